Background: an optimization exercise with open tools, aiming at small area, a short achievable clock period and few clock cycles per item. Do not read the settings as production practice. Function was checked by simulation only, so behaviour that the tests miss may differ from the original. The runs stand in the order in which they began. Some may have run side by side, so a run need not build on the results above it, and the first need not be the original design. The series may have gaps, and a smaller design here may also do less where the tests do not look.

## flow/config.mk

```make
export PLATFORM = sky130hd
export DESIGN_NAME = arith_compress
export DESIGN_NICKNAME = arith_compress
export VERILOG_FILES = /design/flow/design.v
export SDC_FILE = /design/flow/constraint.sdc
export NUM_CORES = 4
export LEC_CHECK = 0
export CAP_MARGIN = 20
export CORE_MARGIN = 2
export CORE_UTILIZATION = 30
export SLEW_MARGIN = 20
```

## flow/constraint.sdc

```tcl
create_clock -name core_clock -period 28.0 [get_ports {clk}]
set_input_delay 5.6000 -clock core_clock [delete_from_list [all_inputs] [get_ports {clk}]]
set_output_delay 5.6000 -clock core_clock [all_outputs]
set_load 0.01 [all_outputs]
```

## flow/design.v

```verilog
module arith_fadd (
    input  wire [31:0] a,
    input  wire [31:0] b,
    output reg  [31:0] y
);
    wire        a_zero = (a[30:23] == 8'd0);
    wire        b_zero = (b[30:23] == 8'd0);
    wire        a_big  = (a[30:0] >= b[30:0]);
    wire [31:0] big    = a_big ? a : b;
    wire [31:0] sml  = a_big ? b : a;
    wire [23:0] m_big  = (big[30:23]   == 8'd0) ? 24'd0 : {1'b1, big[22:0]};
    wire [23:0] m_sml  = (sml[30:23] == 8'd0) ? 24'd0 : {1'b1, sml[22:0]};
    wire [7:0]  diff   = big[30:23] - sml[30:23];
    wire [5:0]  shamt  = (diff > 8'd63) ? 6'd63 : diff[5:0];
    wire        eff_sub = a[31] ^ b[31];
    wire [99:0] sml_wide = {m_sml, 26'd0, 50'd0} >> shamt;
    wire [49:0] sml_al   = sml_wide[99:50];
    wire        sticky   = |sml_wide[49:0];
    wire [51:0] opa = {1'b0, m_big, 26'd0, 1'b0};
    wire [51:0] opb = {1'b0, sml_al, sticky};
    wire [51:0] sum = eff_sub ? (opa - opb) : (opa + opb);
    reg  [5:0] lead;
    integer i;
    always @* begin
        lead = 6'd0;
        for (i = 0; i < 52; i = i + 1)
            if (sum[i]) lead = i[5:0];
    end
    wire [51:0] norm  = sum << (6'd51 - lead);
    wire [23:0] mant  = norm[51:28];
    wire        guard = norm[27];
    wire        rest  = |norm[26:0];
    wire        inc   = guard & (rest | mant[0]);
    wire [24:0] mant_r = {1'b0, mant} + {24'd0, inc};
    wire [8:0]  exp_n  = {1'b0, big[30:23]} + {3'd0, lead} - 9'd50;
    wire [8:0]  exp_r  = mant_r[24] ? exp_n + 9'd1 : exp_n;
    wire [22:0] frac_r = mant_r[24] ? mant_r[23:1] : mant_r[22:0];
    always @* begin
        if (sum == 52'd0)
            y = {(a_zero & b_zero) ? (a[31] & b[31]) : 1'b0, 31'd0};
        else
            y = {big[31], exp_r[7:0], frac_r};
    end
endmodule
module arith_fmul (
    input  wire [31:0] a,
    input  wire [31:0] b,
    output reg  [31:0] y
);
    wire        zero = (a[30:23] == 8'd0) || (b[30:23] == 8'd0);
    wire        sign = a[31] ^ b[31];
    wire [47:0] prod = {1'b1, a[22:0]} * {1'b1, b[22:0]};
    wire        top  = prod[47];
    wire [23:0] mant  = top ? prod[47:24] : prod[46:23];
    wire        guard = top ? prod[23]    : prod[22];
    wire        rest  = top ? |prod[22:0] : |prod[21:0];
    wire        inc   = guard & (rest | mant[0]);
    wire [24:0] mant_r = {1'b0, mant} + {24'd0, inc};
    wire [9:0]  exp_n  = {2'd0, a[30:23]} + {2'd0, b[30:23]} - 10'd127 + {9'd0, top};
    wire [9:0]  exp_r  = mant_r[24] ? exp_n + 10'd1 : exp_n;
    wire [22:0] frac_r = mant_r[24] ? mant_r[23:1] : mant_r[22:0];
    always @* begin
        if (zero)
            y = {sign, 31'd0};
        else
            y = {sign, exp_r[7:0], frac_r};
    end
endmodule
module arith_fdivi (
    input  wire        clk,
    input  wire        rst,
    input  wire        start,
    input  wire [7:0]  n,
    input  wire [7:0]  d,
    output reg         done,
    output wire [31:0] y
);
    reg [2:0] lz_n, lz_d;
    integer i;
    always @* begin
        lz_n = 3'd0;
        lz_d = 3'd0;
        for (i = 0; i < 8; i = i + 1) begin
            if (n[i]) lz_n = 3'd7 - i[2:0];
            if (d[i]) lz_d = 3'd7 - i[2:0];
        end
    end
    wire [7:0] n_norm = n << lz_n;
    wire [7:0] d_norm = d << lz_d;
    wire       n_ge   = (n_norm >= d_norm);
    reg        busy;
    reg        zero;
    reg [4:0]  count;
    reg [8:0]  rem;
    reg [7:0]  div;
    reg [24:0] q;         
    reg [7:0]  expo;
    wire [8:0] diff = rem - {1'b0, div};
    wire       fits = (rem >= {1'b0, div});
    always @(posedge clk) begin
        done <= 1'b0;
        if (rst) begin
            busy <= 1'b0;
        end else if (start) begin
            zero  <= (n == 8'd0);
            div   <= d_norm;
            rem   <= n_ge ? {1'b0, n_norm} : {n_norm, 1'b0};
            expo  <= 8'd127 + {5'd0, lz_d} - {5'd0, lz_n} - {7'd0, ~n_ge};
            count <= 5'd0;
            q     <= 25'd0;
            busy  <= (n != 8'd0);
            done  <= (n == 8'd0);
        end else if (busy) begin
            q     <= {q[23:0], fits};
            rem   <= {(fits ? diff[7:0] : rem[7:0]), 1'b0};
            count <= count + 5'd1;
            if (count == 5'd24) begin
                busy <= 1'b0;
                done <= 1'b1;
            end
        end
    end
    wire        sticky = (rem != 9'd0);
    wire        inc    = q[0] & (sticky | q[1]);
    wire [24:0] mant_r = {1'b0, q[24:1]} + {24'd0, inc};
    wire [7:0]  exp_r  = mant_r[24] ? expo + 8'd1 : expo;
    wire [22:0] frac_r = mant_r[24] ? mant_r[23:1] : mant_r[22:0];
    assign y = zero ? 32'd0 : {1'b0, exp_r, frac_r};
endmodule
module arith_compress (
    input  wire        clk,
    input  wire        rst,         
    input  wire        in_valid,
    output wire        in_ready,
    input  wire [95:0] in_pix,      
    input  wire [7:0]  in_denom,
    output reg         out_valid,
    output reg  [31:0] out_cw,
    output reg  [1:0]  out_fault    
);
    localparam [31:0] F_ZERO    = 32'h00000000;
    localparam [31:0] F_ONE     = 32'h3F800000;
    localparam [31:0] F_HALF    = 32'h3F000000;
    localparam [31:0] F_MHALF   = 32'hBF000000;
    localparam [31:0] F_LIM     = 32'h3E99999A;   
    localparam [31:0] F_MLIM    = 32'hBE99999A;
    localparam [31:0] K_0299    = 32'h3E991687;
    localparam [31:0] K_0587    = 32'h3F1645A2;
    localparam [31:0] K_0114    = 32'h3DE978D5;
    localparam [31:0] K_M168736 = 32'hBE2CC921;   
    localparam [31:0] K_331264  = 32'h3EA99B6F;
    localparam [31:0] K_05      = 32'h3F000000;
    localparam [31:0] K_418688  = 32'h3ED65E46;
    localparam [31:0] K_081312  = 32'h3DA686E8;
    localparam [31:0] K_1033    = 32'h42CE999A;   
    localparam [3:0] R_Y0 = 4'd0, R_Y1 = 4'd1, R_Y2 = 4'd2, R_Y3 = 4'd3;
    localparam [3:0] R_SPB = 4'd4, R_SPR = 4'd5;
    localparam [3:0] R_FR = 4'd6, R_FG = 4'd7, R_FB = 4'd8;
    localparam [3:0] R_T1 = 4'd9, R_T2 = 4'd10, R_T3 = 4'd11;
    localparam [2:0] OP_DIV = 3'd0, OP_MULK = 3'd1, OP_ADD = 3'd2, OP_SUB = 3'd3,
                     OP_MOV = 3'd4, OP_DIV4 = 3'd5;
    localparam [1:0] CL_NONE = 2'd0, CL_01 = 2'd1, CL_CHR = 2'd2, CL_03 = 2'd3;
    localparam [1:0] S_IDLE = 2'd0, S_LANE = 2'd1, S_TAIL = 2'd2, S_DONE = 2'd3;
    reg [1:0]  state;
    reg [1:0]  lane;
    reg [4:0]  step;
    reg [95:0] pix;
    reg [7:0]  denom;
    reg [31:0] rf [0:11];
    assign in_ready = (state == S_IDLE);
    function [31:0] fkey(input [31:0] x);
        if (x[30:0] == 31'd0) fkey = 32'h80000000;
        else if (x[31])       fkey = ~x;
        else                  fkey = {1'b1, x[30:0]};
    endfunction
    function flt(input [31:0] x, input [31:0] z);
        flt = fkey(x) < fkey(z);
    endfunction
    function [31:0] clampf(input [31:0] x, input [31:0] lo, input [31:0] hi);
        if (flt(x, lo))      clampf = lo;
        else if (flt(hi, x)) clampf = hi;
        else                 clampf = x;
    endfunction
    function [3:0] chroma_index(input [31:0] v);
        reg [31:0] edges [1:15];
        integer j;
        begin
            edges[1]  = 32'hBEE00000; edges[2]  = 32'hBEC00000; edges[3]  = 32'hBEA00000;
            edges[4]  = 32'hBE800000; edges[5]  = 32'hBE400000; edges[6]  = 32'hBE000000;
            edges[7]  = 32'hBD800000; edges[8]  = 32'h00000000; edges[9]  = 32'h3D800000;
            edges[10] = 32'h3E000000; edges[11] = 32'h3E400000; edges[12] = 32'h3E800000;
            edges[13] = 32'h3EA00000; edges[14] = 32'h3EC00000; edges[15] = 32'h3EE00000;
            chroma_index = 4'd0;
            for (j = 1; j <= 15; j = j + 1)
                if (!flt(v, edges[j])) chroma_index = chroma_index + 4'd1;
        end
    endfunction
    function [6:0] quant_a(input [31:0] x);
        reg [7:0] sh;
        reg [23:0] m;
        begin
            m  = {1'b1, x[22:0]};
            sh = 8'd144 - x[30:23];
            if (x[30:23] == 8'd0 || sh > 8'd23) quant_a = 7'd0;
            else                               quant_a = m >> sh;
        end
    endfunction
    function [5:0] trunc6(input [31:0] x);
        reg [7:0] sh;
        reg [23:0] m;
        reg [5:0] mag;
        begin
            m  = {1'b1, x[22:0]};
            sh = 8'd150 - x[30:23];
            if (x[30:23] == 8'd0 || sh > 8'd23) mag = 6'd0;
            else                               mag = m >> sh;
            trunc6 = x[31] ? (6'd0 - mag) : mag;
        end
    endfunction
    reg [2:0]  op;
    reg [3:0]  dst, src_a, src_b;
    reg [31:0] kconst;
    reg [1:0]  chan;    
    reg [1:0]  clamp;
    always @* begin
        op = OP_MOV; dst = R_T1; src_a = R_T1; src_b = R_T2;
        kconst = F_ZERO; chan = 2'd0; clamp = CL_NONE;
        if (state == S_LANE) begin
            case (step)
            5'd0:  begin op = OP_DIV; dst = R_FR; chan = 2'd0; end
            5'd1:  begin op = OP_DIV; dst = R_FG; chan = 2'd1; end
            5'd2:  begin op = OP_DIV; dst = R_FB; chan = 2'd2; end
            5'd3:  begin op = OP_MULK; dst = R_T1; src_a = R_FR; kconst = K_0299; end
            5'd4:  begin op = OP_MULK; dst = R_T2; src_a = R_FG; kconst = K_0587; end
            5'd5:  begin op = OP_ADD;  dst = R_T1; src_a = R_T1; src_b = R_T2; end
            5'd6:  begin op = OP_MULK; dst = R_T2; src_a = R_FB; kconst = K_0114; end
            5'd7:  begin op = OP_ADD;  dst = {2'b00, lane}; src_a = R_T1; src_b = R_T2; clamp = CL_01; end
            5'd8:  begin op = OP_MULK; dst = R_T1; src_a = R_FR; kconst = K_M168736; end
            5'd9:  begin op = OP_MULK; dst = R_T2; src_a = R_FG; kconst = K_331264; end
            5'd10: begin op = OP_SUB;  dst = R_T1; src_a = R_T1; src_b = R_T2; end
            5'd11: begin op = OP_MULK; dst = R_T2; src_a = R_FB; kconst = K_05; end
            5'd12: begin op = OP_ADD;  dst = R_T1; src_a = R_T1; src_b = R_T2; clamp = CL_CHR; end
            5'd13: begin
                       dst = R_SPB;
                       if (lane == 2'd0) begin op = OP_MOV; src_a = R_T1; end
                       else begin op = OP_ADD; src_a = R_SPB; src_b = R_T1; end
                   end
            5'd14: begin op = OP_MULK; dst = R_T1; src_a = R_FR; kconst = K_05; end
            5'd15: begin op = OP_MULK; dst = R_T2; src_a = R_FG; kconst = K_418688; end
            5'd16: begin op = OP_SUB;  dst = R_T1; src_a = R_T1; src_b = R_T2; end
            5'd17: begin op = OP_MULK; dst = R_T2; src_a = R_FB; kconst = K_081312; end
            5'd18: begin op = OP_SUB;  dst = R_T1; src_a = R_T1; src_b = R_T2; clamp = CL_CHR; end
            default: begin
                       dst = R_SPR;
                       if (lane == 2'd0) begin op = OP_MOV; src_a = R_T1; end
                       else begin op = OP_ADD; src_a = R_SPR; src_b = R_T1; end
                   end
            endcase
        end else if (state == S_TAIL) begin
            case (step)
            5'd0:  begin op = OP_DIV4; dst = R_SPB; src_a = R_SPB; clamp = CL_CHR; end
            5'd1:  begin op = OP_DIV4; dst = R_SPR; src_a = R_SPR; clamp = CL_CHR; end
            5'd2:  begin op = OP_ADD; dst = R_T1; src_a = R_Y3; src_b = R_Y2; end   
            5'd3:  begin op = OP_ADD; dst = R_FR; src_a = R_T1; src_b = R_Y1; end
            5'd4:  begin op = OP_ADD; dst = R_FR; src_a = R_FR; src_b = R_Y0; end   
            5'd5:  begin op = OP_SUB; dst = R_FG; src_a = R_T1; src_b = R_Y1; end
            5'd6:  begin op = OP_SUB; dst = R_FG; src_a = R_FG; src_b = R_Y0; end   
            5'd7:  begin op = OP_SUB; dst = R_T2; src_a = R_Y3; src_b = R_Y2; end   
            5'd8:  begin op = OP_ADD; dst = R_FB; src_a = R_T2; src_b = R_Y1; end
            5'd9:  begin op = OP_SUB; dst = R_FB; src_a = R_FB; src_b = R_Y0; end   
            5'd10: begin op = OP_SUB; dst = R_T3; src_a = R_T2; src_b = R_Y1; end
            5'd11: begin op = OP_ADD; dst = R_T3; src_a = R_T3; src_b = R_Y0; end   
            5'd12: begin op = OP_DIV4; dst = R_FR; src_a = R_FR; clamp = CL_01; end   
            5'd13: begin op = OP_DIV4; dst = R_FG; src_a = R_FG; clamp = CL_03; end   
            5'd14: begin op = OP_DIV4; dst = R_FB; src_a = R_FB; clamp = CL_03; end   
            5'd15: begin op = OP_DIV4; dst = R_T3; src_a = R_T3; clamp = CL_03; end   
            5'd16: begin op = OP_MULK; dst = R_FG; src_a = R_FG; kconst = K_1033; end
            5'd17: begin op = OP_MULK; dst = R_FB; src_a = R_FB; kconst = K_1033; end
            default: begin op = OP_MULK; dst = R_T3; src_a = R_T3; kconst = K_1033; end
            endcase
        end
    end
    wire [31:0] opa = rf[src_a];
    wire [31:0] opb = rf[src_b];
    wire [23:0] lane_px = pix[24*lane +: 24];
    reg  [7:0]  chan_val;
    always @* begin
        case (chan)
        2'd0:    chan_val = lane_px[23:16];
        2'd1:    chan_val = lane_px[15:8];
        default: chan_val = lane_px[7:0];
        endcase
    end
    reg         div_wait;
    wire        div_done;
    wire        is_div   = (state == S_LANE) && (op == OP_DIV);
    wire        div_start = is_div && !div_wait;
    wire        advance  = !is_div || (div_wait && div_done);
    wire [31:0] div_y, mul_y, add_y;
    arith_fdivi u_div (.clk(clk), .rst(rst), .start(div_start), .n(chan_val), .d(denom),
                       .done(div_done), .y(div_y));
    arith_fmul  u_mul (.a(opa), .b(kconst), .y(mul_y));
    arith_fadd  u_add (.a(opa), .b((op == OP_SUB) ? {~opb[31], opb[30:0]} : opb), .y(add_y));
    reg [31:0] alu_y;
    always @* begin
        case (op)
        OP_DIV:  alu_y = div_y;
        OP_MULK: alu_y = mul_y;
        OP_ADD,
        OP_SUB:  alu_y = add_y;
        OP_DIV4: alu_y = (opa[30:23] == 8'd0) ? opa : {opa[31], opa[30:23] - 8'd2, opa[22:0]};
        default: alu_y = opa;
        endcase
    end
    reg [31:0] wr_y;
    always @* begin
        case (clamp)
        CL_01:   wr_y = clampf(alu_y, F_ZERO, F_ONE);
        CL_CHR:  wr_y = clampf(alu_y, F_MHALF, F_HALF);
        CL_03:   wr_y = clampf(alu_y, F_MLIM, F_LIM);
        default: wr_y = alu_y;
        endcase
    end
    wire [6:0] q_a   = quant_a(rf[R_FR]);
    wire [5:0] q_b   = trunc6(rf[R_FG]);
    wire [5:0] q_c   = trunc6(rf[R_FB]);
    wire [5:0] q_d   = trunc6(rf[R_T3]);
    wire [3:0] q_ipb = chroma_index(rf[R_SPB]);
    wire [3:0] q_ipr = chroma_index(rf[R_SPR]);
    always @(posedge clk) begin
        if ((state == S_LANE || state == S_TAIL) && advance)
            rf[dst] <= wr_y;
    end
    always @(posedge clk) begin
        if (rst)             div_wait <= 1'b0;
        else if (div_start)  div_wait <= 1'b1;
        else if (div_done)   div_wait <= 1'b0;
    end
    always @(posedge clk) begin
        if (rst) begin
            state     <= S_IDLE;
            lane      <= 2'd0;
            step      <= 5'd0;
            out_valid <= 1'b0;
        end else begin
            out_valid <= 1'b0;
            case (state)
            S_IDLE: begin
                if (in_valid) begin
                    pix   <= in_pix;
                    denom <= in_denom;
                    lane  <= 2'd0;
                    step  <= 5'd0;
                    state <= (in_denom == 8'd0) ? S_DONE : S_LANE;
                end
            end
            S_LANE: begin
                if (!advance) begin
                end else if (step == 5'd19) begin
                    step <= 5'd0;
                    lane <= lane + 2'd1;
                    if (lane == 2'd3) state <= S_TAIL;
                end else begin
                    step <= step + 5'd1;
                end
            end
            S_TAIL: begin
                if (step == 5'd18) state <= S_DONE;
                else               step  <= step + 5'd1;
            end
            default: begin   
                out_valid <= 1'b1;
                if (denom == 8'd0) begin
                    out_fault <= 2'd2;
                    out_cw    <= 32'd0;
                end else if (q_a > 7'd63) begin
                    out_fault <= 2'd1;
                    out_cw    <= 32'd0;
                end else begin
                    out_fault <= 2'd0;
                    out_cw    <= {q_a[5:0], q_b, q_c, q_d, q_ipb, q_ipr};
                end
                state <= S_IDLE;
            end
            endcase
        end
    end
endmodule
```

## flow/run.sh

```bash
#!/bin/bash
# synth_recipe.tcl (not shown) runs the flow's synth.tcl, then flattens the netlist and writes it again
# the make line also repeats each setting of config.mk as NAME=value (left out here)
make -C /OpenROAD-flow-scripts/flow DESIGN_CONFIG=/design/flow/config.mk WORK_HOME=/design/flow/orfs CLKGATE_MAP_FILE= SYNTH_SCRIPT=/design/flow/synth_recipe.tcl finish
```

==> impl.org, run 1 <==
** Clocking
- Postcts setup bufs :: 0
- Clock-pin slew was measured on the worst setup and hold paths at 0.06 ns.
- Max Buffers Root-to-Sink :: 3
- Post-CTS sizing :: 0
- CTS built an H-tree with a depth of 3.
- TritonCTS built the clock tree.
- Number of buffers added by the clock tree synthesis step :: 69
- Clock insertion delay at the later pin of the skew report :: 0.74 ns
- Root buffer selected by CTS :: clkbuf_16
- Count of hold buffers inserted by post-cts repair :: 0
- Clock sink count :: 607

** Timing
- The worst path in the final design needs a cycle of 25.46 ns, including I/O delays and setup.
- Unrepaired setup endpoints after global routing :: no
- Setup TNS :: 0 ns
- For the final database, setup skew stands at 0.0594 ns.
- Worst hold margin :: 0.494 ns
- Dividing the final minimum period by the clock period gives 90.9%.
- Hold violation total from the final report :: 0
- Setup slack on the critical path of the routed design comes to 2.54 ns.
- Highest Clock Rate :: 39.3 MHz
- The number of pins with negative max-slew slack in the final report came to 0.
- Setup violations remaining at the end of the flow were counted as 0.
- Remaining max-slew budget at the tightest pin :: 15.5%
- At the pin with the least slew margin, the transition time is 1.27 ns.

** Final layout
- Filler instances :: 26359
- For this run, the number of standard cells in the final layout without fillers is 12249.
- Area Overhead vs Synth :: 10.7%
- Cells with a size suffix above 1 make up 9.86% of the layout.
- Layout Nets :: 9790
- Footprint of the flip-flops and latches :: 17900 um2
- Summing all multi-input logic gate instances after layout gives 53800 um2.

** Placed design
- Gp weighted congestion :: 1.05
- Setup slack at placement :: 3.51 ns
- During placement, the flow inserted port buffers numbering 142.
- Number of cells after detailed placement :: 12116
- Placed wire-length estimate after detailed placement :: 287 mm

** Worst setup path
- At the worst endpoint, the required time is 28.34 ns.
- Together, buffers and inverters on the worst path number 7.
- STA classifies the critical path endpoint as a register.
- Startpoint-to-endpoint class of the critical path :: reg -> reg
- Maximum fanout along the worst path :: 36
- Worst reg2reg endpoint :: rf[7][8]$_DFFE_PP_
- Across all register-to-register paths, the minimum setup slack is 2.54 ns.
- Standard cell with the maximum stage delay on the critical path :: a21oi_1
- Arrival time at the worst endpoint :: 25.81 ns
- Broken down by cell family, the worst path's largest delay share belongs to compound AO/OA/AOI/OAI gates.
- Counting cells, the worst reg-to-reg path comes to 76.
- STA classifies the critical path startpoint as a register.
- For this run, the slowest stage of the critical path takes 0.94 ns.
- FF-to-FF Start :: step[4]$_SDFFE_PP0P_
- Cell repeated most along the worst path :: a21oi_1

** Hold path
- The min-delay analysis places its worst path in the category reg -> reg.
- Origin of the worst min-delay path :: state[1]$_SDFFE_PP0P_
- Number of cells traversed by the worst hold path :: 2
- Worst Hold Endpoint :: state[1]$_SDFFE_PP0P_

** Floorplanning
- Area of the die :: 259000 um2
- The core region is 254000 um2.
- 143 I/O pins were placed.
- Die Height :: 509 um
- The die is 509 um wide.
- Initial core utilization :: 30.1%
- The floorplan has 185 rows.

** Drt
- Initial DRC Count :: 10083
- Highest routing layer actually used :: met5
- Total length of routed met2 wires :: 157 mm
- The count of nets left with antenna violations once routing finished came out at 0.
- DRC violations left :: 0
- Total number of vias :: 75192
- Post-detailed-route wirelength per cell :: 30.0 um
- In the detailed route, the total length drawn on met3 is 35.8 mm.
- Before antenna repair, the detailed router went through 7 iterations.
- For this block, the routed nets add up to 367 mm of wire.
- Dividing the detail-routed via count by the number of cells gives 6.14.
- The detailed router put a total of 147 mm of wire on met1.

** Yosys
- Async set or reset register ratio after synthesis :: 0%
- Yosys mapped a number of flops with a built-in enable equal to 577.
- Yosys printed 6 warnings.
- Cells after Synth :: 8850
- Sequential share of the synthesized area :: 23.4%
- The synthesized design contains 607 register bits.
- Most used DFF post-synth :: edfxtp_1
- Mean post-synth cell area :: 8.64 um2
- Cell area after synthesis :: 76500 um2
- Unique cell type count in the Yosys netlist :: 148

** GRT
- Summed over all layers, the global routing overflow is 0.
- The number of global-route vias before repair is 72099.
- Maximum number of pins on one net before global-route repair :: 69
- Initial antenna violation count :: 12
- Global-route wire length before repair :: 523 mm
- In the global route stage, overall resource usage came out at 27.5%.

** Status
- Result of the run :: timing/DRC/antenna clean

** Flow run
- Number of max-cap violations :: 0
cell type report:
class,count,area share (%)
diodes,3,0.00887
clock buffers,82,2.10
clock inverters,43,0.523
inverters,759,3.37
multi-input cells,6965,63.6
flip-flops and latches,607,21.2
well taps,3366,4.98
repair buffers,424,4.26
worst register-to-register path: cells and delay by family (launching register included):
kind,cells,cell delay [ns]
buf+inv,7,2.15
fa+ha+maj,5,2.09
simple gates,23,7.29
xor+xnor,1,0.11
mux,3,1.16
compound gates,37,11.53
flops,1,0.83
worst max path at each step:
stage,startpoint,to,slack (ns),depth (start not counted)
after global routing,step[4]$_SDFFE_PP0P_,rf[5][8]$_DFFE_PP_,1.09,76
after global placement,step[4]$_SDFFE_PP0P_,rf[11][2]$_DFFE_PP_,3.44,76
after CTS,step[4]$_SDFFE_PP0P_,rf[9][2]$_DFFE_PP_,3.44,77
after floorplan,step[2]$_SDFFE_PP0P_,rf[0][21]$_DFFE_PP_,7.11,105
final,step[4]$_SDFFE_PP0P_,rf[7][8]$_DFFE_PP_,2.54,76
after detailed placement,step[4]$_SDFFE_PP0P_,rf[11][8]$_DFFE_PP_,3.51,75
layer usage:
layer / track usage, % / vias up
met1: 36.1 / 37508
met2: 41.3 / 4585
li1: - / 32105
met5: 0 / -
met4: 17.3 / 6
met3: 5.73 / 988
sequential cells by signal, indices dropped and copies added, names as in the netlist, named ones only:
name / flops
rf: 384
pix: 96
out_cw: 32
u_div.q: 25
u_div.rem: 9
denom: 8
u_div.div: 8
u_div.expo: 7
step: 5
u_div.count: 5
lane: 2
out_fault: 2
state: 2
div_wait: 1
out_valid: 1
u_div.busy: 1
u_div.done: 1
u_div.zero: 1
through the flow:
step	instance area (um2)	util (%)
floorplan	76500	-
global placement	82300	32.4
detailed placement	82300	32.4
CTS	84500	33.3
global route	84600	33.4
finish	84600	33.4
kinds of logic (layout without fill, tap and decap cells):
kind of cell / count (synthesis) / count (layout) / share of synthesized area [%]
AND/OR/NAND/NOR: 3235 / 3235 / 20.1
AO/OA/AOI/OAI: 2192 / 2192 / 20.2
buffers and inverters: 1278 / 1308 / 6.82
adder cells (fa/ha/maj): 857 / 857 / 18.8
flip-flops: 607 / 607 / 23.4
multiplexers: 396 / 396 / 7.37
XOR/XNOR: 285 / 285 / 3.26
other: 0 / 3 / 0
synth_stat cells (39+ instances only):
master	number	area share [%]
a31oi_1	95	0.78
a211oi_1	110	1.1
clkbuf_1	345	1.7
nand2b_1	78	0.64
inv_1	739	3.6
mux4_2	126	3.7
and2_1	103	0.84
nor2b_1	60	0.49
nor4_1	63	0.52
a221oi_1	61	0.70
edfxtp_1	577	23
o21ai_1	69	0.45
mux2_2	65	0.96
o21ai_0	318	2.1
o21a_1	49	0.48
nand4_1	113	0.92
xnor2_1	200	2.3
mux2i_1	201	2.6
o211ai_1	99	0.97
fa_1	485	13
nor2_1	875	4.3
nor3_1	200	1.3
o221ai_1	64	0.73
o31ai_1	49	0.48
o21bai_1	40	0.39
and3_1	88	0.72
ha_1	372	6.1
nand2_1	1042	5.1
xor2_1	85	0.97
a21o_1	100	0.98
buf_2	82	0.54
nand3_1	304	2.0
a22oi_1	39	0.38
o22ai_1	83	0.68
or3_1	69	0.56
a21oi_1	489	3.2
placed cells by master, fill, tap and decap left out, types with 195 or more instances in the layout:
master | Yosys | layout
ha_1 | 372 | 371
buf_4 | 26 | 274
fa_1 | 485 | 485
inv_1 | 739 | 739
a21oi_1 | 489 | 479
nand3_1 | 304 | 303
edfxtp_1 | 577 | 577
nor2_1 | 875 | 859
nor3_1 | 200 | 195
mux2i_1 | 201 | 201
o21ai_0 | 318 | 311
xnor2_1 | 200 | 197
nand2_1 | 1042 | 1041
Testbench counts, summed over its fixed seeds: cycles 1,313,133, blocks 3,200.
Power of run 1 is not shown: default switching activity piles up to over one toggle a cycle in this logic, so the estimate is an artifact.
==> inputs of run 2 (changes only) <==
==> flow/design.v (replaced) <==
module arith_recip_rom (input wire [6:0] d, output reg [33:0] m);
    always @* begin
        case (d)
        7'd0: m = 34'h3ffffffff;
        7'd1: m = 34'h3f80fe03f;
        7'd2: m = 34'h3f03f03f0;
        7'd3: m = 34'h3e88cb3c9;
        7'd4: m = 34'h3e0f83e0f;
        7'd5: m = 34'h3d980f660;
        7'd6: m = 34'h3d226357e;
        7'd7: m = 34'h3cae75920;
        7'd8: m = 34'h3c3c3c3c3;
        7'd9: m = 34'h3bcbadc7f;
        7'd10: m = 34'h3b5cc0ed7;
        7'd11: m = 34'h3aef6ca97;
        7'd12: m = 34'h3a83a83a8;
        7'd13: m = 34'h3a196b1ed;
        7'd14: m = 34'h39b0ad120;
        7'd15: m = 34'h3949660ab;
        7'd16: m = 34'h38e38e38e;
        7'd17: m = 34'h387f1e038;
        7'd18: m = 34'h381c0e070;
        7'd19: m = 34'h37ba57132;
        7'd20: m = 34'h3759f2298;
        7'd21: m = 34'h36fad87bb;
        7'd22: m = 34'h369d0369d;
        7'd23: m = 34'h36406c80d;
        7'd24: m = 34'h35e50d794;
        7'd25: m = 34'h358ae0358;
        7'd26: m = 34'h3531dec0d;
        7'd27: m = 34'h34da034da;
        7'd28: m = 34'h348348348;
        7'd29: m = 34'h342da7f2f;
        7'd30: m = 34'h33d91d2a2;
        7'd31: m = 34'h3385a29dc;
        7'd32: m = 34'h333333333;
        7'd33: m = 34'h32e1c9f01;
        7'd34: m = 34'h329161f9a;
        7'd35: m = 34'h3241f693a;
        7'd36: m = 34'h31f3831f3;
        7'd37: m = 34'h31a6031a6;
        7'd38: m = 34'h3159721ed;
        7'd39: m = 34'h310dcbe15;
        7'd40: m = 34'h30c30c30c;
        7'd41: m = 34'h30792ef56;
        7'd42: m = 34'h303030303;
        7'd43: m = 34'h2fe80bfa0;
        7'd44: m = 34'h2fa0be82f;
        7'd45: m = 34'h2f5a4411c;
        7'd46: m = 34'h2f149902f;
        7'd47: m = 34'h2ecfb9c86;
        7'd48: m = 34'h2e8ba2e8b;
        7'd49: m = 34'h2e4850fe8;
        7'd50: m = 34'h2e05c0b81;
        7'd51: m = 34'h2dc3eed68;
        7'd52: m = 34'h2d82d82d8;
        7'd53: m = 34'h2d4279a2a;
        7'd54: m = 34'h2d02d02d0;
        7'd55: m = 34'h2cc3d8d4a;
        7'd56: m = 34'h2c8590b21;
        7'd57: m = 34'h2c47f4ee0;
        7'd58: m = 34'h2c0b02c0b;
        7'd59: m = 34'h2bceb771a;
        7'd60: m = 34'h2b9310572;
        7'd61: m = 34'h2b580ad60;
        7'd62: m = 34'h2b1da4610;
        7'd63: m = 34'h2ae3da78a;
        7'd64: m = 34'h2aaaaaaaa;
        7'd65: m = 34'h2a721291e;
        7'd66: m = 34'h2a3a0fd5c;
        7'd67: m = 34'h2a02a02a0;
        7'd68: m = 34'h29cbc14e5;
        7'd69: m = 34'h2995710e4;
        7'd70: m = 34'h295fad40a;
        7'd71: m = 34'h292a73c76;
        7'd72: m = 34'h28f5c28f5;
        7'd73: m = 34'h28c1978fe;
        7'd74: m = 34'h288df0cac;
        7'd75: m = 34'h285acc4ba;
        7'd76: m = 34'h282828282;
        7'd77: m = 34'h27f6027f6;
        7'd78: m = 34'h27c45979c;
        7'd79: m = 34'h27932b48f;
        7'd80: m = 34'h276276276;
        7'd81: m = 34'h273238583;
        7'd82: m = 34'h270270270;
        7'd83: m = 34'h26d31be7b;
        7'd84: m = 34'h26a439f65;
        7'd85: m = 34'h2675c8b6a;
        7'd86: m = 34'h2647c6945;
        7'd87: m = 34'h261a32026;
        7'd88: m = 34'h25ed097b4;
        7'd89: m = 34'h25c04b809;
        7'd90: m = 34'h2593f69b0;
        7'd91: m = 34'h2568095a0;
        7'd92: m = 34'h253c8253c;
        7'd93: m = 34'h251160251;
        7'd94: m = 34'h24e6a1710;
        7'd95: m = 34'h24bc44e10;
        7'd96: m = 34'h249249249;
        7'd97: m = 34'h2468acf13;
        7'd98: m = 34'h243f6f024;
        7'd99: m = 34'h24168e18c;
        7'd100: m = 34'h23ee08fb8;
        7'd101: m = 34'h23c5de767;
        7'd102: m = 34'h239e0d5b4;
        7'd103: m = 34'h237694808;
        7'd104: m = 34'h234f72c23;
        7'd105: m = 34'h2328a7011;
        7'd106: m = 34'h230230230;
        7'd107: m = 34'h22dc0d128;
        7'd108: m = 34'h22b63cbee;
        7'd109: m = 34'h2290be1c1;
        7'd110: m = 34'h226b90226;
        7'd111: m = 34'h2246b1ceb;
        7'd112: m = 34'h222222222;
        7'd113: m = 34'h21fde021f;
        7'd114: m = 34'h21d9ead7c;
        7'd115: m = 34'h21b641511;
        7'd116: m = 34'h2192e29f7;
        7'd117: m = 34'h216fcdd84;
        7'd118: m = 34'h214d0214d;
        7'd119: m = 34'h212a7e720;
        7'd120: m = 34'h210842108;
        7'd121: m = 34'h20e64c148;
        7'd122: m = 34'h20c49ba5e;
        7'd123: m = 34'h20a32fefa;
        7'd124: m = 34'h208208208;
        7'd125: m = 34'h2061236a3;
        7'd126: m = 34'h204081020;
        7'd127: m = 34'h202020202;
        default: m = 34'h0;
        endcase
    end
endmodule
module arith_div (
    input  wire [7:0]  n,
    input  wire [2:0]  lzd,
    input  wire [33:0] m,
    output wire [31:0] y
);
    reg [2:0] lzn;
    integer i;
    always @* begin
        lzn = 3'd0;
        for (i = 0; i < 8; i = i + 1)
            if (n[i]) lzn = 3'd7 - i[2:0];
    end
    wire [7:0]  nn   = n << lzn;
    wire [41:0] p    = nn * m;
    wire        top  = p[41];
    wire [23:0] mant = top ? p[41:18] : p[40:17];
    wire        g    = top ? p[17] : p[16];
    wire [24:0] mr   = {1'b0, mant} + {24'd0, g};
    wire [7:0]  e    = 8'd126 + {5'd0, lzd} - {5'd0, lzn} + {7'd0, top} + {7'd0, mr[24]};
    wire [22:0] fr   = mr[24] ? mr[23:1] : mr[22:0];
    assign y = (n == 8'd0) ? 32'd0 : {1'b0, e, fr};
endmodule
module arith_cmul_k0299 (input wire [31:0] x, output wire [31:0] y);
    wire [23:0] mx = {1'b1, x[22:0]};
    wire [49:0] pw = ({26'd0, mx} << 3) + ({26'd0, mx} << 7) + ({26'd0, mx} << 13) + ({26'd0, mx} << 16) + ({26'd0, mx} << 21) + ({26'd0, mx} << 23)
                    - ({26'd0, mx} << 0)
                    - ({26'd0, mx} << 9)
                    - ({26'd0, mx} << 11)
                    - ({26'd0, mx} << 19);
    wire [47:0] p  = pw[47:0];
    wire        top  = p[47];
    wire [23:0] mant = top ? p[47:24] : p[46:23];
    wire        g    = top ? p[23] : p[22];
    wire        st   = top ? |p[22:0] : |p[21:0];
    wire        inc  = g & (st | mant[0]);
    wire [24:0] mr   = {1'b0, mant} + {24'd0, inc};
    wire [7:0]  e    = x[30:23] + 8'd254 + {7'd0, top} + {7'd0, mr[24]};
    wire [22:0] fr   = mr[24] ? mr[23:1] : mr[22:0];
    assign y = (x[30:23] == 8'd0) ? 32'd0 : {1'b0, e, fr};
endmodule
module arith_cmul_k0587 (input wire [31:0] x, output wire [31:0] y);
    wire [23:0] mx = {1'b1, x[22:0]};
    wire [49:0] pw = ({26'd0, mx} << 1) + ({26'd0, mx} << 5) + ({26'd0, mx} << 11) + ({26'd0, mx} << 14) + ({26'd0, mx} << 21) + ({26'd0, mx} << 23)
                    - ({26'd0, mx} << 7)
                    - ({26'd0, mx} << 9)
                    - ({26'd0, mx} << 17)
                    - ({26'd0, mx} << 19);
    wire [47:0] p  = pw[47:0];
    wire        top  = p[47];
    wire [23:0] mant = top ? p[47:24] : p[46:23];
    wire        g    = top ? p[23] : p[22];
    wire        st   = top ? |p[22:0] : |p[21:0];
    wire        inc  = g & (st | mant[0]);
    wire [24:0] mr   = {1'b0, mant} + {24'd0, inc};
    wire [7:0]  e    = x[30:23] + 8'd255 + {7'd0, top} + {7'd0, mr[24]};
    wire [22:0] fr   = mr[24] ? mr[23:1] : mr[22:0];
    assign y = (x[30:23] == 8'd0) ? 32'd0 : {1'b0, e, fr};
endmodule
module arith_cmul_k0114 (input wire [31:0] x, output wire [31:0] y);
    wire [23:0] mx = {1'b1, x[22:0]};
    wire [49:0] pw = ({26'd0, mx} << 0) + ({26'd0, mx} << 2) + ({26'd0, mx} << 4) + ({26'd0, mx} << 8) + ({26'd0, mx} << 17) + ({26'd0, mx} << 19) + ({26'd0, mx} << 24)
                    - ({26'd0, mx} << 6)
                    - ({26'd0, mx} << 11)
                    - ({26'd0, mx} << 15)
                    - ({26'd0, mx} << 21);
    wire [47:0] p  = pw[47:0];
    wire        top  = p[47];
    wire [23:0] mant = top ? p[47:24] : p[46:23];
    wire        g    = top ? p[23] : p[22];
    wire        st   = top ? |p[22:0] : |p[21:0];
    wire        inc  = g & (st | mant[0]);
    wire [24:0] mr   = {1'b0, mant} + {24'd0, inc};
    wire [7:0]  e    = x[30:23] + 8'd252 + {7'd0, top} + {7'd0, mr[24]};
    wire [22:0] fr   = mr[24] ? mr[23:1] : mr[22:0];
    assign y = (x[30:23] == 8'd0) ? 32'd0 : {1'b0, e, fr};
endmodule
module arith_cmul_k168736 (input wire [31:0] x, output wire [31:0] y);
    wire [23:0] mx = {1'b1, x[22:0]};
    wire [49:0] pw = ({26'd0, mx} << 0) + ({26'd0, mx} << 5) + ({26'd0, mx} << 8) + ({26'd0, mx} << 11) + ({26'd0, mx} << 16) + ({26'd0, mx} << 24)
                    - ({26'd0, mx} << 14)
                    - ({26'd0, mx} << 18)
                    - ({26'd0, mx} << 20)
                    - ({26'd0, mx} << 22);
    wire [47:0] p  = pw[47:0];
    wire        top  = p[47];
    wire [23:0] mant = top ? p[47:24] : p[46:23];
    wire        g    = top ? p[23] : p[22];
    wire        st   = top ? |p[22:0] : |p[21:0];
    wire        inc  = g & (st | mant[0]);
    wire [24:0] mr   = {1'b0, mant} + {24'd0, inc};
    wire [7:0]  e    = x[30:23] + 8'd253 + {7'd0, top} + {7'd0, mr[24]};
    wire [22:0] fr   = mr[24] ? mr[23:1] : mr[22:0];
    assign y = (x[30:23] == 8'd0) ? 32'd0 : {1'b0, e, fr};
endmodule
module arith_cmul_k331264 (input wire [31:0] x, output wire [31:0] y);
    wire [23:0] mx = {1'b1, x[22:0]};
    wire [49:0] pw = ({26'd0, mx} << 13) + ({26'd0, mx} << 17) + ({26'd0, mx} << 19) + ({26'd0, mx} << 21) + ({26'd0, mx} << 23)
                    - ({26'd0, mx} << 0)
                    - ({26'd0, mx} << 4)
                    - ({26'd0, mx} << 7)
                    - ({26'd0, mx} << 10)
                    - ({26'd0, mx} << 15);
    wire [47:0] p  = pw[47:0];
    wire        top  = p[47];
    wire [23:0] mant = top ? p[47:24] : p[46:23];
    wire        g    = top ? p[23] : p[22];
    wire        st   = top ? |p[22:0] : |p[21:0];
    wire        inc  = g & (st | mant[0]);
    wire [24:0] mr   = {1'b0, mant} + {24'd0, inc};
    wire [7:0]  e    = x[30:23] + 8'd254 + {7'd0, top} + {7'd0, mr[24]};
    wire [22:0] fr   = mr[24] ? mr[23:1] : mr[22:0];
    assign y = (x[30:23] == 8'd0) ? 32'd0 : {1'b0, e, fr};
endmodule
module arith_cmul_k418688 (input wire [31:0] x, output wire [31:0] y);
    wire [23:0] mx = {1'b1, x[22:0]};
    wire [49:0] pw = ({26'd0, mx} << 3) + ({26'd0, mx} << 6) + ({26'd0, mx} << 15) + ({26'd0, mx} << 24)
                    - ({26'd0, mx} << 1)
                    - ({26'd0, mx} << 9)
                    - ({26'd0, mx} << 13)
                    - ({26'd0, mx} << 17)
                    - ({26'd0, mx} << 19)
                    - ({26'd0, mx} << 21);
    wire [47:0] p  = pw[47:0];
    wire        top  = p[47];
    wire [23:0] mant = top ? p[47:24] : p[46:23];
    wire        g    = top ? p[23] : p[22];
    wire        st   = top ? |p[22:0] : |p[21:0];
    wire        inc  = g & (st | mant[0]);
    wire [24:0] mr   = {1'b0, mant} + {24'd0, inc};
    wire [7:0]  e    = x[30:23] + 8'd254 + {7'd0, top} + {7'd0, mr[24]};
    wire [22:0] fr   = mr[24] ? mr[23:1] : mr[22:0];
    assign y = (x[30:23] == 8'd0) ? 32'd0 : {1'b0, e, fr};
endmodule
module arith_cmul_k081312 (input wire [31:0] x, output wire [31:0] y);
    wire [23:0] mx = {1'b1, x[22:0]};
    wire [49:0] pw = ({26'd0, mx} << 3) + ({26'd0, mx} << 11) + ({26'd0, mx} << 15) + ({26'd0, mx} << 19) + ({26'd0, mx} << 21) + ({26'd0, mx} << 23)
                    - ({26'd0, mx} << 5)
                    - ({26'd0, mx} << 8)
                    - ({26'd0, mx} << 17);
    wire [47:0] p  = pw[47:0];
    wire        top  = p[47];
    wire [23:0] mant = top ? p[47:24] : p[46:23];
    wire        g    = top ? p[23] : p[22];
    wire        st   = top ? |p[22:0] : |p[21:0];
    wire        inc  = g & (st | mant[0]);
    wire [24:0] mr   = {1'b0, mant} + {24'd0, inc};
    wire [7:0]  e    = x[30:23] + 8'd252 + {7'd0, top} + {7'd0, mr[24]};
    wire [22:0] fr   = mr[24] ? mr[23:1] : mr[22:0];
    assign y = (x[30:23] == 8'd0) ? 32'd0 : {1'b0, e, fr};
endmodule
module arith_qcoef (input wire [31:0] s, output wire [5:0] q);
    reg [4:0] mag;
    always @* begin
        mag = 5'd0;
        if (s[30:0] >= 31'h3d1e9b23) mag = 5'd1;
        if (s[30:0] >= 31'h3d9e9b23) mag = 5'd2;
        if (s[30:0] >= 31'h3dede8b4) mag = 5'd3;
        if (s[30:0] >= 31'h3e1e9b23) mag = 5'd4;
        if (s[30:0] >= 31'h3e4641eb) mag = 5'd5;
        if (s[30:0] >= 31'h3e6de8b4) mag = 5'd6;
        if (s[30:0] >= 31'h3e8ac7be) mag = 5'd7;
        if (s[30:0] >= 31'h3e9e9b23) mag = 5'd8;
        if (s[30:0] >= 31'h3eb26e87) mag = 5'd9;
        if (s[30:0] >= 31'h3ec641eb) mag = 5'd10;
        if (s[30:0] >= 31'h3eda1550) mag = 5'd11;
        if (s[30:0] >= 31'h3eede8b4) mag = 5'd12;
        if (s[30:0] >= 31'h3f00de0c) mag = 5'd13;
        if (s[30:0] >= 31'h3f0ac7be) mag = 5'd14;
        if (s[30:0] >= 31'h3f14b171) mag = 5'd15;
        if (s[30:0] >= 31'h3f1e9b23) mag = 5'd16;
        if (s[30:0] >= 31'h3f2884d5) mag = 5'd17;
        if (s[30:0] >= 31'h3f326e87) mag = 5'd18;
        if (s[30:0] >= 31'h3f3c5839) mag = 5'd19;
        if (s[30:0] >= 31'h3f4641eb) mag = 5'd20;
        if (s[30:0] >= 31'h3f502b9d) mag = 5'd21;
        if (s[30:0] >= 31'h3f5a1550) mag = 5'd22;
        if (s[30:0] >= 31'h3f63ff02) mag = 5'd23;
        if (s[30:0] >= 31'h3f6de8b4) mag = 5'd24;
        if (s[30:0] >= 31'h3f77d266) mag = 5'd25;
        if (s[30:0] >= 31'h3f80de0c) mag = 5'd26;
        if (s[30:0] >= 31'h3f85d2e5) mag = 5'd27;
        if (s[30:0] >= 31'h3f8ac7be) mag = 5'd28;
        if (s[30:0] >= 31'h3f8fbc98) mag = 5'd29;
        if (s[30:0] >= 31'h3f94b171) mag = 5'd30;
    end
    assign q = s[31] ? (6'd0 - {1'b0, mag}) : {1'b0, mag};
endmodule
module fp_lzc27 (input wire [26:0] x, output reg [4:0] n);
    integer i;
    always @* begin
        n = 5'd27;
        for (i = 0; i < 27; i = i + 1)
            if (x[i]) n = 5'd26 - i[4:0];
    end
endmodule
module fp_add (
    input  wire [31:0] a,
    input  wire [31:0] b,
    output wire [31:0] y
);
    wire        a_ge = (a[30:0] >= b[30:0]);
    wire [31:0] x    = a_ge ? a : b;
    wire [31:0] z    = a_ge ? b : a;
    wire        x_nz = |x[30:23];
    wire        z_nz = |z[30:23];
    wire [23:0] mx   = {x_nz, x[22:0]};
    wire [23:0] mz   = {z_nz, z[22:0]};
    wire [7:0]  d    = x[30:23] - z[30:23];
    wire        far  = (d > 8'd26);
    wire [4:0]  sh   = far ? 5'd27 : d[4:0];
    wire [53:0] zw   = {mz, 3'd0, 27'd0} >> sh;
    wire [26:0] zal  = {zw[53:28], zw[27] | (|zw[26:0])};
    wire        sub  = x[31] ^ z[31];
    wire [27:0] s    = sub ? ({1'b0, mx, 3'd0} - {1'b0, zal}) : ({1'b0, mx, 3'd0} + {1'b0, zal});
    wire [4:0]  lz;
    fp_lzc27 u_lz (.x(s[26:0]), .n(lz));
    wire [26:0] sl   = s[26:0] << lz;
    wire [23:0] m    = s[27] ? s[27:4] : sl[26:3];
    wire        g    = s[27] ? s[3]    : sl[2];
    wire        st   = s[27] ? |s[2:0] : |sl[1:0];
    wire [8:0]  e    = s[27] ? {1'b0, x[30:23]} + 9'd1 : {1'b0, x[30:23]} - {4'd0, lz};
    wire        inc  = g & (st | m[0]);
    wire [24:0] mr   = {1'b0, m} + {24'd0, inc};
    wire [7:0]  er   = mr[24] ? e[7:0] + 8'd1 : e[7:0];
    wire [22:0] fr   = mr[24] ? mr[23:1] : mr[22:0];
    assign y = (s == 28'd0) ? 32'd0 : {x[31], er, fr};
endmodule
module fp_add_ss (
    input  wire [31:0] a,
    input  wire [31:0] b,
    output wire [31:0] y
);
    wire        a_ge = (a[30:0] >= b[30:0]);
    wire [31:0] x    = a_ge ? a : b;
    wire [31:0] z    = a_ge ? b : a;
    wire        x_nz = |x[30:23];
    wire        z_nz = |z[30:23];
    wire [23:0] mx   = {x_nz, x[22:0]};
    wire [23:0] mz   = {z_nz, z[22:0]};
    wire [7:0]  d    = x[30:23] - z[30:23];
    wire        far  = (d > 8'd26);
    wire [4:0]  sh   = far ? 5'd27 : d[4:0];
    wire [53:0] zw   = {mz, 3'd0, 27'd0} >> sh;
    wire [26:0] zal  = {zw[53:28], zw[27] | (|zw[26:0])};
    wire [27:0] s    = {1'b0, mx, 3'd0} + {1'b0, zal};
    wire [23:0] m    = s[27] ? s[27:4] : s[26:3];
    wire        g    = s[27] ? s[3]    : s[2];
    wire        st   = s[27] ? |s[2:0] : |s[1:0];
    wire [7:0]  e    = s[27] ? x[30:23] + 8'd1 : x[30:23];
    wire        inc  = g & (st | m[0]);
    wire [24:0] mr   = {1'b0, m} + {24'd0, inc};
    wire [7:0]  er   = mr[24] ? e + 8'd1 : e;
    wire [22:0] fr   = mr[24] ? mr[23:1] : mr[22:0];
    assign y = x_nz ? {x[31], er, fr} : 32'd0;
endmodule
module arith_compress (
    input  wire        clk,
    input  wire        rst,         
    input  wire        in_valid,
    output wire        in_ready,
    input  wire [95:0] in_pix,      
    input  wire [7:0]  in_denom,
    output reg         out_valid,
    output reg  [31:0] out_cw,
    output reg  [1:0]  out_fault    
);
    localparam [30:0] F_ONE  = 31'h3F800000;
    localparam [30:0] F_HALF = 31'h3F000000;
    function [31:0] fneg(input [31:0] x);
        fneg = {~x[31], x[30:0]};
    endfunction
    function [31:0] fhalf(input [31:0] x);    
        fhalf = (x[30:23] == 8'd0) ? 32'd0 : {x[31], x[30:23] - 8'd1, x[22:0]};
    endfunction
    reg  [1:0] ph;
    assign in_ready = (ph == 2'd3);
    always @(posedge clk) begin
        if (rst)           ph <= 2'd0;
        else if (in_valid) ph <= ph + 2'd1;
    end
    wire [1:0]  lane = (ph == 2'd0) ? 2'd1 : (ph == 2'd1) ? 2'd0 : ph;
    wire [23:0] px   = in_pix[24*lane +: 24];
    reg [2:0] lzd;
    integer i;
    always @* begin
        lzd = 3'd0;
        for (i = 0; i < 8; i = i + 1)
            if (in_denom[i]) lzd = 3'd7 - i[2:0];
    end
    wire [7:0]  dn = in_denom << lzd;
    wire [33:0] rcp;
    arith_recip_rom u_rom (.d(dn[6:0]), .m(rcp));
    wire [31:0] fr, fg, fb;
    arith_div u_dr (.n(px[23:16]), .lzd(lzd), .m(rcp), .y(fr));
    arith_div u_dg (.n(px[15:8]),  .lzd(lzd), .m(rcp), .y(fg));
    arith_div u_db (.n(px[7:0]),   .lzd(lzd), .m(rcp), .y(fb));
    reg        v2, dz2;
    reg [1:0]  ph2;
    reg [31:0] r2, g2, b2;
    always @(posedge clk) begin
        v2  <= !rst && in_valid;
        ph2 <= ph;
        dz2 <= (in_denom == 8'd0);
        r2  <= fr;
        g2  <= fg;
        b2  <= fb;
    end
    wire [31:0] p_y_r, p_pb_r, p_y_g, p_pb_g, p_pr_g, p_y_b, p_pr_b;
    arith_cmul_k0299    u_m1 (.x(r2), .y(p_y_r));
    arith_cmul_k168736  u_m2 (.x(r2), .y(p_pb_r));
    arith_cmul_k0587    u_m3 (.x(g2), .y(p_y_g));
    arith_cmul_k331264  u_m4 (.x(g2), .y(p_pb_g));
    arith_cmul_k418688  u_m5 (.x(g2), .y(p_pr_g));
    arith_cmul_k0114    u_m6 (.x(b2), .y(p_y_b));
    arith_cmul_k081312  u_m7 (.x(b2), .y(p_pr_b));
    wire [31:0] y1, n1, pr1;
    fp_add_ss u_a1 (.a(p_y_r),  .b(p_y_g),        .y(y1));     
    fp_add_ss u_a2 (.a(p_pb_r), .b(p_pb_g),       .y(n1));     
    fp_add    u_a3 (.a(fhalf(r2)), .b(fneg(p_pr_g)), .y(pr1));  
    reg        v3, dz3;
    reg [1:0]  ph3;
    reg [31:0] y1_3, n1_3, pr1_3, pyb_3, hb_3, pprb_3;
    always @(posedge clk) begin
        v3     <= !rst && v2;
        ph3    <= ph2;
        dz3    <= dz2;
        y1_3   <= y1;
        n1_3   <= n1;
        pr1_3  <= pr1;
        pyb_3  <= p_y_b;
        hb_3   <= fhalf(b2);
        pprb_3 <= p_pr_b;
    end
    wire [31:0] y, pb, pr;
    fp_add_ss u_a4 (.a(y1_3),        .b(pyb_3),        .y(y));
    fp_add    u_a5 (.a(fneg(n1_3)),  .b(hb_3),         .y(pb));
    fp_add    u_a6 (.a(pr1_3),       .b(fneg(pprb_3)), .y(pr));
    wire [31:0] yc  = (y[30:0]  > F_ONE)  ? {1'b0, F_ONE}     : y;    
    wire [31:0] pbc = (pb[30:0] > F_HALF) ? {pb[31], F_HALF}  : pb;
    wire [31:0] prc = (pr[30:0] > F_HALF) ? {pr[31], F_HALF}  : pr;
    reg  [31:0] spb, spr;        
    reg  [31:0] yl0, yl1, yl2;   
    wire [31:0] spb_n, spr_n;
    fp_add u_c1 (.a(spb), .b(pbc), .y(spb_n));
    fp_add u_c2 (.a(spr), .b(prc), .y(spr_n));
    always @(posedge clk) begin
        if (v3) begin
            spb <= (ph3 == 2'd0) ? pbc : spb_n;
            spr <= (ph3 == 2'd0) ? prc : spr_n;
            if (ph3 == 2'd0) yl1 <= yc;
            if (ph3 == 2'd1) yl0 <= yc;
            if (ph3 == 2'd2) yl2 <= yc;
        end
    end
    wire c0 = v3 && (ph3 == 2'd3);
    reg  c1, c2, dz_c1, dz_c2;
    reg  [31:0] ra, rb, rc, rd;
    wire [31:0] ys  = c0 ? yl2 : c1 ? yl1 : yl0;
    wire [31:0] sa, sb, sc, sd;
    fp_add u_f1 (.a(c0 ? yc : ra),              .b(ys),                     .y(sa));
    fp_add u_f2 (.a(c0 ? yc : c1 ? ra : rb),    .b(fneg(ys)),               .y(sb));
    fp_add u_f3 (.a(c1 ? rb : rc),              .b(c1 ? yl1 : fneg(yl0)),   .y(sc));
    fp_add u_f4 (.a(c1 ? rb : rd),              .b(c1 ? fneg(yl1) : yl0),   .y(sd));
    reg [3:0] ipb, ipr;
    wire [3:0] ipb_n, ipr_n;
    arith_cidx u_i1 (.s(spb), .q(ipb_n));
    arith_cidx u_i2 (.s(spr), .q(ipr_n));
    always @(posedge clk) begin
        c1    <= !rst && c0;
        c2    <= !rst && c1;
        dz_c1 <= dz3;
        dz_c2 <= dz_c1;
        if (c0 || c1) begin
            ra <= sa;
            rb <= sb;
        end
        if (c1) begin
            rc  <= sc;
            rd  <= sd;
            ipb <= ipb_n;
            ipr <= ipr_n;
        end
    end
    wire        ovf = (sa[30:0] >= 31'h40800000);
    wire [7:0]  esh = sa[30:23] - 8'd123;
    wire [23:0] ma  = {1'b1, sa[22:0]} >> (5'd23 - esh[4:0]);
    wire [5:0]  na  = (sa[30:23] < 8'd123) ? 6'd0 : ma[5:0];
    wire [5:0]  nb, nc, nd;
    arith_qcoef u_q1 (.s(sb), .q(nb));
    arith_qcoef u_q2 (.s(sc), .q(nc));
    arith_qcoef u_q3 (.s(sd), .q(nd));
    always @(posedge clk) begin
        out_valid <= !rst && c2;
        if (c2) begin
            if (dz_c2) begin
                out_fault <= 2'd2;
                out_cw    <= 32'd0;
            end else if (ovf) begin
                out_fault <= 2'd1;
                out_cw    <= 32'd0;
            end else begin
                out_fault <= 2'd0;
                out_cw    <= {na, nb, nc, nd, ipb, ipr};
            end
        end
    end
endmodule
module arith_cidx (input wire [31:0] s, output reg [3:0] q);
    function [31:0] fkey(input [31:0] x);    
        if (x[30:0] == 31'd0) fkey = 32'h80000000;
        else if (x[31])       fkey = ~x;
        else                  fkey = {1'b1, x[30:0]};
    endfunction
    reg [31:0] edges [1:15];
    integer j;
    always @* begin
        edges[1]  = 32'hBFE00000; edges[2]  = 32'hBFC00000; edges[3]  = 32'hBFA00000;
        edges[4]  = 32'hBF800000; edges[5]  = 32'hBF400000; edges[6]  = 32'hBF000000;
        edges[7]  = 32'hBE800000; edges[8]  = 32'h00000000; edges[9]  = 32'h3E800000;
        edges[10] = 32'h3F000000; edges[11] = 32'h3F400000; edges[12] = 32'h3F800000;
        edges[13] = 32'h3FA00000; edges[14] = 32'h3FC00000; edges[15] = 32'h3FE00000;
        q = 4'd0;
        for (j = 1; j <= 15; j = j + 1)
            if (fkey(s) >= fkey(edges[j])) q = q + 4'd1;
    end
endmodule
==> run 2 against run 1 <==
Compared with the run above: the flow now stops in 1_2_yosys.
==> impl.org, run 2 <==
** Status
- Result of the run :: aborted with a tool error
- Progress stopped at 1_2_yosys.
- The tool reported: "ERROR: TCL interpreter returned an error: Source files actually used in the design:".

** Yosys
- Yosys printed 7 warnings.
Testbench counts for the RTL of run 2, summed over its fixed seeds: cycles 12,840, blocks 3,200.
==> inputs of run 3 (changes only) <==
--- a/flow/design.v
+++ b/flow/design.v
@@ -1,137 +1,72 @@
-module arith_recip_rom (input wire [6:0] d, output reg [33:0] m);
-    always @* begin
-        case (d)
-        7'd0: m = 34'h3ffffffff;
-        7'd1: m = 34'h3f80fe03f;
-        7'd2: m = 34'h3f03f03f0;
-        7'd3: m = 34'h3e88cb3c9;
-        7'd4: m = 34'h3e0f83e0f;
-        7'd5: m = 34'h3d980f660;
-        7'd6: m = 34'h3d226357e;
-        7'd7: m = 34'h3cae75920;
-        7'd8: m = 34'h3c3c3c3c3;
-        7'd9: m = 34'h3bcbadc7f;
-        7'd10: m = 34'h3b5cc0ed7;
-        7'd11: m = 34'h3aef6ca97;
-        7'd12: m = 34'h3a83a83a8;
-        7'd13: m = 34'h3a196b1ed;
-        7'd14: m = 34'h39b0ad120;
-        7'd15: m = 34'h3949660ab;
-        7'd16: m = 34'h38e38e38e;
-        7'd17: m = 34'h387f1e038;
-        7'd18: m = 34'h381c0e070;
-        7'd19: m = 34'h37ba57132;
-        7'd20: m = 34'h3759f2298;
-        7'd21: m = 34'h36fad87bb;
-        7'd22: m = 34'h369d0369d;
-        7'd23: m = 34'h36406c80d;
-        7'd24: m = 34'h35e50d794;
-        7'd25: m = 34'h358ae0358;
-        7'd26: m = 34'h3531dec0d;
-        7'd27: m = 34'h34da034da;
-        7'd28: m = 34'h348348348;
-        7'd29: m = 34'h342da7f2f;
-        7'd30: m = 34'h33d91d2a2;
-        7'd31: m = 34'h3385a29dc;
-        7'd32: m = 34'h333333333;
-        7'd33: m = 34'h32e1c9f01;
-        7'd34: m = 34'h329161f9a;
-        7'd35: m = 34'h3241f693a;
-        7'd36: m = 34'h31f3831f3;
-        7'd37: m = 34'h31a6031a6;
-        7'd38: m = 34'h3159721ed;
-        7'd39: m = 34'h310dcbe15;
-        7'd40: m = 34'h30c30c30c;
-        7'd41: m = 34'h30792ef56;
-        7'd42: m = 34'h303030303;
-        7'd43: m = 34'h2fe80bfa0;
-        7'd44: m = 34'h2fa0be82f;
-        7'd45: m = 34'h2f5a4411c;
-        7'd46: m = 34'h2f149902f;
-        7'd47: m = 34'h2ecfb9c86;
-        7'd48: m = 34'h2e8ba2e8b;
-        7'd49: m = 34'h2e4850fe8;
-        7'd50: m = 34'h2e05c0b81;
-        7'd51: m = 34'h2dc3eed68;
-        7'd52: m = 34'h2d82d82d8;
-        7'd53: m = 34'h2d4279a2a;
-        7'd54: m = 34'h2d02d02d0;
-        7'd55: m = 34'h2cc3d8d4a;
-        7'd56: m = 34'h2c8590b21;
-        7'd57: m = 34'h2c47f4ee0;
-        7'd58: m = 34'h2c0b02c0b;
-        7'd59: m = 34'h2bceb771a;
-        7'd60: m = 34'h2b9310572;
-        7'd61: m = 34'h2b580ad60;
-        7'd62: m = 34'h2b1da4610;
-        7'd63: m = 34'h2ae3da78a;
-        7'd64: m = 34'h2aaaaaaaa;
-        7'd65: m = 34'h2a721291e;
-        7'd66: m = 34'h2a3a0fd5c;
-        7'd67: m = 34'h2a02a02a0;
-        7'd68: m = 34'h29cbc14e5;
-        7'd69: m = 34'h2995710e4;
-        7'd70: m = 34'h295fad40a;
-        7'd71: m = 34'h292a73c76;
-        7'd72: m = 34'h28f5c28f5;
-        7'd73: m = 34'h28c1978fe;
-        7'd74: m = 34'h288df0cac;
-        7'd75: m = 34'h285acc4ba;
-        7'd76: m = 34'h282828282;
-        7'd77: m = 34'h27f6027f6;
-        7'd78: m = 34'h27c45979c;
-        7'd79: m = 34'h27932b48f;
-        7'd80: m = 34'h276276276;
-        7'd81: m = 34'h273238583;
-        7'd82: m = 34'h270270270;
-        7'd83: m = 34'h26d31be7b;
-        7'd84: m = 34'h26a439f65;
-        7'd85: m = 34'h2675c8b6a;
-        7'd86: m = 34'h2647c6945;
-        7'd87: m = 34'h261a32026;
-        7'd88: m = 34'h25ed097b4;
-        7'd89: m = 34'h25c04b809;
-        7'd90: m = 34'h2593f69b0;
-        7'd91: m = 34'h2568095a0;
-        7'd92: m = 34'h253c8253c;
-        7'd93: m = 34'h251160251;
-        7'd94: m = 34'h24e6a1710;
-        7'd95: m = 34'h24bc44e10;
-        7'd96: m = 34'h249249249;
-        7'd97: m = 34'h2468acf13;
-        7'd98: m = 34'h243f6f024;
-        7'd99: m = 34'h24168e18c;
-        7'd100: m = 34'h23ee08fb8;
-        7'd101: m = 34'h23c5de767;
-        7'd102: m = 34'h239e0d5b4;
-        7'd103: m = 34'h237694808;
-        7'd104: m = 34'h234f72c23;
-        7'd105: m = 34'h2328a7011;
-        7'd106: m = 34'h230230230;
-        7'd107: m = 34'h22dc0d128;
-        7'd108: m = 34'h22b63cbee;
-        7'd109: m = 34'h2290be1c1;
-        7'd110: m = 34'h226b90226;
-        7'd111: m = 34'h2246b1ceb;
-        7'd112: m = 34'h222222222;
-        7'd113: m = 34'h21fde021f;
-        7'd114: m = 34'h21d9ead7c;
-        7'd115: m = 34'h21b641511;
-        7'd116: m = 34'h2192e29f7;
-        7'd117: m = 34'h216fcdd84;
-        7'd118: m = 34'h214d0214d;
-        7'd119: m = 34'h212a7e720;
-        7'd120: m = 34'h210842108;
-        7'd121: m = 34'h20e64c148;
-        7'd122: m = 34'h20c49ba5e;
-        7'd123: m = 34'h20a32fefa;
-        7'd124: m = 34'h208208208;
-        7'd125: m = 34'h2061236a3;
-        7'd126: m = 34'h204081020;
-        7'd127: m = 34'h202020202;
-        default: m = 34'h0;
-        endcase
-    end
+module arith_recip_rom (input wire [6:0] d, output wire [33:0] m);
+    wire [127:0] t0 = 128'h205aa323225a8110050554d324e0af1b;
+    assign m[0] = t0[d];
+    wire [127:0] t1 = 128'hac13d12200abbac39ca1d63d68298f53;
+    assign m[1] = t1[d];
+    wire [127:0] t2 = 128'h0476506c11d1e7b60000f3e0a5c12e53;
+    assign m[2] = t2[d];
+    wire [127:0] t3 = 128'h1f4698991228ce478cbb714cbef3b25b;
+    assign m[3] = t3[d];
+    wire [127:0] t4 = 128'h0c1e0652f50d6b865850229d8b7e0e47;
+    assign m[4] = t4[d];
+    wire [127:0] t5 = 128'h6895dd741dbd2fb9332a5879602ef2e7;
+    assign m[5] = t5[d];
+    wire [127:0] t6 = 128'h0e54b021207d23b432da02509a04276d;
+    assign m[6] = t6[d];
+    wire [127:0] t7 = 128'h2830b0580d02ff3982578874c971bd0d;
+    assign m[7] = t7[d];
+    wire [127:0] t8 = 128'h03fc387a5d726006b98e2f7fb32971cd;
+    assign m[8] = t8[d];
+    wire [127:0] t9 = 128'hbc835433e13d7009cb770f8773711d3d;
+    assign m[9] = t9[d];
+    wire [127:0] t10 = 128'h28ac8172d91aecd4fe8b8a862d600671;
+    assign m[10] = t10[d];
+    wire [127:0] t11 = 128'h0c3491928678078727af9a8ea4800e91;
+    assign m[11] = t11[d];
+    wire [127:0] t12 = 128'h6c288a454b18c2f40820c8b7694862f9;
+    assign m[12] = t12[d];
+    wire [127:0] t13 = 128'h2dd5232c16c9a387ac091af9ac5fa07b;
+    assign m[13] = t13[d];
+    wire [127:0] t14 = 128'h0aa03aee84410a444a083308658fcba3;
+    assign m[14] = t14[d];
+    wire [127:0] t15 = 128'h1ea4387f0b3ad845a0b8db8255a77b2b;
+    assign m[15] = t15[d];
+    wire [127:0] t16 = 128'h0480f5a0049f46a29bf2d449443a0187;
+    assign m[16] = t16[d];
+    wire [127:0] t17 = 128'ha897b706649794e94a29964da290fbc7;
+    assign m[17] = t17[d];
+    wire [127:0] t18 = 128'h03be0125a6654db082fe20ce16b8accf;
+    assign m[18] = t18[d];
+    wire [127:0] t19 = 128'h4436e2aa54600f59cbddd09aa631561f;
+    assign m[19] = t19[d];
+    wire [127:0] t20 = 128'h2866412425688770d78d83dff553ba15;
+    assign m[20] = t20[d];
+    wire [127:0] t21 = 128'h1ab9d5dd44cfa8df9ef9a1311a2b1ad5;
+    assign m[21] = t21[d];
+    wire [127:0] t22 = 128'h066a99fcd17065604b04c0a0a1460d91;
+    assign m[22] = t22[d];
+    wire [127:0] t23 = 128'h01e64b5699801cd56c03aac06a7eafb9;
+    assign m[23] = t23[d];
+    wire [127:0] t24 = 128'h001e38cdb4aaa966700066554c7e6521;
+    assign m[24] = t24[d];
+    wire [127:0] t25 = 128'haaab5296d933318780001e33252b49c1;
+    assign m[25] = t25[d];
+    wire [127:0] t26 = 128'h6666c9b24b696b52aaaaab5a49b38e01;
+    assign m[26] = t26[d];
+    wire [127:0] t27 = 128'h1e1e3871c718e73199999936db695aab;
+    assign m[27] = t27[d];
+    wire [127:0] t28 = 128'h01fe07f03f07e0f0787878f1c718c667;
+    assign m[28] = t28[d];
+    wire [127:0] t29 = 128'h0001fff000ffe00ff807f80fc0f83e1f;
+    assign m[29] = t29[d];
+    wire [127:0] t30 = 128'h0000000fffffe00007fff8003ff801ff;
+    assign m[30] = t30[d];
+    wire [127:0] t31 = 128'h0000000000001ffffffff8000007ffff;
+    assign m[31] = t31[d];
+    wire [127:0] t32 = 128'h0000000000000000000007ffffffffff;
+    assign m[32] = t32[d];
+    wire [127:0] t33 = 128'hffffffffffffffffffffffffffffffff;
+    assign m[33] = t33[d];
 endmodule
 module arith_div (
     input  wire [7:0]  n,
@@ -415,15 +350,24 @@
         else if (in_valid) ph <= ph + 2'd1;
     end
     wire [1:0]  lane = (ph == 2'd0) ? 2'd1 : (ph == 2'd1) ? 2'd0 : ph;
-    wire [23:0] px   = in_pix[24*lane +: 24];
+    reg        v1;
+    reg [1:0]  ph1;
+    reg [23:0] px;
+    reg [7:0]  den;
+    always @(posedge clk) begin
+        v1  <= !rst && in_valid;
+        ph1 <= ph;
+        px  <= in_pix[24*lane +: 24];
+        den <= in_denom;
+    end
     reg [2:0] lzd;
     integer i;
     always @* begin
         lzd = 3'd0;
         for (i = 0; i < 8; i = i + 1)
-            if (in_denom[i]) lzd = 3'd7 - i[2:0];
+            if (den[i]) lzd = 3'd7 - i[2:0];
     end
-    wire [7:0]  dn = in_denom << lzd;
+    wire [7:0]  dn = den << lzd;
     wire [33:0] rcp;
     arith_recip_rom u_rom (.d(dn[6:0]), .m(rcp));
     wire [31:0] fr, fg, fb;
@@ -434,9 +378,9 @@
     reg [1:0]  ph2;
     reg [31:0] r2, g2, b2;
     always @(posedge clk) begin
-        v2  <= !rst && in_valid;
-        ph2 <= ph;
-        dz2 <= (in_denom == 8'd0);
+        v2  <= !rst && v1;
+        ph2 <= ph1;
+        dz2 <= (den == 8'd0);
         r2  <= fr;
         g2  <= fg;
         b2  <= fb;
@@ -449,46 +393,71 @@
     arith_cmul_k418688  u_m5 (.x(g2), .y(p_pr_g));
     arith_cmul_k0114    u_m6 (.x(b2), .y(p_y_b));
     arith_cmul_k081312  u_m7 (.x(b2), .y(p_pr_b));
-    wire [31:0] y1, n1, pr1;
-    fp_add_ss u_a1 (.a(p_y_r),  .b(p_y_g),        .y(y1));     
-    fp_add_ss u_a2 (.a(p_pb_r), .b(p_pb_g),       .y(n1));     
-    fp_add    u_a3 (.a(fhalf(r2)), .b(fneg(p_pr_g)), .y(pr1));  
     reg        v3, dz3;
     reg [1:0]  ph3;
-    reg [31:0] y1_3, n1_3, pr1_3, pyb_3, hb_3, pprb_3;
+    reg [31:0] pyr_3, ppbr_3, pyg_3, ppbg_3, pprg_3, hr_3, pyb_3, hb_3, pprb_3;
     always @(posedge clk) begin
         v3     <= !rst && v2;
         ph3    <= ph2;
         dz3    <= dz2;
-        y1_3   <= y1;
-        n1_3   <= n1;
-        pr1_3  <= pr1;
+        pyr_3  <= p_y_r;
+        ppbr_3 <= p_pb_r;
+        pyg_3  <= p_y_g;
+        ppbg_3 <= p_pb_g;
+        pprg_3 <= p_pr_g;
+        hr_3   <= fhalf(r2);
         pyb_3  <= p_y_b;
         hb_3   <= fhalf(b2);
         pprb_3 <= p_pr_b;
     end
+    wire [31:0] y1, n1, pr1;
+    fp_add_ss u_a1 (.a(pyr_3),  .b(pyg_3),        .y(y1));     
+    fp_add_ss u_a2 (.a(ppbr_3), .b(ppbg_3),       .y(n1));     
+    fp_add    u_a3 (.a(hr_3),   .b(fneg(pprg_3)), .y(pr1));    
+    reg        v4, dz4;
+    reg [1:0]  ph4;
+    reg [31:0] y1_4, n1_4, pr1_4, pyb_4, hb_4, pprb_4;
+    always @(posedge clk) begin
+        v4     <= !rst && v3;
+        ph4    <= ph3;
+        dz4    <= dz3;
+        y1_4   <= y1;
+        n1_4   <= n1;
+        pr1_4  <= pr1;
+        pyb_4  <= pyb_3;
+        hb_4   <= hb_3;
+        pprb_4 <= pprb_3;
+    end
     wire [31:0] y, pb, pr;
-    fp_add_ss u_a4 (.a(y1_3),        .b(pyb_3),        .y(y));
-    fp_add    u_a5 (.a(fneg(n1_3)),  .b(hb_3),         .y(pb));
-    fp_add    u_a6 (.a(pr1_3),       .b(fneg(pprb_3)), .y(pr));
-    wire [31:0] yc  = (y[30:0]  > F_ONE)  ? {1'b0, F_ONE}     : y;    
-    wire [31:0] pbc = (pb[30:0] > F_HALF) ? {pb[31], F_HALF}  : pb;
-    wire [31:0] prc = (pr[30:0] > F_HALF) ? {pr[31], F_HALF}  : pr;
+    fp_add_ss u_a4 (.a(y1_4),        .b(pyb_4),        .y(y));
+    fp_add    u_a5 (.a(fneg(n1_4)),  .b(hb_4),         .y(pb));
+    fp_add    u_a6 (.a(pr1_4),       .b(fneg(pprb_4)), .y(pr));
+    reg        v5, dz5;
+    reg [1:0]  ph5;
+    reg [31:0] yc, pbc, prc;
+    always @(posedge clk) begin
+        v5  <= !rst && v4;
+        ph5 <= ph4;
+        dz5 <= dz4;
+        yc  <= (y[30:0]  > F_ONE)  ? {1'b0, F_ONE}    : y;    
+        pbc <= (pb[30:0] > F_HALF) ? {pb[31], F_HALF} : pb;
+        prc <= (pr[30:0] > F_HALF) ? {pr[31], F_HALF} : pr;
+    end
     reg  [31:0] spb, spr;        
     reg  [31:0] yl0, yl1, yl2;   
     wire [31:0] spb_n, spr_n;
     fp_add u_c1 (.a(spb), .b(pbc), .y(spb_n));
     fp_add u_c2 (.a(spr), .b(prc), .y(spr_n));
     always @(posedge clk) begin
-        if (v3) begin
-            spb <= (ph3 == 2'd0) ? pbc : spb_n;
-            spr <= (ph3 == 2'd0) ? prc : spr_n;
-            if (ph3 == 2'd0) yl1 <= yc;
-            if (ph3 == 2'd1) yl0 <= yc;
-            if (ph3 == 2'd2) yl2 <= yc;
+        if (v5) begin
+            spb <= (ph5 == 2'd0) ? pbc : spb_n;
+            spr <= (ph5 == 2'd0) ? prc : spr_n;
+            if (ph5 == 2'd0) yl1 <= yc;
+            if (ph5 == 2'd1) yl0 <= yc;
+            if (ph5 == 2'd2) yl2 <= yc;
         end
     end
-    wire c0 = v3 && (ph3 == 2'd3);
+    wire c0 = v5 && (ph5 == 2'd3);
     reg  c1, c2, dz_c1, dz_c2;
     reg  [31:0] ra, rb, rc, rd;
     wire [31:0] ys  = c0 ? yl2 : c1 ? yl1 : yl0;
@@ -504,7 +473,7 @@
     always @(posedge clk) begin
         c1    <= !rst && c0;
         c2    <= !rst && c1;
-        dz_c1 <= dz3;
+        dz_c1 <= dz5;
         dz_c2 <= dz_c1;
         if (c0 || c1) begin
             ra <= sa;
@@ -517,18 +486,31 @@
             ipr <= ipr_n;
         end
     end
-    wire        ovf = (sa[30:0] >= 31'h40800000);
-    wire [7:0]  esh = sa[30:23] - 8'd123;
-    wire [23:0] ma  = {1'b1, sa[22:0]} >> (5'd23 - esh[4:0]);
-    wire [5:0]  na  = (sa[30:23] < 8'd123) ? 6'd0 : ma[5:0];
+    reg        c3, dz_c3;
+    reg [31:0] qa, qb, qc, qd;
+    reg [3:0]  qpb, qpr;
+    always @(posedge clk) begin
+        c3    <= !rst && c2;
+        dz_c3 <= dz_c2;
+        qa    <= sa;
+        qb    <= sb;
+        qc    <= sc;
+        qd    <= sd;
+        qpb   <= ipb;
+        qpr   <= ipr;
+    end
+    wire        ovf = (qa[30:0] >= 31'h40800000);
+    wire [7:0]  esh = qa[30:23] - 8'd123;
+    wire [23:0] ma  = {1'b1, qa[22:0]} >> (5'd23 - esh[4:0]);
+    wire [5:0]  na  = (qa[30:23] < 8'd123) ? 6'd0 : ma[5:0];
     wire [5:0]  nb, nc, nd;
-    arith_qcoef u_q1 (.s(sb), .q(nb));
-    arith_qcoef u_q2 (.s(sc), .q(nc));
-    arith_qcoef u_q3 (.s(sd), .q(nd));
+    arith_qcoef u_q1 (.s(qb), .q(nb));
+    arith_qcoef u_q2 (.s(qc), .q(nc));
+    arith_qcoef u_q3 (.s(qd), .q(nd));
     always @(posedge clk) begin
-        out_valid <= !rst && c2;
-        if (c2) begin
-            if (dz_c2) begin
+        out_valid <= !rst && c3;
+        if (c3) begin
+            if (dz_c3) begin
                 out_fault <= 2'd2;
                 out_cw    <= 32'd0;
             end else if (ovf) begin
@@ -536,7 +518,7 @@
                 out_cw    <= 32'd0;
             end else begin
                 out_fault <= 2'd0;
-                out_cw    <= {na, nb, nc, nd, ipb, ipr};
+                out_cw    <= {na, nb, nc, nd, qpb, qpr};
             end
         end
     end
==> run 3 against run 2 <==
Compared with the run above: the run now finishes clean.
==> impl.org, run 3 <==
** Drt
- After detailed routing, the number of vias per cell comes to 5.77.
- Initial DRC Count :: 25638
- Final antenna-violating net count :: 0
- Post-detailed-route wirelength per cell :: 22.5 um
- After detailed routing, the number of remaining DRC violations is 0.
- After detailed routing, the total wire length is 945 mm.
- For this run, the detailed router's first-pass iteration total came to 9.
- Total number of vias :: 242504

** Timing
- Highest Clock Rate :: 49.6 MHz
- Setup violation total in the final timing report :: 0
- The number of hold violations in the final report came to 0.
- Portion of the clock cycle consumed by the worst path in the final layout :: 72.0%
- The clock arrives with 0.0958 ns of skew.
- Time the final worst path needs with I/O delays and setup :: 20.16 ns
- Final Max Slew Viols :: 0
- Setup repair after global routing left no endpoint under its margin.
- At the pin with the least slew margin, the transition time is 1.26 ns.
- Remaining max-slew budget at the tightest pin :: 16.0%
- Adding up every negative setup slack in the final design gives 0 ns.

** Yosys
- Summing every instance area after synthesis gives 240000 um2.
- Yosys instantiated no cell more often than nand2_1.
- Biggest area consumer among synthesized cells :: fa_1
- Async set or reset register ratio after synthesis :: 0%
- The synthesized design contains 327 enable-type register cells.
- The Yosys step of the flow raised 6 warnings.
- The synthesized design devotes to its leading area cell type 13.1% of total area.
- Most used DFF post-synth :: dfxtp_1
- Flip-flop and latch count after synthesis :: 1173
- After synthesis, the cell types taking the most area are fa_1 13%, ha_1 12%, dfxtp_1 7.1%.
- Mean post-synth cell area :: 7.50 um2
- Sequential share of the synthesized area :: 11.2%
- The number of different library cells used by synthesis comes to 159.
- Counting instances in the post-synthesis netlist gives the leading cell types as 3468 x nand2_1, 3077 x inv_1, 2850 x nor2_1.
- Cells after Synth :: 32007

** Final layout
- Of the cells placed in the final design, the portion with a size suffix greater than 1 is 5.69%.
- For this run, the post-layout net count is 35298.
- Most common library cell in the layout ignoring fill and taps :: nand2_1
- Relative to the synthesized area, the layout overhead comes to 7.66%.
- Filler instances :: 84669
- The library cells used most frequently in the layout, excluding fill and tap cells, are 3460 x nand2_1, 3074 x inv_1, 2835 x nor2_1, 2273 x ha_1, 2205 x a21oi_1.

** GRT
- Remaining global-route overflow :: 0
- Maximum number of pins on one net before global-route repair :: 110
- For this run, the total global-route usage over all layers was measured as 22.2%.
- The first global-routing pass estimated 1430 mm of wire.
- The initial antenna violation count is 33.
- The number of global-route vias before repair was 232949.

** Floorplanning
- For this configuration, the core starts out at a cell density of 30.1%.
- 143 I/O pins were placed.
- Area of the die :: 807000 um2
- Placeable core region :: 797000 um2
- Number of placement rows :: 328
- Die width :: 898 um
- Measured along the y axis, the die boundary spans 898 um.

** Hold path
- Number of cells traversed by the worst hold path :: 0
- Worst Hold Endpoint :: hb_4[12]$_DFF_P_
- Origin of the worst min-delay path :: hb_3[12]$_SDFF_PN0_
- HP Class :: reg -> reg

** Worst setup path
- Worst Setup End Kind :: register
- STA puts the critical path data required time at 28.74 ns.
- The worst register-to-register path ends at rc[27]$_DFFE_PP_.
- In this design, the stage delay of the slowest critical-path cell is 0.95 ns.
- At the worst endpoint, the arrival time is 20.90 ns.
- In this design, the critical path's most frequently occurring cell is a21oi_1.
- The startpoint identified for the worst register-to-register timing path is c1$_DFF_P_.
- Critical path startpoint category :: register
- In this run the worst path has a maximum fanout of 72.
- The worst setup path is of the reg -> reg kind.
- Across all register-to-register paths, the minimum setup slack is 7.84 ns.
- Standard cell with the maximum stage delay on the critical path :: buf_4
- The number of cells on the worst reg-to-reg path is 65.

** Clocking
- Number of buffers added by the clock tree synthesis step :: 145
- At the later pin of the worst-skew pair, clock insertion delay measures 0.95 ns.
- After clock tree synthesis, the clock-pin slew on the worst setup and hold paths is 0.07 ns.
- Clock sink count :: 1173
- Post-CTS sizing :: 0
- Postcts setup bufs :: 0
- H-tree level count :: 4
- Max Buffers Root-to-Sink :: 4
- TritonCTS built the clock tree.
- Root buffer selected by CTS :: clkbuf_16
- After clock tree synthesis, the flow added hold-fix buffers numbering 0.

** Placed design
- Placed wire-length estimate after detailed placement :: 749 mm
- Count of input and output buffers :: 142
- The congestion estimate from routability-driven global placement came to 0.989.

** Flow run
- The tool flagged a number of max-cap violations equal to 0.

** Status
- The run finished with no timing, DRC or antenna violations.
## run 3: final cells by class
cell class / instances / area [um2] / share of cell area (%)
diodes: 10 / 25.0 / 0.00969
clock buffers: 180 / 4000 / 1.55
clock inverters: 84 / 1000 / 0.387
inverters: 3122 / 11700 / 4.54
multi-input cells: 26171 / 196000 / 75.8
flip-flops and latches: 1173 / 26800 / 10.4
well taps: 10560 / 13200 / 5.12
repair buffers: 733 / 5860 / 2.27
## run 3: logic make-up (layout without fill, tap and decap cells)
kind of cell | after synthesis | after routing | synth area share (%)
muxes | 1045 | 1045 | 4.70
DFF | 1173 | 1173 | 11.2
adders and majority gates | 3845 | 3845 | 25.0
AOI/OAI and AO/OA | 8835 | 8835 | 24.5
and+or+nand+nor | 10995 | 10995 | 21.8
other | 1 | 13 | 0.00156
buffers and inverters | 4665 | 4119 | 7.58
xor gates and xnor gates | 1448 | 1448 | 5.31
## run 3: how the worst max path moves through the flow
stage / start / depth (start not counted) / end / slack [ns]
6_report: c1$_DFF_P_ / 65 / rc[27]$_DFFE_PP_ / 7.84
5_1_grt: c1$_DFF_P_ / 65 / rc[27]$_DFFE_PP_ / 6.55
4_1_cts: c1$_DFF_P_ / 63 / rc[27]$_DFFE_PP_ / 8.22
3_5_place_dp: c1$_DFF_P_ / 63 / rc[27]$_DFFE_PP_ / 8.32
3_3_place_gp: c1$_DFF_P_ / 63 / rc[27]$_DFFE_PP_ / 7.99
2_1_floorplan: c1$_DFF_P_ / 76 / ra[25]$_DFFE_PP_ / 9.95
## run 3: worst max-delay path, delay by kind of cell, from the launching register on
kind	cells	cell delay, ns
AOI/OAI and AO/OA	31	6.94
xor gates and xnor gates	1	0.40
adders and majority gates	4	0.93
buffers and inverters	10	4.24
DFF	1	0.62
muxes	2	0.82
and+or+nand+nor	17	5.90
## run 3: stage by stage
| step | instances | hold slack (ns) | instance area (um2) | setup slack [ns] | utilization, % |
|---|---|---|---|---|---|
| 2_1_floorplan | 32009 | 0.310 | 240000 | 9.95 | - |
| 3_3_place_gp | 41756 | 0.311 | 253000 | 7.99 | 31.7 |
| 3_5_place_dp | 41757 | 0.312 | 253000 | 8.32 | 31.8 |
| 4_1_cts | 42021 | 0.309 | 258000 | 8.22 | 32.4 |
| 5_1_grt | 42026 | 0.316 | 258000 | 6.55 | 32.4 |
| 6_report | 42033 | 0.317 | 258000 | 7.84 | 32.4 |
## run 3: per-layer routing
| metal | track usage (%) | up-vias | share of wire (%) |
|---|---|---|---|
| met1 | 30.1 | 117449 | 43 |
| li1 | - | 112586 | - |
| met2 | 35.7 | 10635 | 44 |
| met4 | 8.53 | 16 | 4.6 |
| met3 | 3.27 | 1818 | 7.9 |
| met5 | 0 | - | 0.012 |
Testbench counts for the RTL of run 3, summed over its fixed seeds: cycles 12,872, blocks 3,200.
Power of run 3 is left out for the same reason.
==> inputs of run 4 (changes only) <==
==> flow/design.v (replaced) <==
module arith_recip_rom (input wire [6:0] d, output wire [33:0] m);
    wire [127:0] t0 = 128'h205aa323225a8110050554d324e0af1b;
    assign m[0] = t0[d];
    wire [127:0] t1 = 128'hac13d12200abbac39ca1d63d68298f53;
    assign m[1] = t1[d];
    wire [127:0] t2 = 128'h0476506c11d1e7b60000f3e0a5c12e53;
    assign m[2] = t2[d];
    wire [127:0] t3 = 128'h1f4698991228ce478cbb714cbef3b25b;
    assign m[3] = t3[d];
    wire [127:0] t4 = 128'h0c1e0652f50d6b865850229d8b7e0e47;
    assign m[4] = t4[d];
    wire [127:0] t5 = 128'h6895dd741dbd2fb9332a5879602ef2e7;
    assign m[5] = t5[d];
    wire [127:0] t6 = 128'h0e54b021207d23b432da02509a04276d;
    assign m[6] = t6[d];
    wire [127:0] t7 = 128'h2830b0580d02ff3982578874c971bd0d;
    assign m[7] = t7[d];
    wire [127:0] t8 = 128'h03fc387a5d726006b98e2f7fb32971cd;
    assign m[8] = t8[d];
    wire [127:0] t9 = 128'hbc835433e13d7009cb770f8773711d3d;
    assign m[9] = t9[d];
    wire [127:0] t10 = 128'h28ac8172d91aecd4fe8b8a862d600671;
    assign m[10] = t10[d];
    wire [127:0] t11 = 128'h0c3491928678078727af9a8ea4800e91;
    assign m[11] = t11[d];
    wire [127:0] t12 = 128'h6c288a454b18c2f40820c8b7694862f9;
    assign m[12] = t12[d];
    wire [127:0] t13 = 128'h2dd5232c16c9a387ac091af9ac5fa07b;
    assign m[13] = t13[d];
    wire [127:0] t14 = 128'h0aa03aee84410a444a083308658fcba3;
    assign m[14] = t14[d];
    wire [127:0] t15 = 128'h1ea4387f0b3ad845a0b8db8255a77b2b;
    assign m[15] = t15[d];
    wire [127:0] t16 = 128'h0480f5a0049f46a29bf2d449443a0187;
    assign m[16] = t16[d];
    wire [127:0] t17 = 128'ha897b706649794e94a29964da290fbc7;
    assign m[17] = t17[d];
    wire [127:0] t18 = 128'h03be0125a6654db082fe20ce16b8accf;
    assign m[18] = t18[d];
    wire [127:0] t19 = 128'h4436e2aa54600f59cbddd09aa631561f;
    assign m[19] = t19[d];
    wire [127:0] t20 = 128'h2866412425688770d78d83dff553ba15;
    assign m[20] = t20[d];
    wire [127:0] t21 = 128'h1ab9d5dd44cfa8df9ef9a1311a2b1ad5;
    assign m[21] = t21[d];
    wire [127:0] t22 = 128'h066a99fcd17065604b04c0a0a1460d91;
    assign m[22] = t22[d];
    wire [127:0] t23 = 128'h01e64b5699801cd56c03aac06a7eafb9;
    assign m[23] = t23[d];
    wire [127:0] t24 = 128'h001e38cdb4aaa966700066554c7e6521;
    assign m[24] = t24[d];
    wire [127:0] t25 = 128'haaab5296d933318780001e33252b49c1;
    assign m[25] = t25[d];
    wire [127:0] t26 = 128'h6666c9b24b696b52aaaaab5a49b38e01;
    assign m[26] = t26[d];
    wire [127:0] t27 = 128'h1e1e3871c718e73199999936db695aab;
    assign m[27] = t27[d];
    wire [127:0] t28 = 128'h01fe07f03f07e0f0787878f1c718c667;
    assign m[28] = t28[d];
    wire [127:0] t29 = 128'h0001fff000ffe00ff807f80fc0f83e1f;
    assign m[29] = t29[d];
    wire [127:0] t30 = 128'h0000000fffffe00007fff8003ff801ff;
    assign m[30] = t30[d];
    wire [127:0] t31 = 128'h0000000000001ffffffff8000007ffff;
    assign m[31] = t31[d];
    wire [127:0] t32 = 128'h0000000000000000000007ffffffffff;
    assign m[32] = t32[d];
    wire [127:0] t33 = 128'hffffffffffffffffffffffffffffffff;
    assign m[33] = t33[d];
endmodule
module arith_norm8 (
    input  wire [7:0] n,
    output wire [7:0] nn,
    output reg  [2:0] lz
);
    integer i;
    always @* begin
        lz = 3'd0;
        for (i = 0; i < 8; i = i + 1)
            if (n[i]) lz = 3'd7 - i[2:0];
    end
    assign nn = n << lz;
endmodule
module arith_div (
    input  wire [7:0]  nn,
    input  wire [2:0]  lzn,
    input  wire [2:0]  lzd,
    input  wire [33:0] m,
    output wire [31:0] y
);
    wire [41:0] p    = nn * m;
    wire        top  = p[41];
    wire [23:0] mant = top ? p[41:18] : p[40:17];
    wire        g    = top ? p[17] : p[16];
    wire [24:0] mr   = {1'b0, mant} + {24'd0, g};
    wire [7:0]  e    = 8'd126 + {5'd0, lzd} - {5'd0, lzn} + {7'd0, top} + {7'd0, mr[24]};
    wire [22:0] fr   = mr[24] ? mr[23:1] : mr[22:0];
    assign y = nn[7] ? {1'b0, e, fr} : 32'd0;
endmodule
module arith_cmul_k0299 (input wire [31:0] x, output wire [34:0] q);
    wire [23:0] mx = {1'b1, x[22:0]};
    wire [49:0] pw = ({26'd0, mx} << 3) + ({26'd0, mx} << 7) + ({26'd0, mx} << 13) + ({26'd0, mx} << 16) + ({26'd0, mx} << 21) + ({26'd0, mx} << 23)
                    - ({26'd0, mx} << 0)
                    - ({26'd0, mx} << 9)
                    - ({26'd0, mx} << 11)
                    - ({26'd0, mx} << 19);
    wire [47:0] p  = pw[47:0];
    wire        top  = p[47];
    wire [23:0] mant = top ? p[47:24] : p[46:23];
    wire        g    = top ? p[23] : p[22];
    wire        st   = top ? |p[22:0] : |p[21:0];
    wire [7:0]  e    = x[30:23] + 8'd254 + {7'd0, top};
    assign q = {x[30:23] != 8'd0, e, mant, g, st};
endmodule
module arith_cmul_k0587 (input wire [31:0] x, output wire [34:0] q);
    wire [23:0] mx = {1'b1, x[22:0]};
    wire [49:0] pw = ({26'd0, mx} << 1) + ({26'd0, mx} << 5) + ({26'd0, mx} << 11) + ({26'd0, mx} << 14) + ({26'd0, mx} << 21) + ({26'd0, mx} << 23)
                    - ({26'd0, mx} << 7)
                    - ({26'd0, mx} << 9)
                    - ({26'd0, mx} << 17)
                    - ({26'd0, mx} << 19);
    wire [47:0] p  = pw[47:0];
    wire        top  = p[47];
    wire [23:0] mant = top ? p[47:24] : p[46:23];
    wire        g    = top ? p[23] : p[22];
    wire        st   = top ? |p[22:0] : |p[21:0];
    wire [7:0]  e    = x[30:23] + 8'd255 + {7'd0, top};
    assign q = {x[30:23] != 8'd0, e, mant, g, st};
endmodule
module arith_cmul_k0114 (input wire [31:0] x, output wire [34:0] q);
    wire [23:0] mx = {1'b1, x[22:0]};
    wire [49:0] pw = ({26'd0, mx} << 0) + ({26'd0, mx} << 2) + ({26'd0, mx} << 4) + ({26'd0, mx} << 8) + ({26'd0, mx} << 17) + ({26'd0, mx} << 19) + ({26'd0, mx} << 24)
                    - ({26'd0, mx} << 6)
                    - ({26'd0, mx} << 11)
                    - ({26'd0, mx} << 15)
                    - ({26'd0, mx} << 21);
    wire [47:0] p  = pw[47:0];
    wire        top  = p[47];
    wire [23:0] mant = top ? p[47:24] : p[46:23];
    wire        g    = top ? p[23] : p[22];
    wire        st   = top ? |p[22:0] : |p[21:0];
    wire [7:0]  e    = x[30:23] + 8'd252 + {7'd0, top};
    assign q = {x[30:23] != 8'd0, e, mant, g, st};
endmodule
module arith_cmul_k168736 (input wire [31:0] x, output wire [34:0] q);
    wire [23:0] mx = {1'b1, x[22:0]};
    wire [49:0] pw = ({26'd0, mx} << 0) + ({26'd0, mx} << 5) + ({26'd0, mx} << 8) + ({26'd0, mx} << 11) + ({26'd0, mx} << 16) + ({26'd0, mx} << 24)
                    - ({26'd0, mx} << 14)
                    - ({26'd0, mx} << 18)
                    - ({26'd0, mx} << 20)
                    - ({26'd0, mx} << 22);
    wire [47:0] p  = pw[47:0];
    wire        top  = p[47];
    wire [23:0] mant = top ? p[47:24] : p[46:23];
    wire        g    = top ? p[23] : p[22];
    wire        st   = top ? |p[22:0] : |p[21:0];
    wire [7:0]  e    = x[30:23] + 8'd253 + {7'd0, top};
    assign q = {x[30:23] != 8'd0, e, mant, g, st};
endmodule
module arith_cmul_k331264 (input wire [31:0] x, output wire [34:0] q);
    wire [23:0] mx = {1'b1, x[22:0]};
    wire [49:0] pw = ({26'd0, mx} << 13) + ({26'd0, mx} << 17) + ({26'd0, mx} << 19) + ({26'd0, mx} << 21) + ({26'd0, mx} << 23)
                    - ({26'd0, mx} << 0)
                    - ({26'd0, mx} << 4)
                    - ({26'd0, mx} << 7)
                    - ({26'd0, mx} << 10)
                    - ({26'd0, mx} << 15);
    wire [47:0] p  = pw[47:0];
    wire        top  = p[47];
    wire [23:0] mant = top ? p[47:24] : p[46:23];
    wire        g    = top ? p[23] : p[22];
    wire        st   = top ? |p[22:0] : |p[21:0];
    wire [7:0]  e    = x[30:23] + 8'd254 + {7'd0, top};
    assign q = {x[30:23] != 8'd0, e, mant, g, st};
endmodule
module arith_cmul_k418688 (input wire [31:0] x, output wire [34:0] q);
    wire [23:0] mx = {1'b1, x[22:0]};
    wire [49:0] pw = ({26'd0, mx} << 3) + ({26'd0, mx} << 6) + ({26'd0, mx} << 15) + ({26'd0, mx} << 24)
                    - ({26'd0, mx} << 1)
                    - ({26'd0, mx} << 9)
                    - ({26'd0, mx} << 13)
                    - ({26'd0, mx} << 17)
                    - ({26'd0, mx} << 19)
                    - ({26'd0, mx} << 21);
    wire [47:0] p  = pw[47:0];
    wire        top  = p[47];
    wire [23:0] mant = top ? p[47:24] : p[46:23];
    wire        g    = top ? p[23] : p[22];
    wire        st   = top ? |p[22:0] : |p[21:0];
    wire [7:0]  e    = x[30:23] + 8'd254 + {7'd0, top};
    assign q = {x[30:23] != 8'd0, e, mant, g, st};
endmodule
module arith_cmul_k081312 (input wire [31:0] x, output wire [34:0] q);
    wire [23:0] mx = {1'b1, x[22:0]};
    wire [49:0] pw = ({26'd0, mx} << 3) + ({26'd0, mx} << 11) + ({26'd0, mx} << 15) + ({26'd0, mx} << 19) + ({26'd0, mx} << 21) + ({26'd0, mx} << 23)
                    - ({26'd0, mx} << 5)
                    - ({26'd0, mx} << 8)
                    - ({26'd0, mx} << 17);
    wire [47:0] p  = pw[47:0];
    wire        top  = p[47];
    wire [23:0] mant = top ? p[47:24] : p[46:23];
    wire        g    = top ? p[23] : p[22];
    wire        st   = top ? |p[22:0] : |p[21:0];
    wire [7:0]  e    = x[30:23] + 8'd252 + {7'd0, top};
    assign q = {x[30:23] != 8'd0, e, mant, g, st};
endmodule
module arith_round (input wire [34:0] q, output wire [31:0] y);
    wire [23:0] mant = q[25:2];
    wire        inc  = q[1] & (q[0] | mant[0]);
    wire [24:0] mr   = {1'b0, mant} + {24'd0, inc};
    wire [7:0]  e    = q[33:26] + {7'd0, mr[24]};
    wire [22:0] fr   = mr[24] ? mr[23:1] : mr[22:0];
    assign y = q[34] ? {1'b0, e, fr} : 32'd0;
endmodule
module arith_qcoef (input wire [31:0] s, output wire [5:0] q);
    reg [4:0] mag;
    always @* begin
        mag = 5'd0;
        if (s[30:0] >= 31'h3d1e9b23) mag = 5'd1;
        if (s[30:0] >= 31'h3d9e9b23) mag = 5'd2;
        if (s[30:0] >= 31'h3dede8b4) mag = 5'd3;
        if (s[30:0] >= 31'h3e1e9b23) mag = 5'd4;
        if (s[30:0] >= 31'h3e4641eb) mag = 5'd5;
        if (s[30:0] >= 31'h3e6de8b4) mag = 5'd6;
        if (s[30:0] >= 31'h3e8ac7be) mag = 5'd7;
        if (s[30:0] >= 31'h3e9e9b23) mag = 5'd8;
        if (s[30:0] >= 31'h3eb26e87) mag = 5'd9;
        if (s[30:0] >= 31'h3ec641eb) mag = 5'd10;
        if (s[30:0] >= 31'h3eda1550) mag = 5'd11;
        if (s[30:0] >= 31'h3eede8b4) mag = 5'd12;
        if (s[30:0] >= 31'h3f00de0c) mag = 5'd13;
        if (s[30:0] >= 31'h3f0ac7be) mag = 5'd14;
        if (s[30:0] >= 31'h3f14b171) mag = 5'd15;
        if (s[30:0] >= 31'h3f1e9b23) mag = 5'd16;
        if (s[30:0] >= 31'h3f2884d5) mag = 5'd17;
        if (s[30:0] >= 31'h3f326e87) mag = 5'd18;
        if (s[30:0] >= 31'h3f3c5839) mag = 5'd19;
        if (s[30:0] >= 31'h3f4641eb) mag = 5'd20;
        if (s[30:0] >= 31'h3f502b9d) mag = 5'd21;
        if (s[30:0] >= 31'h3f5a1550) mag = 5'd22;
        if (s[30:0] >= 31'h3f63ff02) mag = 5'd23;
        if (s[30:0] >= 31'h3f6de8b4) mag = 5'd24;
        if (s[30:0] >= 31'h3f77d266) mag = 5'd25;
        if (s[30:0] >= 31'h3f80de0c) mag = 5'd26;
        if (s[30:0] >= 31'h3f85d2e5) mag = 5'd27;
        if (s[30:0] >= 31'h3f8ac7be) mag = 5'd28;
        if (s[30:0] >= 31'h3f8fbc98) mag = 5'd29;
        if (s[30:0] >= 31'h3f94b171) mag = 5'd30;
    end
    assign q = s[31] ? (6'd0 - {1'b0, mag}) : {1'b0, mag};
endmodule
module fp_add (
    input  wire [31:0] a,
    input  wire [31:0] b,
    output wire [31:0] y
);
    wire [7:0]  ea   = a[30:23];
    wire [7:0]  eb   = b[30:23];
    wire [8:0]  dab  = {1'b0, ea} - {1'b0, eb};
    wire [7:0]  dba  = eb - ea;
    wire        a_x  = !dab[8];                  
    wire [31:0] x    = a_x ? a : b;
    wire [31:0] z    = a_x ? b : a;
    wire [7:0]  d    = a_x ? dab[7:0] : dba;
    wire [7:0]  ex   = x[30:23];
    wire [23:0] mx   = {|x[30:23], x[22:0]};
    wire [23:0] mz   = {|z[30:23], z[22:0]};
    wire        sub  = a[31] ^ b[31];
    wire        near = sub && (d[7:1] == 7'd0);
    wire [4:0]  sh   = (d > 8'd26) ? 5'd27 : d[4:0];
    wire [53:0] zw   = {mz, 3'd0, 27'd0} >> sh;
    wire [26:0] zal  = {zw[53:28], zw[27] | (|zw[26:0])};
    wire [27:0] s    = sub ? ({1'b0, mx, 3'd0} - {1'b0, zal}) : ({1'b0, mx, 3'd0} + {1'b0, zal});
    wire [23:0] fm   = s[27] ? s[27:4] : s[26] ? s[26:3] : s[25:2];
    wire        fg   = s[27] ? s[3]    : s[26] ? s[2]    : s[1];
    wire        fst  = s[27] ? |s[2:0] : s[26] ? |s[1:0] : s[0];
    wire [7:0]  fe   = s[27] ? ex + 8'd1 : s[26] ? ex : ex - 8'd1;
    wire        finc = fg & (fst | fm[0]);
    wire [24:0] fmr  = {1'b0, fm} + {24'd0, finc};
    wire [31:0] fy   = {x[31], fmr[24] ? fe + 8'd1 : fe, fmr[24] ? fmr[23:1] : fmr[22:0]};
    wire [24:0] na_  = {mx, 1'b0};
    wire [24:0] nb_  = d[0] ? {1'b0, mz} : {mz, 1'b0};
    wire [25:0] n1   = {1'b0, na_} - {1'b0, nb_};
    wire [24:0] n2   = nb_ - na_;
    wire        neg  = n1[25];
    wire [24:0] nd   = neg ? n2 : n1[24:0];
    wire        nsg  = neg ? z[31] : x[31];
    reg  [4:0]  lz;
    integer i;
    always @* begin
        lz = 5'd0;
        for (i = 0; i < 25; i = i + 1)
            if (nd[i]) lz = 5'd24 - i[4:0];
    end
    wire [24:0] nsh  = nd << lz;
    wire        ninc = nd[24] & nd[0] & nd[1];
    wire [24:0] nmr  = {1'b0, nd[24:1]} + {24'd0, ninc};
    wire [31:0] ny0  = {nsg, nmr[24] ? ex + 8'd1 : ex, nmr[24] ? nmr[23:1] : nmr[22:0]};
    wire [31:0] ny1  = {nsg, ex - {3'd0, lz}, nsh[23:1]};
    wire [31:0] ny   = (nd == 25'd0) ? 32'd0 : nd[24] ? ny0 : ny1;
    assign y = (mx == 24'd0) ? 32'd0 : near ? ny : fy;
endmodule
module fp_add_ss (
    input  wire [31:0] a,
    input  wire [31:0] b,
    output wire [31:0] y
);
    wire [7:0]  ea   = a[30:23];
    wire [7:0]  eb   = b[30:23];
    wire [8:0]  dab  = {1'b0, ea} - {1'b0, eb};
    wire [7:0]  dba  = eb - ea;
    wire        a_x  = !dab[8];
    wire [31:0] x    = a_x ? a : b;
    wire [31:0] z    = a_x ? b : a;
    wire [7:0]  d    = a_x ? dab[7:0] : dba;
    wire [7:0]  ex   = x[30:23];
    wire [23:0] mx   = {|x[30:23], x[22:0]};
    wire [23:0] mz   = {|z[30:23], z[22:0]};
    wire [4:0]  sh   = (d > 8'd26) ? 5'd27 : d[4:0];
    wire [53:0] zw   = {mz, 3'd0, 27'd0} >> sh;
    wire [26:0] zal  = {zw[53:28], zw[27] | (|zw[26:0])};
    wire [27:0] s    = {1'b0, mx, 3'd0} + {1'b0, zal};
    wire [23:0] fm   = s[27] ? s[27:4] : s[26:3];
    wire        fg   = s[27] ? s[3]    : s[2];
    wire        fst  = s[27] ? |s[2:0] : |s[1:0];
    wire [7:0]  fe   = s[27] ? ex + 8'd1 : ex;
    wire        finc = fg & (fst | fm[0]);
    wire [24:0] fmr  = {1'b0, fm} + {24'd0, finc};
    assign y = (mx == 24'd0) ? 32'd0
             : {x[31], fmr[24] ? fe + 8'd1 : fe, fmr[24] ? fmr[23:1] : fmr[22:0]};
endmodule
module arith_compress (
    input  wire        clk,
    input  wire        rst,         
    input  wire        in_valid,
    output wire        in_ready,
    input  wire [95:0] in_pix,      
    input  wire [7:0]  in_denom,
    output reg         out_valid,
    output reg  [31:0] out_cw,
    output reg  [1:0]  out_fault    
);
    localparam [30:0] F_ONE  = 31'h3F800000;
    localparam [30:0] F_HALF = 31'h3F000000;
    function [31:0] fneg(input [31:0] x);
        fneg = {~x[31], x[30:0]};
    endfunction
    function [31:0] fhalf(input [31:0] x);    
        fhalf = (x[30:23] == 8'd0) ? 32'd0 : {x[31], x[30:23] - 8'd1, x[22:0]};
    endfunction
    reg  [1:0] ph;
    assign in_ready = (ph == 2'd3);
    always @(posedge clk) begin
        if (rst)           ph <= 2'd0;
        else if (in_valid) ph <= ph + 2'd1;
    end
    wire [1:0]  lane = (ph == 2'd0) ? 2'd1 : (ph == 2'd1) ? 2'd0 : ph;
    wire [23:0] px   = in_pix[24*lane +: 24];
    wire [7:0]  nr, ng, nb, dn;
    wire [2:0]  lr, lg, lb, ld;
    arith_norm8 u_nr (.n(px[23:16]), .nn(nr), .lz(lr));
    arith_norm8 u_ng (.n(px[15:8]),  .nn(ng), .lz(lg));
    arith_norm8 u_nb (.n(px[7:0]),   .nn(nb), .lz(lb));
    arith_norm8 u_nd (.n(in_denom),  .nn(dn), .lz(ld));
    wire [33:0] rcp;
    arith_recip_rom u_rom (.d(dn[6:0]), .m(rcp));
    reg        v1, dz1;
    reg [1:0]  ph1;
    reg [7:0]  nr1, ng1, nb1;
    reg [2:0]  lr1, lg1, lb1, ld1;
    reg [33:0] rcp1;
    always @(posedge clk) begin
        v1   <= !rst && in_valid;
        ph1  <= ph;
        dz1  <= !dn[7];
        nr1  <= nr;
        ng1  <= ng;
        nb1  <= nb;
        lr1  <= lr;
        lg1  <= lg;
        lb1  <= lb;
        ld1  <= ld;
        rcp1 <= rcp;
    end
    wire [31:0] fr, fg, fb;
    arith_div u_dr (.nn(nr1), .lzn(lr1), .lzd(ld1), .m(rcp1), .y(fr));
    arith_div u_dg (.nn(ng1), .lzn(lg1), .lzd(ld1), .m(rcp1), .y(fg));
    arith_div u_db (.nn(nb1), .lzn(lb1), .lzd(ld1), .m(rcp1), .y(fb));
    reg        v2, dz2;
    reg [1:0]  ph2;
    reg [31:0] r2, g2, b2;
    always @(posedge clk) begin
        v2  <= !rst && v1;
        ph2 <= ph1;
        dz2 <= dz1;
        r2  <= fr;
        g2  <= fg;
        b2  <= fb;
    end
    wire [34:0] q_y_r, q_pb_r, q_y_g, q_pb_g, q_pr_g, q_y_b, q_pr_b;
    arith_cmul_k0299    u_m1 (.x(r2), .q(q_y_r));
    arith_cmul_k168736  u_m2 (.x(r2), .q(q_pb_r));
    arith_cmul_k0587    u_m3 (.x(g2), .q(q_y_g));
    arith_cmul_k331264  u_m4 (.x(g2), .q(q_pb_g));
    arith_cmul_k418688  u_m5 (.x(g2), .q(q_pr_g));
    arith_cmul_k0114    u_m6 (.x(b2), .q(q_y_b));
    arith_cmul_k081312  u_m7 (.x(b2), .q(q_pr_b));
    reg        v2r, dz2r;
    reg [1:0]  ph2r;
    reg [34:0] qyr, qpbr, qyg, qpbg, qprg, qyb, qprb;
    reg [31:0] hr2, hb2;
    always @(posedge clk) begin
        v2r  <= !rst && v2;
        ph2r <= ph2;
        dz2r <= dz2;
        qyr  <= q_y_r;
        qpbr <= q_pb_r;
        qyg  <= q_y_g;
        qpbg <= q_pb_g;
        qprg <= q_pr_g;
        qyb  <= q_y_b;
        qprb <= q_pr_b;
        hr2  <= fhalf(r2);
        hb2  <= fhalf(b2);
    end
    wire [31:0] p_y_r, p_pb_r, p_y_g, p_pb_g, p_pr_g, p_y_b, p_pr_b;
    arith_round u_r1 (.q(qyr),  .y(p_y_r));
    arith_round u_r2 (.q(qpbr), .y(p_pb_r));
    arith_round u_r3 (.q(qyg),  .y(p_y_g));
    arith_round u_r4 (.q(qpbg), .y(p_pb_g));
    arith_round u_r5 (.q(qprg), .y(p_pr_g));
    arith_round u_r6 (.q(qyb),  .y(p_y_b));
    arith_round u_r7 (.q(qprb), .y(p_pr_b));
    reg        v3, dz3;
    reg [1:0]  ph3;
    reg [31:0] pyr_3, ppbr_3, pyg_3, ppbg_3, pprg_3, hr_3, pyb_3, hb_3, pprb_3;
    always @(posedge clk) begin
        v3     <= !rst && v2r;
        ph3    <= ph2r;
        dz3    <= dz2r;
        pyr_3  <= p_y_r;
        ppbr_3 <= p_pb_r;
        pyg_3  <= p_y_g;
        ppbg_3 <= p_pb_g;
        pprg_3 <= p_pr_g;
        hr_3   <= hr2;
        pyb_3  <= p_y_b;
        hb_3   <= hb2;
        pprb_3 <= p_pr_b;
    end
    wire [31:0] y1, n1, pr1;
    fp_add_ss u_a1 (.a(pyr_3),  .b(pyg_3),        .y(y1));     
    fp_add_ss u_a2 (.a(ppbr_3), .b(ppbg_3),       .y(n1));     
    fp_add    u_a3 (.a(hr_3),   .b(fneg(pprg_3)), .y(pr1));    
    reg        v4, dz4;
    reg [1:0]  ph4;
    reg [31:0] y1_4, n1_4, pr1_4, pyb_4, hb_4, pprb_4;
    always @(posedge clk) begin
        v4     <= !rst && v3;
        ph4    <= ph3;
        dz4    <= dz3;
        y1_4   <= y1;
        n1_4   <= n1;
        pr1_4  <= pr1;
        pyb_4  <= pyb_3;
        hb_4   <= hb_3;
        pprb_4 <= pprb_3;
    end
    wire [31:0] y, pb, pr;
    fp_add_ss u_a4 (.a(y1_4),        .b(pyb_4),        .y(y));
    fp_add    u_a5 (.a(fneg(n1_4)),  .b(hb_4),         .y(pb));
    fp_add    u_a6 (.a(pr1_4),       .b(fneg(pprb_4)), .y(pr));
    wire [31:0] ycl  = (y[30:0]  > F_ONE)  ? {1'b0, F_ONE}    : y;    
    wire [31:0] pbcl = (pb[30:0] > F_HALF) ? {pb[31], F_HALF} : pb;
    wire [31:0] prcl = (pr[30:0] > F_HALF) ? {pr[31], F_HALF} : pr;
    wire e0 = v4 && (ph4 == 2'd0);
    wire e1 = v4 && (ph4 == 2'd1);
    wire e2 = v4 && (ph4 == 2'd2);
    wire e3 = v4 && (ph4 == 2'd3);
    reg  d1, d2, d3, d4, d5;
    reg  dz_d1, dz_d2, dz_d3, dz_d4, dz_d5;
    reg  [31:0] yl0, yl1, yl2, hpb, hpr;
    reg  [31:0] x0, z0, x1, z1, x2, z2, x3, z3;
    reg  [31:0] spbf, sprf, hc, hd, qa, qb, qc, qd;
    reg  [3:0]  ipb, ipr;
    wire [31:0] o0, o1, o2, o3;
    fp_add u_f0 (.a(x0), .b(z0), .y(o0));
    fp_add u_f1 (.a(x1), .b(z1), .y(o1));
    fp_add u_f2 (.a(x2), .b(z2), .y(o2));
    fp_add u_f3 (.a(x3), .b(z3), .y(o3));
    wire [3:0] ipb_n, ipr_n;
    arith_cidx u_i1 (.s(spbf), .q(ipb_n));
    arith_cidx u_i2 (.s(sprf), .q(ipr_n));
    always @(posedge clk) begin
        d1    <= !rst && e3;
        d2    <= !rst && d1;
        d3    <= !rst && d2;
        d4    <= !rst && d3;
        d5    <= !rst && d4;
        dz_d1 <= dz4;
        dz_d2 <= dz_d1;
        dz_d3 <= dz_d2;
        dz_d4 <= dz_d3;
        dz_d5 <= dz_d4;
        if (e0) begin
            yl1 <= ycl;
            hpb <= pbcl;
            hpr <= prcl;
        end
        if (e1) yl0 <= ycl;
        if (e2) yl2 <= ycl;
        if (e1) begin
            x2 <= hpb;  z2 <= pbcl;
            x3 <= hpr;  z3 <= prcl;
        end else if (e2 || e3) begin
            x2 <= o2;   z2 <= pbcl;
            x3 <= o3;   z3 <= prcl;
        end else if (d1) begin
            x2 <= o1;   z2 <= yl1;
            x3 <= o1;   z3 <= fneg(yl1);
        end
        if (e3) begin
            x0 <= ycl;  z0 <= yl2;
            x1 <= ycl;  z1 <= fneg(yl2);
        end else if (d1) begin
            x0 <= o0;   z0 <= yl1;
            x1 <= o0;   z1 <= fneg(yl1);
        end else if (d2) begin
            x0 <= o0;   z0 <= yl0;
            x1 <= o1;   z1 <= fneg(yl0);
        end else if (d3) begin
            x0 <= hc;   z0 <= fneg(z0);
            x1 <= hd;   z1 <= fneg(z1);
        end
        if (d1) begin
            spbf <= o2;
            sprf <= o3;
        end
        if (d2) begin
            ipb <= ipb_n;
            ipr <= ipr_n;
            hc  <= o2;
            hd  <= o3;
        end
        if (d3) begin
            qa <= o0;
            qb <= o1;
        end
        if (d4) begin
            qc <= o0;
            qd <= o1;
        end
    end
    wire        ovf = (qa[30:0] >= 31'h40800000);
    wire [7:0]  esh = qa[30:23] - 8'd123;
    wire [23:0] ma  = {1'b1, qa[22:0]} >> (5'd23 - esh[4:0]);
    wire [5:0]  na  = (qa[30:23] < 8'd123) ? 6'd0 : ma[5:0];
    wire [5:0]  nqb, nqc, nqd;
    arith_qcoef u_q1 (.s(qb), .q(nqb));
    arith_qcoef u_q2 (.s(qc), .q(nqc));
    arith_qcoef u_q3 (.s(qd), .q(nqd));
    always @(posedge clk) begin
        out_valid <= !rst && d5;
        if (d5) begin
            if (dz_d5) begin
                out_fault <= 2'd2;
                out_cw    <= 32'd0;
            end else if (ovf) begin
                out_fault <= 2'd1;
                out_cw    <= 32'd0;
            end else begin
                out_fault <= 2'd0;
                out_cw    <= {na, nqb, nqc, nqd, ipb, ipr};
            end
        end
    end
endmodule
module arith_cidx (input wire [31:0] s, output reg [3:0] q);
    wire [30:0] mag = s[30:0];
    integer m;
    always @* begin
        if (!s[31] || mag == 31'd0) begin
            q = 4'd8;
            for (m = 1; m < 8; m = m + 1)
                if (mag >= cedge(m)) q = q + 4'd1;
        end else begin
            q = 4'd0;
            for (m = 1; m < 8; m = m + 1)
                if (mag <= cedge(m)) q = q + 4'd1;
        end
    end
    function [30:0] cedge(input integer k);    
        case (k)
        1: cedge = 31'h3E800000;
        2: cedge = 31'h3F000000;
        3: cedge = 31'h3F400000;
        4: cedge = 31'h3F800000;
        5: cedge = 31'h3FA00000;
        6: cedge = 31'h3FC00000;
        default: cedge = 31'h3FE00000;
        endcase
    endfunction
endmodule
--- a/flow/config.mk
+++ b/flow/config.mk
@@ -5,6 +5,7 @@
 export SDC_FILE = /design/flow/constraint.sdc
 export NUM_CORES = 4
 export LEC_CHECK = 0
+export ABC_AREA = 1
 export CAP_MARGIN = 20
 export CORE_MARGIN = 2
 export CORE_UTILIZATION = 30
==> run 4 against run 3 <==
Compared with the run above: now fails the layout checks on antenna rules; wire length up 1.7%; maximum frequency up 41%; global-route usage down 0.72 points; first-iteration DRC count down 8.8%; sequential share of layout area up 4.1 points; hold slack worse by 0.0038 ns; count of clock-buffer cells in the layout up 49; critical path type unchanged; cell count up 19%; sequential cell count up 467; synthesized cell count up 22%; clock skew up 0.016 ns; setup slack better by 5.9 ns.
==> impl.org, run 4 <==
** Status
- The run finished, with violations left.
- The reasons given for failing layout checks are antenna rules.

** Floorplanning
- Row generation in the floorplan step produced 338 rows.
- Ports placed on the boundary :: 143
- The region available for standard cell placement spans 847000 um2.
- The die is 925 um tall.
- Area of the die :: 857000 um2
- Measured along the x axis, the die boundary spans 925 um.
- The initial utilization of the core area, before any placement, comes to 30.1%.

** Yosys
- In this run, synthesis produced a sequential element count of 1640.
- EDFF count, synth :: 679
- The most common cell in the synthesized netlist is nand2_1.
- Share of the synthesized area in the top cell type :: 14.6%
- After synthesis the cells add up to 255000 um2.
- A synthesized cell averages 6.51 um2.
- Sorting the synthesized cells by how often they occur yields 9918 x nand2_1, 6420 x inv_1, 3002 x nor2_1.
- Most used DFF post-synth :: dfxtp_1
- Unique cell type count in the Yosys netlist :: 85
- Of all flip-flops after synthesis, the portion carrying an async set or reset was 0%.
- Top post-synthesis cells by area :: nand2_1 15%, fa_1 12%, ha_1 11%
- The biggest area contributor in the post-synthesis netlist is nand2_1.
- For this run, the number of Yosys warnings is 5.
- Sequential share of the synthesized area :: 15.6%
- The cell count after synthesis came out at 39156.

** Clocking
- Number of buffers added by the clock tree synthesis step :: 179
- For the worst-skew pair, the clock arrives at the later sink with an insertion delay of 1.00 ns.
- TritonCTS built the clock tree.
- Max Buffers Root-to-Sink :: 4
- CTS built an H-tree with a depth of 4.
- Clock transition time at the flip-flop clock pins of the worst setup and hold paths :: 0.07 ns
- Postcts setup bufs :: 0
- Gates resized during post-CTS repair numbered 0.
- Count of hold buffers inserted by post-cts repair :: 0
- Root buffer selected by CTS :: clkbuf_16
- Counting every sink on the clock net gives 1640.

** Drt
- First-pass iteration count of the detailed router :: 10
- After detailed routing, the wire length on met1 is 409 mm.
- Final wirelength :: 961 mm
- Via density per instance :: 5.09
- Sum of met3 wire segment lengths after detailed routing :: 61.2 mm
- DRC violations left :: 0
- Total length of routed met2 wires :: 435 mm
- Initial DRC Count :: 23381
- Across all layers, the routed design uses 255325 vias.
- Highest routing layer actually used :: met5
- Final antenna-violating net count :: 1
- Post-detailed-route wirelength per cell :: 19.2 um

** GRT
- Global-route wire length before repair :: 1460 mm
- The total overflow left after global routing is 0.
- The number of global-route vias before repair came to 240515.
- Maximum number of pins on one net before global-route repair :: 114
- For this run, the total global-route usage over all layers was measured as 21.5%.
- The initial antenna violation count was 19.

** Worst setup path
- Cell repeated most along the worst path :: nand2_1
- Maximum fanout along the worst path :: 55
- FF-to-FF Start :: pyb_4[28]$_DFF_P_
- Worst Setup End Kind :: register
- STA classifies the critical path startpoint as a register.
- The most critical setup path has its startpoint at pyb_4[28]$_DFF_P_.
- Cell depth of the worst flop-to-flop path :: 65
- Setup slack on the worst reg-to-reg path comes out at 13.70 ns.
- Data arrives at the worst endpoint at 15.14 ns.
- The largest individual stage delay along the critical path comes from the cell inv_1.
- Worst setup endpoint :: x0[2]$_DFFE_PP_
- For this run, the slowest stage of the critical path takes 0.64 ns.
- Startpoint-to-endpoint class of the critical path :: reg -> reg
- In this run the critical register-to-register path is captured at x0[2]$_DFFE_PP_.
- For the worst setup path, the data required time is 28.84 ns.

** Final layout
- In the final layout, the share of cells above drive strength 1 is 3.21%.
- Summing all non-filler instances in the final layout gives an area of 275000 um2.
- In the layout the commonest cells are 9907 x nand2_1, 6418 x inv_1, 2990 x nor2_1, 2976 x nand3_1, 2804 x o21ai_0.
- Relative to the synthesized area, the layout overhead comes to 8.06%.
- Largest regs :: qyb (35), qyg (35), qyr (35)
- For this run, the post-layout net count is 42686.
- Filler instances :: 94021
- Leaving out fill and tap cells, the most frequent cell in the layout is nand2_1.

** Timing
- The number of pins with negative max-slew slack in the final report came to 0.
- Derived from the worst setup path, the maximum achievable clock frequency is 69.9 MHz.
- The worst path needs 14.30 ns of the cycle, external delays included.
- The worst path uses 51.1% of the clock period.
- Hold violation total from the final report :: 0
- Measured against its own limit, the worst slew margin works out to 15.9%.
- After routing, the total negative slack on setup checks comes to 0 ns.
- Clock skew on the completed layout was measured at 0.112 ns.
- At the pin with the least slew margin, the transition time is 1.26 ns.
- Worst hold margin :: 0.314 ns
- Setup violation total in the final timing report :: 0
- Setup repair after global routing left no endpoint under its margin.

** Placed design
- Count of input and output buffers :: 142
- Placed wire-length estimate after detailed placement :: 785 mm
- At the end of routability-driven placement, the weighted congestion stood at 1.01.
- In this run the cell area measured after placement is 269000 um2.

** Hold path
- Counting instances, the worst hold path has a depth of 0.
- HP Class :: reg -> reg

** Flow run
- Across the run, the number of max-cap violations was 0.
## run 4: cell types whose count changed after synthesis, sizes merged, moves of 263 or more
cell,before,now
nand2,3472,9964
inv,3097,6484
nand3,883,2992
o21ai,1910,2951
mux2i,766,106
xor2,439,1069
xnor2,1009,439
nor3,907,472
and2,429,40
a211oi,472,100
a21o,457,92
edfxtp,327,679
nand2b,290,0
o21bai,350,87
## run 4: per-layer routing
metal / vias up / global-route usage, %
li1: 125760 / -
met1: 118908 / 28.1
met2: 8861 / 35.6
met3: 1790 / 2.33
met4: 6 / 10.2
met5: - / 0
## run 4: worst max-delay path, delay by kind of cell (launching register included)
| family | cells | cell delay (ns) |
|---|---|---|
| AOI/OAI and AO/OA | 13 | 2.99 |
| xor gates and xnor gates | 1 | 0.16 |
| adders and majority gates | 4 | 1.09 |
| buffers and inverters | 10 | 2.57 |
| DFF | 1 | 0.37 |
| and+or+nand+nor | 37 | 7.02 |
## run 4: area by class of cell
class | instances | area, um2 | share of cell area, %
Timing Repair Buffer | 674 | 5410 | 1.96
Antenna cell | 8 | 20.0 | 0.00727
Clock inverter | 99 | 1200 | 0.435
Multi-Input combinational cell | 29722 | 185000 | 67.4
Clock buffer | 229 | 4970 | 1.81
Sequential cell | 1640 | 39700 | 14.4
Inverter | 6530 | 24500 | 8.90
Tap cell | 11220 | 14000 | 5.10
## run 4: cell families after synthesis
family	synth area share, %
AO/OA/AOI/OAI	14.2
buffers and inverters	11.8
adder cells (fa/ha/maj)	23.5
flip-flops	15.6
other	0.00147
XOR/XNOR	5.19
multiplexers	0.531
AND/OR/NAND/NOR	29.3
## run 4: how the worst min path moves through the flow
| stage | start | end |
|---|---|---|
| after detailed placement | hb2[30]$_SDFF_PN0_ | hb_3[30]$_DFF_P_ |
| final | dz2$_DFF_P_ | dz2r$_DFF_P_ |
| after floorplan | dz1$_DFF_P_ | dz2$_DFF_P_ |
| after CTS | dz2$_DFF_P_ | dz2r$_DFF_P_ |
| after global routing | dz2$_DFF_P_ | dz2r$_DFF_P_ |
| after global placement | pyb_3[11]$_SDFF_PN0_ | pyb_4[11]$_DFF_P_ |
## run 4: per-stage QoR
step           worst slack (ns)  utilization, %  cells
4_1_cts                   13.45            32.5  50112
3_5_place_dp              13.44            31.8  49784
2_1_floorplan             17.99               -  39160
3_3_place_gp              13.19            31.8  49784
5_1_grt                   11.92            32.5  50114
6_report                  13.70            32.5  50122
Testbench counts for the RTL of run 4, summed over its fixed seeds: cycles 12,888, blocks 3,200.
Power of run 4 is left out for the same reason.
==> inputs of run 5 (changes only) <==
--- a/flow/design.v
+++ b/flow/design.v
@@ -88,7 +88,11 @@
     input  wire [33:0] m,
     output wire [31:0] y
 );
-    wire [41:0] p    = nn * m;
+    wire [41:0] p    = {m, 7'd0}
+                     + (nn[6] ? {2'd0, m, 6'd0} : 42'd0) + (nn[5] ? {3'd0, m, 5'd0} : 42'd0)
+                     + (nn[4] ? {4'd0, m, 4'd0} : 42'd0) + (nn[3] ? {5'd0, m, 3'd0} : 42'd0)
+                     + (nn[2] ? {6'd0, m, 2'd0} : 42'd0) + (nn[1] ? {7'd0, m, 1'd0} : 42'd0)
+                     + (nn[0] ? {8'd0, m} : 42'd0);
     wire        top  = p[41];
     wire [23:0] mant = top ? p[41:18] : p[40:17];
     wire        g    = top ? p[17] : p[16];
@@ -97,120 +101,136 @@
     wire [22:0] fr   = mr[24] ? mr[23:1] : mr[22:0];
     assign y = nn[7] ? {1'b0, e, fr} : 32'd0;
 endmodule
-module arith_cmul_k0299 (input wire [31:0] x, output wire [34:0] q);
+module arith_cmul_k0299 (input wire [31:0] x, output wire [35:0] q);
     wire [23:0] mx = {1'b1, x[22:0]};
-    wire [49:0] pw = ({26'd0, mx} << 3) + ({26'd0, mx} << 7) + ({26'd0, mx} << 13) + ({26'd0, mx} << 16) + ({26'd0, mx} << 21) + ({26'd0, mx} << 23)
-                    - ({26'd0, mx} << 0)
-                    - ({26'd0, mx} << 9)
-                    - ({26'd0, mx} << 11)
-                    - ({26'd0, mx} << 19);
+    wire [49:0] pw = ({26'd0, ~mx} << 0)
+                    + ({26'd0, mx} << 3)
+                    + ({26'd0, mx} << 7)
+                    + ({26'd0, ~mx} << 9)
+                    + ({26'd0, ~mx} << 11)
+                    + ({26'd0, mx} << 13)
+                    + ({26'd0, mx} << 16)
+                    + ({26'd0, ~mx} << 19)
+                    + ({26'd0, mx} << 21)
+                    + ({26'd0, mx} << 23)
+                    + 50'h3f7f5ff080a01;
     wire [47:0] p  = pw[47:0];
-    wire        top  = p[47];
-    wire [23:0] mant = top ? p[47:24] : p[46:23];
-    wire        g    = top ? p[23] : p[22];
-    wire        st   = top ? |p[22:0] : |p[21:0];
-    wire [7:0]  e    = x[30:23] + 8'd254 + {7'd0, top};
-    assign q = {x[30:23] != 8'd0, e, mant, g, st};
+    wire [7:0]  e    = x[30:23] + 8'd254;
+    assign q = {x[30:23] != 8'd0, e, p[47:22], |p[21:0]};
 endmodule
-module arith_cmul_k0587 (input wire [31:0] x, output wire [34:0] q);
+module arith_cmul_k0587 (input wire [31:0] x, output wire [35:0] q);
     wire [23:0] mx = {1'b1, x[22:0]};
-    wire [49:0] pw = ({26'd0, mx} << 1) + ({26'd0, mx} << 5) + ({26'd0, mx} << 11) + ({26'd0, mx} << 14) + ({26'd0, mx} << 21) + ({26'd0, mx} << 23)
-                    - ({26'd0, mx} << 7)
-                    - ({26'd0, mx} << 9)
-                    - ({26'd0, mx} << 17)
-                    - ({26'd0, mx} << 19);
+    wire [49:0] pw = ({26'd0, mx} << 1)
+                    + ({26'd0, mx} << 5)
+                    + ({26'd0, ~mx} << 7)
+                    + ({26'd0, ~mx} << 9)
+                    + ({26'd0, mx} << 11)
+                    + ({26'd0, mx} << 14)
+                    + ({26'd0, ~mx} << 17)
+                    + ({26'd0, ~mx} << 19)
+                    + ({26'd0, mx} << 21)
+                    + ({26'd0, mx} << 23)
+                    + 50'h3f5fd800a0280;
     wire [47:0] p  = pw[47:0];
-    wire        top  = p[47];
-    wire [23:0] mant = top ? p[47:24] : p[46:23];
-    wire        g    = top ? p[23] : p[22];
-    wire        st   = top ? |p[22:0] : |p[21:0];
-    wire [7:0]  e    = x[30:23] + 8'd255 + {7'd0, top};
-    assign q = {x[30:23] != 8'd0, e, mant, g, st};
+    wire [7:0]  e    = x[30:23] + 8'd255;
+    assign q = {x[30:23] != 8'd0, e, p[47:22], |p[21:0]};
 endmodule
-module arith_cmul_k0114 (input wire [31:0] x, output wire [34:0] q);
+module arith_cmul_k0114 (input wire [31:0] x, output wire [35:0] q);
     wire [23:0] mx = {1'b1, x[22:0]};
-    wire [49:0] pw = ({26'd0, mx} << 0) + ({26'd0, mx} << 2) + ({26'd0, mx} << 4) + ({26'd0, mx} << 8) + ({26'd0, mx} << 17) + ({26'd0, mx} << 19) + ({26'd0, mx} << 24)
-                    - ({26'd0, mx} << 6)
-                    - ({26'd0, mx} << 11)
-                    - ({26'd0, mx} << 15)
-                    - ({26'd0, mx} << 21);
+    wire [49:0] pw = ({26'd0, mx} << 0)
+                    + ({26'd0, mx} << 2)
+                    + ({26'd0, mx} << 4)
+                    + ({26'd0, ~mx} << 6)
+                    + ({26'd0, mx} << 8)
+                    + ({26'd0, ~mx} << 11)
+                    + ({26'd0, ~mx} << 15)
+                    + ({26'd0, mx} << 17)
+                    + ({26'd0, mx} << 19)
+                    + ({26'd0, ~mx} << 21)
+                    + ({26'd0, mx} << 24)
+                    + 50'h3df77c0208840;
     wire [47:0] p  = pw[47:0];
-    wire        top  = p[47];
-    wire [23:0] mant = top ? p[47:24] : p[46:23];
-    wire        g    = top ? p[23] : p[22];
-    wire        st   = top ? |p[22:0] : |p[21:0];
-    wire [7:0]  e    = x[30:23] + 8'd252 + {7'd0, top};
-    assign q = {x[30:23] != 8'd0, e, mant, g, st};
+    wire [7:0]  e    = x[30:23] + 8'd252;
+    assign q = {x[30:23] != 8'd0, e, p[47:22], |p[21:0]};
 endmodule
-module arith_cmul_k168736 (input wire [31:0] x, output wire [34:0] q);
+module arith_cmul_k168736 (input wire [31:0] x, output wire [35:0] q);
     wire [23:0] mx = {1'b1, x[22:0]};
-    wire [49:0] pw = ({26'd0, mx} << 0) + ({26'd0, mx} << 5) + ({26'd0, mx} << 8) + ({26'd0, mx} << 11) + ({26'd0, mx} << 16) + ({26'd0, mx} << 24)
-                    - ({26'd0, mx} << 14)
-                    - ({26'd0, mx} << 18)
-                    - ({26'd0, mx} << 20)
-                    - ({26'd0, mx} << 22);
+    wire [49:0] pw = ({26'd0, mx} << 0)
+                    + ({26'd0, mx} << 5)
+                    + ({26'd0, mx} << 8)
+                    + ({26'd0, mx} << 11)
+                    + ({26'd0, ~mx} << 14)
+                    + ({26'd0, mx} << 16)
+                    + ({26'd0, ~mx} << 18)
+                    + ({26'd0, ~mx} << 20)
+                    + ({26'd0, ~mx} << 22)
+                    + ({26'd0, mx} << 24)
+                    + 50'h3abc000544000;
     wire [47:0] p  = pw[47:0];
-    wire        top  = p[47];
-    wire [23:0] mant = top ? p[47:24] : p[46:23];
-    wire        g    = top ? p[23] : p[22];
-    wire        st   = top ? |p[22:0] : |p[21:0];
-    wire [7:0]  e    = x[30:23] + 8'd253 + {7'd0, top};
-    assign q = {x[30:23] != 8'd0, e, mant, g, st};
+    wire [7:0]  e    = x[30:23] + 8'd253;
+    assign q = {x[30:23] != 8'd0, e, p[47:22], |p[21:0]};
 endmodule
-module arith_cmul_k331264 (input wire [31:0] x, output wire [34:0] q);
+module arith_cmul_k331264 (input wire [31:0] x, output wire [35:0] q);
     wire [23:0] mx = {1'b1, x[22:0]};
-    wire [49:0] pw = ({26'd0, mx} << 13) + ({26'd0, mx} << 17) + ({26'd0, mx} << 19) + ({26'd0, mx} << 21) + ({26'd0, mx} << 23)
-                    - ({26'd0, mx} << 0)
-                    - ({26'd0, mx} << 4)
-                    - ({26'd0, mx} << 7)
-                    - ({26'd0, mx} << 10)
-                    - ({26'd0, mx} << 15);
+    wire [49:0] pw = ({26'd0, ~mx} << 0)
+                    + ({26'd0, ~mx} << 4)
+                    + ({26'd0, ~mx} << 7)
+                    + ({26'd0, ~mx} << 10)
+                    + ({26'd0, mx} << 13)
+                    + ({26'd0, ~mx} << 15)
+                    + ({26'd0, mx} << 17)
+                    + ({26'd0, mx} << 19)
+                    + ({26'd0, mx} << 21)
+                    + ({26'd0, mx} << 23)
+                    + 50'h3ff7b6f008491;
     wire [47:0] p  = pw[47:0];
-    wire        top  = p[47];
-    wire [23:0] mant = top ? p[47:24] : p[46:23];
-    wire        g    = top ? p[23] : p[22];
-    wire        st   = top ? |p[22:0] : |p[21:0];
-    wire [7:0]  e    = x[30:23] + 8'd254 + {7'd0, top};
-    assign q = {x[30:23] != 8'd0, e, mant, g, st};
+    wire [7:0]  e    = x[30:23] + 8'd254;
+    assign q = {x[30:23] != 8'd0, e, p[47:22], |p[21:0]};
 endmodule
-module arith_cmul_k418688 (input wire [31:0] x, output wire [34:0] q);
+module arith_cmul_k418688 (input wire [31:0] x, output wire [35:0] q);
     wire [23:0] mx = {1'b1, x[22:0]};
-    wire [49:0] pw = ({26'd0, mx} << 3) + ({26'd0, mx} << 6) + ({26'd0, mx} << 15) + ({26'd0, mx} << 24)
-                    - ({26'd0, mx} << 1)
-                    - ({26'd0, mx} << 9)
-                    - ({26'd0, mx} << 13)
-                    - ({26'd0, mx} << 17)
-                    - ({26'd0, mx} << 19)
-                    - ({26'd0, mx} << 21);
+    wire [49:0] pw = ({26'd0, ~mx} << 1)
+                    + ({26'd0, mx} << 3)
+                    + ({26'd0, mx} << 6)
+                    + ({26'd0, ~mx} << 9)
+                    + ({26'd0, ~mx} << 13)
+                    + ({26'd0, mx} << 15)
+                    + ({26'd0, ~mx} << 17)
+                    + ({26'd0, ~mx} << 19)
+                    + ({26'd0, ~mx} << 21)
+                    + ({26'd0, mx} << 24)
+                    + 50'h3d5ddfe2a2202;
     wire [47:0] p  = pw[47:0];
-    wire        top  = p[47];
-    wire [23:0] mant = top ? p[47:24] : p[46:23];
-    wire        g    = top ? p[23] : p[22];
-    wire        st   = top ? |p[22:0] : |p[21:0];
-    wire [7:0]  e    = x[30:23] + 8'd254 + {7'd0, top};
-    assign q = {x[30:23] != 8'd0, e, mant, g, st};
+    wire [7:0]  e    = x[30:23] + 8'd254;
+    assign q = {x[30:23] != 8'd0, e, p[47:22], |p[21:0]};
 endmodule
-module arith_cmul_k081312 (input wire [31:0] x, output wire [34:0] q);
+module arith_cmul_k081312 (input wire [31:0] x, output wire [35:0] q);
     wire [23:0] mx = {1'b1, x[22:0]};
-    wire [49:0] pw = ({26'd0, mx} << 3) + ({26'd0, mx} << 11) + ({26'd0, mx} << 15) + ({26'd0, mx} << 19) + ({26'd0, mx} << 21) + ({26'd0, mx} << 23)
-                    - ({26'd0, mx} << 5)
-                    - ({26'd0, mx} << 8)
-                    - ({26'd0, mx} << 17);
+    wire [49:0] pw = ({26'd0, mx} << 3)
+                    + ({26'd0, ~mx} << 5)
+                    + ({26'd0, ~mx} << 8)
+                    + ({26'd0, mx} << 11)
+                    + ({26'd0, mx} << 15)
+                    + ({26'd0, ~mx} << 17)
+                    + ({26'd0, mx} << 19)
+                    + ({26'd0, mx} << 21)
+                    + ({26'd0, mx} << 23)
+                    + 50'h3fdfee0020120;
     wire [47:0] p  = pw[47:0];
-    wire        top  = p[47];
-    wire [23:0] mant = top ? p[47:24] : p[46:23];
-    wire        g    = top ? p[23] : p[22];
-    wire        st   = top ? |p[22:0] : |p[21:0];
-    wire [7:0]  e    = x[30:23] + 8'd252 + {7'd0, top};
-    assign q = {x[30:23] != 8'd0, e, mant, g, st};
-endmodule
-module arith_round (input wire [34:0] q, output wire [31:0] y);
-    wire [23:0] mant = q[25:2];
-    wire        inc  = q[1] & (q[0] | mant[0]);
+    wire [7:0]  e    = x[30:23] + 8'd252;
+    assign q = {x[30:23] != 8'd0, e, p[47:22], |p[21:0]};
+endmodule
+module arith_round (input wire [35:0] q, output wire [31:0] y);
+    wire [25:0] p    = q[26:1];                  
+    wire        top  = p[25];
+    wire [23:0] mant = top ? p[25:2] : p[24:1];
+    wire        g    = top ? p[1] : p[0];
+    wire        st   = (top & p[0]) | q[0];
+    wire        inc  = g & (st | mant[0]);
     wire [24:0] mr   = {1'b0, mant} + {24'd0, inc};
-    wire [7:0]  e    = q[33:26] + {7'd0, mr[24]};
+    wire [7:0]  e    = q[34:27] + {7'd0, top} + {7'd0, mr[24]};
     wire [22:0] fr   = mr[24] ? mr[23:1] : mr[22:0];
-    assign y = q[34] ? {1'b0, e, fr} : 32'd0;
+    assign y = q[35] ? {1'b0, e, fr} : 32'd0;
 endmodule
 module arith_qcoef (input wire [31:0] s, output wire [5:0] q);
     reg [4:0] mag;
@@ -268,8 +288,10 @@
     wire        sub  = a[31] ^ b[31];
     wire        near = sub && (d[7:1] == 7'd0);
     wire [4:0]  sh   = (d > 8'd26) ? 5'd27 : d[4:0];
-    wire [53:0] zw   = {mz, 3'd0, 27'd0} >> sh;
-    wire [26:0] zal  = {zw[53:28], zw[27] | (|zw[26:0])};
+    wire [26:0] zsh  = {mz, 3'd0} >> sh;
+    wire [23:0] lost = ~(24'hFFFFFF << (sh - 5'd3));    
+    wire        zst  = (sh > 5'd3) && |(mz & lost);
+    wire [26:0] zal  = {zsh[26:1], zsh[0] | zst};
     wire [27:0] s    = sub ? ({1'b0, mx, 3'd0} - {1'b0, zal}) : ({1'b0, mx, 3'd0} + {1'b0, zal});
     wire [23:0] fm   = s[27] ? s[27:4] : s[26] ? s[26:3] : s[25:2];
     wire        fg   = s[27] ? s[3]    : s[26] ? s[2]    : s[1];
@@ -281,9 +303,8 @@
     wire [24:0] na_  = {mx, 1'b0};
     wire [24:0] nb_  = d[0] ? {1'b0, mz} : {mz, 1'b0};
     wire [25:0] n1   = {1'b0, na_} - {1'b0, nb_};
-    wire [24:0] n2   = nb_ - na_;
     wire        neg  = n1[25];
-    wire [24:0] nd   = neg ? n2 : n1[24:0];
+    wire [24:0] nd   = (n1[24:0] ^ {25{neg}}) + {24'd0, neg};
     wire        nsg  = neg ? z[31] : x[31];
     reg  [4:0]  lz;
     integer i;
@@ -397,7 +418,7 @@
         g2  <= fg;
         b2  <= fb;
     end
-    wire [34:0] q_y_r, q_pb_r, q_y_g, q_pb_g, q_pr_g, q_y_b, q_pr_b;
+    wire [35:0] q_y_r, q_pb_r, q_y_g, q_pb_g, q_pr_g, q_y_b, q_pr_b;
     arith_cmul_k0299    u_m1 (.x(r2), .q(q_y_r));
     arith_cmul_k168736  u_m2 (.x(r2), .q(q_pb_r));
     arith_cmul_k0587    u_m3 (.x(g2), .q(q_y_g));
@@ -407,7 +428,7 @@
     arith_cmul_k081312  u_m7 (.x(b2), .q(q_pr_b));
     reg        v2r, dz2r;
     reg [1:0]  ph2r;
-    reg [34:0] qyr, qpbr, qyg, qpbg, qprg, qyb, qprb;
+    reg [35:0] qyr, qpbr, qyg, qpbg, qprg, qyb, qprb;
     reg [31:0] hr2, hb2;
     always @(posedge clk) begin
         v2r  <= !rst && v2;
@@ -481,7 +502,7 @@
     reg  dz_d1, dz_d2, dz_d3, dz_d4, dz_d5;
     reg  [31:0] yl0, yl1, yl2, hpb, hpr;
     reg  [31:0] x0, z0, x1, z1, x2, z2, x3, z3;
-    reg  [31:0] spbf, sprf, hc, hd, qa, qb, qc, qd;
+    reg  [31:0] spbf, sprf, hc, hd, q0, q1;
     reg  [3:0]  ipb, ipr;
     wire [31:0] o0, o1, o2, o3;
     fp_add u_f0 (.a(x0), .b(z0), .y(o0));
@@ -515,7 +536,7 @@
         end else if (e2 || e3) begin
             x2 <= o2;   z2 <= pbcl;
             x3 <= o3;   z3 <= prcl;
-        end else if (d1) begin
+        end else begin                   
             x2 <= o1;   z2 <= yl1;
             x3 <= o1;   z3 <= fneg(yl1);
         end
@@ -528,50 +549,48 @@
         end else if (d2) begin
             x0 <= o0;   z0 <= yl0;
             x1 <= o1;   z1 <= fneg(yl0);
-        end else if (d3) begin
+        end else begin                   
             x0 <= hc;   z0 <= fneg(z0);
             x1 <= hd;   z1 <= fneg(z1);
         end
-        if (d1) begin
-            spbf <= o2;
-            sprf <= o3;
-        end
+        spbf <= o2;                      
+        sprf <= o3;
         if (d2) begin
             ipb <= ipb_n;
             ipr <= ipr_n;
             hc  <= o2;
             hd  <= o3;
         end
-        if (d3) begin
-            qa <= o0;
-            qb <= o1;
-        end
+        q0 <= o0;                        
+        q1 <= o1;
+    end
+    wire        ovf = (q0[30:0] >= 31'h40800000);
+    wire [7:0]  esh = q0[30:23] - 8'd123;
+    wire [23:0] ma  = {1'b1, q0[22:0]} >> (5'd23 - esh[4:0]);
+    wire [5:0]  na  = (q0[30:23] < 8'd123) ? 6'd0 : ma[5:0];
+    wire [5:0]  nq0, nq1;
+    arith_qcoef u_q0 (.s(q0), .q(nq0));
+    arith_qcoef u_q1 (.s(q1), .q(nq1));
+    reg        ovf_r;
+    reg  [5:0] na_r, nb_r;
+    always @(posedge clk) begin
         if (d4) begin
-            qc <= o0;
-            qd <= o1;
+            ovf_r <= ovf;
+            na_r  <= na;
+            nb_r  <= nq1;
         end
     end
-    wire        ovf = (qa[30:0] >= 31'h40800000);
-    wire [7:0]  esh = qa[30:23] - 8'd123;
-    wire [23:0] ma  = {1'b1, qa[22:0]} >> (5'd23 - esh[4:0]);
-    wire [5:0]  na  = (qa[30:23] < 8'd123) ? 6'd0 : ma[5:0];
-    wire [5:0]  nqb, nqc, nqd;
-    arith_qcoef u_q1 (.s(qb), .q(nqb));
-    arith_qcoef u_q2 (.s(qc), .q(nqc));
-    arith_qcoef u_q3 (.s(qd), .q(nqd));
     always @(posedge clk) begin
         out_valid <= !rst && d5;
-        if (d5) begin
-            if (dz_d5) begin
-                out_fault <= 2'd2;
-                out_cw    <= 32'd0;
-            end else if (ovf) begin
-                out_fault <= 2'd1;
-                out_cw    <= 32'd0;
-            end else begin
-                out_fault <= 2'd0;
-                out_cw    <= {na, nqb, nqc, nqd, ipb, ipr};
-            end
+        if (dz_d5) begin
+            out_fault <= 2'd2;
+            out_cw    <= 32'd0;
+        end else if (ovf_r) begin
+            out_fault <= 2'd1;
+            out_cw    <= 32'd0;
+        end else begin
+            out_fault <= 2'd0;
+            out_cw    <= {na_r, nb_r, nq0, nq1, ipb, ipr};
         end
     end
 endmodule
--- a/flow/config.mk
+++ b/flow/config.mk
@@ -8,5 +8,5 @@
 export ABC_AREA = 1
 export CAP_MARGIN = 20
 export CORE_MARGIN = 2
-export CORE_UTILIZATION = 30
+export CORE_UTILIZATION = 40
 export SLEW_MARGIN = 20
==> run 5 against run 4 <==
Compared with the run above: the run now finishes clean; critical endpoint is now x2[24]$_DFF_P_; register-to-register slack better by 0.63 ns; first-iteration DRC count down 5.9%; design area down 7.4%.
==> impl.org, run 5 <==
** Clocking
- TritonCTS built the clock tree.
- The H-tree was split into 4 levels.
- Clock sink count :: 1581
- Post-CTS sizing :: 0
- Post-CTS timing repair inserted 0 buffers for setup.
- Max Buffers Root-to-Sink :: 4
- The later pin in the worst-skew pair is clocked with a latency of 1.00 ns.
- Number of buffers added by the clock tree synthesis step :: 190
- Hold repair after CTS inserted 0 buffers.
- The cell sitting at the root of the clock tree is a clkbuf_16.
- After clock tree synthesis, the clock-pin slew on the worst setup and hold paths is 0.07 ns.

** Timing
- The number of pins with negative max-slew slack in the final report was 0.
- Worst Skew :: 0.111 ns
- Slew of the pin with the lowest slew margin :: 1.34 ns
- Time the final worst path needs with I/O delays and setup :: 13.67 ns
- Unrepaired setup endpoints after global routing :: no
- Remaining max-slew budget at the tightest pin :: 10.7%
- Setup violations remaining at the end of the flow were counted as 0.
- Setup TNS :: 0 ns
- Timing would allow up to 73.2 MHz.
- Portion of the clock cycle consumed by the worst path in the final layout :: 48.8%
- Hold violation total from the final report :: 0

** Drt
- DRC violations left :: 0
- Post-detailed-route wirelength per cell :: 22.8 um
- Initial DRC Count :: 22007
- First-pass iteration count of the detailed router :: 10
- Total number of vias :: 244157
- Dividing the detail-routed via count by the number of cells gives 5.51.
- Final antenna-violating net count :: 0
- For this block, the routed nets add up to 1010 mm of wire.

** Yosys
- The biggest area contributor in the post-synthesis netlist is nand2_1.
- The share of synthesized area in the top cell type comes to 14.4%.
- Sequential share of the synthesized area :: 14.4%
- Of all flip-flops after synthesis, the portion carrying an async set or reset was 0%.
- Dividing the synthesized area by the synthesized cell count gives 6.51 um2.
- Post-synth top cells :: 9177 x nand2_1, 5547 x inv_1, 2961 x nor2_1
- Ys Warns :: 5
- The synthesized design contains 1581 register bits.
- The most used flip-flop cell after synthesis is dfxtp_1.
- The synthesized netlist occupies a cell area of 239000 um2.
- Most repeated cell in the gate-level netlist after synthesis :: nand2_1
- Unique cell type count in the Yosys netlist :: 93
- Synthesis produced a netlist whose cell count is 36670.
- Sorting the synthesized cells by area gives the leading types as nand2_1 14%, fa_1 13%, dfxtp_1 11%.
- EDFF count, synth :: 273

** Worst setup path
- In this run the worst path has a maximum fanout of 35.
- The largest single stage delay on the critical path is 0.70 ns.
- Critical path startpoint category :: register
- Worst Setup End Kind :: register
- Startpoint-to-endpoint class of the critical path :: reg -> reg
- Arrival time at the worst endpoint :: 14.49 ns
- Kind of cell adding the most delay to the critical path :: simple AND/OR/NAND/NOR gates
- Req. time, crit path :: 28.82 ns
- Number of buffer and inverter stages on the critical path :: 11
- Standard cell with the maximum stage delay on the critical path :: nand2_1
- Cell repeated most along the worst path :: nand2_1

** Final layout
- Leaving out fill and tap cells, the most frequent cell in the layout is nand2_1.
- Largest regs :: qyg (36), qyr (36)
- Area Overhead vs Synth :: 6.87%
- In the layout the commonest cells are 9170 x nand2_1, 5544 x inv_1, 2954 x nor2_1, 2627 x o21ai_0, 2597 x nand3_1.
- The post-route netlist has 4.16% of its cells at a drive strength greater than 1.
- Layout Nets :: 40027

** Placed design
- The count of buffers added on input and output ports is 142.
- Gp weighted congestion :: 1.04
- Summed over all nets, the half-perimeter wirelength after detailed placement is 835 mm.

** GRT
- Via count of the first global-routing pass :: 233204
- For this run, global-route usage on met2 was measured as 54.5%.
- Most Used Layer, Global Route :: met2
- Maximum number of pins on one net before global-route repair :: 80
- Global routing met3 resource utilization :: 3.70%
- Initial antenna violation count :: 32
- Met1 routing resource usage after global routing :: 39.6%
- Total routing resource utilization after global routing :: 32.4%
- Remaining global-route overflow :: 0
- The first global-routing pass estimated 1490 mm of wire.

** Floorplanning
- Number of placement rows :: 283
- Placeable core region :: 594000 um2
- Die width :: 776 um
- Pin placement for this block handled 143 I/O pins.
- Die Height :: 776 um
- The die covers 603000 um2.
- Once the floorplan was initialized, standard cells occupied 40.1% of the core.

** Hold path
- HP Class :: reg -> reg

** Flow run
- Across the run, the number of max-cap violations was 0.

** Status
- Result of the run :: timing/DRC/antenna clean
==> run 5: final cells by class <==
type / count / area, um2
Multi-Input combinational cell: 28193 / 178000
Timing Repair Buffer: 616 / 4980
Sequential cell: 1581 / 34400
Clock buffer: 242 / 5310
Antenna cell: 22 / 55.1
Inverter: 5721 / 21500
Tap cell: 7837 / 9810
Clock inverter: 108 / 1330
Fill cell: 63508 / 339000
==> run 5: worst paths after layout <==
path	from	to	slack (ns)	cells past startpoint
setup reg to reg	z0[24]$_DFFE_PP_	x2[24]$_DFF_P_	14.33	61
hold / removal	pprb_3[11]$_SDFF_PN0_	pprb_4[11]$_DFF_P_	0.24	0
setup / recovery	z0[24]$_DFFE_PP_	x2[24]$_DFF_P_	14.33	61
hold reg to reg	pprb_3[11]$_SDFF_PN0_	pprb_4[11]$_DFF_P_	0.24	0
==> run 5: routing by layer <==
metal | wire (um) | up-vias
met4 | 77800 | 24
met3 | 57900 | 2068
met1 | 408000 | 115765
li1 | - | 117671
met5 | 166 | -
met2 | 469000 | 8629
==> run 5: metrics by stage <==
stage	hold WS, ns	util [%]	cells	setup slack (ns)	area (um2)
after floorplan	0.310	-	36674	18.22	239000
after global placement	0.310	41.8	43947	14.62	248000
after detailed placement	0.312	41.8	43947	14.67	248000
after CTS	0.199	42.9	44297	14.62	255000
after global routing	0.227	42.9	44302	13.33	255000
final	0.238	42.9	44320	14.33	255000
==> run 5: worst register-to-register path: cells and delay by family, from the launching register on <==
family	cells	cell delay (ns)
AOI/OAI and AO/OA	16	3.87
xor gates and xnor gates	1	0.14
adders and majority gates	3	1.15
buffers and inverters	11	2.25
DFF	1	0.57
and+or+nand+nor	30	5.63
==> run 5: cells by family (layout without fill, tap and decap cells) <==
family / count (synthesis) / in the layout / synth area share, %
simple gates: 16749 / 16749 / 29.9
buf+inv: 6900 / 6687 / 11.2
compound gates: 6068 / 6068 / 14.1
fa+ha+maj: 3617 / 3617 / 23.8
xor+xnor: 1615 / 1615 / 5.95
flops: 1581 / 1581 / 14.4
mux: 139 / 139 / 0.596
other cells: 1 / 27 / 0.00157
Testbench counts for the RTL of run 5, summed over its fixed seeds: cycles 12,888, blocks 3,200.
Power of run 5 is left out for the same reason.
==> inputs of run 6 (changes only) <==
--- a/flow/design.v
+++ b/flow/design.v
@@ -98,124 +98,111 @@
     wire        g    = top ? p[17] : p[16];
     wire [24:0] mr   = {1'b0, mant} + {24'd0, g};
     wire [7:0]  e    = 8'd126 + {5'd0, lzd} - {5'd0, lzn} + {7'd0, top} + {7'd0, mr[24]};
-    wire [22:0] fr   = mr[24] ? mr[23:1] : mr[22:0];
+    wire [22:0] fr   = mr[22:0];    
     assign y = nn[7] ? {1'b0, e, fr} : 32'd0;
 endmodule
 module arith_cmul_k0299 (input wire [31:0] x, output wire [35:0] q);
     wire [23:0] mx = {1'b1, x[22:0]};
+    wire [25:0] t3 = {1'b0, mx, 1'b0} + {2'b0, mx};
     wire [49:0] pw = ({26'd0, ~mx} << 0)
                     + ({26'd0, mx} << 3)
-                    + ({26'd0, mx} << 7)
-                    + ({26'd0, ~mx} << 9)
-                    + ({26'd0, ~mx} << 11)
-                    + ({26'd0, mx} << 13)
+                    + ({24'd0, ~t3} << 7)
+                    + ({24'd0, t3} << 11)
                     + ({26'd0, mx} << 16)
-                    + ({26'd0, ~mx} << 19)
-                    + ({26'd0, mx} << 21)
+                    + ({24'd0, t3} << 19)
                     + ({26'd0, mx} << 23)
-                    + 50'h3f7f5ff080a01;
+                    + 50'h3fffdff000081;
     wire [47:0] p  = pw[47:0];
     wire [7:0]  e    = x[30:23] + 8'd254;
     assign q = {x[30:23] != 8'd0, e, p[47:22], |p[21:0]};
 endmodule
 module arith_cmul_k0587 (input wire [31:0] x, output wire [35:0] q);
     wire [23:0] mx = {1'b1, x[22:0]};
+    wire [25:0] t3 = {1'b0, mx, 1'b0} + {2'b0, mx};
     wire [49:0] pw = ({26'd0, mx} << 1)
-                    + ({26'd0, mx} << 5)
-                    + ({26'd0, ~mx} << 7)
-                    + ({26'd0, ~mx} << 9)
-                    + ({26'd0, mx} << 11)
+                    + ({24'd0, ~t3} << 5)
+                    + ({24'd0, t3} << 9)
                     + ({26'd0, mx} << 14)
-                    + ({26'd0, ~mx} << 17)
-                    + ({26'd0, ~mx} << 19)
-                    + ({26'd0, mx} << 21)
+                    + ({24'd0, t3} << 17)
+                    + ({26'd0, mx} << 20)
                     + ({26'd0, mx} << 23)
-                    + 50'h3f5fd800a0280;
+                    + 50'h3ffff80000020;
     wire [47:0] p  = pw[47:0];
     wire [7:0]  e    = x[30:23] + 8'd255;
     assign q = {x[30:23] != 8'd0, e, p[47:22], |p[21:0]};
 endmodule
 module arith_cmul_k0114 (input wire [31:0] x, output wire [35:0] q);
     wire [23:0] mx = {1'b1, x[22:0]};
-    wire [49:0] pw = ({26'd0, mx} << 0)
-                    + ({26'd0, mx} << 2)
-                    + ({26'd0, mx} << 4)
-                    + ({26'd0, ~mx} << 6)
-                    + ({26'd0, mx} << 8)
+    wire [25:0] t3 = {1'b0, mx, 1'b0} + {2'b0, mx};
+    wire [49:0] pw = ({24'd0, ~t3} << 0)
+                    + ({24'd0, t3} << 3)
+                    + ({24'd0, t3} << 6)
                     + ({26'd0, ~mx} << 11)
-                    + ({26'd0, ~mx} << 15)
-                    + ({26'd0, mx} << 17)
-                    + ({26'd0, mx} << 19)
-                    + ({26'd0, ~mx} << 21)
+                    + ({24'd0, t3} << 15)
+                    + ({24'd0, ~t3} << 19)
                     + ({26'd0, mx} << 24)
-                    + 50'h3df77c0208840;
+                    + 50'h3dff7fc080801;
     wire [47:0] p  = pw[47:0];
     wire [7:0]  e    = x[30:23] + 8'd252;
     assign q = {x[30:23] != 8'd0, e, p[47:22], |p[21:0]};
 endmodule
 module arith_cmul_k168736 (input wire [31:0] x, output wire [35:0] q);
     wire [23:0] mx = {1'b1, x[22:0]};
+    wire [25:0] t3 = {1'b0, mx, 1'b0} + {2'b0, mx};
     wire [49:0] pw = ({26'd0, mx} << 0)
                     + ({26'd0, mx} << 5)
                     + ({26'd0, mx} << 8)
                     + ({26'd0, mx} << 11)
-                    + ({26'd0, ~mx} << 14)
-                    + ({26'd0, mx} << 16)
-                    + ({26'd0, ~mx} << 18)
-                    + ({26'd0, ~mx} << 20)
-                    + ({26'd0, ~mx} << 22)
+                    + ({24'd0, t3} << 14)
+                    + ({24'd0, t3} << 18)
+                    + ({24'd0, ~t3} << 21)
                     + ({26'd0, mx} << 24)
-                    + 50'h3abc000544000;
+                    + 50'h3800000200000;
     wire [47:0] p  = pw[47:0];
     wire [7:0]  e    = x[30:23] + 8'd253;
     assign q = {x[30:23] != 8'd0, e, p[47:22], |p[21:0]};
 endmodule
 module arith_cmul_k331264 (input wire [31:0] x, output wire [35:0] q);
     wire [23:0] mx = {1'b1, x[22:0]};
+    wire [25:0] t3 = {1'b0, mx, 1'b0} + {2'b0, mx};
     wire [49:0] pw = ({26'd0, ~mx} << 0)
                     + ({26'd0, ~mx} << 4)
                     + ({26'd0, ~mx} << 7)
                     + ({26'd0, ~mx} << 10)
-                    + ({26'd0, mx} << 13)
-                    + ({26'd0, ~mx} << 15)
-                    + ({26'd0, mx} << 17)
-                    + ({26'd0, mx} << 19)
-                    + ({26'd0, mx} << 21)
+                    + ({24'd0, ~t3} << 13)
+                    + ({24'd0, ~t3} << 17)
+                    + ({24'd0, t3} << 20)
                     + ({26'd0, mx} << 23)
-                    + 50'h3ff7b6f008491;
+                    + 50'h3f77b6f022491;
     wire [47:0] p  = pw[47:0];
     wire [7:0]  e    = x[30:23] + 8'd254;
     assign q = {x[30:23] != 8'd0, e, p[47:22], |p[21:0]};
 endmodule
 module arith_cmul_k418688 (input wire [31:0] x, output wire [35:0] q);
     wire [23:0] mx = {1'b1, x[22:0]};
-    wire [49:0] pw = ({26'd0, ~mx} << 1)
-                    + ({26'd0, mx} << 3)
+    wire [25:0] t3 = {1'b0, mx, 1'b0} + {2'b0, mx};
+    wire [49:0] pw = ({24'd0, t3} << 1)
                     + ({26'd0, mx} << 6)
                     + ({26'd0, ~mx} << 9)
-                    + ({26'd0, ~mx} << 13)
-                    + ({26'd0, mx} << 15)
-                    + ({26'd0, ~mx} << 17)
-                    + ({26'd0, ~mx} << 19)
-                    + ({26'd0, ~mx} << 21)
+                    + ({24'd0, t3} << 13)
+                    + ({24'd0, t3} << 17)
+                    + ({24'd0, ~t3} << 20)
                     + ({26'd0, mx} << 24)
-                    + 50'h3d5ddfe2a2202;
+                    + 50'h3bffe00100200;
     wire [47:0] p  = pw[47:0];
     wire [7:0]  e    = x[30:23] + 8'd254;
     assign q = {x[30:23] != 8'd0, e, p[47:22], |p[21:0]};
 endmodule
 module arith_cmul_k081312 (input wire [31:0] x, output wire [35:0] q);
     wire [23:0] mx = {1'b1, x[22:0]};
-    wire [49:0] pw = ({26'd0, mx} << 3)
-                    + ({26'd0, ~mx} << 5)
+    wire [25:0] t3 = {1'b0, mx, 1'b0} + {2'b0, mx};
+    wire [49:0] pw = ({24'd0, ~t3} << 3)
                     + ({26'd0, ~mx} << 8)
                     + ({26'd0, mx} << 11)
-                    + ({26'd0, mx} << 15)
-                    + ({26'd0, ~mx} << 17)
-                    + ({26'd0, mx} << 19)
-                    + ({26'd0, mx} << 21)
-                    + ({26'd0, mx} << 23)
-                    + 50'h3fdfee0020120;
+                    + ({24'd0, ~t3} << 15)
+                    + ({24'd0, ~t3} << 19)
+                    + ({24'd0, t3} << 22)
+                    + 50'h3ddfee0088108;
     wire [47:0] p  = pw[47:0];
     wire [7:0]  e    = x[30:23] + 8'd252;
     assign q = {x[30:23] != 8'd0, e, p[47:22], |p[21:0]};
@@ -229,7 +216,7 @@
     wire        inc  = g & (st | mant[0]);
     wire [24:0] mr   = {1'b0, mant} + {24'd0, inc};
     wire [7:0]  e    = q[34:27] + {7'd0, top} + {7'd0, mr[24]};
-    wire [22:0] fr   = mr[24] ? mr[23:1] : mr[22:0];
+    wire [22:0] fr   = mr[22:0];    
     assign y = q[35] ? {1'b0, e, fr} : 32'd0;
 endmodule
 module arith_qcoef (input wire [31:0] s, output wire [5:0] q);
@@ -299,7 +286,7 @@
     wire [7:0]  fe   = s[27] ? ex + 8'd1 : s[26] ? ex : ex - 8'd1;
     wire        finc = fg & (fst | fm[0]);
     wire [24:0] fmr  = {1'b0, fm} + {24'd0, finc};
-    wire [31:0] fy   = {x[31], fmr[24] ? fe + 8'd1 : fe, fmr[24] ? fmr[23:1] : fmr[22:0]};
+    wire [31:0] fy   = {x[31], fmr[24] ? fe + 8'd1 : fe, fmr[22:0]};
     wire [24:0] na_  = {mx, 1'b0};
     wire [24:0] nb_  = d[0] ? {1'b0, mz} : {mz, 1'b0};
     wire [25:0] n1   = {1'b0, na_} - {1'b0, nb_};
@@ -316,7 +303,7 @@
     wire [24:0] nsh  = nd << lz;
     wire        ninc = nd[24] & nd[0] & nd[1];
     wire [24:0] nmr  = {1'b0, nd[24:1]} + {24'd0, ninc};
-    wire [31:0] ny0  = {nsg, nmr[24] ? ex + 8'd1 : ex, nmr[24] ? nmr[23:1] : nmr[22:0]};
+    wire [31:0] ny0  = {nsg, nmr[24] ? ex + 8'd1 : ex, nmr[22:0]};
     wire [31:0] ny1  = {nsg, ex - {3'd0, lz}, nsh[23:1]};
     wire [31:0] ny   = (nd == 25'd0) ? 32'd0 : nd[24] ? ny0 : ny1;
     assign y = (mx == 24'd0) ? 32'd0 : near ? ny : fy;
@@ -348,7 +335,7 @@
     wire        finc = fg & (fst | fm[0]);
     wire [24:0] fmr  = {1'b0, fm} + {24'd0, finc};
     assign y = (mx == 24'd0) ? 32'd0
-             : {x[31], fmr[24] ? fe + 8'd1 : fe, fmr[24] ? fmr[23:1] : fmr[22:0]};
+             : {x[31], fmr[24] ? fe + 8'd1 : fe, fmr[22:0]};
 endmodule
 module arith_compress (
     input  wire        clk,
==> flow/flow/run.sh (new file) <==
#!/bin/bash
# The standard layout (standard.sh), with the timing repair after
# clock-tree synthesis and global routing asked to leave a setup margin, so
# that it shortens the critical paths below the clock period.
set -euo pipefail
bash standard.sh synth > synth.log 2>&1
bash standard.sh SETUP_SLACK_MARGIN=16 finish > layout.log 2>&1
test -s out/final.def
==> flow/standard.sh (new file) <==
#!/bin/bash
# synth_recipe.tcl (not shown) runs the flow's synth.tcl, then flattens the netlist and writes it again
# the make line also repeats each setting of config.mk as NAME=value (left out here)
make -C /OpenROAD-flow-scripts/flow DESIGN_CONFIG=/design/flow/config.mk WORK_HOME=/design/flow/orfs CLKGATE_MAP_FILE= SYNTH_SCRIPT=/design/flow/synth_recipe.tcl "${@:-finish}"
removed: flow/run.sh
==> run 6 against run 5 <==
Compared with the run above: still clean on timing, DRC and antenna; utilization grew 0.14 points; die area down 3.6%; clock skew increased by 0.048 ns; critical path type unchanged; global-route usage decreased by 0.66 points.
==> impl.org, run 6 <==
** Status
- Result of the run :: timing/DRC/antenna clean

** Final layout
- The area growth from synthesis to layout is 7.31%.
- Layout Nets :: 39152
- The largest registers in the layout are qyg (36), qyr (36).
- Most common library cell in the layout ignoring fill and taps :: nand2_1
- The filler cells instantiated in the layout total 61280.
- Most used cells in the layout excluding fill and tap cells :: 9372 x nand2_1, 5414 x inv_1, 2812 x o21ai_0, 2782 x nor2_1, 2468 x nand3_1
- Cells with a size suffix above 1 make up 4.46% of the layout.

** Yosys
- Async set or reset register ratio after synthesis :: 0%
- After synthesis, the mean cell area works out to 6.35 um2.
- The cell count after synthesis came out at 36169.
- Biggest area consumer among synthesized cells :: nand2_1
- By count the netlist is led by 9390 x nand2_1, 5430 x inv_1, 2854 x o21ai_0.
- EDFF count, synth :: 273
- The top cell type by area accounts for 15.3% of the synthesized area.
- The synthesized design contains 1581 register bits.
- Unique cell type count in the Yosys netlist :: 95
- Top post-synthesis cells by area :: nand2_1 15%, dfxtp_1 11%, ha_1 11%
- Most repeated cell in the gate-level netlist after synthesis :: nand2_1
- During synthesis, Yosys emitted a total of 5 warnings.
- In the synthesized netlist the dominant register cell turns out to be dfxtp_1.
- The synthesized netlist occupies a cell area of 230000 um2.
- Summing the sequential cell areas from Yosys gives 15.0% of the chip area.

** Timing
- Of the available clock period, the critical path in the final layout requires 40.1%.
- Setup violation total in the final timing report :: 0
- The number of hold violations in the final report came to 0.
- Derived from the worst setup path, the maximum achievable clock frequency is 89.0 MHz.
- The routed design could run at a clock period as short as 11.23 ns.
- For the pin with the worst max-slew slack, the measured transition is 1.25 ns.
- Setup repair after global routing could not meet its margin everywhere.
- Final Max Slew Viols :: 0
- Headroom to the max-slew limit came out at 15.8%.
- Setup TNS :: 0 ns
- Worst Skew :: 0.159 ns

** Floorplanning
- Measured along the x axis, the die boundary spans 762 um.
- After floorplanning, the core was divided into 278 placement rows.
- Once the floorplan was initialized, standard cells occupied 40.1% of the core.
- Area of the die :: 581000 um2
- The die is 762 um tall.
- The floorplan step defined a core boundary enclosing 573000 um2.
- Pin placement for this block handled 143 I/O pins.

** Drt
- DRC violations left :: 0
- Final antenna-violating net count :: 0
- Final wirelength :: 961 mm
- The final route contains 241484 vias.
- Via density per instance :: 5.54
- Initial DRC Count :: 22258
- First-pass iteration count of the detailed router :: 10
- After detailed routing, the average wire length per cell comes to 22.1 um.

** Worst setup path
- Cell repeated most along the worst path :: nand2_1
- Along the worst path, the maximum fanout reaches 79.
- At the worst endpoint, the arrival time is 12.17 ns.
- The number of buffers and inverters on the critical path is 7.
- CP max stage delay :: 0.82 ns
- Req. time, crit path :: 28.94 ns
- Standard cell with the maximum stage delay on the critical path :: o21ai_0
- Worst Setup End Kind :: register
- Critical path startpoint category :: register
- The setup check on the worst reg-to-reg path leaves a slack of 16.77 ns.
- Startpoint-to-endpoint class of the critical path :: reg -> reg
- Among cell families on the critical path, the largest total delay comes from simple AND/OR/NAND/NOR gates.

** Hold path
- In this run the worst hold path is classified as reg -> reg.

** Clocking
- In this run, post-CTS hold repair placed 0 buffers.
- Max Buffers Root-to-Sink :: 4
- Number of buffers added by the clock tree synthesis step :: 186
- Root buffer selected by CTS :: clkbuf_16
- The clock tree synthesis step divided the H-tree into 4 levels.
- Clock latency on the worst-skew pair, taken at its later pin, is 1.04 ns.
- TritonCTS built the clock tree.
- Clock tree synthesis found a total of 1581 sinks.
- After clock tree synthesis, the clock-pin slew on the worst setup and hold paths is 0.06 ns.

** GRT
- Global-route wire length before repair :: 1430 mm
- Maximum number of pins on one net before global-route repair :: 84
- Via count of the first global-routing pass :: 228527
- Summed over all layers, the global routing overflow is 0.
- The initial antenna violation count came to 39.
- Global routing used 31.8% of the available tracks across all layers.

** Placed design
- At the end of routability-driven placement, the weighted congestion stood at 1.05.
- Count of input and output buffers :: 142
- Placed wire-length estimate after detailed placement :: 792 mm

** Flow run
- The tool flagged a number of max-cap violations equal to 0.
==> run 6: layout make-up <==
class / count / area (um2) / area share [%]
sequential: 1581 / 34400 / 14.0
clock inverter: 95 / 1100 / 0.448
tap: 7560 / 9460 / 3.84
multi-input combinational: 27849 / 170000 / 69.0
inverter: 5568 / 21000 / 8.52
antenna: 18 / 45.0 / 0.0183
timing repair inverter: 10 / 55.1 / 0.0223
timing repair buffer: 632 / 5240 / 2.13
clock buffer: 246 / 5230 / 2.12
==> run 6: worst paths after layout <==
check | to | start | depth (start not counted)
max | x1[24]$_DFF_P_ | z0[25]$_DFFE_PP_ | 53
max reg2reg | x1[24]$_DFF_P_ | z0[25]$_DFFE_PP_ | 53
min reg2reg | pyb_4[3]$_DFF_P_ | pyb_3[3]$_SDFF_PN0_ | 0
min | pyb_4[3]$_DFF_P_ | pyb_3[3]$_SDFF_PN0_ | 0
==> run 6: worst reg2reg max path: cells and delay by family, from the launching register on <==
kind            cells  cell delay [ns]
simple gates       32             5.23
compound gates      9             2.95
buf+inv             7             1.21
fa+ha+maj           3             1.09
flops               1             0.48
xor+xnor            2             0.22
==> run 6: cell families (layout without fill, tap and decap cells) <==
logic type,Yosys count,in the layout,synth area share (%)
buffers and inverters,6750,6551,11.4
xor gates and xnor gates,1431,1431,5.51
muxes,157,157,0.697
adders and majority gates,3217,3217,21.3
and+or+nand+nor,16592,16597,30.6
DFF,1581,1581,15.0
AOI/OAI and AO/OA,6439,6440,15.5
other,2,25,0.00327
==> run 6: stage by stage <==
step	hold WS [ns]	cells	area [um2]	utilization, %	setup WS, ns
detailed placement	0.312	43156	239000	41.8	15.51
floorplan	0.310	36174	230000	-	18.10
CTS	0.316	43501	246000	42.9	16.00
finish	0.320	43559	247000	43.1	16.77
global route	0.324	43543	247000	43.0	15.93
global placement	0.310	43156	239000	41.8	15.52
==> run 6: per-layer routing <==
| metal | global-route usage, % | vias up | wire length (um) |
|---|---|---|---|
| li1 | - | 116567 | - |
| met1 | 39.3 | 113127 | 388000 |
| met4 | 20.0 | 26 | 72900 |
| met5 | 0 | - | 190 |
| met3 | 4.26 | 2288 | 65000 |
| met2 | 52.3 | 9476 | 435000 |
==> run 6: timing repair <==
action / 4_1_cts / 5_1_grt
gates resized for setup: 10 / 203
gates cloned: 1 / 16
endpoints found under the hold margin: 0 / 0
endpoints found under the setup margin: 212 / 549
setup buffers: 3 / 24
pin swaps: 1 / 12
Testbench counts for the RTL of run 6, summed over its fixed seeds: cycles 12,888, blocks 3,200.
Power of run 6 is left out for the same reason.
==> inputs of run 7 (changes only) <==
==> flow/flow/run.sh (replaced) <==
#!/bin/bash
# The standard layout (standard.sh), with the timing repair after
# clock-tree synthesis and global routing asked to leave a setup margin, so
# that it shortens the critical paths below the clock period, and more
# antenna repair passes after detailed routing.
set -euo pipefail
bash standard.sh synth > synth.log 2>&1
bash standard.sh SETUP_SLACK_MARGIN=17 MAX_REPAIR_ANTENNAS_ITER_DRT=10 MAX_REPAIR_ANTENNAS_ITER_GRT=10 finish > layout.log 2>&1
test -s out/final.def
==> run 7 against run 6 <==
Compared with the run above: still clean; die area unchanged; register-to-register slack better by 0.72 ns; clock skew up 0.012 ns; design area up 1.2%; maximum frequency up 6.1%; critical path type is now in -> reg.
==> impl.org, run 7 <==
** Status
- Result of the run :: timing/DRC/antenna clean

** GRT
- Maximum number of pins on one net before global-route repair :: 84
- Initial antenna violation count :: 35
- Total routing resource utilization after global routing :: 31.8%
- The number of global-route vias before repair is 228926.
- Remaining global-route overflow :: 0
- Global-route wire length before repair :: 1430 mm

** Worst setup path
- In this run the critical register-to-register path is captured at x2[29]$_DFF_P_.
- Counting cells, the worst reg-to-reg path comes to 47.
- Of all nets on the critical path, the largest fanout is 29.
- The startpoint identified for the worst register-to-register timing path is z0[23]$_DFFE_PP_.
- Register-to-register setup slack :: 17.49 ns
- For the worst setup path, the data arrival time is 11.43 ns.
- The worst setup path is launched from an input pin.
- Worst Setup End Kind :: register
- The worst setup path is of the in -> reg kind.
- Req. time, crit path :: 28.85 ns

** Final layout
- Layout cell share with drive strength beyond 1 :: 5.44%
- The library cell used most frequently in the layout, excluding fill and tap cells, is nand2_1.
- In the final layout, the registers with the most flip-flops are qyg (36), qyr (36).
- The top cell types in the final layout, fill and taps aside, are 9354 x nand2_1, 5397 x inv_1, 2756 x nor2_1, 2680 x o21ai_0, 2466 x nand3_1.
- Layout Nets :: 39307
- Relative to the synthesized area, the layout overhead comes to 8.55%.

** Drt
- DRC violations left :: 0
- The detailed router placed 243039 vias in this run.
- Using the TritonRoute via totals, the vias-per-cell ratio works out to 5.56.
- After detailed routing, the average wire length per cell comes to 22.1 um.
- Final wirelength :: 968 mm
- In this run the remaining antenna-violating nets after routing total 0.
- After the first detailed-routing iteration, the DRC count stood at 22579.
- First-pass iteration count of the detailed router :: 9

** Timing
- Hold timing on the final database bottoms out at a slack of 0.311 ns.
- Unrepaired setup endpoints after global routing :: yes
- Setup slack of the critical path after layout :: 17.42 ns
- Setup violations remaining at the end of the flow were counted as 0.
- Measured against its own limit, the worst slew margin works out to 16.9%.
- After layout, the worst path uses 37.8% of the clock period.
- The number of pins with negative max-slew slack in the final report came to 0.
- For the pin with the worst max-slew slack, the measured transition is 1.24 ns.
- Setup TNS :: 0 ns
- After layout, the minimum clock period comes to 10.58 ns.
- Highest Clock Rate :: 94.5 MHz
- Between clock sinks in the finished design, the worst skew comes to 0.171 ns.
- The number of hold violations in the final report is 0.

** Yosys
- For this run, the number of Yosys warnings is 5.
- Sequential share of the synthesized area :: 15.0%
- A synthesized cell averages 6.35 um2.
- Biggest area consumer among synthesized cells :: nand2_1
- By count the netlist is led by 9390 x nand2_1, 5430 x inv_1, 2854 x o21ai_0.
- Unique cell type count in the Yosys netlist :: 95
- Flip-flop and latch count after synthesis :: 1581
- nand2_1 is the most common cell in the netlist.
- Cells after Synth :: 36169
- After synthesis, the share of flip-flops with an asynchronous set or reset is 0%.
- Cell area after synthesis :: 230000 um2
- Yosys mapped a number of flops with a built-in enable equal to 273.
- In this run the biggest area consumer among cell types represents 15.3% of the synthesized area.
- In the synthesized netlist the dominant register cell turns out to be dfxtp_1.
- Top post-synthesis cells by area :: nand2_1 15%, dfxtp_1 11%, ha_1 11%

** Hold path
- Origin of the worst min-delay path :: hpr[11]$_DFFE_PP_
- HP Class :: reg -> reg
- For hold timing, the worst endpoint is x3[11]$_DFF_P_.
- Number of cells traversed by the worst hold path :: 2

** Clocking
- H-tree level count :: 4
- Clock insertion delay at the later pin of the skew report :: 1.05 ns
- Counting every sink on the clock net gives 1581.
- The cell sitting at the root of the clock tree is a clkbuf_16.
- TritonCTS created 186 clock buffers.
- TritonCTS built the clock tree.
- Max Buffers Root-to-Sink :: 4
- Clock-pin slew was measured on the worst setup and hold paths at 0.06 ns.
- Count of hold buffers inserted by post-cts repair :: 0

** Floorplanning
- Number of placement rows :: 278
- The die is 762 um tall.
- In this run the count of I/O pins placed on the die edge is 143.
- Die width :: 762 um
- Initial core utilization :: 40.1%
- Placeable core region :: 573000 um2
- The die covers 581000 um2.

** Placed design
- At the end of routability-driven placement, the weighted congestion stood at 1.05.
- Placed wire-length estimate after detailed placement :: 792 mm
- Setup slack at placement :: 15.51 ns
- Port buffering added 142 buffers.

** Flow run
- Number of max-cap violations :: 0
[run 7: cell counts after synthesis]
Identical to the previous run, type by type.
[run 7: final cells by class]
type	instances	area (um2)
repair inverters	22	118
clock inverters	95	1100
well taps	7560	9460
clock buffers	246	5230
flip-flops and latches	1581	34400
fillers	61129	323000
repair buffers	762	6490
multi-input cells	27862	171000
inverters	5568	21200
diodes	16	40.0
[run 7: worst max-delay path by stage]
| stage | from | endpoint | slack, ns | cells after the start |
|---|---|---|---|---|
| floorplan | g2[1]$_SDFF_PN0_ | qprg[25]$_DFF_P_ | 18.10 | 52 |
| global placement | pr1_4[23]$_SDFF_PN0_ | hpr[5]$_DFFE_PP_ | 15.52 | 60 |
| detailed placement | pr1_4[23]$_SDFF_PN0_ | hpr[5]$_DFFE_PP_ | 15.51 | 60 |
| CTS | z2[23]$_DFF_P_ | x2[29]$_DFF_P_ | 16.98 | 48 |
| global route | z0[23]$_DFFE_PP_ | x3[29]$_DFF_P_ | 16.90 | 69 |
| finish | in_denom[0] | rcp1[9]$_DFF_P_ | 17.42 | 21 |
[run 7: per-layer routing]
metal  track usage (%)  vias up  wire length (um)
met5                 0        -               195
met4              20.3       28             75600
met3              4.19     2379             67300
met2              52.2     9713            436000
met1              39.4   113968            389000
li1                  -   116951                 -
[run 7: repair_timing]
action / CTS / global route
setup buffers: 15 / 133
endpoints found under the hold margin: 0 / 0
cloned: 12 / 39
pin swaps: 6 / 43
setup endpoints to repair: 551 / 629
gates resized for setup: 140 / 567
[run 7: logic make-up (layout without fill, tap and decap cells)]
family | Yosys count | after routing | share of synthesized area (%)
compound gates | 6439 | 6441 | 15.5
other cells | 2 | 23 | 0.00327
simple gates | 16592 | 16609 | 30.6
flops | 1581 | 1581 | 15.0
buf+inv | 6750 | 6693 | 11.4
xor+xnor | 1431 | 1431 | 5.51
fa+ha+maj | 3217 | 3217 | 21.3
mux | 157 | 157 | 0.697
[run 7: metrics by stage]
| step | instance area, um2 | util (%) | std cells |
|---|---|---|---|
| 3_3_place_gp | 239000 | 41.8 | 43156 |
| 2_1_floorplan | 230000 | - | 36174 |
| 5_1_grt | 249000 | 43.5 | 43697 |
| 3_5_place_dp | 239000 | 41.8 | 43156 |
| 6_report | 249000 | 43.6 | 43712 |
| 4_1_cts | 246000 | 43.0 | 43524 |
[run 7: critical path, cell delays in order]
cell and delay (ns):
clkdlybuf4s50_1 0.53, a21oi_1 0.08, o21ai_0 0.14, nand2_1 0.08
a21oi_2 0.36, o21ai_0 0.22, nor2_1 0.16, inv_1 0.08
nor2_2 0.45, inv_1 0.26, o21ai_2 0.19, buf_4 0.40
clkinv_1 0.60, buf_4 0.46, nor2_2 0.11, buf_4 0.30
inv_1 0.43, o21ai_0 0.41, a21oi_1 0.08, nor4b_1 0.15
a21oi_1 0.27
Power of run 7 is left out for the same reason.
==> inputs of run 8 (changes only) <==
--- a/flow/flow/run.sh
+++ b/flow/flow/run.sh
@@ -5,5 +5,5 @@
 # antenna repair passes after detailed routing.
 set -euo pipefail
 bash standard.sh synth > synth.log 2>&1
-bash standard.sh SETUP_SLACK_MARGIN=17 MAX_REPAIR_ANTENNAS_ITER_DRT=10 MAX_REPAIR_ANTENNAS_ITER_GRT=10 finish > layout.log 2>&1
+bash standard.sh SETUP_SLACK_MARGIN=18 MAX_REPAIR_ANTENNAS_ITER_DRT=10 MAX_REPAIR_ANTENNAS_ITER_GRT=10 finish > layout.log 2>&1
 test -s out/final.def
--- a/flow/config.mk
+++ b/flow/config.mk
@@ -8,5 +8,5 @@
 export ABC_AREA = 1
 export CAP_MARGIN = 20
 export CORE_MARGIN = 2
-export CORE_UTILIZATION = 40
+export CORE_UTILIZATION = 50
 export SLEW_MARGIN = 20
==> run 8 against run 7 <==
Compared with the run above: still clean on timing, DRC and antenna; wire length up 0.13%; critical path depth unchanged; cell count down 2.3%; area after synthesis unchanged; utilization up 12 points; critical endpoint is now rcp1[13]$_DFF_P_.
==> impl.org, run 8 <==
** Yosys
- Flip-flop and latch count after synthesis :: 1581
- During synthesis, Yosys emitted a total of 5 warnings.
- Ranked by total cell area, the synthesized netlist is headed by nand2_1 15%, dfxtp_1 11%, ha_1 11%.
- Most used DFF post-synth :: dfxtp_1
- For this run, asynchronously set or reset flops after synthesis account for 0%.
- Cell area after synthesis :: 230000 um2
- Of the post-synthesis cell area, the dominant cell type holds 15.3%.
- For this run, the register share of the synthesized area comes to 15.0%.
- Most repeated cell in the gate-level netlist after synthesis :: nand2_1
- In this run, distinct cell masters in the synthesized netlist total 95.
- The largest total area in the synthesized netlist belongs to nand2_1.
- After synthesis, the mean cell area works out to 6.35 um2.
- Post-synth top cells :: 9390 x nand2_1, 5430 x inv_1, 2854 x o21ai_0
- EDFF count, synth :: 273
- Cells after Synth :: 36169

** Hold path
- HP Class :: reg -> reg
- Origin of the worst min-delay path :: dz_d3$_DFF_P_
- Worst Hold Endpoint :: dz_d4$_DFF_P_
- Counting instances, the worst hold path has a depth of 0.

** Floorplanning
- Number of placement rows :: 248
- In this run the count of I/O pins placed on the die edge is 143.
- From bottom edge to top edge, the die measures 682 um.
- The total area inside the core boundary comes to 457000 um2.
- The die covers 465000 um2.
- The die is 682 um wide.
- For this configuration, the core starts out at a cell density of 50.3%.

** Worst setup path
- STA classifies the critical path endpoint as a register.
- Data arrives at the worst endpoint at 10.66 ns.
- Worst reg2reg endpoint :: x2[1]$_DFF_P_
- The worst register-to-register path has a depth of 45.
- Register-to-register setup slack :: 18.20 ns
- STA puts the critical path data required time at 28.73 ns.
- Startpoint-to-endpoint class of the critical path :: in -> reg
- STA classifies the critical path startpoint as an input pin.
- Along the worst path, the maximum fanout reaches 12.
- FF-to-FF Start :: z0[23]$_DFFE_PP_

** Placed design
- Prior to clock tree synthesis, the placed netlist has a worst setup slack of 15.15 ns.
- Gp weighted congestion :: 1.10
- Placed wire-length estimate after detailed placement :: 770 mm
- Count of input and output buffers :: 142

** GRT
- The number of global-route vias before repair came to 230025.
- Maximum number of pins on one net before global-route repair :: 94
- Summed over all layers, the global routing overflow is 0.
- For this run, the total global-route usage over all layers was measured as 39.5%.
- The initial antenna violation count is 52.
- Global-route wire length before repair :: 1410 mm

** Clocking
- The clock reaches the later pin of the worst-skew pair after 0.99 ns.
- Root buffer selected by CTS :: clkbuf_16
- Max Buffers Root-to-Sink :: 4
- H-tree level count :: 4
- After clock tree synthesis, the clock-pin slew on the worst setup and hold paths is 0.06 ns.
- Clock sink count :: 1581
- Number of buffers added by the clock tree synthesis step :: 184
- TritonCTS clock tree :: built

** Timing
- Setup slack of the critical path after layout :: 18.08 ns
- On the final layout, the worst hold slack is 0.251 ns.
- The number of pins with negative max-slew slack in the final report is 0.
- Hold violation total from the final report :: 0
- Setup repair after global routing could not meet its margin everywhere.
- Time the final worst path needs with I/O delays and setup :: 9.92 ns
- Timing would allow up to 101 MHz.
- Setup violation total in the final timing report :: 0
- Slew of the pin with the lowest slew margin :: 1.36 ns
- Headroom to the max-slew limit came out at 8.45%.
- Worst Skew :: 0.110 ns
- In the final timing run, aggregate negative setup slack is 0 ns.
- Of the available clock period, the critical path in the final layout requires 35.4%.

** Drt
- Total number of vias :: 247986
- Initial DRC Count :: 26224
- Final antenna-violating net count :: 0
- Dividing the detail-routed wire length by the instance count gives 22.7 um.
- Via density per instance :: 5.81
- The routed design has 969 mm of wire.
- Before antenna repair, the detailed router went through 19 iterations.
- After detailed routing, the number of remaining DRC violations is 0.

** Status
- The run finished with no timing, DRC or antenna violations.

** Flow run
- Number of max-cap violations :: 0

** Final layout
- Most used cells in the layout excluding fill and tap cells :: 9256 x nand2_1, 5339 x inv_1, 2658 x nor2_1, 2422 x nand3_1, 2415 x o21ai_0
- After filler insertion, the fill cell instance count of the layout stands at 45888.
- The net count of the finished layout is 39694.
- Most common library cell in the layout ignoring fill and taps :: nand2_1
- The largest registers in the layout are qyg (36), qyr (36).
- Layout cell share with drive strength beyond 1 :: 8.46%
- The area growth from synthesis to layout is 11.4%.
- Cells fill 56.0% of the core in the end.
-- run 8: cell types whose count changed in the layout (fill, tap and decap cells not counted), sizes merged, moves of 4 or more --
cell      change
buf         +313
bufbuf        +6
clkbuf       +15
clkinv        -8
clkinvlp     +23
diode        +40
inv           -6
nand2        +28
nand3         +5
nor2          +4
-- run 8: logic make-up after synthesis --
logic type / after synthesis / share of synthesized area [%]
compound gates: 6439 / 15.5
xor+xnor: 1431 / 5.51
fa+ha+maj: 3217 / 21.3
buf+inv: 6750 / 11.4
flops: 1581 / 15.0
mux: 157 / 0.697
other cells: 2 / 0.00327
simple gates: 16592 / 30.6
-- run 8: cell type report --
| cell class | instances | area, um2 | share of cell area [%] |
|---|---|---|---|
| Antenna cell | 56 | 140 | 0.0547 |
| Clock buffer | 238 | 5050 | 1.97 |
| Clock inverter | 97 | 1160 | 0.454 |
| Inverter | 5568 | 21400 | 8.36 |
| Multi-Input combinational cell | 27899 | 176000 | 68.7 |
| Sequential cell | 1581 | 34500 | 13.5 |
| Tap cell | 6125 | 7660 | 2.99 |
| Timing Repair Buffer | 1104 | 10100 | 3.94 |
| Timing Repair inverter | 32 | 200 | 0.0782 |
-- run 8: timing repair --
action	4_1_cts	5_1_grt
setup buffers	99	384
setup endpoints to repair	696	671
hold buffers	0	0
resized for setup	703	1380
pin swaps	60	311
cloned	46	82
hold endpoints to repair	0	0
-- run 8: worst max-delay path by stage --
| stage | start | endpoint | slack, ns |
|---|---|---|---|
| finish | in_denom[0] | rcp1[13]$_DFF_P_ | 18.08 |
| global route | z0[23]$_DFFE_PP_ | x2[30]$_DFF_P_ | 17.73 |
| CTS | z0[23]$_DFFE_PP_ | x2[10]$_DFF_P_ | 18.00 |
| detailed placement | pyb_4[24]$_DFF_P_ | yl0[10]$_DFFE_PP_ | 15.15 |
| global placement | pyb_4[24]$_DFF_P_ | yl0[10]$_DFFE_PP_ | 14.98 |
| floorplan | g2[1]$_SDFF_PN0_ | qprg[25]$_DFF_P_ | 18.10 |
-- run 8: metrics by stage --
step	cell area, um2	cells
6_report	256000	42700
5_1_grt	256000	42673
4_1_cts	247000	42177
3_5_place_dp	237000	41697
3_3_place_gp	237000	41697
2_1_floorplan	230000	36174
-- run 8: layer usage --
metal / GRT usage [%] / wire [um] / vias to the layer above
li1: - / - / 117873
met1: 46.6 / 367000 / 115147
met2: 62.8 / 426000 / 11741
met3: 7.39 / 78800 / 3203
met4: 32.3 / 97300 / 22
met5: 0 / 182 / -
-- run 8: worst max-delay path, stage by stage --
cell and delay (ns):
clkdlybuf4s50_1 0.54, a21oi_1 0.09, o21ai_0 0.16, nand2_1 0.11
a21oi_4 0.27, nand2_1 0.08, o21ai_0 0.13, nor2_1 0.07
inv_1 0.09, nor2_2 0.07, nor2_1 0.10, buf_4 0.28
clkinv_1 0.19, buf_4 0.25, ha_1 0.59, inv_1 0.18
nand2_1 0.46, inv_1 0.22, nor2_1 0.38, o31ai_1 0.12
a41oi_1 0.65
Power of run 8 is left out for the same reason.

==> port drivers added, routing unchanged <==
The results above use ideal ports. As a check the final layouts listed here were re-extracted and re-timed, cells and wires unchanged.
Step 1, drivers: a clkbuf_16 drives clk and a buf_2 each remaining input, both assumed.
Step 2 adds t to the input delays and takes it off the output delays; t is the mean of the earliest and latest rising clock arrival at the registers after step 1. Input paths then give back, and output paths get back, about the clock's delay inside the block.
Three values: ideal, step 1, step 2; two values: the first two.
run	t, ns	setup slack, ns	hold WS [ns]	clock arrival spread, ns
run 1	0.796	2.535 / 2.535 / 2.535	0.494 / 0.494 / 0.494	0.060 / 0.059
run 3	1.044	7.841 / 7.841 / 7.841	0.317 / 0.317 / 0.317	0.099 / 0.099
run 4	1.085	13.697 / 13.697 / 13.697	0.314 / 0.314 / 0.314	0.116 / 0.116
run 5	1.065	14.331 / 14.331 / 14.331	0.238 / 0.238 / 0.238	0.128 / 0.129
run 6	1.075	16.770 / 16.770 / 15.811	0.320 / 0.320 / 0.320	0.159 / 0.159
run 7	1.085	17.418 / 17.487 / 16.417	0.311 / 0.311 / 0.311	0.171 / 0.171
run 8	1.051	18.077 / 18.127 / 17.076	0.251 / 0.251 / 0.251	0.112 / 0.112
